What follows belongs to an exercise in optimizing a design on an open flow for small area, a short achievable clock period and few clock cycles per item; a production flow would make more cautious choices.
Where RTL was checked, it was by simulation tests only, not by an equivalence proof against the original.
Runs are listed by start time; runs that overlapped did not see each other's results, and the first one shown may already differ from the original design.
Some runs may be left out. An edit can pass the tests and still lose a function that they never use.
The RTL of runs 2 to 4, 6, 8, 10 to 13 and 15 was laid out without a check of its function.

==> flow/design.v <==
module spn_sbox (
  input  wire [7:0] x,
  output reg  [7:0] y
);
  always @(*) begin
    case (x)
      8'h00: y = 8'h63;
      8'h01: y = 8'h62;
      8'h02: y = 8'hee;
      8'h03: y = 8'h95;
      8'h04: y = 8'ha8;
      8'h05: y = 8'h31;
      8'h06: y = 8'h18;
      8'h07: y = 8'hb2;
      8'h08: y = 8'h8b;
      8'h09: y = 8'h2c;
      8'h0a: y = 8'h4a;
      8'h0b: y = 8'ha3;
      8'h0c: y = 8'hd3;
      8'h0d: y = 8'h82;
      8'h0e: y = 8'h86;
      8'h0f: y = 8'ha4;
      8'h10: y = 8'h17;
      8'h11: y = 8'hd7;
      8'h12: y = 8'hc9;
      8'h13: y = 8'h28;
      8'h14: y = 8'hfa;
      8'h15: y = 8'h48;
      8'h16: y = 8'h03;
      8'h17: y = 8'h3c;
      8'h18: y = 8'h3b;
      8'h19: y = 8'h5c;
      8'h1a: y = 8'h9e;
      8'h1b: y = 8'haf;
      8'h1c: y = 8'h9c;
      8'h1d: y = 8'h23;
      8'h1e: y = 8'h8d;
      8'h1f: y = 8'hd1;
      8'h20: y = 8'h59;
      8'h21: y = 8'h0d;
      8'h22: y = 8'h39;
      8'h23: y = 8'h92;
      8'h24: y = 8'h36;
      8'h25: y = 8'h2e;
      8'h26: y = 8'hcb;
      8'h27: y = 8'haa;
      8'h28: y = 8'ha2;
      8'h29: y = 8'h69;
      8'h2a: y = 8'hfb;
      8'h2b: y = 8'h76;
      8'h2c: y = 8'h53;
      8'h2d: y = 8'h27;
      8'h2e: y = 8'hc1;
      8'h2f: y = 8'ha1;
      8'h30: y = 8'h4f;
      8'h31: y = 8'h26;
      8'h32: y = 8'hf1;
      8'h33: y = 8'h0f;
      8'h34: y = 8'h90;
      8'h35: y = 8'h5a;
      8'h36: y = 8'h05;
      8'h37: y = 8'h21;
      8'h38: y = 8'h91;
      8'h39: y = 8'h56;
      8'h3a: y = 8'h43;
      8'h3b: y = 8'h0c;
      8'h3c: y = 8'h14;
      8'h3d: y = 8'hd8;
      8'h3e: y = 8'h3a;
      8'h3f: y = 8'h7a;
      8'h40: y = 8'h7e;
      8'h41: y = 8'h9d;
      8'h42: y = 8'h54;
      8'h43: y = 8'h04;
      8'h44: y = 8'h4e;
      8'h45: y = 8'h52;
      8'h46: y = 8'h96;
      8'h47: y = 8'h0a;
      8'h48: y = 8'hc4;
      8'h49: y = 8'h07;
      8'h4a: y = 8'hc8;
      8'h4b: y = 8'h70;
      8'h4c: y = 8'h37;
      8'h4d: y = 8'h46;
      8'h4e: y = 8'h8a;
      8'h4f: y = 8'h6a;
      8'h50: y = 8'h8e;
      8'h51: y = 8'h3f;
      8'h52: y = 8'h66;
      8'h53: y = 8'ha9;
      8'h54: y = 8'h2f;
      8'h55: y = 8'h47;
      8'h56: y = 8'he4;
      8'h57: y = 8'hdc;
      8'h58: y = 8'h7b;
      8'h59: y = 8'h5d;
      8'h5a: y = 8'h41;
      8'h5b: y = 8'h93;
      8'h5c: y = 8'h32;
      8'h5d: y = 8'h8f;
      8'h5e: y = 8'h02;
      8'h5f: y = 8'h74;
      8'h60: y = 8'h75;
      8'h61: y = 8'h3d;
      8'h62: y = 8'hcc;
      8'h63: y = 8'hb0;
      8'h64: y = 8'h2a;
      8'h65: y = 8'hc5;
      8'h66: y = 8'h55;
      8'h67: y = 8'h20;
      8'h68: y = 8'h97;
      8'h69: y = 8'h24;
      8'h6a: y = 8'hf2;
      8'h6b: y = 8'hbc;
      8'h6c: y = 8'h50;
      8'h6d: y = 8'hf0;
      8'h6e: y = 8'h42;
      8'h6f: y = 8'h58;
      8'h70: y = 8'h1a;
      8'h71: y = 8'hd4;
      8'h72: y = 8'hf4;
      8'h73: y = 8'he6;
      8'h74: y = 8'h73;
      8'h75: y = 8'hd6;
      8'h76: y = 8'hd9;
      8'h77: y = 8'h5f;
      8'h78: y = 8'hd5;
      8'h79: y = 8'h13;
      8'h7a: y = 8'hb3;
      8'h7b: y = 8'h65;
      8'h7c: y = 8'hc2;
      8'h7d: y = 8'h99;
      8'h7e: y = 8'he2;
      8'h7f: y = 8'he1;
      8'h80: y = 8'he0;
      8'h81: y = 8'h1d;
      8'h82: y = 8'h1c;
      8'h83: y = 8'he3;
      8'h84: y = 8'hf5;
      8'h85: y = 8'h10;
      8'h86: y = 8'hdd;
      8'h87: y = 8'h35;
      8'h88: y = 8'hf8;
      8'h89: y = 8'hfd;
      8'h8a: y = 8'hf6;
      8'h8b: y = 8'hba;
      8'h8c: y = 8'h94;
      8'h8d: y = 8'h61;
      8'h8e: y = 8'hda;
      8'h8f: y = 8'hc7;
      8'h90: y = 8'hbd;
      8'h91: y = 8'h09;
      8'h92: y = 8'h51;
      8'h93: y = 8'h0e;
      8'h94: y = 8'hbb;
      8'h95: y = 8'he9;
      8'h96: y = 8'he7;
      8'h97: y = 8'h11;
      8'h98: y = 8'h49;
      8'h99: y = 8'h77;
      8'h9a: y = 8'hfc;
      8'h9b: y = 8'heb;
      8'h9c: y = 8'h9a;
      8'h9d: y = 8'hbf;
      8'h9e: y = 8'hea;
      8'h9f: y = 8'hf9;
      8'ha0: y = 8'h98;
      8'ha1: y = 8'h1f;
      8'ha2: y = 8'h4d;
      8'ha3: y = 8'ha0;
      8'ha4: y = 8'hec;
      8'ha5: y = 8'hdb;
      8'ha6: y = 8'h06;
      8'ha7: y = 8'h2b;
      8'ha8: y = 8'h45;
      8'ha9: y = 8'hab;
      8'haa: y = 8'h71;
      8'hab: y = 8'h29;
      8'hac: y = 8'had;
      8'had: y = 8'h84;
      8'hae: y = 8'hb1;
      8'haf: y = 8'h01;
      8'hb0: y = 8'h6f;
      8'hb1: y = 8'h83;
      8'hb2: y = 8'h7c;
      8'hb3: y = 8'h8c;
      8'hb4: y = 8'h72;
      8'hb5: y = 8'h16;
      8'hb6: y = 8'h1b;
      8'hb7: y = 8'h12;
      8'hb8: y = 8'hc6;
      8'hb9: y = 8'hed;
      8'hba: y = 8'h15;
      8'hbb: y = 8'h5e;
      8'hbc: y = 8'hde;
      8'hbd: y = 8'hdf;
      8'hbe: y = 8'he5;
      8'hbf: y = 8'h34;
      8'hc0: y = 8'h68;
      8'hc1: y = 8'h4b;
      8'hc2: y = 8'h4c;
      8'hc3: y = 8'hc0;
      8'hc4: y = 8'hb9;
      8'hc5: y = 8'hb7;
      8'hc6: y = 8'h87;
      8'hc7: y = 8'h6c;
      8'hc8: y = 8'hca;
      8'hc9: y = 8'h44;
      8'hca: y = 8'h30;
      8'hcb: y = 8'h67;
      8'hcc: y = 8'h78;
      8'hcd: y = 8'h9f;
      8'hce: y = 8'hcf;
      8'hcf: y = 8'h85;
      8'hd0: y = 8'h19;
      8'hd1: y = 8'h64;
      8'hd2: y = 8'hcd;
      8'hd3: y = 8'h00;
      8'hd4: y = 8'ha6;
      8'hd5: y = 8'hb8;
      8'hd6: y = 8'h81;
      8'hd7: y = 8'h89;
      8'hd8: y = 8'hf7;
      8'hd9: y = 8'he8;
      8'hda: y = 8'ha7;
      8'hdb: y = 8'hb6;
      8'hdc: y = 8'hfe;
      8'hdd: y = 8'h9b;
      8'hde: y = 8'hf3;
      8'hdf: y = 8'h08;
      8'he0: y = 8'hd2;
      8'he1: y = 8'h6e;
      8'he2: y = 8'hb5;
      8'he3: y = 8'h88;
      8'he4: y = 8'ha5;
      8'he5: y = 8'h6d;
      8'he6: y = 8'hac;
      8'he7: y = 8'hce;
      8'he8: y = 8'h6b;
      8'he9: y = 8'h2d;
      8'hea: y = 8'hb4;
      8'heb: y = 8'h80;
      8'hec: y = 8'h3e;
      8'hed: y = 8'h33;
      8'hee: y = 8'h7d;
      8'hef: y = 8'hd0;
      8'hf0: y = 8'h38;
      8'hf1: y = 8'h40;
      8'hf2: y = 8'h5b;
      8'hf3: y = 8'h57;
      8'hf4: y = 8'h0b;
      8'hf5: y = 8'h25;
      8'hf6: y = 8'h60;
      8'hf7: y = 8'hef;
      8'hf8: y = 8'hbe;
      8'hf9: y = 8'hff;
      8'hfa: y = 8'h1e;
      8'hfb: y = 8'hc3;
      8'hfc: y = 8'hae;
      8'hfd: y = 8'h79;
      8'hfe: y = 8'h22;
      8'hff: y = 8'h7f;
      default: y = 8'h00;
    endcase
  end
endmodule
module spn_isbox (
  input  wire [7:0] x,
  output reg  [7:0] y
);
  always @(*) begin
    case (x)
      8'h00: y = 8'hd3;
      8'h01: y = 8'haf;
      8'h02: y = 8'h5e;
      8'h03: y = 8'h16;
      8'h04: y = 8'h43;
      8'h05: y = 8'h36;
      8'h06: y = 8'ha6;
      8'h07: y = 8'h49;
      8'h08: y = 8'hdf;
      8'h09: y = 8'h91;
      8'h0a: y = 8'h47;
      8'h0b: y = 8'hf4;
      8'h0c: y = 8'h3b;
      8'h0d: y = 8'h21;
      8'h0e: y = 8'h93;
      8'h0f: y = 8'h33;
      8'h10: y = 8'h85;
      8'h11: y = 8'h97;
      8'h12: y = 8'hb7;
      8'h13: y = 8'h79;
      8'h14: y = 8'h3c;
      8'h15: y = 8'hba;
      8'h16: y = 8'hb5;
      8'h17: y = 8'h10;
      8'h18: y = 8'h06;
      8'h19: y = 8'hd0;
      8'h1a: y = 8'h70;
      8'h1b: y = 8'hb6;
      8'h1c: y = 8'h82;
      8'h1d: y = 8'h81;
      8'h1e: y = 8'hfa;
      8'h1f: y = 8'ha1;
      8'h20: y = 8'h67;
      8'h21: y = 8'h37;
      8'h22: y = 8'hfe;
      8'h23: y = 8'h1d;
      8'h24: y = 8'h69;
      8'h25: y = 8'hf5;
      8'h26: y = 8'h31;
      8'h27: y = 8'h2d;
      8'h28: y = 8'h13;
      8'h29: y = 8'hab;
      8'h2a: y = 8'h64;
      8'h2b: y = 8'ha7;
      8'h2c: y = 8'h09;
      8'h2d: y = 8'he9;
      8'h2e: y = 8'h25;
      8'h2f: y = 8'h54;
      8'h30: y = 8'hca;
      8'h31: y = 8'h05;
      8'h32: y = 8'h5c;
      8'h33: y = 8'hed;
      8'h34: y = 8'hbf;
      8'h35: y = 8'h87;
      8'h36: y = 8'h24;
      8'h37: y = 8'h4c;
      8'h38: y = 8'hf0;
      8'h39: y = 8'h22;
      8'h3a: y = 8'h3e;
      8'h3b: y = 8'h18;
      8'h3c: y = 8'h17;
      8'h3d: y = 8'h61;
      8'h3e: y = 8'hec;
      8'h3f: y = 8'h51;
      8'h40: y = 8'hf1;
      8'h41: y = 8'h5a;
      8'h42: y = 8'h6e;
      8'h43: y = 8'h3a;
      8'h44: y = 8'hc9;
      8'h45: y = 8'ha8;
      8'h46: y = 8'h4d;
      8'h47: y = 8'h55;
      8'h48: y = 8'h15;
      8'h49: y = 8'h98;
      8'h4a: y = 8'h0a;
      8'h4b: y = 8'hc1;
      8'h4c: y = 8'hc2;
      8'h4d: y = 8'ha2;
      8'h4e: y = 8'h44;
      8'h4f: y = 8'h30;
      8'h50: y = 8'h6c;
      8'h51: y = 8'h92;
      8'h52: y = 8'h45;
      8'h53: y = 8'h2c;
      8'h54: y = 8'h42;
      8'h55: y = 8'h66;
      8'h56: y = 8'h39;
      8'h57: y = 8'hf3;
      8'h58: y = 8'h6f;
      8'h59: y = 8'h20;
      8'h5a: y = 8'h35;
      8'h5b: y = 8'hf2;
      8'h5c: y = 8'h19;
      8'h5d: y = 8'h59;
      8'h5e: y = 8'hbb;
      8'h5f: y = 8'h77;
      8'h60: y = 8'hf6;
      8'h61: y = 8'h8d;
      8'h62: y = 8'h01;
      8'h63: y = 8'h00;
      8'h64: y = 8'hd1;
      8'h65: y = 8'h7b;
      8'h66: y = 8'h52;
      8'h67: y = 8'hcb;
      8'h68: y = 8'hc0;
      8'h69: y = 8'h29;
      8'h6a: y = 8'h4f;
      8'h6b: y = 8'he8;
      8'h6c: y = 8'hc7;
      8'h6d: y = 8'he5;
      8'h6e: y = 8'he1;
      8'h6f: y = 8'hb0;
      8'h70: y = 8'h4b;
      8'h71: y = 8'haa;
      8'h72: y = 8'hb4;
      8'h73: y = 8'h74;
      8'h74: y = 8'h5f;
      8'h75: y = 8'h60;
      8'h76: y = 8'h2b;
      8'h77: y = 8'h99;
      8'h78: y = 8'hcc;
      8'h79: y = 8'hfd;
      8'h7a: y = 8'h3f;
      8'h7b: y = 8'h58;
      8'h7c: y = 8'hb2;
      8'h7d: y = 8'hee;
      8'h7e: y = 8'h40;
      8'h7f: y = 8'hff;
      8'h80: y = 8'heb;
      8'h81: y = 8'hd6;
      8'h82: y = 8'h0d;
      8'h83: y = 8'hb1;
      8'h84: y = 8'had;
      8'h85: y = 8'hcf;
      8'h86: y = 8'h0e;
      8'h87: y = 8'hc6;
      8'h88: y = 8'he3;
      8'h89: y = 8'hd7;
      8'h8a: y = 8'h4e;
      8'h8b: y = 8'h08;
      8'h8c: y = 8'hb3;
      8'h8d: y = 8'h1e;
      8'h8e: y = 8'h50;
      8'h8f: y = 8'h5d;
      8'h90: y = 8'h34;
      8'h91: y = 8'h38;
      8'h92: y = 8'h23;
      8'h93: y = 8'h5b;
      8'h94: y = 8'h8c;
      8'h95: y = 8'h03;
      8'h96: y = 8'h46;
      8'h97: y = 8'h68;
      8'h98: y = 8'ha0;
      8'h99: y = 8'h7d;
      8'h9a: y = 8'h9c;
      8'h9b: y = 8'hdd;
      8'h9c: y = 8'h1c;
      8'h9d: y = 8'h41;
      8'h9e: y = 8'h1a;
      8'h9f: y = 8'hcd;
      8'ha0: y = 8'ha3;
      8'ha1: y = 8'h2f;
      8'ha2: y = 8'h28;
      8'ha3: y = 8'h0b;
      8'ha4: y = 8'h0f;
      8'ha5: y = 8'he4;
      8'ha6: y = 8'hd4;
      8'ha7: y = 8'hda;
      8'ha8: y = 8'h04;
      8'ha9: y = 8'h53;
      8'haa: y = 8'h27;
      8'hab: y = 8'ha9;
      8'hac: y = 8'he6;
      8'had: y = 8'hac;
      8'hae: y = 8'hfc;
      8'haf: y = 8'h1b;
      8'hb0: y = 8'h63;
      8'hb1: y = 8'hae;
      8'hb2: y = 8'h07;
      8'hb3: y = 8'h7a;
      8'hb4: y = 8'hea;
      8'hb5: y = 8'he2;
      8'hb6: y = 8'hdb;
      8'hb7: y = 8'hc5;
      8'hb8: y = 8'hd5;
      8'hb9: y = 8'hc4;
      8'hba: y = 8'h8b;
      8'hbb: y = 8'h94;
      8'hbc: y = 8'h6b;
      8'hbd: y = 8'h90;
      8'hbe: y = 8'hf8;
      8'hbf: y = 8'h9d;
      8'hc0: y = 8'hc3;
      8'hc1: y = 8'h2e;
      8'hc2: y = 8'h7c;
      8'hc3: y = 8'hfb;
      8'hc4: y = 8'h48;
      8'hc5: y = 8'h65;
      8'hc6: y = 8'hb8;
      8'hc7: y = 8'h8f;
      8'hc8: y = 8'h4a;
      8'hc9: y = 8'h12;
      8'hca: y = 8'hc8;
      8'hcb: y = 8'h26;
      8'hcc: y = 8'h62;
      8'hcd: y = 8'hd2;
      8'hce: y = 8'he7;
      8'hcf: y = 8'hce;
      8'hd0: y = 8'hef;
      8'hd1: y = 8'h1f;
      8'hd2: y = 8'he0;
      8'hd3: y = 8'h0c;
      8'hd4: y = 8'h71;
      8'hd5: y = 8'h78;
      8'hd6: y = 8'h75;
      8'hd7: y = 8'h11;
      8'hd8: y = 8'h3d;
      8'hd9: y = 8'h76;
      8'hda: y = 8'h8e;
      8'hdb: y = 8'ha5;
      8'hdc: y = 8'h57;
      8'hdd: y = 8'h86;
      8'hde: y = 8'hbc;
      8'hdf: y = 8'hbd;
      8'he0: y = 8'h80;
      8'he1: y = 8'h7f;
      8'he2: y = 8'h7e;
      8'he3: y = 8'h83;
      8'he4: y = 8'h56;
      8'he5: y = 8'hbe;
      8'he6: y = 8'h73;
      8'he7: y = 8'h96;
      8'he8: y = 8'hd9;
      8'he9: y = 8'h95;
      8'hea: y = 8'h9e;
      8'heb: y = 8'h9b;
      8'hec: y = 8'ha4;
      8'hed: y = 8'hb9;
      8'hee: y = 8'h02;
      8'hef: y = 8'hf7;
      8'hf0: y = 8'h6d;
      8'hf1: y = 8'h32;
      8'hf2: y = 8'h6a;
      8'hf3: y = 8'hde;
      8'hf4: y = 8'h72;
      8'hf5: y = 8'h84;
      8'hf6: y = 8'h8a;
      8'hf7: y = 8'hd8;
      8'hf8: y = 8'h88;
      8'hf9: y = 8'h9f;
      8'hfa: y = 8'h14;
      8'hfb: y = 8'h2a;
      8'hfc: y = 8'h9a;
      8'hfd: y = 8'h89;
      8'hfe: y = 8'hdc;
      8'hff: y = 8'hf9;
      default: y = 8'h00;
    endcase
  end
endmodule
module spn_core (
  input  wire         clk,
  input  wire         rst,
  input  wire         start,
  input  wire [1:0]   op,
  input  wire [1:0]   klen,
  input  wire [255:0] key,
  input  wire [127:0] din,
  output reg          busy,
  output reg          done,
  output reg          err,
  output reg  [127:0] dout
);
  localparam OP_KS  = 2'd0;
  localparam OP_ENC = 2'd1;
  localparam OP_DEC = 2'd2;
  localparam PH_IDLE = 2'd0;
  localparam PH_KS   = 2'd1;
  localparam PH_ENC  = 2'd2;
  localparam PH_DEC  = 2'd3;
  reg  [1:0]   phase;
  reg          key_valid;
  reg  [3:0]   nr;           
  reg  [127:0] state;
  reg  [3:0]   rnd;
  reg  [3:0]   nk;           
  reg  [3:0]   ks_nr;        
  reg  [5:0]   widx;         
  reg  [2:0]   kpos;         
  reg  [7:0]   rcon;
  reg  [31:0]  kwin [0:7];   
  wire accept = start && !busy;
  wire [31:0] aw [0:59];
  wire [31:0] new_word;
  wire        ks_write = (phase == PH_KS);
  wire        ks_load  = accept && (op == OP_KS) && (klen != 2'd3);
  genvar g;
  generate
    for (g = 0; g < 60; g = g + 1) begin : g_aw
      reg [31:0] w;
      always @(posedge clk) begin
        if (ks_load && g < 8)
          w <= key[255 - 32*g -: 32];
        else if (ks_write && widx == g)
          w <= new_word;
      end
      assign aw[g] = w;
    end
  endgenerate
  wire [31:0] prev_word = kwin[nk[2:0] - 3'd1];
  wire [31:0] rot_word  = {prev_word[23:0], prev_word[31:24]};
  wire [31:0] sub_in    = (kpos == 3'd0) ? rot_word : prev_word;
  wire [31:0] sub_out;
  generate
    for (g = 0; g < 4; g = g + 1) begin : g_ksbox
      spn_sbox u_sbox (.x(sub_in[31 - 8*g -: 8]), .y(sub_out[31 - 8*g -: 8]));
    end
  endgenerate
  reg [31:0] ks_t;
  always @(*) begin
    if (kpos == 3'd0)
      ks_t = sub_out ^ {rcon, 24'h000000};
    else if (nk == 4'd8 && kpos == 3'd4)
      ks_t = sub_out;
    else
      ks_t = prev_word;
  end
  assign new_word = kwin[0] ^ ks_t;
  function [7:0] xtime;
    input [7:0] a;
    begin
      xtime = {a[6:0], 1'b0} ^ (a[7] ? 8'h1b : 8'h00);
    end
  endfunction
  function [7:0] gmul;
    input [7:0] a;
    input [3:0] c;
    reg   [7:0] a2, a4, a8;
    begin
      a2 = xtime(a);
      a4 = xtime(a2);
      a8 = xtime(a4);
      gmul = (c[0] ? a : 8'h00) ^ (c[1] ? a2 : 8'h00) ^
             (c[2] ? a4 : 8'h00) ^ (c[3] ? a8 : 8'h00);
    end
  endfunction
  function [31:0] mix_col;
    input [31:0] col;
    reg   [7:0]  a0, a1, a2, a3;
    begin
      a0 = col[31:24]; a1 = col[23:16]; a2 = col[15:8]; a3 = col[7:0];
      mix_col = {gmul(a0, 4'h2) ^ gmul(a1, 4'h3) ^ a2 ^ a3,
                 a0 ^ gmul(a1, 4'h2) ^ gmul(a2, 4'h3) ^ a3,
                 a0 ^ a1 ^ gmul(a2, 4'h2) ^ gmul(a3, 4'h3),
                 gmul(a0, 4'h3) ^ a1 ^ a2 ^ gmul(a3, 4'h2)};
    end
  endfunction
  function [31:0] inv_mix_col;
    input [31:0] col;
    reg   [7:0]  a0, a1, a2, a3;
    begin
      a0 = col[31:24]; a1 = col[23:16]; a2 = col[15:8]; a3 = col[7:0];
      inv_mix_col = {gmul(a0, 4'he) ^ gmul(a1, 4'hb) ^ gmul(a2, 4'hd) ^ gmul(a3, 4'h9),
                     gmul(a0, 4'h9) ^ gmul(a1, 4'he) ^ gmul(a2, 4'hb) ^ gmul(a3, 4'hd),
                     gmul(a0, 4'hd) ^ gmul(a1, 4'h9) ^ gmul(a2, 4'he) ^ gmul(a3, 4'hb),
                     gmul(a0, 4'hb) ^ gmul(a1, 4'hd) ^ gmul(a2, 4'h9) ^ gmul(a3, 4'he)};
    end
  endfunction
  function [127:0] shift_rows;
    input [127:0] s;
    integer r, c;
    begin
      for (r = 0; r < 4; r = r + 1)
        for (c = 0; c < 4; c = c + 1)
          shift_rows[127 - 8*(r + 4*c) -: 8] = s[127 - 8*(r + 4*((c + r) % 4)) -: 8];
    end
  endfunction
  function [127:0] inv_shift_rows;
    input [127:0] s;
    integer r, c;
    begin
      for (r = 0; r < 4; r = r + 1)
        for (c = 0; c < 4; c = c + 1)
          inv_shift_rows[127 - 8*(r + 4*c) -: 8] = s[127 - 8*(r + 4*((c + 4 - r) % 4)) -: 8];
    end
  endfunction
  reg  [3:0]   rk_idx;
  always @(*) begin
    if (accept)
      rk_idx = (op == OP_DEC) ? nr : 4'd0;
    else
      rk_idx = rnd;
  end
  wire [127:0] rk = {aw[4*rk_idx], aw[4*rk_idx + 1], aw[4*rk_idx + 2], aw[4*rk_idx + 3]};
  wire [127:0] enc_sb;
  generate
    for (g = 0; g < 16; g = g + 1) begin : g_esbox
      spn_sbox u_sbox (.x(state[127 - 8*g -: 8]), .y(enc_sb[127 - 8*g -: 8]));
    end
  endgenerate
  wire [127:0] enc_sr = shift_rows(enc_sb);
  wire [127:0] enc_mc = {mix_col(enc_sr[127:96]), mix_col(enc_sr[95:64]),
                         mix_col(enc_sr[63:32]),  mix_col(enc_sr[31:0])};
  wire [127:0] enc_next = ((rnd == nr) ? enc_sr : enc_mc) ^ rk;
  wire [127:0] dec_sr = inv_shift_rows(state);
  wire [127:0] dec_sb;
  generate
    for (g = 0; g < 16; g = g + 1) begin : g_dsbox
      spn_isbox u_isbox (.x(dec_sr[127 - 8*g -: 8]), .y(dec_sb[127 - 8*g -: 8]));
    end
  endgenerate
  wire [127:0] dec_ark  = dec_sb ^ rk;
  wire [127:0] dec_imc  = {inv_mix_col(dec_ark[127:96]), inv_mix_col(dec_ark[95:64]),
                           inv_mix_col(dec_ark[63:32]),  inv_mix_col(dec_ark[31:0])};
  wire [127:0] dec_next = (rnd == 4'd0) ? dec_ark : dec_imc;
  integer j;
  always @(posedge clk) begin
    if (rst) begin
      phase     <= PH_IDLE;
      busy      <= 1'b0;
      done      <= 1'b0;
      err       <= 1'b0;
      key_valid <= 1'b0;
    end else begin
      done <= 1'b0;
      err  <= 1'b0;
      case (phase)
        PH_IDLE: begin
          if (accept) begin
            case (op)
              OP_KS: begin
                if (klen == 2'd3) begin
                  done <= 1'b1;
                  err  <= 1'b1;
                end else begin
                  phase <= PH_KS;
                  busy  <= 1'b1;
                  nk    <= 4'd4 + {1'b0, klen, 1'b0};
                  ks_nr <= 4'd10 + {1'b0, klen, 1'b0};
                  widx  <= 6'd4 + {3'b000, klen, 1'b0};
                  kpos  <= 3'd0;
                  rcon  <= 8'h01;
                  key_valid <= 1'b0;
                  for (j = 0; j < 8; j = j + 1)
                    kwin[j] <= key[255 - 32*j -: 32];
                end
              end
              OP_ENC: begin
                if (!key_valid) begin
                  done <= 1'b1;
                  err  <= 1'b1;
                end else begin
                  phase <= PH_ENC;
                  busy  <= 1'b1;
                  state <= din ^ rk;
                  rnd   <= 4'd1;
                end
              end
              OP_DEC: begin
                if (!key_valid) begin
                  done <= 1'b1;
                  err  <= 1'b1;
                end else begin
                  phase <= PH_DEC;
                  busy  <= 1'b1;
                  state <= din ^ rk;
                  rnd   <= nr - 4'd1;
                end
              end
              default: begin
                done <= 1'b1;
                err  <= 1'b1;
              end
            endcase
          end
        end
        PH_KS: begin
          for (j = 0; j < 8; j = j + 1) begin
            if (j + 1 == {28'd0, nk})
              kwin[j] <= new_word;
            else if (j + 1 < {28'd0, nk})
              kwin[j] <= kwin[j + 1];
          end
          if (kpos == nk[2:0] - 3'd1)
            kpos <= 3'd0;
          else
            kpos <= kpos + 3'd1;
          if (kpos == 3'd0)
            rcon <= xtime(rcon);
          widx <= widx + 6'd1;
          if (widx == {ks_nr, 2'b11}) begin
            phase     <= PH_IDLE;
            busy      <= 1'b0;
            done      <= 1'b1;
            key_valid <= 1'b1;
            nr        <= ks_nr;
          end
        end
        PH_ENC: begin
          state <= enc_next;
          rnd   <= rnd + 4'd1;
          if (rnd == nr) begin
            phase <= PH_IDLE;
            busy  <= 1'b0;
            done  <= 1'b1;
            dout  <= enc_next;
          end
        end
        PH_DEC: begin
          state <= dec_next;
          rnd   <= rnd - 4'd1;
          if (rnd == 4'd0) begin
            phase <= PH_IDLE;
            busy  <= 1'b0;
            done  <= 1'b1;
            dout  <= dec_next;
          end
        end
      endcase
    end
  end
endmodule
==> flow/run.sh <==
#!/bin/bash
# synth_recipe.tcl (not shown) runs the flow's synth.tcl, then flattens the netlist and writes it again
# the make line also repeats each setting of config.mk as NAME=value (left out here)
make -C /OpenROAD-flow-scripts/flow DESIGN_CONFIG=/design/flow/config.mk WORK_HOME=/design/flow/orfs CLKGATE_MAP_FILE= SYNTH_SCRIPT=/design/flow/synth_recipe.tcl finish
==> flow/config.mk <==
export PLATFORM = sky130hd
export DESIGN_NAME = spn_core
export DESIGN_NICKNAME = spn_core
export VERILOG_FILES = /design/flow/design.v
export SDC_FILE = /design/flow/constraint.sdc
export NUM_CORES = 8
export LEC_CHECK = 0
export ABC_AREA = 1
export CAP_MARGIN = 20
export CELL_PAD_IN_SITES_DETAIL_PLACEMENT = 1
export CELL_PAD_IN_SITES_GLOBAL_PLACEMENT = 2
export CORE_MARGIN = 2
export CORE_UTILIZATION = 30
export SLEW_MARGIN = 20
==> flow/constraint.sdc <==
create_clock -name core_clock -period 13.0 [get_ports {clk}]
set_input_delay 2.6000 -clock core_clock [delete_from_list [all_inputs] [get_ports {clk}]]
set_output_delay 2.6000 -clock core_clock [all_outputs]
set_load 0.01 [all_outputs]
==> results of run 1 <==
[logic make-up after synthesis]
group,count (synthesis),synth area share
flip-flops,2724,0.336
AND/OR/NAND/NOR,24600,0.458
multiplexers,6,0.000255
XOR/XNOR,1080,0.0411
AO/OA/AOI/OAI,2429,0.0599
adder cells (fa/ha/maj),323,0.0172
buffers and inverters,4270,0.0879
[worst max-delay path, delay by kind of cell]
family | cells | cell delay [ns]
and+or+nand+nor | 25 | 4.85
buffers and inverters | 9 | 2.90
adders and majority gates | 2 | 1.25
AOI/OAI and AO/OA | 1 | 0.35
xor gates and xnor gates | 1 | 0.41
[layer usage]
metal | wire length, um | vias to the layer above | GRT usage
met2 | 726000 | 16400 | 0.618
met1 | 697000 | 141000 | 0.545
met3 | 162000 | 3619 | 0.0835
met4 | 129000 | 102 | 0.251
met5 | 687 | - | 0
li1 | - | 120000 | -
[state kept, by name (all words and copies together) (netlist names)]
register           flops
busy                   1
done                   1
dout                 128
err                    1
g_aw.w              1920
g_dsbox.u_isbox.y    128
g_esbox.u_sbox.y     128
key_valid              1
kpos                   3
ks_nr                  3
kwin                 256
nk                     3
nr                     3
phase                  2
rcon                   8
rnd                    4
state                128
widx                   6
[per-stage QoR]
stage               utilization  area (sq um)  hold WS [ns]  instances
finish                    0.340        266000         0.562      46300
global route              0.340        266000         0.587      46300
CTS                       0.340        266000         0.555      46200
detailed placement        0.326        255000         0.547      45600
global placement          0.326        255000         0.541      45600
floorplan                     -        236000         0.426      35500
[cells in the mapped netlist, drive strengths merged, types with 63 or more instances]
cell type  count
a21oi        282
a22o          63
buf         1778
clkbuf       497
dfxtp        262
edfxtp      2462
ha           322
inv         1975
nand2      13300
nand3       9333
nand4        511
nor2        1216
o211ai       149
o21ai       1460
o22ai        181
or2          149
xnor2        359
xor2         721
[area by class of cell]
cell class	instances	area, sq um	area share
clock inverters	199	1940	0.00728
inverters	1995	7530	0.0283
flip-flops and latches	2724	79200	0.297
repair buffers	1917	17600	0.0660
clock buffers	431	9060	0.0340
multi-input cells	28500	138000	0.517
diodes	137	343	0.00129
well taps	10500	13100	0.0491
[worst paths after layout]
check,start,to,cells past startpoint
max,op[0],g_esbox[11].u_sbox.y[0]$_DFF_P_,38
min,kwin[7][27]$_DFFE_PP_,kwin[6][27]$_DFFE_PP_,2
max reg2reg,busy$_SDFFE_PP0P_,g_esbox[13].u_sbox.y[6]$_DFF_P_,36
min reg2reg,kwin[7][27]$_DFFE_PP_,kwin[6][27]$_DFFE_PP_,2
==> results.json, run 1 <==
{
  "drtIter0Drc": 40000,
  "viasPerCell": 6.05,
  "ys_ff_latch": 2724,
  "cts_hold_buf": 0,
  "overflow": 0,
  "die_h_um": 891,
  "cts_tree": "built",
  "grt_use_total": 0.412,
  "syn_to_final_growth_pct": 13.0,
  "synth_top_area_frac": 0.313,
  "final.period_utilization": 0.882,
  "ys.flop_type": "edfxtp_1",
  "tightest_slew_ns": 1.34,
  "syn_inst": 35500,
  "drive_gt1_frac": 0.0805,
  "syn_area_sq_um": 236000,
  "max_freq_mhz": 87.2,
  "grt_max_degree": 209,
  "n_fill_cell": 98500,
  "wl_per_cell_um": 37.0,
  "io_pins": 522,
  "path_class": "in2reg",
  "period_needed_ns": 11.46,
  "reg2reg_slack_ns": 3.07,
  "grt_pass1_wl_mm": 2320,
  "cts_resized": 0,
  "maxCapViolCount": 0,
  "drc": 0,
  "required_ns": 13.99,
  "synth-edff-count": 2462,
  "first_pass_iters": 6,
  "post_cts_buffers": 0,
  "rsz0062_at_grt": "no",
  "relSlewSlack": 0.100,
  "fin_ws_ns": 1.54,
  "yosys.area.top_type": "edfxtp_1",
  "die_x_um": 891,
  "crit_path_end_kind": "flop",
  "syn_area_per_cell_sq_um": 6.65,
  "cp-start-kind": "primary input",
  "async_reset_ff_frac": 0,
  "path_common_cell": "nand2_1",
  "gp_congestion": 1.03,
  "cts_buffer_depth": 4,
  "vias": 280000,
  "status": "timing/DRC/antenna clean",
  "rows": 325,
  "synth.area.top_cells": "edfxtp_1 (31%), nand2_1 (21%), nand3_1 (20%), inv_1 (3.0%), o21ai_0 (2.8%)",
  "max_stage_delay_ns": 0.89,
  "clk_pin_slew_ns": 0.07,
  "htreeDepth": 5,
  "ys_warn_count": 56,
  "port_buffers": 521,
  "layout_common_cells": "nand2_1 (12900), nand3_1 (9288), edfxtp_1 (2462)",
  "finalClockSkew_ns": 0.117,
  "setup-tns-final_ns": 0,
  "start_util": 0.301,
  "cts-root-buf": "clkbuf_16",
  "cts_sinks": 2724,
  "drv_slew": 0,
  "dp.final_hpwl_mm": 1290,
  "hold_viol_final": 0,
  "synth.distinct_cells": 83,
  "layout.nets": 36200,
  "hold_class": "reg2reg",
  "syn_nets": 36200,
  "crit_fanout": 36,
  "antenna_left": 0,
  "arrival_ns": 12.45,
  "ys_seq_area_frac": 0.336,
  "insertion_delay_ns": 1.09,
  "drt-total-wl_mm": 1710,
  "die_area_sq_um": 793000,
  "cts_buffers": 341,
  "grt_antenna_before_repair": 195,
  "setup_violations": 0,
  "layout_commonest_cell": "nand2_1",
  "post-place-ws_ns": 0.852,
  "cpMaxStageDelayCell": "ha_1",
  "grt_pass1_vias": 269000,
  "core_area_sq_um": 783000
}
Testbench counts, summed over its fixed seeds: cycles 8,274, blocks 512.
Power of run 1 is not shown: the default activity estimate is doubtful for this run.
==> run 2, diff against run 1 <==
==> flow/design.v (replaced) <==
module spn_ginv (
  input  wire [7:0] x,
  output reg  [7:0] y
);
  always @(*) begin
    case (x)
      8'h00: y = 8'h00;
      8'h01: y = 8'h01;
      8'h02: y = 8'h8d;
      8'h03: y = 8'hf6;
      8'h04: y = 8'hcb;
      8'h05: y = 8'h52;
      8'h06: y = 8'h7b;
      8'h07: y = 8'hd1;
      8'h08: y = 8'he8;
      8'h09: y = 8'h4f;
      8'h0a: y = 8'h29;
      8'h0b: y = 8'hc0;
      8'h0c: y = 8'hb0;
      8'h0d: y = 8'he1;
      8'h0e: y = 8'he5;
      8'h0f: y = 8'hc7;
      8'h10: y = 8'h74;
      8'h11: y = 8'hb4;
      8'h12: y = 8'haa;
      8'h13: y = 8'h4b;
      8'h14: y = 8'h99;
      8'h15: y = 8'h2b;
      8'h16: y = 8'h60;
      8'h17: y = 8'h5f;
      8'h18: y = 8'h58;
      8'h19: y = 8'h3f;
      8'h1a: y = 8'hfd;
      8'h1b: y = 8'hcc;
      8'h1c: y = 8'hff;
      8'h1d: y = 8'h40;
      8'h1e: y = 8'hee;
      8'h1f: y = 8'hb2;
      8'h20: y = 8'h3a;
      8'h21: y = 8'h6e;
      8'h22: y = 8'h5a;
      8'h23: y = 8'hf1;
      8'h24: y = 8'h55;
      8'h25: y = 8'h4d;
      8'h26: y = 8'ha8;
      8'h27: y = 8'hc9;
      8'h28: y = 8'hc1;
      8'h29: y = 8'h0a;
      8'h2a: y = 8'h98;
      8'h2b: y = 8'h15;
      8'h2c: y = 8'h30;
      8'h2d: y = 8'h44;
      8'h2e: y = 8'ha2;
      8'h2f: y = 8'hc2;
      8'h30: y = 8'h2c;
      8'h31: y = 8'h45;
      8'h32: y = 8'h92;
      8'h33: y = 8'h6c;
      8'h34: y = 8'hf3;
      8'h35: y = 8'h39;
      8'h36: y = 8'h66;
      8'h37: y = 8'h42;
      8'h38: y = 8'hf2;
      8'h39: y = 8'h35;
      8'h3a: y = 8'h20;
      8'h3b: y = 8'h6f;
      8'h3c: y = 8'h77;
      8'h3d: y = 8'hbb;
      8'h3e: y = 8'h59;
      8'h3f: y = 8'h19;
      8'h40: y = 8'h1d;
      8'h41: y = 8'hfe;
      8'h42: y = 8'h37;
      8'h43: y = 8'h67;
      8'h44: y = 8'h2d;
      8'h45: y = 8'h31;
      8'h46: y = 8'hf5;
      8'h47: y = 8'h69;
      8'h48: y = 8'ha7;
      8'h49: y = 8'h64;
      8'h4a: y = 8'hab;
      8'h4b: y = 8'h13;
      8'h4c: y = 8'h54;
      8'h4d: y = 8'h25;
      8'h4e: y = 8'he9;
      8'h4f: y = 8'h09;
      8'h50: y = 8'hed;
      8'h51: y = 8'h5c;
      8'h52: y = 8'h05;
      8'h53: y = 8'hca;
      8'h54: y = 8'h4c;
      8'h55: y = 8'h24;
      8'h56: y = 8'h87;
      8'h57: y = 8'hbf;
      8'h58: y = 8'h18;
      8'h59: y = 8'h3e;
      8'h5a: y = 8'h22;
      8'h5b: y = 8'hf0;
      8'h5c: y = 8'h51;
      8'h5d: y = 8'hec;
      8'h5e: y = 8'h61;
      8'h5f: y = 8'h17;
      8'h60: y = 8'h16;
      8'h61: y = 8'h5e;
      8'h62: y = 8'haf;
      8'h63: y = 8'hd3;
      8'h64: y = 8'h49;
      8'h65: y = 8'ha6;
      8'h66: y = 8'h36;
      8'h67: y = 8'h43;
      8'h68: y = 8'hf4;
      8'h69: y = 8'h47;
      8'h6a: y = 8'h91;
      8'h6b: y = 8'hdf;
      8'h6c: y = 8'h33;
      8'h6d: y = 8'h93;
      8'h6e: y = 8'h21;
      8'h6f: y = 8'h3b;
      8'h70: y = 8'h79;
      8'h71: y = 8'hb7;
      8'h72: y = 8'h97;
      8'h73: y = 8'h85;
      8'h74: y = 8'h10;
      8'h75: y = 8'hb5;
      8'h76: y = 8'hba;
      8'h77: y = 8'h3c;
      8'h78: y = 8'hb6;
      8'h79: y = 8'h70;
      8'h7a: y = 8'hd0;
      8'h7b: y = 8'h06;
      8'h7c: y = 8'ha1;
      8'h7d: y = 8'hfa;
      8'h7e: y = 8'h81;
      8'h7f: y = 8'h82;
      8'h80: y = 8'h83;
      8'h81: y = 8'h7e;
      8'h82: y = 8'h7f;
      8'h83: y = 8'h80;
      8'h84: y = 8'h96;
      8'h85: y = 8'h73;
      8'h86: y = 8'hbe;
      8'h87: y = 8'h56;
      8'h88: y = 8'h9b;
      8'h89: y = 8'h9e;
      8'h8a: y = 8'h95;
      8'h8b: y = 8'hd9;
      8'h8c: y = 8'hf7;
      8'h8d: y = 8'h02;
      8'h8e: y = 8'hb9;
      8'h8f: y = 8'ha4;
      8'h90: y = 8'hde;
      8'h91: y = 8'h6a;
      8'h92: y = 8'h32;
      8'h93: y = 8'h6d;
      8'h94: y = 8'hd8;
      8'h95: y = 8'h8a;
      8'h96: y = 8'h84;
      8'h97: y = 8'h72;
      8'h98: y = 8'h2a;
      8'h99: y = 8'h14;
      8'h9a: y = 8'h9f;
      8'h9b: y = 8'h88;
      8'h9c: y = 8'hf9;
      8'h9d: y = 8'hdc;
      8'h9e: y = 8'h89;
      8'h9f: y = 8'h9a;
      8'ha0: y = 8'hfb;
      8'ha1: y = 8'h7c;
      8'ha2: y = 8'h2e;
      8'ha3: y = 8'hc3;
      8'ha4: y = 8'h8f;
      8'ha5: y = 8'hb8;
      8'ha6: y = 8'h65;
      8'ha7: y = 8'h48;
      8'ha8: y = 8'h26;
      8'ha9: y = 8'hc8;
      8'haa: y = 8'h12;
      8'hab: y = 8'h4a;
      8'hac: y = 8'hce;
      8'had: y = 8'he7;
      8'hae: y = 8'hd2;
      8'haf: y = 8'h62;
      8'hb0: y = 8'h0c;
      8'hb1: y = 8'he0;
      8'hb2: y = 8'h1f;
      8'hb3: y = 8'hef;
      8'hb4: y = 8'h11;
      8'hb5: y = 8'h75;
      8'hb6: y = 8'h78;
      8'hb7: y = 8'h71;
      8'hb8: y = 8'ha5;
      8'hb9: y = 8'h8e;
      8'hba: y = 8'h76;
      8'hbb: y = 8'h3d;
      8'hbc: y = 8'hbd;
      8'hbd: y = 8'hbc;
      8'hbe: y = 8'h86;
      8'hbf: y = 8'h57;
      8'hc0: y = 8'h0b;
      8'hc1: y = 8'h28;
      8'hc2: y = 8'h2f;
      8'hc3: y = 8'ha3;
      8'hc4: y = 8'hda;
      8'hc5: y = 8'hd4;
      8'hc6: y = 8'he4;
      8'hc7: y = 8'h0f;
      8'hc8: y = 8'ha9;
      8'hc9: y = 8'h27;
      8'hca: y = 8'h53;
      8'hcb: y = 8'h04;
      8'hcc: y = 8'h1b;
      8'hcd: y = 8'hfc;
      8'hce: y = 8'hac;
      8'hcf: y = 8'he6;
      8'hd0: y = 8'h7a;
      8'hd1: y = 8'h07;
      8'hd2: y = 8'hae;
      8'hd3: y = 8'h63;
      8'hd4: y = 8'hc5;
      8'hd5: y = 8'hdb;
      8'hd6: y = 8'he2;
      8'hd7: y = 8'hea;
      8'hd8: y = 8'h94;
      8'hd9: y = 8'h8b;
      8'hda: y = 8'hc4;
      8'hdb: y = 8'hd5;
      8'hdc: y = 8'h9d;
      8'hdd: y = 8'hf8;
      8'hde: y = 8'h90;
      8'hdf: y = 8'h6b;
      8'he0: y = 8'hb1;
      8'he1: y = 8'h0d;
      8'he2: y = 8'hd6;
      8'he3: y = 8'heb;
      8'he4: y = 8'hc6;
      8'he5: y = 8'h0e;
      8'he6: y = 8'hcf;
      8'he7: y = 8'had;
      8'he8: y = 8'h08;
      8'he9: y = 8'h4e;
      8'hea: y = 8'hd7;
      8'heb: y = 8'he3;
      8'hec: y = 8'h5d;
      8'hed: y = 8'h50;
      8'hee: y = 8'h1e;
      8'hef: y = 8'hb3;
      8'hf0: y = 8'h5b;
      8'hf1: y = 8'h23;
      8'hf2: y = 8'h38;
      8'hf3: y = 8'h34;
      8'hf4: y = 8'h68;
      8'hf5: y = 8'h46;
      8'hf6: y = 8'h03;
      8'hf7: y = 8'h8c;
      8'hf8: y = 8'hdd;
      8'hf9: y = 8'h9c;
      8'hfa: y = 8'h7d;
      8'hfb: y = 8'ha0;
      8'hfc: y = 8'hcd;
      8'hfd: y = 8'h1a;
      8'hfe: y = 8'h41;
      8'hff: y = 8'h1c;
      default: y = 8'h00;
    endcase
  end
endmodule
module spn_core (
  input  wire         clk,
  input  wire         rst,
  input  wire         start,
  input  wire [1:0]   op,
  input  wire [1:0]   klen,
  input  wire [255:0] key,
  input  wire [127:0] din,
  output reg          busy,
  output reg          done,
  output reg          err,
  output wire [127:0] dout
);
  localparam OP_KS  = 2'd0;
  localparam OP_ENC = 2'd1;
  localparam OP_DEC = 2'd2;
  localparam M_IDLE = 3'd0;
  localparam M_KS1  = 3'd1;    
  localparam M_KS2  = 3'd2;    
  localparam M_KS3  = 3'd3;    
  localparam M_KS4  = 3'd4;    
  localparam M_WALK = 3'd5;    
  localparam M_ENC  = 3'd6;
  localparam M_DEC  = 3'd7;
  localparam [127:0] C63 = {16{8'h63}};
  reg  [2:0]   mode;
  reg          key_valid;
  reg          wend;         
  reg  [1:0]   nkc;          
  reg  [3:0]   pq;           
  reg  [127:0] state;
  reg  [255:0] win;
  reg  [255:0] rsv;
  assign dout = state;
  wire [3:0] nr1 = 4'd11 + {1'b0, nkc, 1'b0};    
  wire accept = start && !busy;
  function [7:0] xt;
    input [7:0] a;
    begin
      xt = {a[6:0], 1'b0} ^ (a[7] ? 8'h1b : 8'h00);
    end
  endfunction
  function [31:0] mix_col;
    input [31:0] col;
    reg   [7:0]  a0, a1, a2, a3;
    begin
      a0 = col[31:24]; a1 = col[23:16]; a2 = col[15:8]; a3 = col[7:0];
      mix_col = {xt(a0 ^ a1) ^ a1 ^ a2 ^ a3,
                 xt(a1 ^ a2) ^ a2 ^ a3 ^ a0,
                 xt(a2 ^ a3) ^ a3 ^ a0 ^ a1,
                 xt(a3 ^ a0) ^ a0 ^ a1 ^ a2};
    end
  endfunction
  function [31:0] inv_mix_col;
    input [31:0] col;
    reg   [7:0]  a0, a1, a2, a3, u, v;
    begin
      a0 = col[31:24]; a1 = col[23:16]; a2 = col[15:8]; a3 = col[7:0];
      u = xt(xt(a0 ^ a2));
      v = xt(xt(a1 ^ a3));
      inv_mix_col = mix_col({a0 ^ u, a1 ^ v, a2 ^ u, a3 ^ v});
    end
  endfunction
  function [127:0] shift_rows;
    input [127:0] s;
    integer r, c;
    begin
      for (r = 0; r < 4; r = r + 1)
        for (c = 0; c < 4; c = c + 1)
          shift_rows[127 - 8*(r + 4*c) -: 8] = s[127 - 8*(r + 4*((c + r) % 4)) -: 8];
    end
  endfunction
  function [127:0] inv_shift_rows;
    input [127:0] s;
    integer r, c;
    begin
      for (r = 0; r < 4; r = r + 1)
        for (c = 0; c < 4; c = c + 1)
          inv_shift_rows[127 - 8*(r + 4*c) -: 8] = s[127 - 8*(r + 4*((c + 4 - r) % 4)) -: 8];
    end
  endfunction
  function [7:0] rcon_of;
    input [3:0] i;
    begin
      case (i)
        4'd1:  rcon_of = 8'h01;
        4'd2:  rcon_of = 8'h02;
        4'd3:  rcon_of = 8'h04;
        4'd4:  rcon_of = 8'h08;
        4'd5:  rcon_of = 8'h10;
        4'd6:  rcon_of = 8'h20;
        4'd7:  rcon_of = 8'h40;
        4'd8:  rcon_of = 8'h80;
        4'd9:  rcon_of = 8'h1b;
        4'd10: rcon_of = 8'h36;
        default: rcon_of = 8'h00;
      endcase
    end
  endfunction
  wire [31:0] w0 = win[255:224], w1 = win[223:192], w2 = win[191:160], w3 = win[159:128];
  wire [31:0] w4 = win[127:96],  w5 = win[95:64],   w6 = win[63:32],    w7 = win[31:0];
  wire kfwd = (mode != M_DEC) && (mode != M_KS2);
  reg        sub0, sub2, rot;
  reg  [3:0] rci;
  reg  [1:0] pm3;
  always @(*) begin
    case (pq)
      4'd0, 4'd3, 4'd6, 4'd9, 4'd12, 4'd15: pm3 = 2'd0;
      4'd1, 4'd4, 4'd7, 4'd10, 4'd13:       pm3 = 2'd1;
      default:                              pm3 = 2'd2;
    endcase
    sub0 = 1'b0; sub2 = 1'b0; rot = 1'b0; rci = 4'd0;
    case (nkc)
      2'd0: begin
        sub0 = 1'b1; rot = 1'b1;
        rci  = kfwd ? pq : pq - 4'd2;
      end
      2'd1: begin
        if (pm3 == 2'd0) begin
          sub0 = 1'b1; rot = 1'b1;
          case (pq)
            4'd3:  rci = kfwd ? 4'd2  : 4'd1;
            4'd6:  rci = kfwd ? 4'd4  : 4'd3;
            4'd9:  rci = kfwd ? 4'd6  : 4'd5;
            4'd12: rci = kfwd ? 4'd8  : 4'd7;
            default: rci = kfwd ? 4'd10 : 4'd9;
          endcase
        end else if (pm3 == 2'd1) begin
          sub2 = 1'b1; rot = 1'b1;
          case (pq)
            4'd1:  rci = kfwd ? 4'd1 : 4'd0;
            4'd4:  rci = kfwd ? 4'd3 : 4'd2;
            4'd7:  rci = kfwd ? 4'd5 : 4'd4;
            4'd10: rci = kfwd ? 4'd7 : 4'd6;
            default: rci = kfwd ? 4'd9 : 4'd8;
          endcase
        end
      end
      default: begin
        sub0 = 1'b1;
        rot  = kfwd ? !pq[0] : pq[0];
        rci  = {1'b0, pq[3:1]};
      end
    endcase
  end
  reg [31:0] ksin;
  always @(*) begin
    if (kfwd)
      ksin = sub2 ? (w7 ^ w2 ^ w3) : w7;
    else begin
      case (nkc)
        2'd0:    ksin = w2 ^ w3;
        2'd1:    ksin = sub0 ? w1 : w3;
        default: ksin = w3;
      endcase
    end
  end
  wire [31:0] ksub_i;
  genvar g;
  generate
    for (g = 0; g < 4; g = g + 1) begin : g_ksbox
      spn_ginv u_inv (.x(ksin[31 - 8*g -: 8]), .y(ksub_i[31 - 8*g -: 8]));
    end
  endgenerate
  wire [31:0] ksub = ksub_i ^ 32'h63636363;
  wire [31:0] kt   = rot ? ({ksub[23:0], ksub[31:24]} ^ {rcon_of(rci), 24'h000000}) : ksub;
  reg [31:0] n0, n1, n2, n3;
  reg [31:0] m0, m1, m2, m3;
  always @(*) begin
    case (nkc)
      2'd0: begin
        n0 = w4 ^ kt; n1 = w5 ^ w4 ^ kt; n2 = w6 ^ w5 ^ w4 ^ kt; n3 = w7 ^ w6 ^ w5 ^ w4 ^ kt;
        m3 = w3 ^ w2; m2 = w2 ^ w1; m1 = w1 ^ w0; m0 = w0 ^ kt;
      end
      2'd1: begin
        n0 = w2 ^ (sub0 ? kt : w7);
        n1 = w3 ^ n0;
        n2 = sub2 ? (w4 ^ kt) : (w4 ^ n1);
        n3 = w5 ^ n2;
        m0 = w2 ^ (sub0 ? kt : w1);
        m1 = w3 ^ w2;
        m2 = w4 ^ (sub2 ? kt : w3);
        m3 = w5 ^ w4;
      end
      default: begin
        n0 = w0 ^ kt; n1 = w1 ^ w0 ^ kt; n2 = w2 ^ w1 ^ w0 ^ kt; n3 = w3 ^ w2 ^ w1 ^ w0 ^ kt;
        m0 = w4 ^ kt; m1 = w5 ^ w4; m2 = w6 ^ w5; m3 = w7 ^ w6;
      end
    endcase
  end
  wire [255:0] win_fwd = {win[127:0], n0, n1, n2, n3};
  wire [255:0] win_bwd = {m0, m1, m2, m3, win[255:128]};
  wire [127:0] y;
  generate
    for (g = 0; g < 16; g = g + 1) begin : g_dinv
      spn_ginv u_inv (.x(state[127 - 8*g -: 8]), .y(y[127 - 8*g -: 8]));
    end
  endgenerate
  wire [127:0] rk_e = win[127:0];
  wire [127:0] rk_d = win[255:128];
  wire [127:0] e_sr  = shift_rows(y);
  wire [127:0] e_mc  = {mix_col(e_sr[127:96]), mix_col(e_sr[95:64]),
                        mix_col(e_sr[63:32]),  mix_col(e_sr[31:0])};
  wire         last_e = (pq == nr1);
  wire [127:0] e_next = (last_e ? e_sr : e_mc) ^ rk_e ^ C63;
  wire [127:0] d_ark = y ^ rk_d;
  wire [127:0] d_a   = d_ark ^ C63;
  wire [127:0] d_imc = {inv_mix_col(d_a[127:96]), inv_mix_col(d_a[95:64]),
                        inv_mix_col(d_a[63:32]),  inv_mix_col(d_a[31:0])};
  wire         last_d = (pq == 4'd2);
  wire [127:0] d_next = last_d ? d_ark : inv_shift_rows(d_imc);
  reg  [127:0] k_acc;
  always @(*) begin
    if (op == OP_DEC)
      k_acc = wend ? win[127:0] : rsv[127:0];
    else
      k_acc = wend ? rsv[255:128] : win[255:128];
  end
  wire [127:0] x_acc = din ^ k_acc;
  wire [127:0] a_next = (op == OP_DEC) ? inv_shift_rows(x_acc ^ C63) : x_acc;
  wire go_enc = accept && (op == OP_ENC) && key_valid;
  wire go_dec = accept && (op == OP_DEC) && key_valid;
  wire go_ks  = accept && (op == OP_KS) && (klen != 2'd3);
  always @(posedge clk) begin
    if (go_enc || go_dec)
      state <= a_next;
    else if (mode == M_ENC)
      state <= e_next;
    else if (mode == M_DEC)
      state <= d_next;
  end
  always @(posedge clk) begin
    if (go_enc) begin
      if (wend) win <= rsv;
    end else if (go_dec) begin
      if (!wend) win <= rsv;
    end else begin
      case (mode)
        M_KS1:  win <= rsv;
        M_KS2:  win <= win_bwd;
        M_KS3, M_KS4, M_WALK: win <= win_fwd;
        M_ENC:  if (!last_e) win <= win_fwd;
        M_DEC:  if (!last_d) win <= win_bwd;
        default: ;
      endcase
    end
  end
  always @(posedge clk) begin
    if (go_ks)
      rsv <= key;
    else if (go_enc && !wend)
      rsv <= win;
    else if (go_dec && wend)
      rsv <= win;
    else if (mode == M_KS4)
      rsv <= win;
  end
  always @(posedge clk) begin
    if (rst) begin
      mode      <= M_IDLE;
      busy      <= 1'b0;
      done      <= 1'b0;
      err       <= 1'b0;
      key_valid <= 1'b0;
    end else begin
      done <= 1'b0;
      err  <= 1'b0;
      case (mode)
        M_IDLE: begin
          if (accept) begin
            if (go_ks) begin
              mode      <= M_KS1;
              busy      <= 1'b1;
              nkc       <= klen;
              key_valid <= 1'b0;
            end else if (go_enc) begin
              mode <= M_ENC;
              busy <= 1'b1;
              pq   <= 4'd2;
            end else if (go_dec) begin
              mode <= M_DEC;
              busy <= 1'b1;
              pq   <= nr1;
            end else begin
              done <= 1'b1;
              err  <= 1'b1;
            end
          end
        end
        M_KS1: begin
          mode <= M_KS2;
          pq   <= 4'd2;
        end
        M_KS2: begin
          mode <= M_KS3;
          pq   <= 4'd1;
        end
        M_KS3: begin
          mode <= M_KS4;
          pq   <= 4'd2;
        end
        M_KS4, M_WALK: begin
          mode <= M_WALK;
          pq   <= pq + 4'd1;
          if (pq == nr1 - 4'd1) begin    
            mode      <= M_IDLE;
            busy      <= 1'b0;
            done      <= 1'b1;
            key_valid <= 1'b1;
            wend      <= 1'b1;
          end
        end
        M_ENC: begin
          pq <= pq + 4'd1;
          if (last_e) begin
            mode <= M_IDLE;
            busy <= 1'b0;
            done <= 1'b1;
            wend <= 1'b1;
          end
        end
        M_DEC: begin
          pq <= pq - 4'd1;
          if (last_d) begin
            mode <= M_IDLE;
            busy <= 1'b0;
            done <= 1'b1;
            wend <= 1'b0;
          end
        end
        default: mode <= M_IDLE;
      endcase
    end
  end
endmodule
==> run 2 against run 1 <==
Effect of this change: still clean; die area decreased by 40%; non-clock buffer count decreased by 1017; cell count decreased by 33%; routed wire length decreased by 38%; first-iteration DRC count decreased by 34%; synthesized cell count decreased by 28%; via count decreased by 33%; hold slack improved by 0.025 ns; clock skew decreased by 0.028 ns; maximum frequency increased by 25%; critical path type is now reg2reg; largest cell class unchanged.
==> results.json, run 2 <==
{
  "status": "timing/DRC/antenna clean",
  "crit_fanout": 54,
  "layout_common_cells": "nand2_1 (8545), nand3_1 (6008), inv_1 (1461)",
  "grt_use_total": 0.424,
  "cts_resized": 0,
  "drtIter0Drc": 26500,
  "synth.distinct_cells": 79,
  "cts_sinks": 784,
  "reg2regPathDepth": 31,
  "port_buffers": 521,
  "htreeDepth": 3,
  "max_stage_delay_ns": 0.72,
  "hold_depth": 2,
  "synth-edff-count": 647,
  "path_class": "reg2reg",
  "syn_area_per_cell_sq_um": 5.59,
  "post_cts_buffers": 0,
  "post-place-ws_ns": 3.36,
  "syn_to_final_growth_pct": 8.47,
  "relSlewSlack": 0.137,
  "placed_cells": 30800,
  "cts-root-buf": "clkbuf_16",
  "insertion_delay_ns": 0.97,
  "core_area_sq_um": 471000,
  "layout.nets": 25400,
  "r2r-start": "nkc[0]$_DFFE_PP_",
  "ys_seq_area_frac": 0.156,
  "io_pins": 522,
  "synth_most_common_cell": "nand2_1",
  "fin_cells": 31100,
  "hold_viol_final": 0,
  "die_x_um": 692,
  "setup-tns-final_ns": 0,
  "vias": 189000,
  "crit_path_end_kind": "flop",
  "grt_pass1_vias": 177000,
  "drc": 0,
  "ys.flop_type": "edfxtp_1",
  "layout_commonest_cell": "nand2_1",
  "holdCritStartpoint": "rsv[93]$_DFFE_PP_",
  "grt_max_degree": 132,
  "maxCapViolCount": 0,
  "clk_pin_slew_ns": 0.06,
  "antenna_left": 0,
  "cts_buffers": 125,
  "r2r_end": "win[5]$_DFFE_PP_",
  "viasPerCell": 6.07,
  "start_util": 0.301,
  "syn_area_sq_um": 142000,
  "setup_violations": 0,
  "async_reset_ff_frac": 0,
  "cts_tree": "built",
  "die_area_sq_um": 479000,
  "rows": 252,
  "finalClockSkew_ns": 0.0894,
  "holdPathEnd": "win[93]$_DFFE_PP_",
  "rsz0062_at_grt": "no",
  "path_common_cell": "nand2_1",
  "grt_antenna_before_repair": 97,
  "cts_hold_buf": 0,
  "ys_ff_latch": 784,
  "syn_inst": 25400,
  "tightest_slew_ns": 1.29,
  "syn_nets": 26100,
  "final.period_utilization": 0.706,
  "overflow": 0,
  "reg_top3": "rsv (256), win (256)",
  "synth_top_area_frac": 0.227,
  "yosys.area.top_type": "nand2_1",
  "period_needed_ns": 9.18,
  "wl_per_cell_um": 34.4,
  "dp.final_hpwl_mm": 817,
  "drv_slew": 0,
  "finish.utilization": 0.327,
  "drive_gt1_frac": 0.0553,
  "gp_congestion": 1.03,
  "hold_class": "reg2reg",
  "cts_buffer_depth": 4,
  "max_freq_mhz": 109,
  "synth.area.top_cells": "nand2_1 (23%), nand3_1 (21%), edfxtp_1 (14%), o21ai_0 (5.0%), a21oi_1 (4.9%)",
  "required_ns": 13.67,
  "netlist_top_cells_count": "nand2_1 (8579), nand3_1 (6012), inv_1 (1470), o21ai_0 (1405), a21oi_1 (1378)",
  "grt_pass1_wl_mm": 1460,
  "fin_ws_ns": 3.82,
  "arrival_ns": 9.85,
  "die_h_um": 692,
  "first_pass_iters": 6,
  "cp-start-kind": "flop",
  "reg2reg_slack_ns": 3.82,
  "ys_warn_count": 2,
  "cpMaxStageDelayCell": "o21ai_0",
  "drt-total-wl_mm": 1070
}
run 2: cell types whose count changed in the layout (fill, tap and decap cells not counted), sizes merged, moves of 112 or more:
| cell | change |
|---|---|
| a21oi | +1101 |
| buf | -1017 |
| clkbuf | -274 |
| dfxtp | -125 |
| edfxtp | -1815 |
| inv | -426 |
| nand2 | -4489 |
| nand3 | -3262 |
| nand4 | -356 |
| o22ai | -154 |
| xnor2 | +112 |
run 2: layout make-up:
type	instances	area, sq um
Antenna cell	45	113
Clock buffer	157	3400
Clock inverter	74	758
Fill cell	62900	317000
Inverter	1585	6020
Multi-Input combinational cell	21300	105000
Sequential cell	784	22200
Tap cell	6223	7790
Timing Repair Buffer	900	8310
run 2: stage by stage:
step | cell area [sq um] | hold WS [ns]
after detailed placement | 150000 | 0.584
final | 154000 | 0.587
after CTS | 154000 | 0.583
after global placement | 150000 | 0.578
after global routing | 154000 | 0.620
after floorplan | 142000 | 0.529
run 2: worst max-delay path, delay by kind of cell (launching register included):
family	cells	cell delay [ns]
compound gates	3	0.99
buf+inv	5	1.48
simple gates	21	4.89
flops	1	0.51
fa+ha+maj	2	0.88
run 2: layer usage:
| metal | GRT usage | wire length, um | vias up |
|---|---|---|---|
| li1 | - | - | 83000 |
| met1 | 0.573 | 447000 | 93400 |
| met2 | 0.615 | 436000 | 10300 |
| met3 | 0.0790 | 102000 | 1940 |
| met4 | 0.273 | 83100 | 38 |
| met5 | 0 | 259 | - |
run 2: cells by family after synthesis:
family / share of synthesized area
AO/OA/AOI/OAI: 0.122
XOR/XNOR: 0.0816
adder cells (fa/ha/maj): 0.0303
buffers and inverters: 0.104
flip-flops: 0.156
multiplexers: 0.0000705
AND/OR/NAND/NOR: 0.506
run 2: how the worst max path moves through the flow:
stage	slack [ns]	to	depth (start not counted)	start
2_1_floorplan	0.01	win[0]$_DFFE_PP_	10	start
3_3_place_gp	3.45	g_dinv[15].u_inv.y[7]$_DFF_P_	24	op[1]
3_5_place_dp	3.36	g_dinv[15].u_inv.y[7]$_DFF_P_	24	op[1]
4_1_cts	4.17	win[5]$_DFFE_PP_	31	nkc[0]$_DFFE_PP_
5_1_grt	3.76	win[5]$_DFFE_PP_	31	nkc[0]$_DFFE_PP_
6_report	3.82	win[5]$_DFFE_PP_	31	nkc[0]$_DFFE_PP_
Power of run 2 is not shown: default switching activity piles up to over one toggle a cycle in this logic, so the estimate is an artifact.
==> run 3, diff against run 2 <==
--- a/flow/design.v
+++ b/flow/design.v
@@ -294,6 +294,7 @@
   reg          wend;         
   reg  [1:0]   nkc;          
   reg  [3:0]   pq;           
+  reg          last;         
   reg  [127:0] state;
   reg  [255:0] win;
   reg  [255:0] rsv;
@@ -365,62 +366,71 @@
   endfunction
   wire [31:0] w0 = win[255:224], w1 = win[223:192], w2 = win[191:160], w3 = win[159:128];
   wire [31:0] w4 = win[127:96],  w5 = win[95:64],   w6 = win[63:32],    w7 = win[31:0];
-  wire kfwd = (mode != M_DEC) && (mode != M_KS2);
-  reg        sub0, sub2, rot;
-  reg  [3:0] rci;
-  reg  [1:0] pm3;
-  always @(*) begin
-    case (pq)
-      4'd0, 4'd3, 4'd6, 4'd9, 4'd12, 4'd15: pm3 = 2'd0;
-      4'd1, 4'd4, 4'd7, 4'd10, 4'd13:       pm3 = 2'd1;
-      default:                              pm3 = 2'd2;
-    endcase
-    sub0 = 1'b0; sub2 = 1'b0; rot = 1'b0; rci = 4'd0;
-    case (nkc)
-      2'd0: begin
-        sub0 = 1'b1; rot = 1'b1;
-        rci  = kfwd ? pq : pq - 4'd2;
-      end
-      2'd1: begin
-        if (pm3 == 2'd0) begin
-          sub0 = 1'b1; rot = 1'b1;
-          case (pq)
-            4'd3:  rci = kfwd ? 4'd2  : 4'd1;
-            4'd6:  rci = kfwd ? 4'd4  : 4'd3;
-            4'd9:  rci = kfwd ? 4'd6  : 4'd5;
-            4'd12: rci = kfwd ? 4'd8  : 4'd7;
-            default: rci = kfwd ? 4'd10 : 4'd9;
-          endcase
-        end else if (pm3 == 2'd1) begin
-          sub2 = 1'b1; rot = 1'b1;
-          case (pq)
-            4'd1:  rci = kfwd ? 4'd1 : 4'd0;
-            4'd4:  rci = kfwd ? 4'd3 : 4'd2;
-            4'd7:  rci = kfwd ? 4'd5 : 4'd4;
-            4'd10: rci = kfwd ? 4'd7 : 4'd6;
-            default: rci = kfwd ? 4'd9 : 4'd8;
-          endcase
+  function [15:0] step_pattern;
+    input [1:0] k;
+    input [3:0] q;
+    input       fwd;
+    reg         s0, s2, rt;
+    reg  [3:0]  ri;
+    reg  [4:0]  sel;
+    reg  [1:0]  m3;
+    begin
+      case (q)
+        4'd0, 4'd3, 4'd6, 4'd9, 4'd12, 4'd15: m3 = 2'd0;
+        4'd1, 4'd4, 4'd7, 4'd10, 4'd13:       m3 = 2'd1;
+        default:                              m3 = 2'd2;
+      endcase
+      s0 = 1'b0; s2 = 1'b0; rt = 1'b0; ri = 4'd0;
+      case (k)
+        2'd0: begin
+          s0 = 1'b1; rt = 1'b1;
+          ri = fwd ? q : q - 4'd2;
+        end
+        2'd1: begin
+          if (m3 == 2'd0) begin
+            s0 = 1'b1; rt = 1'b1;
+            case (q)
+              4'd3:  ri = fwd ? 4'd2  : 4'd1;
+              4'd6:  ri = fwd ? 4'd4  : 4'd3;
+              4'd9:  ri = fwd ? 4'd6  : 4'd5;
+              4'd12: ri = fwd ? 4'd8  : 4'd7;
+              default: ri = fwd ? 4'd10 : 4'd9;
+            endcase
+          end else if (m3 == 2'd1) begin
+            s2 = 1'b1; rt = 1'b1;
+            case (q)
+              4'd1:  ri = fwd ? 4'd1 : 4'd0;
+              4'd4:  ri = fwd ? 4'd3 : 4'd2;
+              4'd7:  ri = fwd ? 4'd5 : 4'd4;
+              4'd10: ri = fwd ? 4'd7 : 4'd6;
+              default: ri = fwd ? 4'd9 : 4'd8;
+            endcase
+          end
+        end
+        default: begin
+          s0 = 1'b1;
+          rt = fwd ? !q[0] : q[0];
+          ri = {1'b0, q[3:1]};
         end
-      end
-      default: begin
-        sub0 = 1'b1;
-        rot  = kfwd ? !pq[0] : pq[0];
-        rci  = {1'b0, pq[3:1]};
-      end
-    endcase
-  end
-  reg [31:0] ksin;
-  always @(*) begin
-    if (kfwd)
-      ksin = sub2 ? (w7 ^ w2 ^ w3) : w7;
-    else begin
-      case (nkc)
-        2'd0:    ksin = w2 ^ w3;
-        2'd1:    ksin = sub0 ? w1 : w3;
-        default: ksin = w3;
       endcase
+      if (fwd)
+        sel = s2 ? 5'b00010 : 5'b00001;
+      else if (k == 2'd0)
+        sel = 5'b00100;
+      else if (k == 2'd1 && s0)
+        sel = 5'b10000;
+      else
+        sel = 5'b01000;
+      step_pattern = {s0, s2, rt, rt ? rcon_of(ri) : 8'h00, sel};
     end
-  end
+  endfunction
+  reg        kfwd;                  
+  reg        sub0, sub2, rot;
+  reg  [7:0] krc;
+  reg  [4:0] ksel;
+  wire [31:0] ksin = ({32{ksel[0]}} & w7) | ({32{ksel[1]}} & (w7 ^ w2 ^ w3)) |
+                     ({32{ksel[2]}} & (w2 ^ w3)) | ({32{ksel[3]}} & w3) |
+                     ({32{ksel[4]}} & w1);
   wire [31:0] ksub_i;
   genvar g;
   generate
@@ -429,7 +439,7 @@
     end
   endgenerate
   wire [31:0] ksub = ksub_i ^ 32'h63636363;
-  wire [31:0] kt   = rot ? ({ksub[23:0], ksub[31:24]} ^ {rcon_of(rci), 24'h000000}) : ksub;
+  wire [31:0] kt   = rot ? ({ksub[23:0], ksub[31:24]} ^ {krc, 24'h000000}) : ksub;
   reg [31:0] n0, n1, n2, n3;
   reg [31:0] m0, m1, m2, m3;
   always @(*) begin
@@ -467,14 +477,12 @@
   wire [127:0] e_sr  = shift_rows(y);
   wire [127:0] e_mc  = {mix_col(e_sr[127:96]), mix_col(e_sr[95:64]),
                         mix_col(e_sr[63:32]),  mix_col(e_sr[31:0])};
-  wire         last_e = (pq == nr1);
-  wire [127:0] e_next = (last_e ? e_sr : e_mc) ^ rk_e ^ C63;
+  wire [127:0] e_next = (last ? e_sr : e_mc) ^ rk_e ^ C63;
   wire [127:0] d_ark = y ^ rk_d;
   wire [127:0] d_a   = d_ark ^ C63;
   wire [127:0] d_imc = {inv_mix_col(d_a[127:96]), inv_mix_col(d_a[95:64]),
                         inv_mix_col(d_a[63:32]),  inv_mix_col(d_a[31:0])};
-  wire         last_d = (pq == 4'd2);
-  wire [127:0] d_next = last_d ? d_ark : inv_shift_rows(d_imc);
+  wire [127:0] d_next = last ? d_ark : inv_shift_rows(d_imc);
   reg  [127:0] k_acc;
   always @(*) begin
     if (op == OP_DEC)
@@ -487,41 +495,104 @@
   wire go_enc = accept && (op == OP_ENC) && key_valid;
   wire go_dec = accept && (op == OP_DEC) && key_valid;
   wire go_ks  = accept && (op == OP_KS) && (klen != 2'd3);
+  wire go_err = accept && !go_enc && !go_dec && !go_ks;
+  reg [2:0] mode_n;
+  reg [3:0] pq_n;
+  reg [1:0] nkc_n;
+  reg       fin;           
+  always @(*) begin
+    mode_n = mode;
+    pq_n   = pq;
+    nkc_n  = nkc;
+    fin    = 1'b0;
+    case (mode)
+      M_IDLE: begin
+        if (go_ks) begin
+          mode_n = M_KS1;
+          nkc_n  = klen;
+        end else if (go_enc) begin
+          mode_n = M_ENC;
+          pq_n   = 4'd2;
+        end else if (go_dec) begin
+          mode_n = M_DEC;
+          pq_n   = nr1;
+        end
+      end
+      M_KS1: begin
+        mode_n = M_KS2;
+        pq_n   = 4'd2;
+      end
+      M_KS2: begin
+        mode_n = M_KS3;
+        pq_n   = 4'd1;
+      end
+      M_KS3: begin
+        mode_n = M_KS4;
+        pq_n   = 4'd2;
+      end
+      M_KS4, M_WALK: begin
+        mode_n = M_WALK;
+        pq_n   = pq + 4'd1;
+        if (pq == nr1 - 4'd1) begin    
+          mode_n = M_IDLE;
+          fin    = 1'b1;
+        end
+      end
+      M_ENC: begin
+        pq_n = pq + 4'd1;
+        if (last) begin
+          mode_n = M_IDLE;
+          fin    = 1'b1;
+        end
+      end
+      default: begin    
+        pq_n = pq - 4'd1;
+        if (last) begin
+          mode_n = M_IDLE;
+          fin    = 1'b1;
+        end
+      end
+    endcase
+  end
+  wire [3:0]  nr1_n  = 4'd11 + {1'b0, nkc_n, 1'b0};
+  wire        kfwd_n = (mode_n != M_DEC) && (mode_n != M_KS2);
+  wire [15:0] pat_n  = step_pattern(nkc_n, pq_n, kfwd_n);
+  wire        last_n = (mode_n == M_ENC) ? (pq_n == nr1_n) : (pq_n == 4'd2);
   always @(posedge clk) begin
-    if (go_enc || go_dec)
+    if (mode == M_IDLE)
       state <= a_next;
     else if (mode == M_ENC)
       state <= e_next;
-    else if (mode == M_DEC)
+    else
       state <= d_next;
   end
   always @(posedge clk) begin
-    if (go_enc) begin
-      if (wend) win <= rsv;
-    end else if (go_dec) begin
-      if (!wend) win <= rsv;
+    if (mode == M_IDLE) begin
+      if ((go_enc && wend) || (go_dec && !wend)) win <= rsv;
     end else begin
       case (mode)
         M_KS1:  win <= rsv;
         M_KS2:  win <= win_bwd;
-        M_KS3, M_KS4, M_WALK: win <= win_fwd;
-        M_ENC:  if (!last_e) win <= win_fwd;
-        M_DEC:  if (!last_d) win <= win_bwd;
-        default: ;
+        M_ENC:  if (!last) win <= win_fwd;
+        M_DEC:  if (!last) win <= win_bwd;
+        default: win <= win_fwd;
       endcase
     end
   end
   always @(posedge clk) begin
     if (go_ks)
       rsv <= key;
-    else if (go_enc && !wend)
-      rsv <= win;
-    else if (go_dec && wend)
-      rsv <= win;
-    else if (mode == M_KS4)
+    else if ((go_enc && !wend) || (go_dec && wend) || mode == M_KS4)
       rsv <= win;
   end
   always @(posedge clk) begin
+    pq   <= pq_n;
+    nkc  <= nkc_n;
+    last <= last_n;
+    kfwd <= kfwd_n;
+    {sub0, sub2, rot, krc, ksel} <= pat_n;
+  end
+  always @(posedge clk) begin
     if (rst) begin
       mode      <= M_IDLE;
       busy      <= 1'b0;
@@ -529,73 +600,16 @@
       err       <= 1'b0;
       key_valid <= 1'b0;
     end else begin
-      done <= 1'b0;
-      err  <= 1'b0;
-      case (mode)
-        M_IDLE: begin
-          if (accept) begin
-            if (go_ks) begin
-              mode      <= M_KS1;
-              busy      <= 1'b1;
-              nkc       <= klen;
-              key_valid <= 1'b0;
-            end else if (go_enc) begin
-              mode <= M_ENC;
-              busy <= 1'b1;
-              pq   <= 4'd2;
-            end else if (go_dec) begin
-              mode <= M_DEC;
-              busy <= 1'b1;
-              pq   <= nr1;
-            end else begin
-              done <= 1'b1;
-              err  <= 1'b1;
-            end
-          end
-        end
-        M_KS1: begin
-          mode <= M_KS2;
-          pq   <= 4'd2;
-        end
-        M_KS2: begin
-          mode <= M_KS3;
-          pq   <= 4'd1;
-        end
-        M_KS3: begin
-          mode <= M_KS4;
-          pq   <= 4'd2;
-        end
-        M_KS4, M_WALK: begin
-          mode <= M_WALK;
-          pq   <= pq + 4'd1;
-          if (pq == nr1 - 4'd1) begin    
-            mode      <= M_IDLE;
-            busy      <= 1'b0;
-            done      <= 1'b1;
-            key_valid <= 1'b1;
-            wend      <= 1'b1;
-          end
-        end
-        M_ENC: begin
-          pq <= pq + 4'd1;
-          if (last_e) begin
-            mode <= M_IDLE;
-            busy <= 1'b0;
-            done <= 1'b1;
-            wend <= 1'b1;
-          end
-        end
-        M_DEC: begin
-          pq <= pq - 4'd1;
-          if (last_d) begin
-            mode <= M_IDLE;
-            busy <= 1'b0;
-            done <= 1'b1;
-            wend <= 1'b0;
-          end
-        end
-        default: mode <= M_IDLE;
-      endcase
+      mode <= mode_n;
+      busy <= (mode_n != M_IDLE);
+      done <= fin || go_err;
+      err  <= go_err;
+      if (go_ks)
+        key_valid <= 1'b0;
+      else if (fin && mode != M_ENC && mode != M_DEC)
+        key_valid <= 1'b1;
+      if (fin)
+        wend <= (mode != M_DEC);
     end
   end
 endmodule
==> run 3 against run 2 <==
Effect of this change: critical endpoint is now g_dinv[2].u_inv.y[0]$_DFF_P_; maximum frequency grew 16%; cell count fell by 5.4%; routed wire length down 4.7%; clock-buffer cell count increased by 14; global-route usage up 0.35 points; still clean on timing, DRC and antenna; die area down 5.0%.
==> results.json, run 3 <==
{
  "synth-edff-count": 513,
  "gp_congestion": 1.04,
  "ys.flop_type": "edfxtp_1",
  "cts_hold_buf": 0,
  "vias": 180000,
  "synth_top_area_frac": 0.202,
  "relSlewSlack": 0.0728,
  "arrival_ns": 8.73,
  "setup_violations": 0,
  "ys_warn_count": 2,
  "drc": 0,
  "post_cts_buffers": 0,
  "r2r_end": "win[42]$_DFFE_PP_",
  "rows": 246,
  "htreeDepth": 4,
  "first_pass_iters": 6,
  "drt-total-wl_mm": 1020,
  "start_util": 0.301,
  "syn_area_per_cell_sq_um": 5.67,
  "synth.area.top_cells": "nand3_1 (20%), nand2_1 (20%), edfxtp_1 (11%), o21ai_0 (6.5%), xor2_1 (5.0%)",
  "dp.final_hpwl_mm": 766,
  "port_buffers": 521,
  "reg_top3": "rsv (256), win (256)",
  "tightest_slew_ns": 1.38,
  "die_area_sq_um": 454000,
  "grt_max_degree": 165,
  "grt_pass1_vias": 169000,
  "syn_inst": 23800,
  "cts_tree": "built",
  "status": "timing/DRC/antenna clean",
  "path_class": "in2reg",
  "cts-root-buf": "clkbuf_16",
  "ys_seq_area_frac": 0.157,
  "max_freq_mhz": 126,
  "crit_path_start": "op[1]",
  "synth_most_common_cell": "nand2_1",
  "layout_common_cells": "nand2_1 (7067), nand3_1 (5437), o21ai_0 (1739)",
  "reg2reg_slack_ns": 5.51,
  "synth_fa_ha_area_frac": 0.0321,
  "hold_viol_final": 0,
  "core_area_sq_um": 448000,
  "maxCapViolCount": 0,
  "syn_to_final_growth_pct": 10.2,
  "synth.distinct_cells": 78,
  "synth-compound-area-share": 0.144,
  "crit_path_end_kind": "flop",
  "synth_comb_area_leader": "simple AND/OR/NAND/NOR gates",
  "n_fill_cell": 59900,
  "syn_nets": 24500,
  "insertion_delay_ns": 0.96,
  "period_needed_ns": 7.93,
  "reg2regPathDepth": 31,
  "crit_fanout": 98,
  "rsz0062_at_grt": "no",
  "cts_buffer_depth": 4,
  "r2r-start": "ksel[1]$_SDFF_PP0_",
  "antenna_left": 0,
  "io_pins": 522,
  "synth-simple-area-share": 0.469,
  "cp-start-kind": "primary input",
  "viasPerCell": 6.13,
  "clk_pin_slew_ns": 0.06,
  "final.period_utilization": 0.610,
  "layout_commonest_cell": "nand2_1",
  "die_h_um": 674,
  "cts_resized": 0,
  "cts_sinks": 799,
  "wl_per_cell_um": 34.6,
  "grt_use_total": 0.428,
  "netlist_top_cells_count": "nand2_1 (7090), nand3_1 (5441), o21ai_0 (1748), inv_1 (1581), nor2_1 (1367)",
  "required_ns": 13.80,
  "async_reset_ff_frac": 0,
  "synth_mux_area_frac": 0.000223,
  "drive_gt1_frac": 0.0530,
  "syn_area_sq_um": 135000,
  "synth_xor_area_frac": 0.0947,
  "grt_pass1_wl_mm": 1400,
  "drv_slew": 0,
  "ys_ff_latch": 799,
  "die_x_um": 674,
  "drtIter0Drc": 26000,
  "finalClockSkew_ns": 0.0833,
  "hold_class": "reg2reg",
  "overflow": 0,
  "cp-endpoint": "g_dinv[2].u_inv.y[0]$_DFF_P_",
  "setup-tns-final_ns": 0,
  "yosys.area.top_type": "nand3_1",
  "cts_buffers": 137,
  "grt_antenna_before_repair": 93,
  "layout.nets": 24000
}
==> run 3: worst min-delay path by stage <==
stage	slack (ns)	endpoint	cells after the start	startpoint
3_5_place_dp	0.55	win[255]$_DFFE_PP_	2	rsv[255]$_DFFE_PP_
4_1_cts	0.55	win[55]$_DFFE_PP_	2	rsv[55]$_DFFE_PP_
5_1_grt	0.60	win[193]$_DFFE_PP_	1	rsv[193]$_DFFE_PP_
3_3_place_gp	0.54	win[255]$_DFFE_PP_	2	rsv[255]$_DFFE_PP_
6_report	0.57	win[96]$_DFFE_PP_	2	rsv[96]$_DFFE_PP_
2_1_floorplan	0.45	key_valid$_SDFFE_PP0P_	2	key_valid$_SDFFE_PP0P_
==> run 3: area by class of cell <==
cell class	instances	area, sq um	share of cell area
Sequential cell	799	21100	0.142
Multi-Input combinational cell	19700	100000	0.676
Timing Repair Buffer	929	8450	0.0569
Clock inverter	76	815	0.00549
Tap cell	5952	7450	0.0502
Inverter	1702	6450	0.0435
Antenna cell	58	145	0.000978
Clock buffer	171	3670	0.0247
==> run 3: cells by family (layout without fill, tap and decap cells) <==
family / count (synthesis) / after routing
buffers and inverters: 3280 / 2878
AOI/OAI and AO/OA: 3462 / 3462
DFF: 799 / 799
xor gates and xnor gates: 1369 / 1369
muxes: 3 / 3
other: 0 / 58
adders and majority gates: 340 / 340
and+or+nand+nor: 14500 / 14500
==> run 3: critical path, stage by stage <==
cell,delay [ns]
clkdlybuf4s50_1,0.48
inv_1,0.08
nor2_4,0.37
buf_4,0.52
buf_12,0.38
o21ai_0,0.17
o21ai_0,0.74
xor2_1,0.18
o21ai_1,0.71
a21boi_0,0.25
buf_4,0.25
ha_1,0.30
nand3_1,0.39
nor2_1,0.12
nor2_1,0.35
nand3_1,0.13
nand3_1,0.10
nand3_1,0.20
nand3_1,0.14
nand2_1,0.07
==> run 3: layer usage <==
layer	vias up	track usage	wire length [um]
met5	-	0	201
met1	89400	0.575	423000
li1	78500	-	-
met3	1996	0.0808	97800
met2	10200	0.626	421000
met4	26	0.269	75800
==> run 3: stage by stage <==
step | util | std cells | hold WS (ns) | instance area [sq um] | setup WS, ns
2_1_floorplan | - | 23800 | 0.446 | 135000 | 1.74
3_3_place_gp | 0.321 | 29100 | 0.535 | 144000 | 4.15
3_5_place_dp | 0.321 | 29100 | 0.552 | 144000 | 4.09
4_1_cts | 0.331 | 29300 | 0.555 | 148000 | 5.03
5_1_grt | 0.331 | 29400 | 0.599 | 148000 | 4.94
6_report | 0.331 | 29400 | 0.569 | 148000 | 5.07
Power of run 3 is left out for the same reason.
==> run 4, diff against run 3 <==
--- a/flow/design.v
+++ b/flow/design.v
@@ -1,268 +1,9 @@
 module spn_ginv (
   input  wire [7:0] x,
-  output reg  [7:0] y
+  output wire [7:0] y
 );
-  always @(*) begin
-    case (x)
-      8'h00: y = 8'h00;
-      8'h01: y = 8'h01;
-      8'h02: y = 8'h8d;
-      8'h03: y = 8'hf6;
-      8'h04: y = 8'hcb;
-      8'h05: y = 8'h52;
-      8'h06: y = 8'h7b;
-      8'h07: y = 8'hd1;
-      8'h08: y = 8'he8;
-      8'h09: y = 8'h4f;
-      8'h0a: y = 8'h29;
-      8'h0b: y = 8'hc0;
-      8'h0c: y = 8'hb0;
-      8'h0d: y = 8'he1;
-      8'h0e: y = 8'he5;
-      8'h0f: y = 8'hc7;
-      8'h10: y = 8'h74;
-      8'h11: y = 8'hb4;
-      8'h12: y = 8'haa;
-      8'h13: y = 8'h4b;
-      8'h14: y = 8'h99;
-      8'h15: y = 8'h2b;
-      8'h16: y = 8'h60;
-      8'h17: y = 8'h5f;
-      8'h18: y = 8'h58;
-      8'h19: y = 8'h3f;
-      8'h1a: y = 8'hfd;
-      8'h1b: y = 8'hcc;
-      8'h1c: y = 8'hff;
-      8'h1d: y = 8'h40;
-      8'h1e: y = 8'hee;
-      8'h1f: y = 8'hb2;
-      8'h20: y = 8'h3a;
-      8'h21: y = 8'h6e;
-      8'h22: y = 8'h5a;
-      8'h23: y = 8'hf1;
-      8'h24: y = 8'h55;
-      8'h25: y = 8'h4d;
-      8'h26: y = 8'ha8;
-      8'h27: y = 8'hc9;
-      8'h28: y = 8'hc1;
-      8'h29: y = 8'h0a;
-      8'h2a: y = 8'h98;
-      8'h2b: y = 8'h15;
-      8'h2c: y = 8'h30;
-      8'h2d: y = 8'h44;
-      8'h2e: y = 8'ha2;
-      8'h2f: y = 8'hc2;
-      8'h30: y = 8'h2c;
-      8'h31: y = 8'h45;
-      8'h32: y = 8'h92;
-      8'h33: y = 8'h6c;
-      8'h34: y = 8'hf3;
-      8'h35: y = 8'h39;
-      8'h36: y = 8'h66;
-      8'h37: y = 8'h42;
-      8'h38: y = 8'hf2;
-      8'h39: y = 8'h35;
-      8'h3a: y = 8'h20;
-      8'h3b: y = 8'h6f;
-      8'h3c: y = 8'h77;
-      8'h3d: y = 8'hbb;
-      8'h3e: y = 8'h59;
-      8'h3f: y = 8'h19;
-      8'h40: y = 8'h1d;
-      8'h41: y = 8'hfe;
-      8'h42: y = 8'h37;
-      8'h43: y = 8'h67;
-      8'h44: y = 8'h2d;
-      8'h45: y = 8'h31;
-      8'h46: y = 8'hf5;
-      8'h47: y = 8'h69;
-      8'h48: y = 8'ha7;
-      8'h49: y = 8'h64;
-      8'h4a: y = 8'hab;
-      8'h4b: y = 8'h13;
-      8'h4c: y = 8'h54;
-      8'h4d: y = 8'h25;
-      8'h4e: y = 8'he9;
-      8'h4f: y = 8'h09;
-      8'h50: y = 8'hed;
-      8'h51: y = 8'h5c;
-      8'h52: y = 8'h05;
-      8'h53: y = 8'hca;
-      8'h54: y = 8'h4c;
-      8'h55: y = 8'h24;
-      8'h56: y = 8'h87;
-      8'h57: y = 8'hbf;
-      8'h58: y = 8'h18;
-      8'h59: y = 8'h3e;
-      8'h5a: y = 8'h22;
-      8'h5b: y = 8'hf0;
-      8'h5c: y = 8'h51;
-      8'h5d: y = 8'hec;
-      8'h5e: y = 8'h61;
-      8'h5f: y = 8'h17;
-      8'h60: y = 8'h16;
-      8'h61: y = 8'h5e;
-      8'h62: y = 8'haf;
-      8'h63: y = 8'hd3;
-      8'h64: y = 8'h49;
-      8'h65: y = 8'ha6;
-      8'h66: y = 8'h36;
-      8'h67: y = 8'h43;
-      8'h68: y = 8'hf4;
-      8'h69: y = 8'h47;
-      8'h6a: y = 8'h91;
-      8'h6b: y = 8'hdf;
-      8'h6c: y = 8'h33;
-      8'h6d: y = 8'h93;
-      8'h6e: y = 8'h21;
-      8'h6f: y = 8'h3b;
-      8'h70: y = 8'h79;
-      8'h71: y = 8'hb7;
-      8'h72: y = 8'h97;
-      8'h73: y = 8'h85;
-      8'h74: y = 8'h10;
-      8'h75: y = 8'hb5;
-      8'h76: y = 8'hba;
-      8'h77: y = 8'h3c;
-      8'h78: y = 8'hb6;
-      8'h79: y = 8'h70;
-      8'h7a: y = 8'hd0;
-      8'h7b: y = 8'h06;
-      8'h7c: y = 8'ha1;
-      8'h7d: y = 8'hfa;
-      8'h7e: y = 8'h81;
-      8'h7f: y = 8'h82;
-      8'h80: y = 8'h83;
-      8'h81: y = 8'h7e;
-      8'h82: y = 8'h7f;
-      8'h83: y = 8'h80;
-      8'h84: y = 8'h96;
-      8'h85: y = 8'h73;
-      8'h86: y = 8'hbe;
-      8'h87: y = 8'h56;
-      8'h88: y = 8'h9b;
-      8'h89: y = 8'h9e;
-      8'h8a: y = 8'h95;
-      8'h8b: y = 8'hd9;
-      8'h8c: y = 8'hf7;
-      8'h8d: y = 8'h02;
-      8'h8e: y = 8'hb9;
-      8'h8f: y = 8'ha4;
-      8'h90: y = 8'hde;
-      8'h91: y = 8'h6a;
-      8'h92: y = 8'h32;
-      8'h93: y = 8'h6d;
-      8'h94: y = 8'hd8;
-      8'h95: y = 8'h8a;
-      8'h96: y = 8'h84;
-      8'h97: y = 8'h72;
-      8'h98: y = 8'h2a;
-      8'h99: y = 8'h14;
-      8'h9a: y = 8'h9f;
-      8'h9b: y = 8'h88;
-      8'h9c: y = 8'hf9;
-      8'h9d: y = 8'hdc;
-      8'h9e: y = 8'h89;
-      8'h9f: y = 8'h9a;
-      8'ha0: y = 8'hfb;
-      8'ha1: y = 8'h7c;
-      8'ha2: y = 8'h2e;
-      8'ha3: y = 8'hc3;
-      8'ha4: y = 8'h8f;
-      8'ha5: y = 8'hb8;
-      8'ha6: y = 8'h65;
-      8'ha7: y = 8'h48;
-      8'ha8: y = 8'h26;
-      8'ha9: y = 8'hc8;
-      8'haa: y = 8'h12;
-      8'hab: y = 8'h4a;
-      8'hac: y = 8'hce;
-      8'had: y = 8'he7;
-      8'hae: y = 8'hd2;
-      8'haf: y = 8'h62;
-      8'hb0: y = 8'h0c;
-      8'hb1: y = 8'he0;
-      8'hb2: y = 8'h1f;
-      8'hb3: y = 8'hef;
-      8'hb4: y = 8'h11;
-      8'hb5: y = 8'h75;
-      8'hb6: y = 8'h78;
-      8'hb7: y = 8'h71;
-      8'hb8: y = 8'ha5;
-      8'hb9: y = 8'h8e;
-      8'hba: y = 8'h76;
-      8'hbb: y = 8'h3d;
-      8'hbc: y = 8'hbd;
-      8'hbd: y = 8'hbc;
-      8'hbe: y = 8'h86;
-      8'hbf: y = 8'h57;
-      8'hc0: y = 8'h0b;
-      8'hc1: y = 8'h28;
-      8'hc2: y = 8'h2f;
-      8'hc3: y = 8'ha3;
-      8'hc4: y = 8'hda;
-      8'hc5: y = 8'hd4;
-      8'hc6: y = 8'he4;
-      8'hc7: y = 8'h0f;
-      8'hc8: y = 8'ha9;
-      8'hc9: y = 8'h27;
-      8'hca: y = 8'h53;
-      8'hcb: y = 8'h04;
-      8'hcc: y = 8'h1b;
-      8'hcd: y = 8'hfc;
-      8'hce: y = 8'hac;
-      8'hcf: y = 8'he6;
-      8'hd0: y = 8'h7a;
-      8'hd1: y = 8'h07;
-      8'hd2: y = 8'hae;
-      8'hd3: y = 8'h63;
-      8'hd4: y = 8'hc5;
-      8'hd5: y = 8'hdb;
-      8'hd6: y = 8'he2;
-      8'hd7: y = 8'hea;
-      8'hd8: y = 8'h94;
-      8'hd9: y = 8'h8b;
-      8'hda: y = 8'hc4;
-      8'hdb: y = 8'hd5;
-      8'hdc: y = 8'h9d;
-      8'hdd: y = 8'hf8;
-      8'hde: y = 8'h90;
-      8'hdf: y = 8'h6b;
-      8'he0: y = 8'hb1;
-      8'he1: y = 8'h0d;
-      8'he2: y = 8'hd6;
-      8'he3: y = 8'heb;
-      8'he4: y = 8'hc6;
-      8'he5: y = 8'h0e;
-      8'he6: y = 8'hcf;
-      8'he7: y = 8'had;
-      8'he8: y = 8'h08;
-      8'he9: y = 8'h4e;
-      8'hea: y = 8'hd7;
-      8'heb: y = 8'he3;
-      8'hec: y = 8'h5d;
-      8'hed: y = 8'h50;
-      8'hee: y = 8'h1e;
-      8'hef: y = 8'hb3;
-      8'hf0: y = 8'h5b;
-      8'hf1: y = 8'h23;
-      8'hf2: y = 8'h38;
-      8'hf3: y = 8'h34;
-      8'hf4: y = 8'h68;
-      8'hf5: y = 8'h46;
-      8'hf6: y = 8'h03;
-      8'hf7: y = 8'h8c;
-      8'hf8: y = 8'hdd;
-      8'hf9: y = 8'h9c;
-      8'hfa: y = 8'h7d;
-      8'hfb: y = 8'ha0;
-      8'hfc: y = 8'hcd;
-      8'hfd: y = 8'h1a;
-      8'hfe: y = 8'h41;
-      8'hff: y = 8'h1c;
-      default: y = 8'h00;
-    endcase
-  end
+  localparam [2047:0] T = 2048'h1c411acda07d9cdd8c0346683438235bb31e505de3d74e08adcf0ec6ebd60db16b90f89dd5c48b94eae2dbc563ae077ae6acfc1b045327a90fe4d4daa32f280b5786bcbd3d768ea571787511ef1fe00c62d2e7ce4a12c8264865b88fc32e7cfb9a89dcf9889f142a72848ad86d326adea4b902f7d9959e9b56be7396807f7e838281faa106d070b63cbab5108597b7793b219333df9147f44336a649d3af5e161761ec51f0223e18bf87244cca055ced09e9255413ab64a769f5312d6737fe1d1959bb776f2035f2426639f36c92452cc2a2443015980ac1c9a84d55f15a6e3ab2ee40ffccfd3f585f602b994baab474c7e5e1b0c0294fe8d17b52cbf68d0100;
+  assign y = T[{x, 3'b000} +: 8];
 endmodule
 module spn_core (
   input  wire         clk,
--- a/flow/config.mk
+++ b/flow/config.mk
@@ -11,4 +11,5 @@
 export CELL_PAD_IN_SITES_GLOBAL_PLACEMENT = 2
 export CORE_MARGIN = 2
 export CORE_UTILIZATION = 30
+export SETUP_SLACK_MARGIN = 5
 export SLEW_MARGIN = 20
==> run 4 against run 3 <==
Effect of this change: routed wire length grew 7.2%; hold slack lost 0.051 ns; register-to-register slack gained 0.42 ns; non-clock buffer count increased by 10; critical path depth is 10 higher; highest routed layer unchanged; global-route usage grew 3.3 points; design area decreased by 1.8%; synthesized cell count increased by 0.35%.
==> results.json, run 4 <==
{
  "grt_antenna_before_repair": 103,
  "n_fill_cell": 59400,
  "syn_to_final_growth_pct": 9.75,
  "ys.flop_type": "edfxtp_1",
  "crit_fanout": 11,
  "setup_violations": 0,
  "insertion_delay_ns": 0.96,
  "crit_buf_inv": 4,
  "period_needed_ns": 7.07,
  "ys_warn_count": 1,
  "maxCapViolCount": 0,
  "cts_buffers": 102,
  "core_area_sq_um": 441000,
  "grt_max_degree": 207,
  "status": "timing/DRC/antenna clean",
  "synth.distinct_cells": 78,
  "gp_congestion": 1.08,
  "syn_area_sq_um": 133000,
  "layout_commonest_cell": "nand2_1",
  "setup-tns-final_ns": 0,
  "cp-start-kind": "flop",
  "cts_sinks": 671,
  "drt-total-wl_mm": 1090,
  "max_freq_mhz": 141,
  "ys_ff_latch": 671,
  "grt_pass1_vias": 172000,
  "rsz0062_at_grt": "no",
  "synth_top_area_frac": 0.218,
  "relSlewSlack": 0.0877,
  "die_x_um": 669,
  "first_pass_iters": 8,
  "path_common_cell": "nand2_1",
  "viasPerCell": 6.30,
  "start_util": 0.301,
  "final.period_utilization": 0.544,
  "drv_slew": 0,
  "post_cts_buffers": 0,
  "overflow": 0,
  "finalClockSkew_ns": 0.101,
  "cts_resized": 0,
  "grt_pass1_wl_mm": 1470,
  "path_class": "reg2reg",
  "syn_nets": 24700,
  "die_area_sq_um": 448000,
  "vias": 186000,
  "layout.nets": 24300,
  "async_reset_ff_frac": 0,
  "drive_gt1_frac": 0.0547,
  "max_stage_delay_ns": 0.68,
  "critical-path-top-delay-family": "simple AND/OR/NAND/NOR gates",
  "port_buffers": 521,
  "crit_path_end_kind": "flop",
  "yosys.area.top_type": "nand2_1",
  "reg_top3": "rsv (256), win (256), state (128)",
  "cpMaxStageDelayCell": "nand2_1",
  "cts_tree": "built",
  "arrival_ns": 7.68,
  "netlist_top_cells_count": "nand2_1 (7713), nand3_1 (3544), o21ai_0 (2409), inv_1 (1655), nor2_1 (1289)",
  "synth.area.top_cells": "nand2_1 (22%), nand3_1 (13%), edfxtp_1 (12%), o21ai_0 (9.1%), a21oi_1 (4.8%)",
  "placed_cells": 29300,
  "drc": 0,
  "antenna_left": 0,
  "required_ns": 13.61,
  "rows": 244,
  "area.sequential_sq_um": 18600,
  "layout_common_cells": "nand2_1 (7709), nand3_1 (3543), o21ai_0 (2402)",
  "wl_per_cell_um": 36.9,
  "cts_hold_buf": 0,
  "grt_use_total": 0.461,
  "die_h_um": 669,
  "htreeDepth": 3,
  "synth_most_common_cell": "nand2_1",
  "syn_area_per_cell_sq_um": 5.57,
  "ys_seq_area_frac": 0.140,
  "synth-edff-count": 513,
  "drtIter0Drc": 28800,
  "clk_pin_slew_ns": 0.06,
  "syn_inst": 23900,
  "hold_viol_final": 0,
  "tightest_slew_ns": 1.35,
  "fin_cells": 29500,
  "cts_buffer_depth": 4,
  "io_pins": 522,
  "dp.final_hpwl_mm": 856,
  "cts-root-buf": "clkbuf_16",
  "hold_class": "reg2reg",
  "multi_input_area_sq_um": 101000
}
==> run 4: cell count changes after synthesis, sizes merged, moves of 143 or more <==
cell,previous run,this run
a21oi,940,1288
nand3,5461,3574
nand2,7268,8005
o21ai,1821,2599
buf,920,735
o211ai,254,522
xnor2,574,321
a31oi,57,200
==> run 4: per-stage QoR <==
step                area, sq um  worst slack (ns)   util  hold WS (ns)
floorplan                133000              5.01      -         0.465
detailed placement       142000              5.71  0.323         0.501
global placement         142000              5.63  0.323         0.493
finish                   146000              5.93  0.330         0.518
global route             146000              5.96  0.330         0.533
CTS                      146000              6.41  0.330         0.512
==> run 4: layer usage <==
metal / wire [um] / share of wire / up-vias / GRT usage
li1: - / - / 79700 / -
met1: 439000 / 0.40 / 92200 / 0.611
met2: 440000 / 0.40 / 12100 / 0.663
met3: 121000 / 0.11 / 2130 / 0.103
met4: 90200 / 0.083 / 48 / 0.311
met5: 353 / 0.00032 / - / 0
==> run 4: logic make-up (layout without fill, tap and decap cells) <==
| group | after synthesis | in the layout | synth area share |
|---|---|---|---|
| and+or+nand+nor | 13300 | 13300 | 0.424 |
| AOI/OAI and AO/OA | 5260 | 5260 | 0.223 |
| DFF | 671 | 671 | 0.140 |
| other | 0 | 43 | 0 |
| buffers and inverters | 3231 | 2961 | 0.103 |
| adders and majority gates | 445 | 445 | 0.0425 |
| xor gates and xnor gates | 974 | 974 | 0.0671 |
==> run 4: final timing paths <==
path,cells after the start,slack (ns),startpoint,to
setup reg to reg,30,5.93,state[9]$_DFF_P_,state[36]$_DFF_P_
hold reg to reg,2,0.52,key_valid$_SDFFE_PP0P_,key_valid$_SDFFE_PP0P_
setup / recovery,30,5.93,state[9]$_DFF_P_,state[36]$_DFF_P_
hold / removal,2,0.52,key_valid$_SDFFE_PP0P_,key_valid$_SDFFE_PP0P_
==> run 4: area by class of cell <==
type | instances | share of cell area
diodes | 43 | 0.000738
clock buffers | 147 | 0.0201
clock inverters | 40 | 0.00287
inverters | 1835 | 0.0478
multi-input cells | 20000 | 0.691
flip-flops and latches | 671 | 0.128
well taps | 5904 | 0.0507
repair buffers | 939 | 0.0586
==> run 4: tightest hold or removal path: stages (launching register included) <==
cell and delay (ns):
dfxtp_1 0.35, inv_1 0.06, a211oi_1 0.06
Power of run 4 is left out for the same reason.
==> run 5, diff against run 4 <==
--- a/flow/design.v
+++ b/flow/design.v
@@ -22,7 +22,6 @@
   localparam OP_ENC = 2'd1;
   localparam OP_DEC = 2'd2;
   localparam M_IDLE = 3'd0;
-  localparam M_KS1  = 3'd1;    
   localparam M_KS2  = 3'd2;    
   localparam M_KS3  = 3'd3;    
   localparam M_KS4  = 3'd4;    
@@ -36,10 +35,10 @@
   reg  [1:0]   nkc;          
   reg  [3:0]   pq;           
   reg          last;         
-  reg  [127:0] state;
+  reg  [127:0] yr;           
+  reg          oenc;         
   reg  [255:0] win;
   reg  [255:0] rsv;
-  assign dout = state;
   wire [3:0] nr1 = 4'd11 + {1'b0, nkc, 1'b0};    
   wire accept = start && !busy;
   function [7:0] xt;
@@ -207,32 +206,30 @@
   end
   wire [255:0] win_fwd = {win[127:0], n0, n1, n2, n3};
   wire [255:0] win_bwd = {m0, m1, m2, m3, win[255:128]};
-  wire [127:0] y;
-  generate
-    for (g = 0; g < 16; g = g + 1) begin : g_dinv
-      spn_ginv u_inv (.x(state[127 - 8*g -: 8]), .y(y[127 - 8*g -: 8]));
-    end
-  endgenerate
   wire [127:0] rk_e = win[127:0];
   wire [127:0] rk_d = win[255:128];
-  wire [127:0] e_sr  = shift_rows(y);
+  wire [127:0] e_sr  = shift_rows(yr);
   wire [127:0] e_mc  = {mix_col(e_sr[127:96]), mix_col(e_sr[95:64]),
                         mix_col(e_sr[63:32]),  mix_col(e_sr[31:0])};
-  wire [127:0] e_next = (last ? e_sr : e_mc) ^ rk_e ^ C63;
-  wire [127:0] d_ark = y ^ rk_d;
+  wire [127:0] e_next = e_mc ^ rk_e ^ C63;
+  wire [127:0] d_ark = yr ^ rk_d;
   wire [127:0] d_a   = d_ark ^ C63;
   wire [127:0] d_imc = {inv_mix_col(d_a[127:96]), inv_mix_col(d_a[95:64]),
                         inv_mix_col(d_a[63:32]),  inv_mix_col(d_a[31:0])};
-  wire [127:0] d_next = last ? d_ark : inv_shift_rows(d_imc);
-  reg  [127:0] k_acc;
-  always @(*) begin
-    if (op == OP_DEC)
-      k_acc = wend ? win[127:0] : rsv[127:0];
-    else
-      k_acc = wend ? rsv[255:128] : win[255:128];
-  end
-  wire [127:0] x_acc = din ^ k_acc;
-  wire [127:0] a_next = (op == OP_DEC) ? inv_shift_rows(x_acc ^ C63) : x_acc;
+  wire [127:0] d_next = inv_shift_rows(d_imc);
+  assign dout = oenc ? (e_sr ^ rk_e ^ C63) : d_ark;
+  wire [127:0] k_enc  = wend ? rsv[255:128] : win[255:128];
+  wire [127:0] k_dec  = wend ? win[127:0] : rsv[127:0];
+  wire [127:0] a_enc  = din ^ k_enc;
+  wire [127:0] a_dec  = inv_shift_rows(din ^ k_dec ^ C63);
+  wire [127:0] a_next = op[1] ? a_dec : a_enc;
+  wire [127:0] x_next = (mode == M_IDLE) ? a_next : (mode == M_ENC) ? e_next : d_next;
+  wire [127:0] y_next;
+  generate
+    for (g = 0; g < 16; g = g + 1) begin : g_dinv
+      spn_ginv u_inv (.x(x_next[127 - 8*g -: 8]), .y(y_next[127 - 8*g -: 8]));
+    end
+  endgenerate
   wire go_enc = accept && (op == OP_ENC) && key_valid;
   wire go_dec = accept && (op == OP_DEC) && key_valid;
   wire go_ks  = accept && (op == OP_KS) && (klen != 2'd3);
@@ -249,8 +246,9 @@
     case (mode)
       M_IDLE: begin
         if (go_ks) begin
-          mode_n = M_KS1;
+          mode_n = M_KS2;
           nkc_n  = klen;
+          pq_n   = 4'd2;
         end else if (go_enc) begin
           mode_n = M_ENC;
           pq_n   = 4'd2;
@@ -259,10 +257,6 @@
           pq_n   = nr1;
         end
       end
-      M_KS1: begin
-        mode_n = M_KS2;
-        pq_n   = 4'd2;
-      end
       M_KS2: begin
         mode_n = M_KS3;
         pq_n   = 4'd1;
@@ -298,32 +292,28 @@
   wire [3:0]  nr1_n  = 4'd11 + {1'b0, nkc_n, 1'b0};
   wire        kfwd_n = (mode_n != M_DEC) && (mode_n != M_KS2);
   wire [15:0] pat_n  = step_pattern(nkc_n, pq_n, kfwd_n);
-  wire        last_n = (mode_n == M_ENC) ? (pq_n == nr1_n) : (pq_n == 4'd2);
+  wire        last_n = (mode_n == M_ENC) ? (pq_n == nr1_n - 4'd1) : (pq_n == 4'd3);
   always @(posedge clk) begin
+    yr <= y_next;
     if (mode == M_IDLE)
-      state <= a_next;
-    else if (mode == M_ENC)
-      state <= e_next;
-    else
-      state <= d_next;
+      oenc <= !op[1];
   end
   always @(posedge clk) begin
     if (mode == M_IDLE) begin
-      if ((go_enc && wend) || (go_dec && !wend)) win <= rsv;
+      if (go_ks)
+        win <= key;
+      else if ((go_enc && wend) || (go_dec && !wend))
+        win <= rsv;
     end else begin
       case (mode)
-        M_KS1:  win <= rsv;
         M_KS2:  win <= win_bwd;
-        M_ENC:  if (!last) win <= win_fwd;
-        M_DEC:  if (!last) win <= win_bwd;
+        M_DEC:  win <= win_bwd;
         default: win <= win_fwd;
       endcase
     end
   end
   always @(posedge clk) begin
-    if (go_ks)
-      rsv <= key;
-    else if ((go_enc && !wend) || (go_dec && wend) || mode == M_KS4)
+    if ((go_enc && !wend) || (go_dec && wend) || mode == M_KS4)
       rsv <= win;
   end
   always @(posedge clk) begin
==> flow/flow/run.sh (new file) <==
#!/bin/bash
# Layout: the standard synthesis unchanged, then ORFS's standard layout steps
# with a larger setup margin for repair_timing (same SDC, same clock period).
# Each tool run's full output goes to a log file in this folder.
set -uo pipefail
bash standard.sh synth > synth.log 2>&1 || exit 1
bash standard.sh SETUP_SLACK_MARGIN=8 finish > layout.log 2>&1 || exit 1
==> flow/standard.sh (new file) <==
#!/bin/bash
# synth_recipe.tcl (not shown) runs the flow's synth.tcl, then flattens the netlist and writes it again
# the make line also repeats each setting of config.mk as NAME=value (left out here)
make -C /OpenROAD-flow-scripts/flow DESIGN_CONFIG=/design/flow/config.mk WORK_HOME=/design/flow/orfs CLKGATE_MAP_FILE= SYNTH_SCRIPT=/design/flow/synth_recipe.tcl "${@:-finish}"
--- a/flow/config.mk
+++ b/flow/config.mk
@@ -11,5 +11,4 @@
 export CELL_PAD_IN_SITES_GLOBAL_PLACEMENT = 2
 export CORE_MARGIN = 2
 export CORE_UTILIZATION = 30
-export SETUP_SLACK_MARGIN = 5
 export SLEW_MARGIN = 20
removed: flow/run.sh
==> run 5 against run 4 <==
Effect of this change: global-route usage fell by 0.27 points; critical path depth fell by 21; register-to-register slack improved by 1.9 ns; via count fell by 2.7%; clock skew rose by 0.014 ns; critical path type is now reg2out; die area fell by 3.5%; synthesized cell count fell by 4.1%; design area rose by 12%.
==> results.json, run 5 <==
{
  "reg_top3": "rsv (256), win (256), yr (128)",
  "vias": 181000,
  "syn_inst": 22900,
  "synth_most_common_cell": "nand2_1",
  "cts_buffer_depth": 4,
  "topRoutingLayerUsed": "met5",
  "synth.distinct_cells": 71,
  "arrival_ns": 2.79,
  "port_buffers": 521,
  "rows": 239,
  "path_class": "reg2out",
  "insertion_delay_ns": 0.98,
  "synth_top_area_frac": 0.218,
  "ys_ff_latch": 672,
  "viasPerCell": 6.23,
  "tightest_slew_ns": 1.33,
  "syn_area_per_cell_sq_um": 5.60,
  "cts_tree": "built",
  "final.period_utilization": 0.414,
  "dr_wl_met2_mm": 430,
  "period_needed_ns": 5.39,
  "crit_fanout": 5,
  "met3_length_mm": 112,
  "grt_use_total": 0.458,
  "hold_class": "reg2reg",
  "drt-total-wl_mm": 1060,
  "drtIter0Drc": 24700,
  "max_freq_mhz": 186,
  "synth-edff-count": 514,
  "maxCapViolCount": 0,
  "syn_to_final_growth_pct": 27.1,
  "ys.flop_type": "edfxtp_1",
  "grt_pass1_vias": 169000,
  "required_ns": 10.40,
  "dp.final_hpwl_mm": 766,
  "overflow": 0,
  "start_util": 0.302,
  "ys_warn_count": 1,
  "yosys.area.top_type": "nand3_1",
  "layout.nets": 23900,
  "setup_violations": 0,
  "crit_path_end_kind": "output port",
  "status": "timing/DRC/antenna clean",
  "die_h_um": 657,
  "syn_nets": 23500,
  "drv_slew": 0,
  "async_reset_ff_frac": 0,
  "drc": 0,
  "antenna_left": 0,
  "cp-start-kind": "flop",
  "grt_pass1_wl_mm": 1410,
  "rsz0062_at_grt": "yes",
  "synth.area.top_cells": "nand3_1 (22%), nand2_1 (21%), edfxtp_1 (12%), o21ai_0 (5.7%), xor2_1 (4.9%)",
  "grt_max_degree": 131,
  "cts_sinks": 672,
  "layout_commonest_cell": "nand2_1",
  "hold_viol_final": 0,
  "relSlewSlack": 0.111,
  "die_x_um": 657,
  "io_pins": 522,
  "htreeDepth": 3,
  "first_pass_iters": 6,
  "cts_buffers": 107,
  "drive_gt1_frac": 0.159,
  "clk_pin_slew_ns": 0.07,
  "grt_antenna_before_repair": 82,
  "layout_common_cells": "nand2_1 (6777), nand3_1 (5290), inv_1 (1332)",
  "finalClockSkew_ns": 0.114,
  "netlist_top_cells_count": "nand2_1 (7205), nand3_1 (5577), o21ai_0 (1470), inv_1 (1468), nor2_1 (974)",
  "gp_congestion": 1.04,
  "core_area_sq_um": 424000,
  "wl_per_cell_um": 36.4,
  "wl_met1_mm": 405,
  "die_area_sq_um": 432000,
  "syn_area_sq_um": 128000,
  "setup-tns-final_ns": 0,
  "cts-root-buf": "clkbuf_16",
  "ys_seq_area_frac": 0.145
}
-- run 5: cell types whose count changed after synthesis, moves of 177 or more --
cell,change
o21ai_0,-939
o211ai_1,-304
xnor2_1,+409
ha_1,-214
inv_1,-187
nand3_1,+2033
a22oi_1,+177
buf_2,+245
a21oi_1,-605
nor2_1,-315
nand2_2,-182
nand2_1,-508
-- run 5: routing by layer --
| metal | up-vias | global-route usage |
|---|---|---|
| met5 | - | 0 |
| met4 | 26 | 0.376 |
| met3 | 2768 | 0.104 |
| met2 | 11300 | 0.667 |
| met1 | 89800 | 0.576 |
| li1 | 77300 | - |
-- run 5: timing repair --
item | CTS | global route
cloned | 29 | 34
pin swaps | 140 | 242
resized for setup | 2002 | 1613
hold buffers | 0 | 0
setup endpoints to repair | 973 | 466
setup buffers | 495 | 340
-- run 5: logic make-up after synthesis --
logic type / synth area share
AOI/OAI and AO/OA: 0.132
muxes: 0.00133
and+or+nand+nor: 0.485
adders and majority gates: 0.0232
buffers and inverters: 0.104
xor gates and xnor gates: 0.110
DFF: 0.145
-- run 5: cell type report --
cell class              instances  area, sq um
multi-input cells           19100       107000
clock buffers                 139         2980
diodes                         51          128
repair inverters                7          116
repair buffers               1824        19900
flip-flops and latches        672        18800
well taps                    5663         7090
inverters                    1594         6510
fillers                     55200       261000
clock inverters                57          759
-- run 5: path summary, 6_finish.rpt --
path | startpoint | end | slack [ns] | depth (start not counted)
worst min register to register | key_valid$_SDFFE_PP0P_ | key_valid$_SDFFE_PP0P_ | 0.50 | 1
worst max-delay path | oenc$_DFFE_PP_ | dout[40] | 7.61 | 9
worst max register to register | win[134]$_DFFE_PP_ | yr[26]$_DFF_P_ | 7.82 | 24
worst min-delay path | key_valid$_SDFFE_PP0P_ | key_valid$_SDFFE_PP0P_ | 0.50 | 1
-- run 5: critical path, stage by stage, from the launching register on --
cell	delay [ns]
edfxtp_1	0.40
buf_6	0.16
buf_4	0.14
buf_6	0.11
buf_8	0.14
buf_6	0.12
clkbuf_16	0.17
o21ai_1	0.21
buf_4	0.22
clkbuf_2	0.15
-- run 5: stage by stage --
step | area, sq um | setup WS, ns | utilization | hold slack, ns | std cells
3_5_place_dp | 137000 | 4.70 | 0.323 | 0.486 | 27900
2_1_floorplan | 128000 | -2.87 | - | 0.421 | 22900
6_report | 163000 | 7.61 | 0.384 | 0.502 | 29100
3_3_place_gp | 137000 | 4.76 | 0.323 | 0.478 | 27900
4_1_cts | 154000 | 7.62 | 0.362 | 0.499 | 28600
5_1_grt | 163000 | 7.61 | 0.384 | 0.531 | 29000
Testbench counts for the RTL of run 5, summed over its fixed seeds: cycles 6,694, blocks 512.
Power of run 5 is left out for the same reason.
==> run 6, diff against run 5 <==
--- a/flow/design.v
+++ b/flow/design.v
@@ -1,9 +1,730 @@
-module spn_ginv (
-  input  wire [7:0] x,
-  output wire [7:0] y
-);
-  localparam [2047:0] T = 2048'h1c411acda07d9cdd8c0346683438235bb31e505de3d74e08adcf0ec6ebd60db16b90f89dd5c48b94eae2dbc563ae077ae6acfc1b045327a90fe4d4daa32f280b5786bcbd3d768ea571787511ef1fe00c62d2e7ce4a12c8264865b88fc32e7cfb9a89dcf9889f142a72848ad86d326adea4b902f7d9959e9b56be7396807f7e838281faa106d070b63cbab5108597b7793b219333df9147f44336a649d3af5e161761ec51f0223e18bf87244cca055ced09e9255413ab64a769f5312d6737fe1d1959bb776f2035f2426639f36c92452cc2a2443015980ac1c9a84d55f15a6e3ab2ee40ffccfd3f585f602b994baab474c7e5e1b0c0294fe8d17b52cbf68d0100;
-  assign y = T[{x, 3'b000} +: 8];
+module spn_ginv(input [7:0] x, output [7:0] y);
+  wire new_n17, new_n18, new_n19, new_n20, new_n21, new_n22, new_n23,
+    new_n24, new_n25, new_n26, new_n27, new_n28, new_n29, new_n30, new_n31,
+    new_n32, new_n33, new_n34, new_n35, new_n36, new_n37, new_n38, new_n39,
+    new_n40, new_n41, new_n42, new_n43, new_n44, new_n45, new_n46, new_n47,
+    new_n48, new_n49, new_n50, new_n51, new_n52, new_n53, new_n54, new_n55,
+    new_n56, new_n57, new_n58, new_n59, new_n60, new_n61, new_n62, new_n63,
+    new_n64, new_n65, new_n66, new_n67, new_n68, new_n69, new_n70, new_n71,
+    new_n72, new_n73, new_n74, new_n75, new_n76, new_n77, new_n78, new_n79,
+    new_n80, new_n81, new_n82, new_n83, new_n84, new_n85, new_n86, new_n87,
+    new_n88, new_n89, new_n90, new_n91, new_n92, new_n93, new_n94, new_n95,
+    new_n96, new_n97, new_n98, new_n99, new_n100, new_n101, new_n102,
+    new_n103, new_n104, new_n105, new_n106, new_n107, new_n108, new_n109,
+    new_n110, new_n111, new_n112, new_n113, new_n114, new_n115, new_n116,
+    new_n117, new_n118, new_n119, new_n120, new_n121, new_n122, new_n123,
+    new_n124, new_n125, new_n126, new_n127, new_n128, new_n129, new_n130,
+    new_n131, new_n132, new_n133, new_n134, new_n135, new_n136, new_n137,
+    new_n138, new_n139, new_n140, new_n141, new_n142, new_n143, new_n144,
+    new_n145, new_n146, new_n147, new_n148, new_n149, new_n150, new_n152,
+    new_n153, new_n154, new_n155, new_n156, new_n157, new_n158, new_n159,
+    new_n160, new_n161, new_n162, new_n163, new_n164, new_n165, new_n166,
+    new_n167, new_n168, new_n169, new_n170, new_n171, new_n172, new_n173,
+    new_n174, new_n175, new_n176, new_n177, new_n178, new_n179, new_n180,
+    new_n181, new_n182, new_n183, new_n184, new_n185, new_n186, new_n187,
+    new_n188, new_n189, new_n190, new_n191, new_n192, new_n193, new_n194,
+    new_n195, new_n196, new_n197, new_n198, new_n199, new_n200, new_n201,
+    new_n202, new_n203, new_n204, new_n205, new_n206, new_n207, new_n208,
+    new_n209, new_n210, new_n211, new_n212, new_n213, new_n214, new_n215,
+    new_n216, new_n217, new_n218, new_n219, new_n220, new_n221, new_n222,
+    new_n223, new_n224, new_n225, new_n226, new_n227, new_n228, new_n229,
+    new_n230, new_n231, new_n232, new_n233, new_n234, new_n235, new_n236,
+    new_n237, new_n238, new_n239, new_n240, new_n241, new_n242, new_n243,
+    new_n244, new_n245, new_n246, new_n247, new_n248, new_n250, new_n251,
+    new_n252, new_n253, new_n254, new_n255, new_n256, new_n257, new_n258,
+    new_n259, new_n260, new_n261, new_n262, new_n263, new_n264, new_n265,
+    new_n266, new_n267, new_n268, new_n269, new_n270, new_n271, new_n272,
+    new_n273, new_n274, new_n275, new_n276, new_n277, new_n278, new_n279,
+    new_n280, new_n281, new_n282, new_n283, new_n284, new_n285, new_n286,
+    new_n287, new_n288, new_n289, new_n290, new_n291, new_n292, new_n293,
+    new_n294, new_n295, new_n296, new_n297, new_n298, new_n299, new_n300,
+    new_n301, new_n302, new_n303, new_n304, new_n305, new_n306, new_n307,
+    new_n308, new_n309, new_n310, new_n311, new_n312, new_n313, new_n314,
+    new_n315, new_n316, new_n317, new_n318, new_n319, new_n320, new_n321,
+    new_n322, new_n323, new_n324, new_n325, new_n326, new_n327, new_n328,
+    new_n330, new_n331, new_n332, new_n333, new_n334, new_n335, new_n336,
+    new_n337, new_n338, new_n339, new_n340, new_n341, new_n342, new_n343,
+    new_n344, new_n345, new_n346, new_n347, new_n348, new_n349, new_n350,
+    new_n351, new_n352, new_n353, new_n354, new_n355, new_n356, new_n357,
+    new_n358, new_n359, new_n360, new_n361, new_n362, new_n363, new_n364,
+    new_n365, new_n366, new_n367, new_n368, new_n369, new_n370, new_n371,
+    new_n372, new_n373, new_n374, new_n375, new_n376, new_n377, new_n378,
+    new_n379, new_n380, new_n381, new_n382, new_n383, new_n384, new_n385,
+    new_n386, new_n387, new_n388, new_n389, new_n390, new_n391, new_n392,
+    new_n393, new_n394, new_n395, new_n396, new_n397, new_n398, new_n399,
+    new_n400, new_n401, new_n402, new_n403, new_n404, new_n405, new_n406,
+    new_n407, new_n408, new_n409, new_n410, new_n412, new_n413, new_n414,
+    new_n415, new_n416, new_n417, new_n418, new_n419, new_n420, new_n421,
+    new_n422, new_n423, new_n424, new_n425, new_n426, new_n427, new_n428,
+    new_n429, new_n430, new_n431, new_n432, new_n433, new_n434, new_n435,
+    new_n436, new_n437, new_n438, new_n439, new_n440, new_n441, new_n442,
+    new_n443, new_n444, new_n445, new_n446, new_n447, new_n448, new_n449,
+    new_n450, new_n451, new_n452, new_n453, new_n454, new_n455, new_n456,
+    new_n457, new_n458, new_n459, new_n460, new_n461, new_n462, new_n463,
+    new_n464, new_n465, new_n466, new_n467, new_n468, new_n469, new_n470,
+    new_n471, new_n472, new_n473, new_n474, new_n475, new_n477, new_n478,
+    new_n479, new_n480, new_n481, new_n482, new_n483, new_n484, new_n485,
+    new_n486, new_n487, new_n488, new_n489, new_n490, new_n491, new_n492,
+    new_n493, new_n494, new_n495, new_n496, new_n497, new_n498, new_n499,
+    new_n500, new_n501, new_n502, new_n503, new_n504, new_n505, new_n506,
+    new_n507, new_n508, new_n509, new_n510, new_n511, new_n512, new_n513,
+    new_n514, new_n515, new_n516, new_n517, new_n518, new_n519, new_n520,
+    new_n521, new_n522, new_n523, new_n524, new_n525, new_n526, new_n527,
+    new_n528, new_n529, new_n530, new_n531, new_n532, new_n533, new_n534,
+    new_n535, new_n536, new_n538, new_n539, new_n540, new_n541, new_n542,
+    new_n543, new_n544, new_n545, new_n546, new_n547, new_n548, new_n549,
+    new_n550, new_n551, new_n552, new_n553, new_n554, new_n555, new_n556,
+    new_n557, new_n558, new_n559, new_n560, new_n561, new_n562, new_n563,
+    new_n564, new_n565, new_n566, new_n567, new_n568, new_n569, new_n570,
+    new_n571, new_n572, new_n573, new_n574, new_n575, new_n576, new_n577,
+    new_n578, new_n579, new_n580, new_n581, new_n582, new_n583, new_n584,
+    new_n585, new_n586, new_n587, new_n588, new_n589, new_n590, new_n591,
+    new_n592, new_n593, new_n594, new_n596, new_n597, new_n598, new_n599,
+    new_n600, new_n601, new_n602, new_n603, new_n604, new_n605, new_n606,
+    new_n607, new_n608, new_n609, new_n610, new_n611, new_n612, new_n613,
+    new_n614, new_n615, new_n616, new_n617, new_n618, new_n619, new_n620,
+    new_n621, new_n622, new_n623, new_n624, new_n625, new_n626, new_n627,
+    new_n628, new_n629, new_n630, new_n631, new_n632, new_n633, new_n634,
+    new_n635, new_n636, new_n637, new_n638, new_n639, new_n640, new_n641,
+    new_n642, new_n643, new_n644, new_n645, new_n646, new_n647, new_n648,
+    new_n649, new_n650, new_n651, new_n652;
+  assign new_n17 = ~x[0] & x[2];
+  assign new_n18 = x[3] & new_n17;
+  assign new_n19 = x[0] & ~x[1];
+  assign new_n20 = x[2] & ~new_n19;
+  assign new_n21 = ~x[3] & ~new_n20;
+  assign new_n22 = ~new_n18 & ~new_n21;
+  assign new_n23 = x[5] & new_n22;
+  assign new_n24 = ~x[1] & x[2];
+  assign new_n25 = x[0] & ~x[2];
+  assign new_n26 = ~x[3] & ~new_n25;
+  assign new_n27 = ~new_n24 & new_n26;
+  assign new_n28 = x[3] & new_n20;
+  assign new_n29 = ~x[5] & ~new_n28;
+  assign new_n30 = ~new_n27 & new_n29;
+  assign new_n31 = x[6] & ~new_n30;
+  assign new_n32 = ~new_n23 & new_n31;
+  assign new_n33 = ~x[0] & ~x[2];
+  assign new_n34 = x[1] & new_n33;
+  assign new_n35 = ~x[1] & new_n25;
+  assign new_n36 = ~new_n34 & ~new_n35;
+  assign new_n37 = ~x[0] & new_n24;
+  assign new_n38 = new_n36 & ~new_n37;
+  assign new_n39 = x[3] & ~new_n38;
+  assign new_n40 = ~x[1] & ~x[2];
+  assign new_n41 = ~x[3] & ~new_n40;
+  assign new_n42 = ~x[0] & x[1];
+  assign new_n43 = new_n41 & ~new_n42;
+  assign new_n44 = ~x[5] & ~new_n43;
+  assign new_n45 = ~new_n39 & new_n44;
+  assign new_n46 = ~x[3] & ~new_n33;
+  assign new_n47 = ~x[1] & new_n46;
+  assign new_n48 = x[3] & ~new_n33;
+  assign new_n49 = x[5] & ~new_n48;
+  assign new_n50 = ~new_n47 & new_n49;
+  assign new_n51 = ~x[6] & ~new_n50;
+  assign new_n52 = ~new_n45 & new_n51;
+  assign new_n53 = x[4] & ~new_n52;
+  assign new_n54 = ~new_n32 & new_n53;
+  assign new_n55 = ~x[0] & new_n40;
+  assign new_n56 = x[5] & ~new_n55;
+  assign new_n57 = ~x[0] & ~x[1];
+  assign new_n58 = x[0] & x[1];
+  assign new_n59 = ~new_n57 & ~new_n58;
+  assign new_n60 = x[2] & new_n59;
+  assign new_n61 = new_n41 & ~new_n60;
+  assign new_n62 = ~x[3] & ~new_n61;
+  assign new_n63 = new_n56 & ~new_n62;
+  assign new_n64 = ~x[0] & x[3];
+  assign new_n65 = new_n24 & new_n64;
+  assign new_n66 = ~x[5] & ~new_n35;
+  assign new_n67 = ~new_n65 & new_n66;
+  assign new_n68 = ~new_n63 & ~new_n67;
+  assign new_n69 = x[6] & ~new_n68;
+  assign new_n70 = ~new_n20 & new_n36;
+  assign new_n71 = ~x[3] & ~new_n70;
+  assign new_n72 = ~x[2] & new_n58;
+  assign new_n73 = x[3] & ~new_n57;
+  assign new_n74 = ~new_n72 & new_n73;
+  assign new_n75 = ~x[5] & ~new_n74;
+  assign new_n76 = ~new_n71 & new_n75;
+  assign new_n77 = x[3] & ~new_n59;
+  assign new_n78 = ~x[2] & new_n77;
+  assign new_n79 = x[5] & ~new_n43;
+  assign new_n80 = ~new_n78 & new_n79;
+  assign new_n81 = ~x[6] & ~new_n80;
+  assign new_n82 = ~new_n76 & new_n81;
+  assign new_n83 = ~x[4] & ~new_n82;
+  assign new_n84 = ~new_n69 & new_n83;
+  assign new_n85 = ~new_n54 & ~new_n84;
+  assign new_n86 = ~x[7] & ~new_n85;
+  assign new_n87 = x[3] & ~new_n25;
+  assign new_n88 = x[3] & new_n33;
+  assign new_n89 = ~new_n41 & ~new_n59;
+  assign new_n90 = ~new_n88 & new_n89;
+  assign new_n91 = new_n87 & ~new_n90;
+  assign new_n92 = ~new_n27 & ~new_n91;
+  assign new_n93 = x[4] & ~new_n92;
+  assign new_n94 = x[0] & x[2];
+  assign new_n95 = ~new_n33 & ~new_n94;
+  assign new_n96 = ~x[1] & x[3];
+  assign new_n97 = new_n95 & new_n96;
+  assign new_n98 = ~new_n88 & ~new_n97;
+  assign new_n99 = ~x[3] & ~new_n19;
+  assign new_n100 = ~new_n17 & new_n99;
+  assign new_n101 = ~x[4] & ~new_n100;
+  assign new_n102 = new_n98 & new_n101;
+  assign new_n103 = x[6] & ~new_n102;
+  assign new_n104 = ~new_n93 & new_n103;
+  assign new_n105 = x[1] & ~x[2];
+  assign new_n106 = ~x[3] & new_n105;
+  assign new_n107 = x[4] & ~new_n106;
+  assign new_n108 = x[4] & ~new_n58;
+  assign new_n109 = ~new_n107 & ~new_n108;
+  assign new_n110 = ~x[0] & ~new_n40;
+  assign new_n111 = x[3] & new_n110;
+  assign new_n112 = ~new_n109 & ~new_n111;
+  assign new_n113 = ~new_n20 & new_n26;
+  assign new_n114 = ~x[4] & ~new_n64;
+  assign new_n115 = x[1] & x[3];
+  assign new_n116 = ~x[2] & new_n115;
+  assign new_n117 = new_n114 & ~new_n116;
+  assign new_n118 = ~new_n113 & new_n117;
+  assign new_n119 = ~x[6] & ~new_n118;
+  assign new_n120 = ~new_n112 & new_n119;
+  assign new_n121 = ~new_n104 & ~new_n120;
+  assign new_n122 = ~x[5] & ~new_n121;
+  assign new_n123 = ~x[3] & ~new_n24;
+  assign new_n124 = ~new_n34 & new_n123;
+  assign new_n125 = ~x[4] & ~new_n124;
+  assign new_n126 = ~new_n18 & ~new_n115;
+  assign new_n127 = x[1] & x[2];
+  assign new_n128 = ~x[0] & new_n127;
+  assign new_n129 = ~new_n126 & ~new_n128;
+  assign new_n130 = new_n125 & ~new_n129;
+  assign new_n131 = x[4] & ~new_n64;
+  assign new_n132 = x[1] & ~new_n17;
+  assign new_n133 = new_n123 & ~new_n132;
+  assign new_n134 = new_n131 & ~new_n133;
+  assign new_n135 = x[6] & ~new_n134;
+  assign new_n136 = ~new_n130 & new_n135;
+  assign new_n137 = new_n94 & new_n96;
+  assign new_n138 = ~x[4] & ~new_n137;
+  assign new_n139 = ~x[3] & ~new_n94;
+  assign new_n140 = new_n36 & new_n139;
+  assign new_n141 = new_n138 & ~new_n140;
+  assign new_n142 = new_n41 & ~new_n128;
+  assign new_n143 = x[4] & ~new_n77;
+  assign new_n144 = ~new_n142 & new_n143;
+  assign new_n145 = ~x[6] & ~new_n144;
+  assign new_n146 = ~new_n141 & new_n145;
+  assign new_n147 = ~new_n136 & ~new_n146;
+  assign new_n148 = x[5] & ~new_n147;
+  assign new_n149 = x[7] & ~new_n148;
+  assign new_n150 = ~new_n122 & new_n149;
+  assign y[0] = ~new_n86 & ~new_n150;
+  assign new_n152 = x[3] & ~new_n24;
+  assign new_n153 = ~new_n57 & new_n152;
+  assign new_n154 = ~x[4] & ~new_n153;
+  assign new_n155 = ~new_n42 & new_n139;
+  assign new_n156 = ~new_n40 & new_n155;
+  assign new_n157 = new_n41 & new_n59;
+  assign new_n158 = ~new_n156 & ~new_n157;
+  assign new_n159 = new_n154 & new_n158;
+  assign new_n160 = x[4] & ~new_n137;
+  assign new_n161 = ~new_n62 & new_n160;
+  assign new_n162 = ~new_n159 & ~new_n161;
+  assign new_n163 = x[5] & ~new_n162;
+  assign new_n164 = x[0] & x[3];
+  assign new_n165 = ~new_n40 & ~new_n127;
+  assign new_n166 = new_n164 & ~new_n165;
+  assign new_n167 = ~x[3] & ~new_n37;
+  assign new_n168 = x[4] & ~x[5];
+  assign new_n169 = ~new_n167 & new_n168;
+  assign new_n170 = ~new_n166 & new_n169;
+  assign new_n171 = ~new_n95 & new_n115;
+  assign new_n172 = ~new_n97 & ~new_n171;
+  assign new_n173 = ~x[4] & ~x[5];
+  assign new_n174 = new_n99 & ~new_n128;
+  assign new_n175 = new_n173 & ~new_n174;
+  assign new_n176 = new_n172 & new_n175;
+  assign new_n177 = x[7] & ~new_n176;
+  assign new_n178 = ~new_n170 & new_n177;
+  assign new_n179 = ~new_n163 & new_n178;
+  assign new_n180 = x[1] & new_n46;
+  assign new_n181 = x[4] & ~new_n180;
+  assign new_n182 = x[1] & new_n95;
+  assign new_n183 = new_n153 & ~new_n182;
+  assign new_n184 = new_n181 & ~new_n183;
+  assign new_n185 = ~x[4] & ~new_n105;
+  assign new_n186 = ~new_n88 & new_n185;
+  assign new_n187 = ~x[3] & new_n25;
+  assign new_n188 = new_n186 & ~new_n187;
+  assign new_n189 = ~x[5] & ~new_n188;
+  assign new_n190 = ~new_n184 & new_n189;
+  assign new_n191 = ~new_n19 & ~new_n127;
+  assign new_n192 = new_n48 & new_n191;
+  assign new_n193 = ~x[4] & ~new_n192;
+  assign new_n194 = ~new_n164 & new_n193;
+  assign new_n195 = ~new_n167 & new_n194;
+  assign new_n196 = ~new_n17 & new_n36;
+  assign new_n197 = x[3] & new_n196;
+  assign new_n198 = new_n59 & new_n123;
+  assign new_n199 = x[4] & ~new_n198;
+  assign new_n200 = ~new_n197 & new_n199;
+  assign new_n201 = x[5] & ~new_n200;
+  assign new_n202 = ~new_n195 & new_n201;
+  assign new_n203 = ~new_n190 & ~new_n202;
+  assign new_n204 = ~x[7] & ~new_n203;
+  assign new_n205 = ~new_n179 & ~new_n204;
+  assign new_n206 = x[6] & ~new_n205;
+  assign new_n207 = ~new_n24 & ~new_n182;
+  assign new_n208 = ~x[3] & ~new_n207;
+  assign new_n209 = ~x[4] & ~new_n208;
+  assign new_n210 = ~new_n166 & new_n209;
+  assign new_n211 = x[0] & new_n165;
+  assign new_n212 = new_n48 & ~new_n211;
+  assign new_n213 = ~new_n17 & new_n41;
+  assign new_n214 = x[4] & ~new_n213;
+  assign new_n215 = ~new_n212 & new_n214;
+  assign new_n216 = ~x[5] & ~new_n215;
+  assign new_n217 = ~new_n210 & new_n216;
+  assign new_n218 = x[3] & ~new_n35;
+  assign new_n219 = ~new_n127 & new_n218;
+  assign new_n220 = ~x[4] & ~new_n43;
+  assign new_n221 = ~new_n180 & new_n220;
+  assign new_n222 = ~new_n219 & new_n221;
+  assign new_n223 = ~x[2] & ~new_n59;
+  assign new_n224 = new_n152 & ~new_n223;
+  assign new_n225 = ~x[3] & ~new_n42;
+  assign new_n226 = ~new_n20 & new_n225;
+  assign new_n227 = x[4] & ~new_n226;
+  assign new_n228 = ~new_n224 & new_n227;
+  assign new_n229 = ~new_n222 & ~new_n228;
+  assign new_n230 = x[5] & ~new_n229;
+  assign new_n231 = ~x[7] & ~new_n230;
+  assign new_n232 = ~new_n217 & new_n231;
+  assign new_n233 = new_n107 & ~new_n224;
+  assign new_n234 = x[2] & x[3];
+  assign new_n235 = ~x[4] & ~new_n234;
+  assign new_n236 = ~new_n191 & new_n235;
+  assign new_n237 = x[5] & ~new_n236;
+  assign new_n238 = ~new_n233 & new_n237;
+  assign new_n239 = ~new_n17 & ~new_n164;
+  assign new_n240 = new_n108 & ~new_n239;
+  assign new_n241 = ~x[5] & ~new_n72;
+  assign new_n242 = ~x[4] & new_n115;
+  assign new_n243 = new_n241 & ~new_n242;
+  assign new_n244 = ~new_n240 & new_n243;
+  assign new_n245 = x[7] & ~new_n244;
+  assign new_n246 = ~new_n238 & new_n245;
+  assign new_n247 = ~x[6] & ~new_n246;
+  assign new_n248 = ~new_n232 & new_n247;
+  assign y[1] = new_n206 | new_n248;
+  assign new_n250 = ~x[0] & new_n165;
+  assign new_n251 = new_n139 & ~new_n250;
+  assign new_n252 = ~new_n97 & ~new_n192;
+  assign new_n253 = ~new_n251 & new_n252;
+  assign new_n254 = x[4] & ~new_n253;
+  assign new_n255 = x[0] & ~new_n165;
+  assign new_n256 = x[3] & ~new_n255;
+  assign new_n257 = ~new_n47 & ~new_n256;
+  assign new_n258 = new_n114 & ~new_n257;
+  assign new_n259 = ~new_n254 & ~new_n258;
+  assign new_n260 = x[5] & ~new_n259;
+  assign new_n261 = new_n87 & ~new_n110;
+  assign new_n262 = new_n168 & ~new_n261;
+  assign new_n263 = new_n158 & new_n262;
+  assign new_n264 = ~new_n105 & ~new_n153;
+  assign new_n265 = ~new_n116 & new_n173;
+  assign new_n266 = ~new_n264 & new_n265;
+  assign new_n267 = ~x[6] & ~new_n266;
+  assign new_n268 = ~new_n263 & new_n267;
+  assign new_n269 = ~new_n260 & new_n268;
+  assign new_n270 = ~x[2] & x[3];
+  assign new_n271 = ~new_n42 & new_n270;
+  assign new_n272 = ~new_n58 & new_n167;
+  assign new_n273 = ~x[4] & ~new_n272;
+  assign new_n274 = ~new_n271 & new_n273;
+  assign new_n275 = ~x[0] & ~new_n105;
+  assign new_n276 = ~x[3] & ~new_n275;
+  assign new_n277 = x[4] & ~new_n276;
+  assign new_n278 = ~new_n78 & new_n277;
+  assign new_n279 = x[5] & ~new_n278;
+  assign new_n280 = ~new_n274 & new_n279;
+  assign new_n281 = new_n131 & new_n241;
+  assign new_n282 = ~new_n96 & ~new_n139;
+  assign new_n283 = new_n173 & ~new_n282;
+  assign new_n284 = x[6] & ~new_n283;
+  assign new_n285 = ~new_n281 & new_n284;
+  assign new_n286 = ~new_n280 & new_n285;
+  assign new_n287 = ~new_n269 & ~new_n286;
+  assign new_n288 = ~x[7] & ~new_n287;
+  assign new_n289 = x[4] & ~new_n96;
+  assign new_n290 = ~new_n270 & new_n289;
+  assign new_n291 = x[4] & ~new_n59;
+  assign new_n292 = ~new_n290 & ~new_n291;
+  assign new_n293 = ~new_n24 & new_n140;
+  assign new_n294 = ~new_n292 & ~new_n293;
+  assign new_n295 = ~x[4] & new_n172;
+  assign new_n296 = ~new_n71 & new_n295;
+  assign new_n297 = ~new_n294 & ~new_n296;
+  assign new_n298 = ~x[5] & ~new_n297;
+  assign new_n299 = ~x[3] & new_n196;
+  assign new_n300 = new_n154 & ~new_n299;
+  assign new_n301 = new_n46 & ~new_n211;
+  assign new_n302 = x[4] & ~new_n301;
+  assign new_n303 = x[5] & ~new_n302;
+  assign new_n304 = ~new_n300 & new_n303;
+  assign new_n305 = ~new_n298 & ~new_n304;
+  assign new_n306 = ~x[6] & ~new_n305;
+  assign new_n307 = x[0] & new_n41;
+  assign new_n308 = ~new_n59 & new_n87;
+  assign new_n309 = new_n98 & ~new_n308;
+  assign new_n310 = ~new_n307 & new_n309;
+  assign new_n311 = x[4] & ~new_n310;
+  assign new_n312 = ~x[3] & new_n223;
+  assign new_n313 = ~x[4] & ~new_n312;
+  assign new_n314 = ~new_n197 & new_n313;
+  assign new_n315 = ~new_n311 & ~new_n314;
+  assign new_n316 = x[5] & ~new_n315;
+  assign new_n317 = x[3] & new_n191;
+  assign new_n318 = ~x[3] & ~new_n38;
+  assign new_n319 = ~new_n317 & ~new_n318;
+  assign new_n320 = new_n168 & ~new_n319;
+  assign new_n321 = new_n64 & ~new_n127;
+  assign new_n322 = new_n173 & ~new_n321;
+  assign new_n323 = ~new_n155 & new_n322;
+  assign new_n324 = x[6] & ~new_n323;
+  assign new_n325 = ~new_n320 & new_n324;
+  assign new_n326 = ~new_n316 & new_n325;
+  assign new_n327 = ~new_n306 & ~new_n326;
+  assign new_n328 = x[7] & ~new_n327;
+  assign y[2] = ~new_n288 & ~new_n328;
+  assign new_n330 = ~x[3] & new_n59;
+  assign new_n331 = x[3] & ~new_n250;
+  assign new_n332 = ~new_n330 & ~new_n331;
+  assign new_n333 = ~new_n94 & ~new_n332;
+  assign new_n334 = ~x[5] & ~new_n333;
+  assign new_n335 = ~x[3] & ~new_n182;
+  assign new_n336 = x[5] & new_n252;
+  assign new_n337 = ~new_n335 & new_n336;
+  assign new_n338 = ~x[6] & ~new_n337;
+  assign new_n339 = ~new_n334 & new_n338;
+  assign new_n340 = new_n46 & ~new_n57;
+  assign new_n341 = ~new_n255 & new_n340;
+  assign new_n342 = new_n152 & ~new_n275;
+  assign new_n343 = ~new_n341 & ~new_n342;
+  assign new_n344 = ~x[5] & ~new_n343;
+  assign new_n345 = x[3] & ~new_n94;
+  assign new_n346 = ~new_n105 & new_n345;
+  assign new_n347 = x[5] & ~new_n340;
+  assign new_n348 = ~new_n346 & new_n347;
+  assign new_n349 = x[6] & ~new_n348;
+  assign new_n350 = ~new_n344 & new_n349;
+  assign new_n351 = ~x[4] & ~new_n350;
+  assign new_n352 = ~new_n339 & new_n351;
+  assign new_n353 = new_n26 & ~new_n60;
+  assign new_n354 = x[3] & new_n94;
+  assign new_n355 = new_n172 & ~new_n354;
+  assign new_n356 = ~new_n353 & new_n355;
+  assign new_n357 = new_n56 & new_n356;
+  assign new_n358 = new_n95 & ~new_n96;
+  assign new_n359 = ~new_n88 & ~new_n358;
+  assign new_n360 = ~x[5] & ~new_n359;
+  assign new_n361 = x[6] & ~new_n360;
+  assign new_n362 = ~new_n357 & new_n361;
+  assign new_n363 = x[1] & new_n26;
+  assign new_n364 = x[3] & new_n35;
+  assign new_n365 = ~x[5] & ~new_n364;
+  assign new_n366 = ~new_n363 & new_n365;
+  assign new_n367 = new_n46 & ~new_n182;
+  assign new_n368 = ~new_n24 & new_n87;
+  assign new_n369 = x[5] & ~new_n368;
+  assign new_n370 = ~new_n367 & new_n369;
+  assign new_n371 = ~new_n366 & ~new_n370;
+  assign new_n372 = ~x[6] & ~new_n371;
+  assign new_n373 = x[4] & ~new_n372;
+  assign new_n374 = ~new_n362 & new_n373;
+  assign new_n375 = ~new_n352 & ~new_n374;
+  assign new_n376 = x[7] & ~new_n375;
+  assign new_n377 = x[3] & new_n58;
+  assign new_n378 = ~x[4] & ~new_n377;
+  assign new_n379 = ~new_n318 & new_n378;
+  assign new_n380 = new_n99 & ~new_n165;
+  assign new_n381 = new_n160 & ~new_n380;
+  assign new_n382 = x[5] & ~new_n381;
+  assign new_n383 = ~new_n379 & new_n382;
+  assign new_n384 = ~new_n211 & new_n225;
+  assign new_n385 = x[1] & new_n87;
+  assign new_n386 = ~new_n384 & ~new_n385;
+  assign new_n387 = new_n173 & ~new_n386;
+  assign new_n388 = new_n126 & new_n168;
+  assign new_n389 = ~new_n157 & new_n388;
+  assign new_n390 = x[6] & ~new_n389;
+  assign new_n391 = ~new_n387 & new_n390;
+  assign new_n392 = ~new_n383 & new_n391;
+  assign new_n393 = ~new_n77 & new_n235;
+  assign new_n394 = ~new_n156 & new_n393;
+  assign new_n395 = x[4] & new_n98;
+  assign new_n396 = ~new_n71 & new_n395;
+  assign new_n397 = ~new_n394 & ~new_n396;
+  assign new_n398 = x[5] & ~new_n397;
+  assign new_n399 = new_n168 & ~new_n345;
+  assign new_n400 = ~new_n142 & new_n399;
+  assign new_n401 = new_n110 & ~new_n234;
+  assign new_n402 = ~x[2] & new_n96;
+  assign new_n403 = ~x[4] & ~new_n402;
+  assign new_n404 = ~new_n401 & new_n403;
+  assign new_n405 = ~x[5] & ~new_n404;
+  assign new_n406 = ~new_n400 & new_n405;
+  assign new_n407 = ~x[6] & ~new_n406;
+  assign new_n408 = ~new_n398 & new_n407;
+  assign new_n409 = ~new_n392 & ~new_n408;
+  assign new_n410 = ~x[7] & ~new_n409;
+  assign y[3] = ~new_n376 & ~new_n410;
+  assign new_n412 = new_n143 & ~new_n255;
+  assign new_n413 = ~new_n192 & new_n273;
+  assign new_n414 = ~new_n412 & ~new_n413;
+  assign new_n415 = ~x[5] & ~new_n414;
+  assign new_n416 = ~new_n128 & new_n218;
+  assign new_n417 = ~new_n251 & ~new_n416;
+  assign new_n418 = ~x[4] & ~new_n417;
+  assign new_n419 = ~new_n19 & new_n48;
+  assign new_n420 = ~new_n109 & ~new_n419;
+  assign new_n421 = x[5] & ~new_n420;
+  assign new_n422 = ~new_n418 & new_n421;
+  assign new_n423 = ~new_n415 & ~new_n422;
+  assign new_n424 = ~x[7] & ~new_n423;
+  assign new_n425 = ~new_n55 & new_n139;
+  assign new_n426 = ~new_n180 & ~new_n425;
+  assign new_n427 = ~new_n183 & new_n426;
+  assign new_n428 = x[4] & ~new_n427;
+  assign new_n429 = ~new_n114 & ~new_n185;
+  assign new_n430 = ~new_n24 & ~new_n429;
+  assign new_n431 = ~x[5] & ~new_n430;
+  assign new_n432 = ~new_n428 & new_n431;
+  assign new_n433 = ~new_n105 & new_n164;
+  assign new_n434 = ~new_n33 & ~new_n433;
+  assign new_n435 = new_n107 & new_n434;
+  assign new_n436 = ~new_n46 & ~new_n271;
+  assign new_n437 = ~x[4] & ~new_n436;
+  assign new_n438 = x[5] & ~new_n437;
+  assign new_n439 = ~new_n435 & new_n438;
+  assign new_n440 = x[7] & ~new_n439;
+  assign new_n441 = ~new_n432 & new_n440;
+  assign new_n442 = ~new_n424 & ~new_n441;
+  assign new_n443 = x[6] & ~new_n442;
+  assign new_n444 = ~new_n115 & ~new_n239;
+  assign new_n445 = new_n185 & ~new_n444;
+  assign new_n446 = ~new_n22 & new_n445;
+  assign new_n447 = ~new_n429 & ~new_n446;
+  assign new_n448 = ~new_n25 & new_n41;
+  assign new_n449 = x[3] & ~new_n40;
+  assign new_n450 = ~new_n128 & new_n449;
+  assign new_n451 = x[4] & ~new_n450;
+  assign new_n452 = ~new_n448 & new_n451;
+  assign new_n453 = x[5] & ~new_n452;
+  assign new_n454 = ~new_n447 & new_n453;
+  assign new_n455 = new_n173 & ~new_n354;
+  assign new_n456 = ~new_n312 & new_n455;
+  assign new_n457 = new_n168 & ~new_n356;
+  assign new_n458 = ~new_n456 & ~new_n457;
+  assign new_n459 = ~new_n454 & new_n458;
+  assign new_n460 = x[7] & ~new_n459;
+  assign new_n461 = new_n168 & ~new_n384;
+  assign new_n462 = new_n309 & new_n461;
+  assign new_n463 = new_n191 & new_n403;
+  assign new_n464 = x[4] & ~new_n116;
+  assign new_n465 = ~new_n124 & new_n464;
+  assign new_n466 = x[5] & ~new_n465;
+  assign new_n467 = ~new_n463 & new_n466;
+  assign new_n468 = ~new_n40 & new_n340;
+  assign new_n469 = ~new_n65 & new_n173;
+  assign new_n470 = ~new_n468 & new_n469;
+  assign new_n471 = ~x[7] & ~new_n470;
+  assign new_n472 = ~new_n467 & new_n471;
+  assign new_n473 = ~new_n462 & new_n472;
+  assign new_n474 = ~x[6] & ~new_n473;
+  assign new_n475 = ~new_n460 & new_n474;
+  assign y[4] = ~new_n443 & ~new_n475;
+  assign new_n477 = x[3] & ~new_n70;
+  assign new_n478 = ~new_n272 & ~new_n477;
+  assign new_n479 = new_n168 & ~new_n478;
+  assign new_n480 = new_n26 & ~new_n132;
+  assign new_n481 = new_n290 & ~new_n480;
+  assign new_n482 = ~new_n312 & new_n481;
+  assign new_n483 = ~x[4] & ~new_n18;
+  assign new_n484 = ~new_n251 & new_n483;
+  assign new_n485 = x[5] & ~new_n484;
+  assign new_n486 = ~new_n482 & new_n485;
+  assign new_n487 = ~new_n24 & new_n164;
+  assign new_n488 = new_n173 & ~new_n487;
+  assign new_n489 = ~new_n335 & new_n488;
+  assign new_n490 = ~x[6] & ~new_n489;
+  assign new_n491 = ~new_n486 & new_n490;
+  assign new_n492 = ~new_n479 & new_n491;
+  assign new_n493 = ~new_n105 & new_n167;
+  assign new_n494 = new_n289 & ~new_n493;
+  assign new_n495 = ~x[4] & ~new_n28;
+  assign new_n496 = ~x[1] & new_n64;
+  assign new_n497 = ~new_n157 & ~new_n496;
+  assign new_n498 = new_n495 & new_n497;
+  assign new_n499 = x[5] & ~new_n498;
+  assign new_n500 = ~new_n494 & new_n499;
+  assign new_n501 = new_n168 & ~new_n308;
+  assign new_n502 = ~new_n425 & new_n501;
+  assign new_n503 = ~new_n90 & new_n173;
+  assign new_n504 = x[6] & ~new_n503;
+  assign new_n505 = ~new_n502 & new_n504;
+  assign new_n506 = ~new_n500 & new_n505;
+  assign new_n507 = ~new_n492 & ~new_n506;
+  assign new_n508 = ~x[7] & ~new_n507;
+  assign new_n509 = ~new_n25 & ~new_n250;
+  assign new_n510 = new_n289 & ~new_n509;
+  assign new_n511 = ~new_n99 & ~new_n132;
+  assign new_n512 = new_n404 & ~new_n511;
+  assign new_n513 = ~new_n510 & ~new_n512;
+  assign new_n514 = x[5] & ~new_n513;
+  assign new_n515 = new_n165 & new_n345;
+  assign new_n516 = new_n26 & ~new_n42;
+  assign new_n517 = new_n173 & ~new_n516;
+  assign new_n518 = ~new_n515 & new_n517;
+  assign new_n519 = ~new_n47 & new_n399;
+  assign new_n520 = ~new_n518 & ~new_n519;
+  assign new_n521 = ~new_n514 & new_n520;
+  assign new_n522 = x[6] & ~new_n521;
+  assign new_n523 = ~new_n73 & ~new_n480;
+  assign new_n524 = x[4] & ~new_n523;
+  assign new_n525 = ~new_n330 & new_n495;
+  assign new_n526 = ~x[5] & ~new_n525;
+  assign new_n527 = ~new_n524 & new_n526;
+  assign new_n528 = ~new_n261 & new_n273;
+  assign new_n529 = x[4] & ~new_n340;
+  assign new_n530 = ~new_n219 & new_n529;
+  assign new_n531 = x[5] & ~new_n530;
+  assign new_n532 = ~new_n528 & new_n531;
+  assign new_n533 = ~new_n527 & ~new_n532;
+  assign new_n534 = ~x[6] & ~new_n533;
+  assign new_n535 = x[7] & ~new_n534;
+  assign new_n536 = ~new_n522 & new_n535;
+  assign y[5] = ~new_n508 & ~new_n536;
+  assign new_n538 = ~new_n60 & ~new_n436;
+  assign new_n539 = ~x[4] & ~new_n538;
+  assign new_n540 = ~x[3] & new_n55;
+  assign new_n541 = ~new_n292 & ~new_n540;
+  assign new_n542 = x[6] & ~new_n541;
+  assign new_n543 = ~new_n539 & new_n542;
+  assign new_n544 = ~new_n358 & ~new_n496;
+  assign new_n545 = new_n181 & new_n544;
+  assign new_n546 = ~new_n261 & ~new_n276;
+  assign new_n547 = new_n220 & new_n546;
+  assign new_n548 = ~x[6] & ~new_n547;
+  assign new_n549 = ~new_n545 & new_n548;
+  assign new_n550 = ~x[7] & ~new_n549;
+  assign new_n551 = ~new_n543 & new_n550;
+  assign new_n552 = ~new_n171 & new_n529;
+  assign new_n553 = ~new_n48 & new_n125;
+  assign new_n554 = ~x[6] & ~new_n553;
+  assign new_n555 = ~new_n552 & new_n554;
+  assign new_n556 = ~x[1] & new_n26;
+  assign new_n557 = new_n131 & ~new_n556;
+  assign new_n558 = x[6] & ~new_n445;
+  assign new_n559 = ~new_n557 & new_n558;
+  assign new_n560 = x[7] & ~new_n559;
+  assign new_n561 = ~new_n555 & new_n560;
+  assign new_n562 = x[5] & ~new_n561;
+  assign new_n563 = ~new_n551 & new_n562;
+  assign new_n564 = x[3] & ~new_n207;
+  assign new_n565 = ~new_n155 & ~new_n564;
+  assign new_n566 = x[4] & ~new_n565;
+  assign new_n567 = ~new_n25 & ~new_n127;
+  assign new_n568 = ~new_n18 & new_n567;
+  assign new_n569 = new_n378 & ~new_n568;
+  assign new_n570 = ~new_n566 & ~new_n569;
+  assign new_n571 = x[6] & ~new_n570;
+  assign new_n572 = new_n181 & ~new_n540;
+  assign new_n573 = ~new_n256 & new_n572;
+  assign new_n574 = new_n221 & ~new_n331;
+  assign new_n575 = ~x[6] & ~new_n574;
+  assign new_n576 = ~new_n573 & new_n575;
+  assign new_n577 = ~x[7] & ~new_n576;
+  assign new_n578 = ~new_n571 & new_n577;
+  assign new_n579 = ~new_n152 & ~new_n157;
+  assign new_n580 = x[4] & ~new_n579;
+  assign new_n581 = ~new_n72 & new_n276;
+  assign new_n582 = new_n193 & ~new_n581;
+  assign new_n583 = ~x[6] & ~new_n582;
+  assign new_n584 = ~new_n580 & new_n583;
+  assign new_n585 = ~new_n17 & ~new_n87;
+  assign new_n586 = new_n430 & new_n585;
+  assign new_n587 = ~x[2] & new_n330;
+  assign new_n588 = x[6] & ~new_n346;
+  assign new_n589 = ~new_n587 & new_n588;
+  assign new_n590 = ~new_n586 & new_n589;
+  assign new_n591 = x[7] & ~new_n590;
+  assign new_n592 = ~new_n584 & new_n591;
+  assign new_n593 = ~x[5] & ~new_n592;
+  assign new_n594 = ~new_n578 & new_n593;
+  assign y[6] = new_n563 | new_n594;
+  assign new_n596 = new_n123 & ~new_n223;
+  assign new_n597 = ~new_n88 & new_n378;
+  assign new_n598 = ~new_n596 & new_n597;
+  assign new_n599 = ~new_n26 & ~new_n377;
+  assign new_n600 = new_n464 & new_n599;
+  assign new_n601 = ~x[6] & ~new_n600;
+  assign new_n602 = ~new_n598 & new_n601;
+  assign new_n603 = x[4] & ~new_n139;
+  assign new_n604 = ~new_n60 & new_n603;
+  assign new_n605 = ~new_n385 & new_n604;
+  assign new_n606 = ~x[4] & ~new_n511;
+  assign new_n607 = x[6] & ~new_n606;
+  assign new_n608 = ~new_n605 & new_n607;
+  assign new_n609 = ~new_n602 & ~new_n608;
+  assign new_n610 = x[7] & ~new_n609;
+  assign new_n611 = x[4] & new_n126;
+  assign new_n612 = ~new_n87 & ~new_n250;
+  assign new_n613 = new_n611 & ~new_n612;
+  assign new_n614 = ~new_n180 & ~new_n368;
+  assign new_n615 = ~x[4] & ~new_n614;
+  assign new_n616 = ~new_n613 & ~new_n615;
+  assign new_n617 = ~x[6] & ~new_n616;
+  assign new_n618 = ~new_n87 & new_n107;
+  assign new_n619 = ~new_n330 & new_n618;
+  assign new_n620 = new_n186 & ~new_n211;
+  assign new_n621 = x[6] & ~new_n620;
+  assign new_n622 = ~new_n619 & new_n621;
+  assign new_n623 = ~x[7] & ~new_n622;
+  assign new_n624 = ~new_n617 & new_n623;
+  assign new_n625 = ~new_n610 & ~new_n624;
+  assign new_n626 = x[5] & ~new_n625;
+  assign new_n627 = x[3] & new_n509;
+  assign new_n628 = new_n209 & ~new_n627;
+  assign new_n629 = new_n289 & ~new_n345;
+  assign new_n630 = ~new_n448 & new_n629;
+  assign new_n631 = ~new_n628 & ~new_n630;
+  assign new_n632 = x[6] & ~new_n631;
+  assign new_n633 = ~new_n449 & ~new_n480;
+  assign new_n634 = x[4] & ~new_n633;
+  assign new_n635 = new_n138 & ~new_n581;
+  assign new_n636 = ~x[6] & ~new_n635;
+  assign new_n637 = ~new_n634 & new_n636;
+  assign new_n638 = x[7] & ~new_n637;
+  assign new_n639 = ~new_n632 & new_n638;
+  assign new_n640 = new_n131 & ~new_n573;
+  assign new_n641 = ~new_n100 & ~new_n556;
+  assign new_n642 = new_n194 & new_n641;
+  assign new_n643 = x[6] & ~new_n642;
+  assign new_n644 = ~new_n640 & new_n643;
+  assign new_n645 = ~new_n318 & new_n611;
+  assign new_n646 = ~new_n61 & new_n393;
+  assign new_n647 = ~new_n645 & ~new_n646;
+  assign new_n648 = ~x[6] & ~new_n647;
+  assign new_n649 = ~x[7] & ~new_n648;
+  assign new_n650 = ~new_n644 & new_n649;
+  assign new_n651 = ~x[5] & ~new_n650;
+  assign new_n652 = ~new_n639 & new_n651;
+  assign y[7] = ~new_n626 & ~new_n652;
 endmodule
 module spn_core (
   input  wire         clk,
@@ -35,8 +756,9 @@
   reg  [1:0]   nkc;          
   reg  [3:0]   pq;           
   reg          last;         
+  reg          save;         
   reg  [127:0] yr;           
-  reg          oenc;         
+  reg  [3:0]   oenc;
   reg  [255:0] win;
   reg  [255:0] rsv;
   wire [3:0] nr1 = 4'd11 + {1'b0, nkc, 1'b0};    
@@ -52,10 +774,10 @@
     reg   [7:0]  a0, a1, a2, a3;
     begin
       a0 = col[31:24]; a1 = col[23:16]; a2 = col[15:8]; a3 = col[7:0];
-      mix_col = {xt(a0 ^ a1) ^ a1 ^ a2 ^ a3,
-                 xt(a1 ^ a2) ^ a2 ^ a3 ^ a0,
-                 xt(a2 ^ a3) ^ a3 ^ a0 ^ a1,
-                 xt(a3 ^ a0) ^ a0 ^ a1 ^ a2};
+      mix_col = {xt(a0 ^ a1) ^ (a1 ^ (a2 ^ a3)),
+                 xt(a1 ^ a2) ^ (a2 ^ (a3 ^ a0)),
+                 xt(a2 ^ a3) ^ (a3 ^ (a0 ^ a1)),
+                 xt(a3 ^ a0) ^ (a0 ^ (a1 ^ a2))};
     end
   endfunction
   function [31:0] inv_mix_col;
@@ -77,13 +799,13 @@
           shift_rows[127 - 8*(r + 4*c) -: 8] = s[127 - 8*(r + 4*((c + r) % 4)) -: 8];
     end
   endfunction
-  function [127:0] inv_shift_rows;
+  function [127:0] shift_rows2;
     input [127:0] s;
     integer r, c;
     begin
       for (r = 0; r < 4; r = r + 1)
         for (c = 0; c < 4; c = c + 1)
-          inv_shift_rows[127 - 8*(r + 4*c) -: 8] = s[127 - 8*(r + 4*((c + 4 - r) % 4)) -: 8];
+          shift_rows2[127 - 8*(r + 4*c) -: 8] = s[127 - 8*(r + 4*((c + 2*r) % 4)) -: 8];
     end
   endfunction
   function [7:0] rcon_of;
@@ -208,20 +930,25 @@
   wire [255:0] win_bwd = {m0, m1, m2, m3, win[255:128]};
   wire [127:0] rk_e = win[127:0];
   wire [127:0] rk_d = win[255:128];
-  wire [127:0] e_sr  = shift_rows(yr);
-  wire [127:0] e_mc  = {mix_col(e_sr[127:96]), mix_col(e_sr[95:64]),
-                        mix_col(e_sr[63:32]),  mix_col(e_sr[31:0])};
+  wire [127:0] e_mc  = {mix_col(yr[127:96]), mix_col(yr[95:64]),
+                        mix_col(yr[63:32]),  mix_col(yr[31:0])};
   wire [127:0] e_next = e_mc ^ rk_e ^ C63;
-  wire [127:0] d_ark = yr ^ rk_d;
-  wire [127:0] d_a   = d_ark ^ C63;
+  wire [127:0] d_a   = yr ^ rk_d ^ C63;
   wire [127:0] d_imc = {inv_mix_col(d_a[127:96]), inv_mix_col(d_a[95:64]),
                         inv_mix_col(d_a[63:32]),  inv_mix_col(d_a[31:0])};
-  wire [127:0] d_next = inv_shift_rows(d_imc);
-  assign dout = oenc ? (e_sr ^ rk_e ^ C63) : d_ark;
+  wire [127:0] d_next = shift_rows2(d_imc);
+  wire [127:0] k_out;
+  generate
+    for (g = 0; g < 4; g = g + 1) begin : g_kout
+      assign k_out[127 - 32*g -: 32] = oenc[g] ? (rk_e[127 - 32*g -: 32] ^ 32'h63636363)
+                                                : rk_d[127 - 32*g -: 32];
+    end
+  endgenerate
+  assign dout = yr ^ k_out;
   wire [127:0] k_enc  = wend ? rsv[255:128] : win[255:128];
   wire [127:0] k_dec  = wend ? win[127:0] : rsv[127:0];
   wire [127:0] a_enc  = din ^ k_enc;
-  wire [127:0] a_dec  = inv_shift_rows(din ^ k_dec ^ C63);
+  wire [127:0] a_dec  = shift_rows2(din ^ k_dec ^ C63);
   wire [127:0] a_next = op[1] ? a_dec : a_enc;
   wire [127:0] x_next = (mode == M_IDLE) ? a_next : (mode == M_ENC) ? e_next : d_next;
   wire [127:0] y_next;
@@ -230,6 +957,7 @@
       spn_ginv u_inv (.x(x_next[127 - 8*g -: 8]), .y(y_next[127 - 8*g -: 8]));
     end
   endgenerate
+  wire [127:0] z_next = shift_rows(y_next);
   wire go_enc = accept && (op == OP_ENC) && key_valid;
   wire go_dec = accept && (op == OP_DEC) && key_valid;
   wire go_ks  = accept && (op == OP_KS) && (klen != 2'd3);
@@ -294,9 +1022,9 @@
   wire [15:0] pat_n  = step_pattern(nkc_n, pq_n, kfwd_n);
   wire        last_n = (mode_n == M_ENC) ? (pq_n == nr1_n - 4'd1) : (pq_n == 4'd3);
   always @(posedge clk) begin
-    yr <= y_next;
+    yr <= z_next;
     if (mode == M_IDLE)
-      oenc <= !op[1];
+      oenc <= {op[0] | !op[1], op[0] & !op[1], op[0], !op[1]};
   end
   always @(posedge clk) begin
     if (mode == M_IDLE) begin
@@ -313,13 +1041,14 @@
     end
   end
   always @(posedge clk) begin
-    if ((go_enc && !wend) || (go_dec && wend) || mode == M_KS4)
+    if (save)
       rsv <= win;
   end
   always @(posedge clk) begin
     pq   <= pq_n;
     nkc  <= nkc_n;
     last <= last_n;
+    save <= (go_enc && !wend) || (go_dec && wend) || (mode == M_KS3);
     kfwd <= kfwd_n;
     {sub0, sub2, rot, krc, ksel} <= pat_n;
   end
==> flow/flow/run.sh (replaced) <==
#!/bin/bash
# Layout: the standard synthesis unchanged, then ORFS's standard layout steps
# with a larger setup margin for repair_timing (same SDC, same clock period) and
# plain buffers (buf_2) as the port buffers. Each tool run's full output goes to
# a log file in this folder.
set -uo pipefail
bash standard.sh synth > synth.log 2>&1 || exit 1
bash standard.sh SETUP_SLACK_MARGIN=8 "BUFFER_PORTS_ARGS=-buffer_cell sky130_fd_sc_hd__buf_2" finish > layout.log 2>&1 || exit 1
==> run 6 against run 5 <==
Effect of this change: first-iteration DRC count fell by 0.58%; critical path depth fell by 4; still clean on timing, DRC and antenna; sequential share of layout area rose by 0.46 points; flip-flop and latch count rose by 4; critical endpoint is now dout[5]; highest routed layer unchanged; routed wire length fell by 2.2%.
==> results.json, run 6 <==
{
  "status": "timing/DRC/antenna clean",
  "rows": 234,
  "cts_buffer_depth": 4,
  "port_buffers": 521,
  "cts_buffers": 106,
  "io_pins": 522,
  "path_cells": "buf_12 -> buf_16 -> o21ai_4 -> xor2_4 -> buf_2",
  "async_reset_ff_frac": 0,
  "setup-tns-final_ns": 0,
  "drt-total-wl_mm": 1030,
  "cp-start-kind": "flop",
  "crit_fanout": 8,
  "layout_commonest_cell": "nand2_1",
  "setup_violations": 0,
  "drv_slew": 0,
  "grt_max_degree": 131,
  "ys.flop_type": "edfxtp_1",
  "synth.distinct_cells": 78,
  "grt_antenna_before_repair": 103,
  "max_stage_delay_ns": 0.46,
  "relSlewSlack": 0.133,
  "dp.final_hpwl_mm": 771,
  "crit_buf_inv": 3,
  "tightest_slew_ns": 1.30,
  "clk_pin_slew_ns": 0.08,
  "die_x_um": 642,
  "arrival_ns": 2.97,
  "netlist_top_cells_count": "nand2_1 (7597), nand3_1 (3322), inv_1 (1739), o21ai_0 (1580), nor2_1 (1338)",
  "synth-edff-count": 517,
  "drive_gt1_frac": 0.194,
  "hold_class": "reg2reg",
  "grt_pass1_wl_mm": 1370,
  "start_util": 0.301,
  "period_needed_ns": 5.57,
  "layout.nets": 23200,
  "viasPerCell": 6.17,
  "drtIter0Drc": 24500,
  "cts_hold_buf": 0,
  "required_ns": 10.40,
  "cts-root-buf": "clkbuf_16",
  "crit_path_end_kind": "output port",
  "die_area_sq_um": 412000,
  "first_pass_iters": 9,
  "htreeDepth": 3,
  "syn_area_sq_um": 122000,
  "vias": 174000,
  "overflow": 0,
  "synth.area.top_cells": "nand2_1 (23%), nand3_1 (14%), edfxtp_1 (13%), o21ai_0 (6.5%), xor2_1 (6.2%)",
  "antenna_left": 0,
  "path_class": "reg2out",
  "ys_seq_area_frac": 0.153,
  "critical-path-top-delay-family": "buffers and inverters",
  "die_h_um": 642,
  "insertion_delay_ns": 1.00,
  "syn_to_final_growth_pct": 28.7,
  "final.period_utilization": 0.429,
  "cpMaxStageDelayCell": "o21ai_4",
  "syn_inst": 21800,
  "hold_viol_final": 0,
  "reg_top3": "rsv (256), win (256), yr (128)",
  "syn_nets": 22500,
  "yosys.area.top_type": "nand2_1",
  "maxCapViolCount": 0,
  "ys_warn_count": 1,
  "cts_tree": "built",
  "layout_common_cells": "nand2_1 (7124), nand3_1 (3071), inv_1 (1526)",
  "rsz0062_at_grt": "yes",
  "finalClockSkew_ns": 0.102,
  "max_freq_mhz": 179,
  "grt_use_total": 0.469,
  "grt_pass1_vias": 162000,
  "core_area_sq_um": 406000,
  "synth_most_common_cell": "nand2_1",
  "gp_congestion": 1.07,
  "cts_sinks": 676,
  "syn_area_per_cell_sq_um": 5.60,
  "ys_ff_latch": 676,
  "synth_top_area_frac": 0.233,
  "drc": 0,
  "wl_per_cell_um": 36.7
}
==> run 6: cell families after synthesis <==
group           count (synthesis)  synth area share
xor+xnor                     1547             0.116
buf+inv                      3053             0.103
simple gates                12900             0.444
compound gates               3382             0.157
mux                             7          0.000573
flops                         676             0.153
fa+ha+maj                     259            0.0266
==> run 6: cell type report <==
cell class                      count  area [sq um]
Clock inverter                     63           733
Tap cell                         5428          6790
Timing Repair Buffer             1833         17000
Sequential cell                   676         18800
Timing Repair inverter             11           119
Multi-Input combinational cell  18100        103000
Antenna cell                       76           190
Fill cell                       53300        249000
Inverter                         1859          7650
Clock buffer                      131          2810
==> run 6: final timing paths <==
kind                                              from                     end  slack, ns  cells past startpoint
worst max-delay path                 oenc[3]$_DFFE_PP_                 dout[5]       7.43                      5
worst min-delay path            key_valid$_SDFFE_PP0P_  key_valid$_SDFFE_PP0P_       0.50                      2
worst max register to register      mode[1]$_SDFF_PP0_          yr[37]$_DFF_P_       7.94                     21
worst min register to register  key_valid$_SDFFE_PP0P_  key_valid$_SDFFE_PP0P_       0.50                      2
==> run 6: metrics by stage <==
stage	instance area, sq um	setup WS [ns]	cells	hold WS [ns]	utilization
global route	157000	7.56	28100	0.535	0.387
detailed placement	130000	4.83	26900	0.495	0.320
global placement	130000	4.73	26900	0.487	0.320
finish	157000	7.43	28200	0.501	0.388
floorplan	123000	-2.80	21800	0.421	-
CTS	146000	7.53	27600	0.500	0.360
==> run 6: metal layers <==
layer	wire, um	vias up	track usage
li1	-	73400	-
met1	390000	85600	0.590
met2	417000	11900	0.679
met3	123000	2822	0.118
met4	104000	26	0.372
met5	142	-	0
==> run 6: timing repair <==
item                                    in CTS  in global routing
cloned                                      41                 28
pin swaps                                  177                334
resized for setup                         1795               1632
setup buffers                              464                410
endpoints found under the setup margin     575                520
==> run 6: worst reg2reg max path, stage by stage (launching register included) <==
cell and delay, ns:
dfxtp_1 0.38, nand2_1 0.19, nor2_4 0.04, clkbuf_8 0.27, inv_8 0.48, buf_6 0.58
nor2_1 0.12, nor2_1 0.23, o21ai_4 0.20, nand2_1 0.15, buf_6 0.27, clkinvlp_4 0.21
buf_4 0.20, ha_1 0.25, nand3_1 0.40, nand2_1 0.17, nor2_1 0.11, o21ai_0 0.14
nor2_1 0.27, nand2_1 0.09, nand3_1 0.09, nand2_1 0.06
Power of run 6 is left out for the same reason.
==> run 7, diff against run 6 <==
--- a/flow/design.v
+++ b/flow/design.v
@@ -902,32 +902,29 @@
   endgenerate
   wire [31:0] ksub = ksub_i ^ 32'h63636363;
   wire [31:0] kt   = rot ? ({ksub[23:0], ksub[31:24]} ^ {krc, 24'h000000}) : ksub;
-  reg [31:0] n0, n1, n2, n3;
-  reg [31:0] m0, m1, m2, m3;
+  reg [31:0] b0, b1, b2, b3, c0, c1, c2, c3;
   always @(*) begin
     case (nkc)
-      2'd0: begin
-        n0 = w4 ^ kt; n1 = w5 ^ w4 ^ kt; n2 = w6 ^ w5 ^ w4 ^ kt; n3 = w7 ^ w6 ^ w5 ^ w4 ^ kt;
-        m3 = w3 ^ w2; m2 = w2 ^ w1; m1 = w1 ^ w0; m0 = w0 ^ kt;
-      end
-      2'd1: begin
-        n0 = w2 ^ (sub0 ? kt : w7);
-        n1 = w3 ^ n0;
-        n2 = sub2 ? (w4 ^ kt) : (w4 ^ n1);
-        n3 = w5 ^ n2;
-        m0 = w2 ^ (sub0 ? kt : w1);
-        m1 = w3 ^ w2;
-        m2 = w4 ^ (sub2 ? kt : w3);
-        m3 = w5 ^ w4;
-      end
-      default: begin
-        n0 = w0 ^ kt; n1 = w1 ^ w0 ^ kt; n2 = w2 ^ w1 ^ w0 ^ kt; n3 = w3 ^ w2 ^ w1 ^ w0 ^ kt;
-        m0 = w4 ^ kt; m1 = w5 ^ w4; m2 = w6 ^ w5; m3 = w7 ^ w6;
-      end
+      2'd0:    begin {b0, b1, b2, b3} = {w4, w5, w6, w7}; {c0, c1, c2, c3} = {w0, w1, w2, w3}; end
+      2'd1:    begin {b0, b1, b2, b3} = {w2, w3, w4, w5}; {c0, c1, c2, c3} = {w2, w3, w4, w5}; end
+      default: begin {b0, b1, b2, b3} = {w0, w1, w2, w3}; {c0, c1, c2, c3} = {w4, w5, w6, w7}; end
     endcase
   end
-  wire [255:0] win_fwd = {win[127:0], n0, n1, n2, n3};
-  wire [255:0] win_bwd = {m0, m1, m2, m3, win[255:128]};
+  wire [31:0] fx = sub0 ? 32'd0 : w7;       
+  wire [31:0] p0 = b0 ^ fx;
+  wire [31:0] p1 = p0 ^ b1;
+  wire [31:0] p2 = sub2 ? b2 : (p1 ^ b2);
+  wire [31:0] p3 = p2 ^ b3;
+  wire [31:0] q0 = c0 ^ (sub0 ? 32'd0 : w1);
+  wire [31:0] q1 = c1 ^ c0;
+  wire [31:0] q2 = c2 ^ (sub2 ? 32'd0 : c1);
+  wire [31:0] q3 = c3 ^ c2;
+  wire [127:0] kpq   = kfwd ? {p0, p1, p2, p3} : {q0, q1, q2, q3};
+  wire [3:0]   kmask = kfwd ? {sub0, sub0, sub0 | sub2, sub0 | sub2} : {sub0, 1'b0, sub2, 1'b0};
+  wire [127:0] nw    = kpq ^ ({{32{kmask[3]}}, {32{kmask[2]}}, {32{kmask[1]}}, {32{kmask[0]}}} &
+                             {kt, kt, kt, kt});
+  wire [255:0] win_fwd = {win[127:0], nw};
+  wire [255:0] win_bwd = {nw, win[255:128]};
   wire [127:0] rk_e = win[127:0];
   wire [127:0] rk_d = win[255:128];
   wire [127:0] e_mc  = {mix_col(yr[127:96]), mix_col(yr[95:64]),
--- a/flow/config.mk
+++ b/flow/config.mk
@@ -10,5 +10,5 @@
 export CELL_PAD_IN_SITES_DETAIL_PLACEMENT = 1
 export CELL_PAD_IN_SITES_GLOBAL_PLACEMENT = 2
 export CORE_MARGIN = 2
-export CORE_UTILIZATION = 30
+export CORE_UTILIZATION = 50
 export SLEW_MARGIN = 20
==> run 7 against run 6 <==
Effect of this change: the flow now stops in global placement without I/O (3_1_place_gp_skip_io); synthesized area increased by 0.42%; synthesized cell count increased by 2.8%.
==> results.json, run 7 <==
{
  "status": "did not finish",
  "haltStage": "global placement without I/O (3_1_place_gp_skip_io)",
  "firstError": "[ERROR GPL-0301] Utilization 108.545 % exceeds 100%.",
  "ys_seq_area_frac": 0.153,
  "rows": 181,
  "synth.distinct_cells": 73,
  "syn_area_per_cell_sq_um": 5.48,
  "synth_xor_area_frac": 0.0878,
  "syn_area_sq_um": 123000,
  "synth-edff-count": 517,
  "ys.flop_type": "edfxtp_1",
  "synth.area.top_cells": "nand2_1 (26%), nand3_1 (13%), edfxtp_1 (13%), o21ai_0 (6.4%), inv_1 (5.7%)",
  "yosys.area.top_type": "nand2_1",
  "synth_mux_area_frac": 0.00131,
  "netlist_top_cells_count": "nand2_1 (8375), nand3_1 (3199), inv_1 (1873), o21ai_0 (1581), nor2_1 (1363)",
  "synth-simple-area-share": 0.464,
  "die_h_um": 499,
  "syn_nets": 23100,
  "syn_inst": 22400,
  "synth_fa_ha_area_frac": 0.0265,
  "start_util": 0.504,
  "synth_comb_area_leader": "simple AND/OR/NAND/NOR gates",
  "die_x_um": 499,
  "synth_top_area_frac": 0.256,
  "synth_most_common_cell": "nand2_1",
  "async_reset_ff_frac": 0,
  "synth-compound-area-share": 0.160,
  "ys_warn_count": 1,
  "ys_ff_latch": 677
}
run 7: cell types whose count changed after synthesis, moves of 58 or more:
cell,before,now
nand2_1,7597,8375
inv_1,1739,1873
nand4_1,192,252
nand3_1,3322,3199
xor2_1,860,748
o221ai_1,97,39
a21oi_1,842,911
a22oi_1,262,406
clkbuf_1,574,478
o22ai_1,107,33
xnor2_1,617,446
run 7: cell families after synthesis:
logic type | Yosys count
DFF | 677
xor gates and xnor gates | 1212
and+or+nand+nor | 13600
adders and majority gates | 259
AOI/OAI and AO/OA | 3465
muxes | 16
buffers and inverters | 3169
Testbench counts for the RTL of run 7, summed over its fixed seeds: cycles 6,694, blocks 512.
==> run 8, diff against run 7 <==
--- a/flow/design.v
+++ b/flow/design.v
@@ -754,6 +754,7 @@
   reg          key_valid;
   reg          wend;         
   reg  [1:0]   nkc;          
+  reg          nk4, nk6, nk8;    
   reg  [3:0]   pq;           
   reg          last;         
   reg          save;         
@@ -902,23 +903,31 @@
   endgenerate
   wire [31:0] ksub = ksub_i ^ 32'h63636363;
   wire [31:0] kt   = rot ? ({ksub[23:0], ksub[31:24]} ^ {krc, 24'h000000}) : ksub;
-  reg [31:0] b0, b1, b2, b3, c0, c1, c2, c3;
-  always @(*) begin
-    case (nkc)
-      2'd0:    begin {b0, b1, b2, b3} = {w4, w5, w6, w7}; {c0, c1, c2, c3} = {w0, w1, w2, w3}; end
-      2'd1:    begin {b0, b1, b2, b3} = {w2, w3, w4, w5}; {c0, c1, c2, c3} = {w2, w3, w4, w5}; end
-      default: begin {b0, b1, b2, b3} = {w0, w1, w2, w3}; {c0, c1, c2, c3} = {w4, w5, w6, w7}; end
-    endcase
-  end
+  wire [31:0] x01 = w0 ^ w1, x23 = w2 ^ w3, x45 = w4 ^ w5, x67 = w6 ^ w7;
+  wire [31:0] x12 = w1 ^ w2, x34 = w3 ^ w4, x56 = w5 ^ w6;
+  function [31:0] pick;
+    input [31:0] v4, v6, v8;
+    begin
+      pick = ({32{nk4}} & v4) | ({32{nk6}} & v6) | ({32{nk8}} & v8);
+    end
+  endfunction
+  wire [31:0] b0  = pick(w4,  w2,  w0);
+  wire [31:0] b2  = pick(w6,  w4,  w2);
+  wire [31:0] b01 = pick(x45, x23, x01);
+  wire [31:0] b23 = pick(x67, x45, x23);
+  wire [31:0] c0  = pick(w0,  w2,  w4);
+  wire [31:0] c10 = pick(x01, x23, x45);
+  wire [31:0] c21 = pick(x12, x34, x56);
+  wire [31:0] c32 = pick(x23, x45, x67);
   wire [31:0] fx = sub0 ? 32'd0 : w7;       
   wire [31:0] p0 = b0 ^ fx;
-  wire [31:0] p1 = p0 ^ b1;
-  wire [31:0] p2 = sub2 ? b2 : (p1 ^ b2);
-  wire [31:0] p3 = p2 ^ b3;
-  wire [31:0] q0 = c0 ^ (sub0 ? 32'd0 : w1);
-  wire [31:0] q1 = c1 ^ c0;
-  wire [31:0] q2 = c2 ^ (sub2 ? 32'd0 : c1);
-  wire [31:0] q3 = c3 ^ c2;
+  wire [31:0] p1 = b01 ^ fx;
+  wire [31:0] p2 = sub2 ? b2 : (b01 ^ (b2 ^ fx));
+  wire [31:0] p3 = sub2 ? b23 : (b01 ^ (b23 ^ fx));
+  wire [31:0] q0 = sub0 ? c0 : (w2 ^ w1);   
+  wire [31:0] q1 = c10;
+  wire [31:0] q2 = sub2 ? w4 : c21;         
+  wire [31:0] q3 = c32;
   wire [127:0] kpq   = kfwd ? {p0, p1, p2, p3} : {q0, q1, q2, q3};
   wire [3:0]   kmask = kfwd ? {sub0, sub0, sub0 | sub2, sub0 | sub2} : {sub0, 1'b0, sub2, 1'b0};
   wire [127:0] nw    = kpq ^ ({{32{kmask[3]}}, {32{kmask[2]}}, {32{kmask[1]}}, {32{kmask[0]}}} &
@@ -1044,6 +1053,9 @@
   always @(posedge clk) begin
     pq   <= pq_n;
     nkc  <= nkc_n;
+    nk4  <= (nkc_n == 2'd0);
+    nk6  <= (nkc_n == 2'd1);
+    nk8  <= nkc_n[1];
     last <= last_n;
     save <= (go_enc && !wend) || (go_dec && wend) || (mode == M_KS3);
     kfwd <= kfwd_n;
--- a/flow/config.mk
+++ b/flow/config.mk
@@ -10,5 +10,5 @@
 export CELL_PAD_IN_SITES_DETAIL_PLACEMENT = 1
 export CELL_PAD_IN_SITES_GLOBAL_PLACEMENT = 2
 export CORE_MARGIN = 2
-export CORE_UTILIZATION = 50
+export CORE_UTILIZATION = 30
 export SLEW_MARGIN = 20
==> run 8 against run 7 <==
Effect of this change: now clean on timing, DRC and antenna; synthesized area rose by 1.3%; synthesized cell count shrank 0.50%.
==> results.json, run 8 <==
{
  "max_freq_mhz": 183,
  "antenna_left": 0,
  "rows": 236,
  "hold_ws_ns": 0.472,
  "cts_sinks": 679,
  "setup_violations": 0,
  "ys.flop_type": "edfxtp_1",
  "syn_inst": 22300,
  "synth.area.top_cells": "nand2_1 (24%), edfxtp_1 (12%), nand3_1 (12%), o21ai_0 (6.0%), inv_1 (5.1%)",
  "syn_area_per_cell_sq_um": 5.57,
  "cts_buffers": 108,
  "gp_congestion": 1.07,
  "hold_viol_final": 0,
  "crit_fanout": 7,
  "r2r_end": "yr[6]$_DFF_P_",
  "viasPerCell": 6.22,
  "final.period_utilization": 0.421,
  "cpMaxStageDelayCell": "edfxtp_1",
  "r2r-start": "win[236]$_DFFE_PP_",
  "syn_to_final_growth_pct": 23.5,
  "drt-total-wl_mm": 1060,
  "ys_ff_latch": 679,
  "max_stage_delay_ns": 0.48,
  "setup-tns-final_ns": 0,
  "io_pins": 522,
  "path_cells": "buf_6 -> clkbuf_16 -> o21ai_4 -> xor2_4 -> buf_6",
  "maxCapViolCount": 0,
  "reg2regPathDepth": 17,
  "grt_pass1_vias": 165000,
  "arrival_ns": 2.87,
  "syn_nets": 22900,
  "synth-edff-count": 517,
  "reg_top3": "rsv (256), win (256), yr (128)",
  "start_util": 0.301,
  "area.sequential_sq_um": 18900,
  "relSlewSlack": 0.134,
  "cts_buffer_depth": 4,
  "ys_seq_area_frac": 0.151,
  "syn_area_sq_um": 124000,
  "synth.distinct_cells": 92,
  "die_h_um": 648,
  "drtIter0Drc": 26100,
  "async_reset_ff_frac": 0,
  "synth_top_area_frac": 0.242,
  "layout_commonest_cell": "nand2_1",
  "first_pass_iters": 6,
  "finalClockSkew_ns": 0.128,
  "path_class": "reg2out",
  "cts_hold_buf": 0,
  "dp.final_hpwl_mm": 803,
  "cts-root-buf": "clkbuf_16",
  "hold_depth": 2,
  "status": "timing/DRC/antenna clean",
  "hold_class": "reg2reg",
  "n_fill_cell": 54800,
  "wl_per_cell_um": 37.1,
  "clk_pin_slew_ns": 0.07,
  "vias": 178000,
  "port_buffers": 521,
  "grt_pass1_wl_mm": 1410,
  "cp-start-kind": "flop",
  "required_ns": 10.40,
  "reg2reg_slack_ns": 7.88,
  "core_area_sq_um": 413000,
  "crit_path_end_kind": "output port",
  "multi_input_area_sq_um": 101000,
  "layout_common_cells": "nand2_1 (7685), nand3_1 (2929), inv_1 (1496)",
  "path_common_cell": "buf_6",
  "htreeDepth": 3,
  "ys_warn_count": 1,
  "holdPathEnd": "key_valid$_SDFFE_PP0P_",
  "period_needed_ns": 5.47,
  "drv_slew": 0,
  "yosys.area.top_type": "nand2_1",
  "overflow": 0,
  "cts_tree": "built",
  "holdCritStartpoint": "key_valid$_SDFFE_PP0P_",
  "grt_max_degree": 150,
  "netlist_top_cells_count": "nand2_1 (8002), nand3_1 (3091), inv_1 (1683), o21ai_0 (1487), nor2_1 (1452)",
  "drc": 0,
  "layout.nets": 23600,
  "grt_antenna_before_repair": 126,
  "die_x_um": 648,
  "insertion_delay_ns": 0.98,
  "die_area_sq_um": 420000,
  "tightest_slew_ns": 1.29,
  "rsz0062_at_grt": "yes",
  "grt_use_total": 0.478,
  "drive_gt1_frac": 0.180,
  "synth_most_common_cell": "nand2_1"
}
-- run 8: changes by cell type after synthesis, moves of 89 or more --
cell,change
nor2_1,+89
o21ai_0,-94
nand2_2,+128
inv_1,-190
a22oi_1,-152
inv_2,+114
nand3_1,-108
nand2_1,-373
-- run 8: logic make-up after synthesis --
| logic type | after synthesis | share of synthesized area |
|---|---|---|
| adder cells (fa/ha/maj) | 257 | 0.0259 |
| buffers and inverters | 3113 | 0.107 |
| AO/OA/AOI/OAI | 3620 | 0.169 |
| AND/OR/NAND/NOR | 13500 | 0.463 |
| multiplexers | 2 | 0.000161 |
| XOR/XNOR | 1151 | 0.0835 |
| flip-flops | 679 | 0.151 |
-- run 8: what timing repair did --
action                     in CTS  in global routing
resized for setup            1397               1306
setup buffers                 412                320
pin swaps                     150                240
cloned                         37                 30
setup endpoints to repair     758                593
-- run 8: final cells by class --
| type | count | area share |
|---|---|---|
| clock buffers | 124 | 0.0183 |
| flip-flops and latches | 679 | 0.123 |
| multi-input cells | 18500 | 0.659 |
| well taps | 5474 | 0.0446 |
| inverters | 1934 | 0.0520 |
| repair inverters | 11 | 0.000676 |
| repair buffers | 1684 | 0.0950 |
| diodes | 82 | 0.00134 |
| clock inverters | 73 | 0.00562 |
-- run 8: stage by stage --
| step | setup WS [ns] | std cells | util | instance area [sq um] |
|---|---|---|---|---|
| floorplan | 5.34 | 22300 | - | 124000 |
| global placement | 5.32 | 27500 | 0.318 | 131000 |
| detailed placement | 5.39 | 27500 | 0.318 | 131000 |
| CTS | 7.71 | 28200 | 0.351 | 145000 |
| global route | 7.63 | 28500 | 0.372 | 153000 |
| finish | 7.53 | 28600 | 0.372 | 154000 |
-- run 8: worst max-delay path: cells and delay by family, from the launching register on --
family	cells	cell delay [ns]
buffers and inverters	3	0.57
DFF	1	0.48
xor gates and xnor gates	1	0.34
AOI/OAI and AO/OA	1	0.47
-- run 8: how the worst max path moves through the flow --
stage | slack (ns) | start | end
after floorplan | 5.34 | start | win[0]$_DFFE_PP_
after global placement | 5.32 | op[1] | yr[45]$_DFF_P_
after detailed placement | 5.39 | op[1] | yr[92]$_DFF_P_
after CTS | 7.71 | oenc[2]$_DFFE_PP_ | dout[57]
after global routing | 7.63 | oenc[2]$_DFFE_PP_ | dout[60]
final | 7.53 | oenc[2]$_DFFE_PP_ | dout[60]
-- run 8: routing by layer --
layer	track usage	share of wire	vias to the layer above
li1	-	-	75100
met1	0.602	0.38	87400
met2	0.674	0.40	12400
met3	0.144	0.13	2924
met4	0.373	0.097	48
met5	0	0.00046	-
Power of run 8 is left out for the same reason.
==> run 9, diff against run 8 <==
==> flow/design.v: back to that of run 7 <==
==> run 9 against run 8 <==
Effect of this change: non-clock buffer count down 117; utilization down 0.10 points; die area down 1.3%; flip-flop and latch count down 2; synthesized area down 1.3%; critical path depth up 1; clock-buffer cell count up 22; global-route usage down 0.25 points; via count down 0.61%; cell count down 0.16%.
==> results.json, run 9 <==
{
  "cpMaxStageDelayCell": "edfxtp_1",
  "first_pass_iters": 7,
  "antenna_left": 0,
  "arrival_ns": 2.65,
  "period_needed_ns": 5.25,
  "ys_ff_latch": 677,
  "cts_sinks": 677,
  "ys_seq_area_frac": 0.153,
  "grt_pass1_wl_mm": 1390,
  "gp_congestion": 1.09,
  "crit_fanout": 8,
  "syn_nets": 23100,
  "grt_antenna_before_repair": 125,
  "crit_path_start": "oenc[3]$_DFFE_PP_",
  "synth_most_common_cell": "nand2_1",
  "cts_buffer_depth": 4,
  "syn_to_final_growth_pct": 22.9,
  "setup_violations": 0,
  "synth.distinct_cells": 73,
  "finish.utilization": 0.371,
  "cts-root-buf": "clkbuf_16",
  "path_cells": "buf_6 -> buf_12 -> buf_16 -> o21ai_4 -> xor2_4 -> buf_6",
  "drv_slew": 0,
  "overflow": 0,
  "rsz0062_at_grt": "yes",
  "finalClockSkew_ns": 0.0957,
  "synth_top_area_frac": 0.256,
  "path_common_cell": "buf_6",
  "start_util": 0.302,
  "grt_use_total": 0.475,
  "drtIter0Drc": 25200,
  "syn_area_sq_um": 123000,
  "max_stage_delay_ns": 0.41,
  "cp-start-kind": "flop",
  "synth-edff-count": 517,
  "holdCritStartpoint": "win[50]$_DFFE_PP_",
  "path_class": "reg2out",
  "core_area_sq_um": 407000,
  "async_reset_ff_frac": 0,
  "hold_viol_final": 0,
  "setup-tns-final_ns": 0,
  "layout_common_cells": "nand2_1 (8036), nand3_1 (3017), inv_1 (1680)",
  "drc": 0,
  "die_h_um": 644,
  "crit_buf_inv": 4,
  "grt_max_degree": 137,
  "r2r-start": "nkc[0]$_DFF_P_",
  "viasPerCell": 6.19,
  "drive_gt1_frac": 0.158,
  "tightest_slew_ns": 1.24,
  "htreeDepth": 3,
  "grt_pass1_vias": 166000,
  "insertion_delay_ns": 0.95,
  "ys_warn_count": 1,
  "crit_path_end_kind": "output port",
  "vias": 177000,
  "dp.final_hpwl_mm": 790,
  "syn_inst": 22400,
  "critical-path-top-delay-family": "buffers and inverters",
  "ys.flop_type": "edfxtp_1",
  "port_buffers": 521,
  "netlist_top_cells_count": "nand2_1 (8375), nand3_1 (3199), inv_1 (1873), o21ai_0 (1581), nor2_1 (1363)",
  "wl_per_cell_um": 36.5,
  "status": "timing/DRC/antenna clean",
  "layout.nets": 23600,
  "max_freq_mhz": 190,
  "drt-total-wl_mm": 1040,
  "hold_class": "reg2reg",
  "cts_buffers": 105,
  "io_pins": 522,
  "synth.area.top_cells": "nand2_1 (26%), nand3_1 (13%), edfxtp_1 (13%), o21ai_0 (6.4%), inv_1 (5.7%)",
  "layout_commonest_cell": "nand2_1",
  "relSlewSlack": 0.168,
  "syn_area_per_cell_sq_um": 5.48,
  "required_ns": 10.40,
  "die_x_um": 644,
  "cts_tree": "built",
  "final.period_utilization": 0.404,
  "reg_top3": "rsv (256), win (256), yr (128)",
  "clk_pin_slew_ns": 0.07,
  "maxCapViolCount": 0,
  "rows": 234,
  "yosys.area.top_type": "nand2_1",
  "die_area_sq_um": 414000
}
-- run 9: through the flow --
stage	hold WS, ns	std cells	worst slack (ns)	cell area [sq um]
6_report	0.457	28500	7.75	151000
5_1_grt	0.473	28500	7.83	151000
4_1_cts	0.452	28200	7.81	143000
3_5_place_dp	0.438	27600	4.89	130000
3_3_place_gp	0.430	27600	4.89	130000
2_1_floorplan	0.421	22400	5.53	123000
-- run 9: layer usage --
layer / track usage / wire [um] / share of wire
met4: 0.402 / 110000 / 0.11
met1: 0.582 / 390000 / 0.37
met5: 0 / 392 / 0.00038
met3: 0.135 / 124000 / 0.12
met2: 0.684 / 417000 / 0.40
-- run 9: cells by family (layout without fill, tap and decap cells) --
family / Yosys count / in the layout / synth area share
mux: 16 / 16 / 0.00131
simple gates: 13600 / 13600 / 0.464
xor+xnor: 1212 / 1212 / 0.0878
flops: 677 / 677 / 0.153
compound gates: 3465 / 3467 / 0.160
buf+inv: 3169 / 3773 / 0.107
other cells: 0 / 84 / 0
fa+ha+maj: 259 / 259 / 0.0265
-- run 9: layout make-up --
cell class | instances | area, sq um
Sequential cell | 677 | 18900
Clock inverter | 46 | 519
Timing Repair inverter | 9 | 100
Multi-Input combinational cell | 18600 | 99600
Timing Repair Buffer | 1567 | 13600
Fill cell | 54200 | 256000
Antenna cell | 84 | 210
Tap cell | 5428 | 6790
Inverter | 2005 | 8190
Clock buffer | 146 | 2920
-- run 9: what timing repair did --
item                                     CTS  global route
hold endpoints to repair                   0             0
cloned                                    40            23
endpoints found under the setup margin   526           477
setup buffers                            343           269
hold buffers                               0             0
pin swaps                                146           182
resized for setup                       1428          1220
-- run 9: worst paths after layout --
path	to	slack, ns	cells after the start
worst min-delay path	rsv[50]$_DFFE_PP_	0.46	0
worst max register to register	win[161]$_DFFE_PP_	7.82	17
worst min register to register	rsv[50]$_DFFE_PP_	0.46	0
worst max-delay path	dout[4]	7.75	6
Testbench counts for the RTL of run 9, summed over its fixed seeds: cycles 6,694, blocks 512.
Power of run 9 is left out for the same reason.
==> run 10, diff against run 9 <==
--- a/flow/design.v
+++ b/flow/design.v
@@ -756,6 +756,7 @@
   reg  [1:0]   nkc;          
   reg  [3:0]   pq;           
   reg          last;         
+  reg          sel_dec;      
   reg          save;         
   reg  [127:0] yr;           
   reg  [3:0]   oenc;
@@ -780,14 +781,20 @@
                  xt(a3 ^ a0) ^ (a0 ^ (a1 ^ a2))};
     end
   endfunction
-  function [31:0] inv_mix_col;
+  function [7:0] x4;
+    input [7:0] a;
+    begin
+      x4 = {a[5], a[4], a[3] ^ a[7], a[2] ^ a[6] ^ a[7], a[1] ^ a[6], a[0] ^ a[7], a[6] ^ a[7], a[6]};
+    end
+  endfunction
+  function [31:0] imc_post;
     input [31:0] col;
-    reg   [7:0]  a0, a1, a2, a3, u, v;
+    reg   [7:0]  b0, b1, b2, b3, u, v;
     begin
-      a0 = col[31:24]; a1 = col[23:16]; a2 = col[15:8]; a3 = col[7:0];
-      u = xt(xt(a0 ^ a2));
-      v = xt(xt(a1 ^ a3));
-      inv_mix_col = mix_col({a0 ^ u, a1 ^ v, a2 ^ u, a3 ^ v});
+      b0 = col[31:24]; b1 = col[23:16]; b2 = col[15:8]; b3 = col[7:0];
+      u = x4(b0 ^ b2);
+      v = x4(b1 ^ b3);
+      imc_post = {b0 ^ u, b1 ^ v, b2 ^ u, b3 ^ v};
     end
   endfunction
   function [127:0] shift_rows;
@@ -927,12 +934,12 @@
   wire [255:0] win_bwd = {nw, win[255:128]};
   wire [127:0] rk_e = win[127:0];
   wire [127:0] rk_d = win[255:128];
-  wire [127:0] e_mc  = {mix_col(yr[127:96]), mix_col(yr[95:64]),
-                        mix_col(yr[63:32]),  mix_col(yr[31:0])};
-  wire [127:0] e_next = e_mc ^ rk_e ^ C63;
-  wire [127:0] d_a   = yr ^ rk_d ^ C63;
-  wire [127:0] d_imc = {inv_mix_col(d_a[127:96]), inv_mix_col(d_a[95:64]),
-                        inv_mix_col(d_a[63:32]),  inv_mix_col(d_a[31:0])};
+  wire [127:0] mc_in = yr ^ ((rk_d ^ C63) & {128{sel_dec}});
+  wire [127:0] mc    = {mix_col(mc_in[127:96]), mix_col(mc_in[95:64]),
+                        mix_col(mc_in[63:32]),  mix_col(mc_in[31:0])};
+  wire [127:0] e_next = mc ^ rk_e ^ C63;
+  wire [127:0] d_imc = {imc_post(mc[127:96]), imc_post(mc[95:64]),
+                        imc_post(mc[63:32]),  imc_post(mc[31:0])};
   wire [127:0] d_next = shift_rows2(d_imc);
   wire [127:0] k_out;
   generate
@@ -1045,6 +1052,7 @@
     pq   <= pq_n;
     nkc  <= nkc_n;
     last <= last_n;
+    sel_dec <= (mode_n == M_DEC);
     save <= (go_enc && !wend) || (go_dec && wend) || (mode == M_KS3);
     kfwd <= kfwd_n;
     {sub0, sub2, rot, krc, ksel} <= pat_n;
==> run 10 against run 9 <==
Effect of this change: cell count down 1.2%; flip-flop and latch count grew 1; utilization is 3.0 points higher; die area shrank 3.6%; design area grew 4.4%; maximum frequency is 2.0% lower; clock-buffer cell count down 5; global-route usage increased by 0.60 points; first-iteration DRC count grew 1.3%; hold slack worse by 0.0056 ns; synthesized area shrank 3.6%; critical endpoint is now dout[68].
==> results.json, run 10 <==
{
  "async_reset_ff_frac": 0,
  "drive_gt1_frac": 0.212,
  "insertion_delay_ns": 0.94,
  "port_buffers": 521,
  "die_h_um": 632,
  "max_freq_mhz": 187,
  "ys_warn_count": 1,
  "overflow": 0,
  "final.period_utilization": 0.412,
  "cts_buffer_depth": 4,
  "required_ns": 10.40,
  "holdCritStartpoint": "win[43]$_DFFE_PP_",
  "ys_seq_area_frac": 0.159,
  "start_util": 0.301,
  "io_pins": 522,
  "drv_slew": 0,
  "synth_top_area_frac": 0.250,
  "rows": 230,
  "syn_inst": 21800,
  "dp.final_hpwl_mm": 762,
  "ys.flop_type": "edfxtp_1",
  "period_needed_ns": 5.36,
  "synth.area.top_cells": "nand2_1 (25%), nand3_1 (15%), edfxtp_1 (13%), inv_1 (6.2%), o21ai_0 (6.2%)",
  "rsz0062_at_grt": "yes",
  "grt_pass1_wl_mm": 1360,
  "hold_class": "reg2reg",
  "syn_area_per_cell_sq_um": 5.43,
  "netlist_top_cells_count": "nand2_1 (7873), nand3_1 (3479), inv_1 (1968), nor2_1 (1559), o21ai_0 (1470)",
  "hold_viol_final": 0,
  "syn_nets": 22400,
  "ys_ff_latch": 678,
  "grt_max_degree": 103,
  "die_area_sq_um": 399000,
  "cp-start-kind": "flop",
  "crit_path_start": "oenc[1]$_DFFE_PP_",
  "setup-tns-final_ns": 0,
  "grt_antenna_before_repair": 130,
  "reg2regPathDepth": 34,
  "reg_top3": "rsv (256), win (256), yr (128)",
  "maxCapViolCount": 0,
  "core_area_sq_um": 393000,
  "relSlewSlack": 0.161,
  "htreeDepth": 3,
  "yosys.area.top_type": "nand2_1",
  "path_class": "reg2out",
  "wl_per_cell_um": 36.6,
  "hold_depth": 0,
  "synth.distinct_cells": 76,
  "synth_most_common_cell": "nand2_1",
  "grt_pass1_vias": 164000,
  "drc": 0,
  "clk_pin_slew_ns": 0.06,
  "cts_sinks": 678,
  "viasPerCell": 6.26,
  "cts_hold_buf": 0,
  "crit_path_end_kind": "output port",
  "crit_fanout": 8,
  "grt_use_total": 0.481,
  "synth-edff-count": 517,
  "layout_common_cells": "nand2_1 (7223), nand3_1 (3139), inv_1 (1675)",
  "drt-total-wl_mm": 1030,
  "layout_commonest_cell": "nand2_1",
  "placed_cells": 26800,
  "arrival_ns": 2.76,
  "antenna_left": 0,
  "vias": 177000,
  "layout.nets": 23500,
  "gp_congestion": 1.09,
  "drtIter0Drc": 25500,
  "cts_buffers": 107,
  "fin_cells": 28200,
  "tightest_slew_ns": 1.25,
  "cts-root-buf": "clkbuf_16",
  "r2r-start": "sel_dec$_DFF_P_",
  "finalClockSkew_ns": 0.0648,
  "syn_to_final_growth_pct": 33.1,
  "syn_area_sq_um": 118000,
  "first_pass_iters": 6,
  "status": "timing/DRC/antenna clean",
  "cts_tree": "built",
  "die_x_um": 632,
  "setup_violations": 0
}
run 10: cell count changes after synthesis, sizes merged, moves of 184 or more:
cell	delta
nand2	-519
nor2	+184
xor2	-301
buf	-195
xnor2	-252
nand3	+300
run 10: layout make-up:
type                            count  area, sq um
Antenna cell                       90          225
Timing Repair inverter             11         88.8
Sequential cell                   678        18800
Multi-Input combinational cell  17900       101000
Inverter                         2125         9050
Clock buffer                      141         3020
Tap cell                         5220         6530
Fill cell                       52000       235000
Clock inverter                     56          568
Timing Repair Buffer             1944        18600
run 10: critical path, cell delays in order, from the launching register on:
cell      delay, ns
edfxtp_1       0.50
buf_8          0.22
buf_12         0.15
buf_16         0.18
o21ai_4        0.19
xor2_4         0.41
buf_6          0.18
run 10: timing repair:
| action | CTS | global route |
|---|---|---|
| setup buffers | 415 | 578 |
| cloned | 57 | 44 |
| setup endpoints to repair | 730 | 476 |
| resized for setup | 2029 | 2133 |
| pin swaps | 195 | 457 |
run 10: final timing paths:
kind,to,slack (ns)
hold / removal,rsv[43]$_DFFE_PP_,0.45
hold reg to reg,rsv[43]$_DFFE_PP_,0.45
setup / recovery,dout[68],7.64
setup reg to reg,yr[36]$_DFF_P_,7.84
run 10: per-layer routing:
layer | track usage | wire, um | vias to the layer above
met1 | 0.594 | 379000 | 85900
met5 | 0 | 287 | -
met2 | 0.693 | 413000 | 13000
met4 | 0.404 | 112000 | 42
li1 | - | - | 74200
met3 | 0.130 | 128000 | 3595
run 10: logic make-up after synthesis:
family	synth area share
adders and majority gates	0.0275
DFF	0.159
xor gates and xnor gates	0.0541
buffers and inverters	0.109
and+or+nand+nor	0.485
muxes	0.00119
AOI/OAI and AO/OA	0.165
run 10: metrics by stage:
stage | hold WS (ns) | setup slack [ns] | cell area [sq um] | utilization
finish | 0.452 | 7.64 | 157000 | 0.401
global route | 0.459 | 7.71 | 157000 | 0.401
CTS | 0.450 | 7.68 | 143000 | 0.363
detailed placement | 0.436 | 4.86 | 126000 | 0.320
global placement | 0.429 | 4.66 | 126000 | 0.320
floorplan | 0.421 | 5.46 | 118000 | -
Power of run 10 is left out for the same reason.
==> run 11, diff against run 10 <==
--- a/flow/design.v
+++ b/flow/design.v
@@ -754,12 +754,13 @@
   reg          key_valid;
   reg          wend;         
   reg  [1:0]   nkc;          
+  reg          nk4, nk6, nk8;    
   reg  [3:0]   pq;           
   reg          last;         
   reg          sel_dec;      
   reg          save;         
   reg  [127:0] yr;           
-  reg  [3:0]   oenc;
+  reg  [127:0] kout;         
   reg  [255:0] win;
   reg  [255:0] rsv;
   wire [3:0] nr1 = 4'd11 + {1'b0, nkc, 1'b0};    
@@ -787,14 +788,23 @@
       x4 = {a[5], a[4], a[3] ^ a[7], a[2] ^ a[6] ^ a[7], a[1] ^ a[6], a[0] ^ a[7], a[6] ^ a[7], a[6]};
     end
   endfunction
-  function [31:0] imc_post;
-    input [31:0] col;
-    reg   [7:0]  b0, b1, b2, b3, u, v;
+  function [7:0] x8;
+    input [7:0] a;
     begin
-      b0 = col[31:24]; b1 = col[23:16]; b2 = col[15:8]; b3 = col[7:0];
-      u = x4(b0 ^ b2);
-      v = x4(b1 ^ b3);
-      imc_post = {b0 ^ u, b1 ^ v, b2 ^ u, b3 ^ v};
+      x8 = {a[4], a[3] ^ a[7], a[2] ^ a[6] ^ a[7], a[1] ^ a[5] ^ a[6], a[0] ^ a[5] ^ a[7],
+            a[6] ^ a[7], a[5] ^ a[6], a[5]};
+    end
+  endfunction
+  function [31:0] imc_add;
+    input [31:0] a;
+    input [31:0] m;
+    reg   [7:0]  a0, a1, a2, a3, e, u, v;
+    begin
+      a0 = a[31:24]; a1 = a[23:16]; a2 = a[15:8]; a3 = a[7:0];
+      e = x8((a0 ^ a1) ^ (a2 ^ a3));
+      u = x4(a0 ^ a2);
+      v = x4(a1 ^ a3);
+      imc_add = {(m[31:24] ^ u) ^ e, (m[23:16] ^ v) ^ e, (m[15:8] ^ u) ^ e, (m[7:0] ^ v) ^ e};
     end
   endfunction
   function [127:0] shift_rows;
@@ -909,23 +919,31 @@
   endgenerate
   wire [31:0] ksub = ksub_i ^ 32'h63636363;
   wire [31:0] kt   = rot ? ({ksub[23:0], ksub[31:24]} ^ {krc, 24'h000000}) : ksub;
-  reg [31:0] b0, b1, b2, b3, c0, c1, c2, c3;
-  always @(*) begin
-    case (nkc)
-      2'd0:    begin {b0, b1, b2, b3} = {w4, w5, w6, w7}; {c0, c1, c2, c3} = {w0, w1, w2, w3}; end
-      2'd1:    begin {b0, b1, b2, b3} = {w2, w3, w4, w5}; {c0, c1, c2, c3} = {w2, w3, w4, w5}; end
-      default: begin {b0, b1, b2, b3} = {w0, w1, w2, w3}; {c0, c1, c2, c3} = {w4, w5, w6, w7}; end
-    endcase
-  end
+  wire [31:0] x01 = w0 ^ w1, x23 = w2 ^ w3, x45 = w4 ^ w5, x67 = w6 ^ w7;
+  wire [31:0] x12 = w1 ^ w2, x34 = w3 ^ w4, x56 = w5 ^ w6;
+  function [31:0] pick;
+    input [31:0] v4, v6, v8;
+    begin
+      pick = ({32{nk4}} & v4) | ({32{nk6}} & v6) | ({32{nk8}} & v8);
+    end
+  endfunction
+  wire [31:0] b0  = pick(w4,  w2,  w0);
+  wire [31:0] b2  = pick(w6,  w4,  w2);
+  wire [31:0] b01 = pick(x45, x23, x01);
+  wire [31:0] b23 = pick(x67, x45, x23);
+  wire [31:0] c0  = pick(w0,  w2,  w4);
+  wire [31:0] c10 = pick(x01, x23, x45);
+  wire [31:0] c21 = pick(x12, x34, x56);
+  wire [31:0] c32 = pick(x23, x45, x67);
   wire [31:0] fx = sub0 ? 32'd0 : w7;       
   wire [31:0] p0 = b0 ^ fx;
-  wire [31:0] p1 = p0 ^ b1;
-  wire [31:0] p2 = sub2 ? b2 : (p1 ^ b2);
-  wire [31:0] p3 = p2 ^ b3;
-  wire [31:0] q0 = c0 ^ (sub0 ? 32'd0 : w1);
-  wire [31:0] q1 = c1 ^ c0;
-  wire [31:0] q2 = c2 ^ (sub2 ? 32'd0 : c1);
-  wire [31:0] q3 = c3 ^ c2;
+  wire [31:0] p1 = b01 ^ fx;
+  wire [31:0] p2 = sub2 ? b2 : (b01 ^ (b2 ^ fx));
+  wire [31:0] p3 = sub2 ? b23 : (b01 ^ (b23 ^ fx));
+  wire [31:0] q0 = sub0 ? c0 : (w2 ^ w1);   
+  wire [31:0] q1 = c10;
+  wire [31:0] q2 = sub2 ? w4 : c21;         
+  wire [31:0] q3 = c32;
   wire [127:0] kpq   = kfwd ? {p0, p1, p2, p3} : {q0, q1, q2, q3};
   wire [3:0]   kmask = kfwd ? {sub0, sub0, sub0 | sub2, sub0 | sub2} : {sub0, 1'b0, sub2, 1'b0};
   wire [127:0] nw    = kpq ^ ({{32{kmask[3]}}, {32{kmask[2]}}, {32{kmask[1]}}, {32{kmask[0]}}} &
@@ -938,17 +956,10 @@
   wire [127:0] mc    = {mix_col(mc_in[127:96]), mix_col(mc_in[95:64]),
                         mix_col(mc_in[63:32]),  mix_col(mc_in[31:0])};
   wire [127:0] e_next = mc ^ rk_e ^ C63;
-  wire [127:0] d_imc = {imc_post(mc[127:96]), imc_post(mc[95:64]),
-                        imc_post(mc[63:32]),  imc_post(mc[31:0])};
+  wire [127:0] d_imc = {imc_add(mc_in[127:96], mc[127:96]), imc_add(mc_in[95:64], mc[95:64]),
+                        imc_add(mc_in[63:32], mc[63:32]),   imc_add(mc_in[31:0], mc[31:0])};
   wire [127:0] d_next = shift_rows2(d_imc);
-  wire [127:0] k_out;
-  generate
-    for (g = 0; g < 4; g = g + 1) begin : g_kout
-      assign k_out[127 - 32*g -: 32] = oenc[g] ? (rk_e[127 - 32*g -: 32] ^ 32'h63636363)
-                                                : rk_d[127 - 32*g -: 32];
-    end
-  endgenerate
-  assign dout = yr ^ k_out;
+  assign dout = yr ^ kout;
   wire [127:0] k_enc  = wend ? rsv[255:128] : win[255:128];
   wire [127:0] k_dec  = wend ? win[127:0] : rsv[127:0];
   wire [127:0] a_enc  = din ^ k_enc;
@@ -1027,8 +1038,8 @@
   wire        last_n = (mode_n == M_ENC) ? (pq_n == nr1_n - 4'd1) : (pq_n == 4'd3);
   always @(posedge clk) begin
     yr <= z_next;
-    if (mode == M_IDLE)
-      oenc <= {op[0] | !op[1], op[0] & !op[1], op[0], !op[1]};
+    if (last && (mode == M_ENC || mode == M_DEC))
+      kout <= nw ^ (C63 & {128{kfwd}});
   end
   always @(posedge clk) begin
     if (mode == M_IDLE) begin
@@ -1051,6 +1062,9 @@
   always @(posedge clk) begin
     pq   <= pq_n;
     nkc  <= nkc_n;
+    nk4  <= (nkc_n == 2'd0);
+    nk6  <= (nkc_n == 2'd1);
+    nk8  <= nkc_n[1];
     last <= last_n;
     sel_dec <= (mode_n == M_DEC);
     save <= (go_enc && !wend) || (go_dec && wend) || (mode == M_KS3);
==> run 11 against run 10 <==
Effect of this change: largest cell class unchanged; highest routed layer unchanged; synthesized area increased by 6.5%; flip-flop and latch count increased by 126; utilization decreased by 3.4 points; critical path depth increased by 14; cell count increased by 3.1%.
==> results.json, run 11 <==
{
  "cts-root-buf": "clkbuf_16",
  "die_area_sq_um": 425000,
  "syn_nets": 23400,
  "setup_violations": 0,
  "async_reset_ff_frac": 0,
  "cts_tree": "built",
  "io_pins": 522,
  "ys_ff_latch": 804,
  "synth.distinct_cells": 79,
  "status": "timing/DRC/antenna clean",
  "synth-simple-area-share": 0.486,
  "antenna_left": 0,
  "rsz0062_at_grt": "yes",
  "core_area_sq_um": 417000,
  "grt_antenna_before_repair": 166,
  "synth_comb_area_leader": "simple AND/OR/NAND/NOR gates",
  "drt-total-wl_mm": 1100,
  "synth.area.top_cells": "nand2_1 (26%), edfxtp_1 (15%), nand3_1 (14%), inv_1 (5.7%), o21ai_0 (5.0%)",
  "overflow": 0,
  "n_fill_cell": 55700,
  "required_ns": 13.83,
  "port_buffers": 521,
  "syn_to_final_growth_pct": 21.8,
  "syn_area_sq_um": 126000,
  "gp_congestion": 1.09,
  "cts_buffer_depth": 4,
  "max_stage_delay_ns": 0.48,
  "critical-path-top-delay-family": "simple AND/OR/NAND/NOR gates",
  "layout_commonest_cell": "nand2_1",
  "start_util": 0.302,
  "die_x_um": 652,
  "synth_xor_area_frac": 0.0508,
  "ys_warn_count": 1,
  "die_h_um": 652,
  "finalClockSkew_ns": 0.122,
  "relSlewSlack": 0.149,
  "drv_slew": 0,
  "maxCapViolCount": 0,
  "max_freq_mhz": 194,
  "vias": 184000,
  "layout.nets": 24000,
  "drtIter0Drc": 27800,
  "synth-edff-count": 641,
  "clk_pin_slew_ns": 0.07,
  "synth_mux_area_frac": 0.00262,
  "syn_area_per_cell_sq_um": 5.53,
  "synth_most_common_cell": "nand2_1",
  "grt_pass1_wl_mm": 1460,
  "hold_viol_final": 0,
  "setup-tns-final_ns": 0,
  "viasPerCell": 6.32,
  "synth-compound-area-share": 0.153,
  "synth_top_area_frac": 0.258,
  "path_cells": "buf_12 -> buf_6 -> buf_16 -> nand3_1 -> nand2_4 -> inv_2 -> nand2_1 -> nand2_2 -> xor2_1 -> xor2_1 -> nand2_1 -> nand3_1 -> nand2_1 -> nand2_1 -> buf_4 -> inv_2 -> nand3_1 -> nand3_1 -> nand3_1 -> nand2_1",
  "rows": 237,
  "hold_class": "reg2reg",
  "period_needed_ns": 5.16,
  "netlist_top_cells_count": "nand2_1 (8655), nand3_1 (3551), inv_1 (1914), nor2_1 (1420), o21ai_0 (1266)",
  "reg_top3": "rsv (256), win (256)",
  "area.sequential_sq_um": 22600,
  "insertion_delay_ns": 1.00,
  "ys.flop_type": "edfxtp_1",
  "cts_hold_buf": 0,
  "multi_input_area_sq_um": 97900,
  "syn_inst": 22700,
  "cts_buffers": 123,
  "ys_seq_area_frac": 0.179,
  "htreeDepth": 3,
  "cp-start-kind": "flop",
  "grt_use_total": 0.491,
  "yosys.area.top_type": "nand2_1",
  "crit_fanout": 22,
  "tightest_slew_ns": 1.26,
  "path_class": "reg2reg",
  "grt_pass1_vias": 170000,
  "final.period_utilization": 0.397,
  "dp.final_hpwl_mm": 841,
  "grt_max_degree": 123,
  "first_pass_iters": 6,
  "drive_gt1_frac": 0.159,
  "cts_sinks": 804,
  "crit_path_end_kind": "flop",
  "wl_per_cell_um": 38.0,
  "crit_buf_inv": 6,
  "cpMaxStageDelayCell": "xor2_1",
  "drc": 0,
  "arrival_ns": 5.99,
  "layout_common_cells": "nand2_1 (8260), nand3_1 (3309), inv_1 (1704)",
  "synth_fa_ha_area_frac": 0.0256
}
## run 11: cell count changes in the layout (fill, tap and decap cells not counted), moves of 124 or more
cell      before   now
a21oi_1      767   979
nand2_1     7223  8260
nand3_1     3139  3309
xor2_1       282   416
buf_4       1004   780
buf_6        197    73
edfxtp_1     517   641
a22oi_1      378   249
o21ai_4      132     8
## run 11: routing by layer
| metal | track usage | vias to the layer above | part of all wire |
|---|---|---|---|
| li1 | - | 76700 | - |
| met1 | 0.608 | 90200 | 0.37 |
| met2 | 0.692 | 13500 | 0.39 |
| met3 | 0.160 | 3422 | 0.13 |
| met4 | 0.392 | 70 | 0.10 |
| met5 | 0.00396 | - | 0.00094 |
## run 11: worst paths after layout
path	slack, ns	cells past startpoint	from	endpoint
worst max-delay path	7.84	20	sel_dec$_DFF_P_	yr[38]$_DFF_P_
worst min-delay path	0.47	0	win[91]$_DFFE_PP_	rsv[91]$_DFFE_PP_
worst max register to register	7.84	20	sel_dec$_DFF_P_	yr[38]$_DFF_P_
worst min register to register	0.47	0	win[91]$_DFFE_PP_	rsv[91]$_DFFE_PP_
## run 11: worst reg2reg max path, delay by kind of cell, from the launching register on
| family | cells | cell delay, ns |
|---|---|---|
| DFF | 1 | 0.35 |
| buffers and inverters | 6 | 1.75 |
| xor gates and xnor gates | 2 | 0.83 |
| and+or+nand+nor | 12 | 2.09 |
## run 11: final cells by class
type,instances,share of cell area
Tap cell,5497,0.0449
Inverter,2107,0.0564
Timing Repair Buffer,1541,0.0834
Clock buffer,137,0.0206
Sequential cell,804,0.147
Antenna cell,90,0.00147
Clock inverter,90,0.00674
Timing Repair inverter,12,0.000686
Multi-Input combinational cell,18800,0.639
## run 11: what timing repair did
item                                     CTS  global route
gates resized for setup                 1258          1089
endpoints found under the setup margin   728           481
setup buffers                            317           276
pin swaps                                 90           136
cloned                                    33            17
## run 11: metrics by stage
step | cell area, sq um | utilization | instances | setup WS, ns | hold slack (ns)
6_report | 153000 | 0.367 | 29100 | 7.84 | 0.469
4_1_cts | 146000 | 0.351 | 28700 | 7.79 | 0.466
2_1_floorplan | 126000 | - | 22700 | 5.38 | 0.421
3_5_place_dp | 134000 | 0.321 | 28100 | 5.06 | 0.452
3_3_place_gp | 134000 | 0.321 | 28100 | 4.99 | 0.442
5_1_grt | 153000 | 0.367 | 29000 | 7.84 | 0.474
## run 11: kinds of logic after synthesis
| group | Yosys count |
|---|---|
| buffers and inverters | 3147 |
| AND/OR/NAND/NOR | 14500 |
| flip-flops | 804 |
| AO/OA/AOI/OAI | 3347 |
| multiplexers | 33 |
| adder cells (fa/ha/maj) | 257 |
| XOR/XNOR | 700 |
Power of run 11 is left out for the same reason.
==> run 12, diff against run 11 <==
--- a/flow/design.v
+++ b/flow/design.v
@@ -754,7 +754,6 @@
   reg          key_valid;
   reg          wend;         
   reg  [1:0]   nkc;          
-  reg          nk4, nk6, nk8;    
   reg  [3:0]   pq;           
   reg          last;         
   reg          sel_dec;      
@@ -919,31 +918,23 @@
   endgenerate
   wire [31:0] ksub = ksub_i ^ 32'h63636363;
   wire [31:0] kt   = rot ? ({ksub[23:0], ksub[31:24]} ^ {krc, 24'h000000}) : ksub;
-  wire [31:0] x01 = w0 ^ w1, x23 = w2 ^ w3, x45 = w4 ^ w5, x67 = w6 ^ w7;
-  wire [31:0] x12 = w1 ^ w2, x34 = w3 ^ w4, x56 = w5 ^ w6;
-  function [31:0] pick;
-    input [31:0] v4, v6, v8;
-    begin
-      pick = ({32{nk4}} & v4) | ({32{nk6}} & v6) | ({32{nk8}} & v8);
-    end
-  endfunction
-  wire [31:0] b0  = pick(w4,  w2,  w0);
-  wire [31:0] b2  = pick(w6,  w4,  w2);
-  wire [31:0] b01 = pick(x45, x23, x01);
-  wire [31:0] b23 = pick(x67, x45, x23);
-  wire [31:0] c0  = pick(w0,  w2,  w4);
-  wire [31:0] c10 = pick(x01, x23, x45);
-  wire [31:0] c21 = pick(x12, x34, x56);
-  wire [31:0] c32 = pick(x23, x45, x67);
+  reg [31:0] b0, b1, b2, b3, c0, c1, c2, c3;
+  always @(*) begin
+    case (nkc)
+      2'd0:    begin {b0, b1, b2, b3} = {w4, w5, w6, w7}; {c0, c1, c2, c3} = {w0, w1, w2, w3}; end
+      2'd1:    begin {b0, b1, b2, b3} = {w2, w3, w4, w5}; {c0, c1, c2, c3} = {w2, w3, w4, w5}; end
+      default: begin {b0, b1, b2, b3} = {w0, w1, w2, w3}; {c0, c1, c2, c3} = {w4, w5, w6, w7}; end
+    endcase
+  end
   wire [31:0] fx = sub0 ? 32'd0 : w7;       
   wire [31:0] p0 = b0 ^ fx;
-  wire [31:0] p1 = b01 ^ fx;
-  wire [31:0] p2 = sub2 ? b2 : (b01 ^ (b2 ^ fx));
-  wire [31:0] p3 = sub2 ? b23 : (b01 ^ (b23 ^ fx));
-  wire [31:0] q0 = sub0 ? c0 : (w2 ^ w1);   
-  wire [31:0] q1 = c10;
-  wire [31:0] q2 = sub2 ? w4 : c21;         
-  wire [31:0] q3 = c32;
+  wire [31:0] p1 = p0 ^ b1;
+  wire [31:0] p2 = sub2 ? b2 : (p1 ^ b2);
+  wire [31:0] p3 = p2 ^ b3;
+  wire [31:0] q0 = c0 ^ (sub0 ? 32'd0 : w1);
+  wire [31:0] q1 = c1 ^ c0;
+  wire [31:0] q2 = c2 ^ (sub2 ? 32'd0 : c1);
+  wire [31:0] q3 = c3 ^ c2;
   wire [127:0] kpq   = kfwd ? {p0, p1, p2, p3} : {q0, q1, q2, q3};
   wire [3:0]   kmask = kfwd ? {sub0, sub0, sub0 | sub2, sub0 | sub2} : {sub0, 1'b0, sub2, 1'b0};
   wire [127:0] nw    = kpq ^ ({{32{kmask[3]}}, {32{kmask[2]}}, {32{kmask[1]}}, {32{kmask[0]}}} &
@@ -1038,8 +1029,7 @@
   wire        last_n = (mode_n == M_ENC) ? (pq_n == nr1_n - 4'd1) : (pq_n == 4'd3);
   always @(posedge clk) begin
     yr <= z_next;
-    if (last && (mode == M_ENC || mode == M_DEC))
-      kout <= nw ^ (C63 & {128{kfwd}});
+    kout <= nw ^ (C63 & {128{kfwd}});
   end
   always @(posedge clk) begin
     if (mode == M_IDLE) begin
@@ -1062,9 +1052,6 @@
   always @(posedge clk) begin
     pq   <= pq_n;
     nkc  <= nkc_n;
-    nk4  <= (nkc_n == 2'd0);
-    nk6  <= (nkc_n == 2'd1);
-    nk8  <= nkc_n[1];
     last <= last_n;
     sel_dec <= (mode_n == M_DEC);
     save <= (go_enc && !wend) || (go_dec && wend) || (mode == M_KS3);
--- a/flow/config.mk
+++ b/flow/config.mk
@@ -6,9 +6,10 @@
 export NUM_CORES = 8
 export LEC_CHECK = 0
 export ABC_AREA = 1
-export CAP_MARGIN = 20
+export CAP_MARGIN = 30
 export CELL_PAD_IN_SITES_DETAIL_PLACEMENT = 1
 export CELL_PAD_IN_SITES_GLOBAL_PLACEMENT = 2
 export CORE_MARGIN = 2
 export CORE_UTILIZATION = 30
-export SLEW_MARGIN = 20
+export SLEW_MARGIN = 30
+export TNS_END_PERCENT = 20
==> run 12 against run 11 <==
Effect of this change: utilization fell by 1.2 points; flip-flop and latch count fell by 2; register-to-register slack got worse by 0.21 ns; still clean; largest cell class unchanged; routed wire length fell by 6.2%; clock-buffer cell count rose by 21; sequential share of layout area fell by 0.14 points; global-route usage fell by 1.9 points.
==> results.json, run 12 <==
{
  "status": "timing/DRC/antenna clean",
  "grt_max_degree": 139,
  "hold_viol_final": 0,
  "synth_top_area_frac": 0.261,
  "port_buffers": 521,
  "ys_ff_latch": 802,
  "drc": 0,
  "synth-edff-count": 513,
  "io_pins": 522,
  "htreeDepth": 3,
  "ys_warn_count": 1,
  "die_h_um": 646,
  "synth_most_common_cell": "nand2_1",
  "crit_path_end_kind": "output port",
  "async_reset_ff_frac": 0,
  "synth.distinct_cells": 66,
  "period_needed_ns": 5.38,
  "crit_fanout": 3,
  "grtUsageMet2": 0.673,
  "first_pass_iters": 7,
  "drtIter0Drc": 25500,
  "rows": 235,
  "setup_violations": 0,
  "relSlewSlack": 0.206,
  "die_area_sq_um": 417000,
  "use_met3": 0.131,
  "ys_seq_area_frac": 0.172,
  "grt_pass1_vias": 164000,
  "cpMaxStageDelayCell": "xor2_1",
  "core_area_sq_um": 410000,
  "syn_inst": 22500,
  "viasPerCell": 6.16,
  "maxCapViolCount": 0,
  "cts_tree": "built",
  "met1_usage": 0.595,
  "crit_buf_inv": 1,
  "cts-root-buf": "clkbuf_16",
  "layout_commonest_cell": "nand2_1",
  "drt-total-wl_mm": 1040,
  "antenna_left": 0,
  "max_freq_mhz": 186,
  "layout.nets": 23600,
  "synth.area.top_cells": "nand2_1 (26%), nand3_1 (15%), edfxtp_1 (12%), inv_1 (5.7%), o21ai_0 (5.4%)",
  "finalClockSkew_ns": 0.108,
  "cp-start-kind": "flop",
  "arrival_ns": 2.78,
  "max_stage_delay_ns": 0.95,
  "syn_area_sq_um": 124000,
  "finish.utilization": 0.355,
  "insertion_delay_ns": 1.01,
  "grt_use_total": 0.472,
  "syn_area_per_cell_sq_um": 5.48,
  "drive_gt1_frac": 0.128,
  "vias": 176000,
  "cts_buffer_depth": 4,
  "yosys.area.top_type": "nand2_1",
  "netlist_top_cells_count": "nand2_1 (8605), nand3_1 (3614), inv_1 (1877), nor2_1 (1338), o21ai_0 (1329)",
  "gp_congestion": 1.07,
  "final.period_utilization": 0.414,
  "syn_nets": 23200,
  "die_x_um": 646,
  "layout_common_cells": "nand2_1 (8363), nand3_1 (3444), inv_1 (1742)",
  "wl_per_cell_um": 36.3,
  "ys.flop_type": "edfxtp_1",
  "path_class": "reg2out",
  "grt_antenna_before_repair": 130,
  "cts_buffers": 123,
  "grt_pass1_wl_mm": 1390,
  "rsz0062_at_grt": "yes",
  "required_ns": 10.40,
  "critical-path-top-delay-family": "XOR/XNOR gates",
  "cts_hold_buf": 0,
  "dp.final_hpwl_mm": 796,
  "clk_pin_slew_ns": 0.06,
  "drv_slew": 0,
  "top_usage_layer": "met2",
  "path_cells": "xor2_1 -> buf_2",
  "tightest_slew_ns": 1.18,
  "reg_top3": "rsv (256), win (256)",
  "syn_to_final_growth_pct": 17.9,
  "setup-tns-final_ns": 0,
  "hold_class": "reg2reg",
  "cts_sinks": 802,
  "start_util": 0.301,
  "overflow": 0
}
run 12: changes by cell type in the layout (fill, tap and decap cells not counted), sizes merged, moves of 96 or more:
cell	previous run	this run
buf	1515	1240
edfxtp	641	513
dfxtp	163	289
xor2	493	607
a21oi	1032	926
a22oi	250	346
run 12: final cells by class:
type                       instances  area, sq um
antenna                           98          245
clock buffer                     158         3370
clock inverter                    71          753
fill                           55400       264000
inverter                        2072         8330
multi-input combinational      18600        94700
sequential                       802        21200
tap                             5451         6820
timing repair buffer            1262        10100
timing repair inverter            11         82.6
run 12: worst paths after layout:
path,start,endpoint,slack (ns),cells past startpoint
setup / recovery,yr[36]$_DFF_P_,dout[36],7.62,2
hold / removal,win[44]$_DFFE_PP_,rsv[44]$_DFFE_PP_,0.46,0
setup reg to reg,win[158]$_DFFE_PP_,yr[117]$_DFF_P_,7.63,27
hold reg to reg,win[44]$_DFFE_PP_,rsv[44]$_DFFE_PP_,0.46,0
run 12: what timing repair did:
| action | 4_1_cts | 5_1_grt |
|---|---|---|
| cloned | 32 | 8 |
| setup endpoints to repair | 585 | 603 |
| hold endpoints to repair | 0 | 0 |
| gates resized for setup | 974 | 513 |
| pin swaps | 48 | 61 |
| setup buffers | 217 | 147 |
run 12: cell families after synthesis:
kind of cell,count (synthesis),synth area share
AOI/OAI and AO/OA,3226,0.148
xor gates and xnor gates,774,0.0582
adders and majority gates,259,0.0263
buffers and inverters,3097,0.102
DFF,802,0.172
muxes,38,0.00308
and+or+nand+nor,14300,0.491
run 12: metal layers:
metal	share of wire	up-vias
met5	0.00037	-
met4	0.099	40
met3	0.12	2611
met2	0.40	11700
met1	0.39	86400
li1	-	75100
run 12: metrics by stage:
step                setup slack, ns  area, sq um  hold slack, ns  instances
floorplan                      5.41       124000           0.421      22500
global placement               4.94       131000           0.434      27800
detailed placement             5.22       131000           0.437      27800
CTS                            7.70       142000           0.451      28300
global route                   7.69       146000           0.466      28500
finish                         7.62       146000           0.455      28600
Power of run 12 is left out for the same reason.
==> run 13, diff against run 12 <==
--- a/flow/design.v
+++ b/flow/design.v
@@ -844,13 +844,14 @@
   endfunction
   wire [31:0] w0 = win[255:224], w1 = win[223:192], w2 = win[191:160], w3 = win[159:128];
   wire [31:0] w4 = win[127:96],  w5 = win[95:64],   w6 = win[63:32],    w7 = win[31:0];
-  function [15:0] step_pattern;
+  function [16:0] step_pattern;
     input [1:0] k;
     input [3:0] q;
     input       fwd;
     reg         s0, s2, rt;
     reg  [3:0]  ri;
     reg  [4:0]  sel;
+    reg  [6:0]  rsel;
     reg  [1:0]  m3;
     begin
       case (q)
@@ -899,16 +900,24 @@
         sel = 5'b10000;
       else
         sel = 5'b01000;
-      step_pattern = {s0, s2, rt, rt ? rcon_of(ri) : 8'h00, sel};
+      rsel = {sel[4], sel[3] & rt, sel[3] & !rt, sel[2], sel[1], sel[0] & rt, sel[0] & !rt};
+      step_pattern = {s0, s2, rt ? rcon_of(ri) : 8'h00, rsel};
     end
   endfunction
   reg        kfwd;                  
-  reg        sub0, sub2, rot;
+  reg        sub0, sub2;
   reg  [7:0] krc;
-  reg  [4:0] ksel;
-  wire [31:0] ksin = ({32{ksel[0]}} & w7) | ({32{ksel[1]}} & (w7 ^ w2 ^ w3)) |
-                     ({32{ksel[2]}} & (w2 ^ w3)) | ({32{ksel[3]}} & w3) |
-                     ({32{ksel[4]}} & w1);
+  reg  [6:0] ksel;
+  function [31:0] rotw;
+    input [31:0] x;
+    begin
+      rotw = {x[23:0], x[31:24]};
+    end
+  endfunction
+  wire [31:0] ksin = ({32{ksel[0]}} & w7) | ({32{ksel[1]}} & rotw(w7)) |
+                     ({32{ksel[2]}} & rotw(w7 ^ w2 ^ w3)) | ({32{ksel[3]}} & rotw(w2 ^ w3)) |
+                     ({32{ksel[4]}} & w3) | ({32{ksel[5]}} & rotw(w3)) |
+                     ({32{ksel[6]}} & rotw(w1));
   wire [31:0] ksub_i;
   genvar g;
   generate
@@ -917,7 +926,7 @@
     end
   endgenerate
   wire [31:0] ksub = ksub_i ^ 32'h63636363;
-  wire [31:0] kt   = rot ? ({ksub[23:0], ksub[31:24]} ^ {krc, 24'h000000}) : ksub;
+  wire [31:0] kt   = ksub ^ {krc, 24'h000000};
   reg [31:0] b0, b1, b2, b3, c0, c1, c2, c3;
   always @(*) begin
     case (nkc)
@@ -1025,7 +1034,7 @@
   end
   wire [3:0]  nr1_n  = 4'd11 + {1'b0, nkc_n, 1'b0};
   wire        kfwd_n = (mode_n != M_DEC) && (mode_n != M_KS2);
-  wire [15:0] pat_n  = step_pattern(nkc_n, pq_n, kfwd_n);
+  wire [16:0] pat_n  = step_pattern(nkc_n, pq_n, kfwd_n);
   wire        last_n = (mode_n == M_ENC) ? (pq_n == nr1_n - 4'd1) : (pq_n == 4'd3);
   always @(posedge clk) begin
     yr <= z_next;
@@ -1056,7 +1065,7 @@
     sel_dec <= (mode_n == M_DEC);
     save <= (go_enc && !wend) || (go_dec && wend) || (mode == M_KS3);
     kfwd <= kfwd_n;
-    {sub0, sub2, rot, krc, ksel} <= pat_n;
+    {sub0, sub2, krc, ksel} <= pat_n;
   end
   always @(posedge clk) begin
     if (rst) begin
==> run 13 against run 12 <==
Effect of this change: still clean on timing, DRC and antenna; synthesized area shrank 0.39%; flip-flop and latch count is 1 higher; sequential share of layout area is 0.22 points lower; critical endpoint is now win[168]$_DFFE_PP_.
==> results.json, run 13 <==
{
  "htreeDepth": 3,
  "synth.distinct_cells": 76,
  "ys_warn_count": 1,
  "max_stage_delay_ns": 0.74,
  "cpMaxStageDelayCell": "edfxtp_1",
  "syn_inst": 22100,
  "hold_depth": 0,
  "path_class": "reg2reg",
  "drc": 0,
  "hold_class": "reg2reg",
  "dp.final_hpwl_mm": 795,
  "drv_slew": 0,
  "syn_area_sq_um": 123000,
  "insertion_delay_ns": 0.97,
  "netlist_top_cells_count": "nand2_1 (7959), nand3_1 (3431), inv_1 (1862), o21ai_0 (1500), nor2_1 (1363)",
  "holdCritStartpoint": "win[108]$_DFFE_PP_",
  "reg_top3": "rsv (256), win (256)",
  "drtIter0Drc": 27100,
  "setup-tns-final_ns": 0,
  "path_cells": "xor2_1 -> o21ai_0 -> nand2_1 -> and3_1 -> buf_4 -> inv_1 -> buf_4 -> a21oi_1 -> o21ai_0 -> nand3_1 -> nand3_1 -> nand3_4 -> nand2_1 -> o21bai_1 -> nand2_4 -> o21ai_0 -> nand2_1",
  "holdPathEnd": "rsv[108]$_DFFE_PP_",
  "cts_sinks": 803,
  "cts_buffers": 122,
  "grt_max_degree": 112,
  "crit_path_end_kind": "flop",
  "die_x_um": 644,
  "port_buffers": 521,
  "async_reset_ff_frac": 0,
  "relSlewSlack": 0.184,
  "period_needed_ns": 5.41,
  "first_pass_iters": 7,
  "gp_congestion": 1.05,
  "cts-root-buf": "clkbuf_16",
  "setup_violations": 0,
  "r2r_end": "win[168]$_DFFE_PP_",
  "core_area_sq_um": 409000,
  "cts_hold_buf": 0,
  "syn_to_final_growth_pct": 20.3,
  "synth_most_common_cell": "nand2_1",
  "ys_ff_latch": 803,
  "yosys.area.top_type": "nand2_1",
  "maxCapViolCount": 0,
  "die_area_sq_um": 415000,
  "layout_commonest_cell": "nand2_1",
  "cts_buffer_depth": 4,
  "ys.flop_type": "edfxtp_1",
  "viasPerCell": 6.28,
  "grt_use_total": 0.479,
  "clk_pin_slew_ns": 0.07,
  "hold_viol_final": 0,
  "reg2regPathDepth": 17,
  "rsz0062_at_grt": "yes",
  "start_util": 0.301,
  "status": "timing/DRC/antenna clean",
  "finalClockSkew_ns": 0.0855,
  "syn_area_per_cell_sq_um": 5.58,
  "rows": 235,
  "max_freq_mhz": 185,
  "grt_antenna_before_repair": 139,
  "synth-edff-count": 513,
  "synth_top_area_frac": 0.243,
  "drt-total-wl_mm": 1050,
  "cp-start-kind": "flop",
  "layout.nets": 23300,
  "tightest_slew_ns": 1.21,
  "wl_per_cell_um": 37.1,
  "crit_buf_inv": 3,
  "arrival_ns": 6.10,
  "required_ns": 13.69,
  "final.period_utilization": 0.416,
  "vias": 178000,
  "overflow": 0,
  "layout_common_cells": "nand2_1 (7680), nand3_1 (3258), inv_1 (1670)",
  "reg2reg_slack_ns": 7.59,
  "critical-path-top-delay-family": "simple AND/OR/NAND/NOR gates",
  "antenna_left": 0,
  "io_pins": 522,
  "grt_pass1_wl_mm": 1400,
  "syn_nets": 22700,
  "grt_pass1_vias": 164000,
  "crit_fanout": 39,
  "r2r-start": "win[132]$_DFFE_PP_",
  "ys_seq_area_frac": 0.172,
  "die_h_um": 644,
  "cts_tree": "built",
  "synth.area.top_cells": "nand2_1 (24%), nand3_1 (14%), edfxtp_1 (13%), o21ai_0 (6.1%), inv_1 (5.7%)",
  "drive_gt1_frac": 0.151
}
run 13: stage by stage:
step                hold WS [ns]   util  area, sq um  instances  setup slack (ns)
floorplan                  0.421      -       123000      22100              5.41
global route               0.398  0.361       148000      28300              7.70
CTS                        0.381  0.348       142000      28000              7.66
detailed placement         0.440  0.320       131000      27400              5.09
finish                     0.395  0.362       148000      28300              7.59
global placement           0.429  0.320       131000      27400              4.83
run 13: cell type report:
cell class	instances	area, sq um
Clock inverter	62	639
Clock buffer	164	3380
Sequential cell	803	21200
Timing Repair inverter	11	105
Tap cell	5451	6820
Timing Repair Buffer	1479	11900
Antenna cell	121	303
Inverter	2023	8230
Multi-Input combinational cell	18200	95400
Fill cell	54700	261000
run 13: cell families (layout without fill, tap and decap cells):
family / Yosys count / in the layout / share of synthesized area
AOI/OAI and AO/OA: 3505 / 3506 / 0.164
and+or+nand+nor: 13600 / 13600 / 0.470
adders and majority gates: 259 / 259 / 0.0264
DFF: 803 / 803 / 0.172
buffers and inverters: 3052 / 3739 / 0.101
muxes: 27 / 27 / 0.00220
xor gates and xnor gates: 830 / 830 / 0.0633
other: 0 / 121 / 0
run 13: worst register-to-register path, cell delays in order, from the launching register on:
cell	delay, ns
edfxtp_1	0.74
xor2_1	0.45
o21ai_0	0.15
nand2_1	0.08
and3_1	0.16
buf_4	0.45
inv_1	0.50
buf_4	0.34
a21oi_1	0.27
o21ai_0	0.25
nand3_1	0.15
nand3_1	0.15
nand3_4	0.34
nand2_1	0.24
o21bai_1	0.27
nand2_4	0.26
o21ai_0	0.29
nand2_1	0.10
run 13: worst max path at each step:
stage | slack (ns) | from | cells after the start | end
2_1_floorplan | 5.41 | start | 4 | win[0]$_DFFE_PP_
3_3_place_gp | 4.83 | op[1] | 21 | yr[15]$_DFF_P_
3_5_place_dp | 5.09 | op[1] | 19 | yr[15]$_DFF_P_
4_1_cts | 7.66 | nkc[0]$_DFF_P_ | 17 | win[57]$_DFFE_PP_
5_1_grt | 7.70 | op[1] | 24 | krc[1]$_SDFF_PP0_
6_report | 7.59 | win[132]$_DFFE_PP_ | 17 | win[168]$_DFFE_PP_
run 13: repair_timing:
| item | in CTS | in global routing |
|---|---|---|
| setup endpoints to repair | 675 | 579 |
| pin swaps | 97 | 158 |
| setup buffers | 333 | 220 |
| gates cloned | 32 | 11 |
| resized for setup | 1019 | 852 |
run 13: metal layers:
metal / vias up / global-route usage / wire length (um) / part of all wire
met5: - / 0 / 316 / 0.00030
met1: 87600 / 0.616 / 405000 / 0.38
met4: 46 / 0.378 / 103000 / 0.098
met3: 2953 / 0.130 / 131000 / 0.12
li1: 74500 / - / - / -
met2: 13000 / 0.669 / 412000 / 0.39
Power of run 13 is left out for the same reason.
==> run 14, diff against run 13 <==
--- a/flow/design.v
+++ b/flow/design.v
@@ -844,14 +844,13 @@
   endfunction
   wire [31:0] w0 = win[255:224], w1 = win[223:192], w2 = win[191:160], w3 = win[159:128];
   wire [31:0] w4 = win[127:96],  w5 = win[95:64],   w6 = win[63:32],    w7 = win[31:0];
-  function [16:0] step_pattern;
+  function [15:0] step_pattern;
     input [1:0] k;
     input [3:0] q;
     input       fwd;
     reg         s0, s2, rt;
     reg  [3:0]  ri;
     reg  [4:0]  sel;
-    reg  [6:0]  rsel;
     reg  [1:0]  m3;
     begin
       case (q)
@@ -900,24 +899,16 @@
         sel = 5'b10000;
       else
         sel = 5'b01000;
-      rsel = {sel[4], sel[3] & rt, sel[3] & !rt, sel[2], sel[1], sel[0] & rt, sel[0] & !rt};
-      step_pattern = {s0, s2, rt ? rcon_of(ri) : 8'h00, rsel};
+      step_pattern = {s0, s2, rt, rt ? rcon_of(ri) : 8'h00, sel};
     end
   endfunction
   reg        kfwd;                  
-  reg        sub0, sub2;
+  reg        sub0, sub2, rot;
   reg  [7:0] krc;
-  reg  [6:0] ksel;
-  function [31:0] rotw;
-    input [31:0] x;
-    begin
-      rotw = {x[23:0], x[31:24]};
-    end
-  endfunction
-  wire [31:0] ksin = ({32{ksel[0]}} & w7) | ({32{ksel[1]}} & rotw(w7)) |
-                     ({32{ksel[2]}} & rotw(w7 ^ w2 ^ w3)) | ({32{ksel[3]}} & rotw(w2 ^ w3)) |
-                     ({32{ksel[4]}} & w3) | ({32{ksel[5]}} & rotw(w3)) |
-                     ({32{ksel[6]}} & rotw(w1));
+  reg  [4:0] ksel;
+  wire [31:0] ksin = ({32{ksel[0]}} & w7) | ({32{ksel[1]}} & (w7 ^ w2 ^ w3)) |
+                     ({32{ksel[2]}} & (w2 ^ w3)) | ({32{ksel[3]}} & w3) |
+                     ({32{ksel[4]}} & w1);
   wire [31:0] ksub_i;
   genvar g;
   generate
@@ -926,7 +917,7 @@
     end
   endgenerate
   wire [31:0] ksub = ksub_i ^ 32'h63636363;
-  wire [31:0] kt   = ksub ^ {krc, 24'h000000};
+  wire [31:0] kt   = rot ? ({ksub[23:0], ksub[31:24]} ^ {krc, 24'h000000}) : ksub;
   reg [31:0] b0, b1, b2, b3, c0, c1, c2, c3;
   always @(*) begin
     case (nkc)
@@ -1034,11 +1025,12 @@
   end
   wire [3:0]  nr1_n  = 4'd11 + {1'b0, nkc_n, 1'b0};
   wire        kfwd_n = (mode_n != M_DEC) && (mode_n != M_KS2);
-  wire [16:0] pat_n  = step_pattern(nkc_n, pq_n, kfwd_n);
+  wire [15:0] pat_n  = step_pattern(nkc_n, pq_n, kfwd_n);
   wire        last_n = (mode_n == M_ENC) ? (pq_n == nr1_n - 4'd1) : (pq_n == 4'd3);
   always @(posedge clk) begin
     yr <= z_next;
-    kout <= nw ^ (C63 & {128{kfwd}});
+    if (last && (mode == M_ENC || mode == M_DEC))
+      kout <= nw ^ (C63 & {128{kfwd}});
   end
   always @(posedge clk) begin
     if (mode == M_IDLE) begin
@@ -1065,7 +1057,7 @@
     sel_dec <= (mode_n == M_DEC);
     save <= (go_enc && !wend) || (go_dec && wend) || (mode == M_KS3);
     kfwd <= kfwd_n;
-    {sub0, sub2, krc, ksel} <= pat_n;
+    {sub0, sub2, rot, krc, ksel} <= pat_n;
   end
   always @(posedge clk) begin
     if (rst) begin
--- a/flow/config.mk
+++ b/flow/config.mk
@@ -6,10 +6,9 @@
 export NUM_CORES = 8
 export LEC_CHECK = 0
 export ABC_AREA = 1
-export CAP_MARGIN = 30
+export CAP_MARGIN = 20
 export CELL_PAD_IN_SITES_DETAIL_PLACEMENT = 1
 export CELL_PAD_IN_SITES_GLOBAL_PLACEMENT = 2
 export CORE_MARGIN = 2
 export CORE_UTILIZATION = 30
-export SLEW_MARGIN = 30
-export TNS_END_PERCENT = 20
+export SLEW_MARGIN = 20
==> run 14 against run 13 <==
Effect of this change: still clean; via count rose by 0.28%; synthesized cell count is 2.0% higher; maximum frequency grew 6.2%; flip-flop and latch count decreased by 1; sequential share of layout area grew 0.37 points; highest routed layer unchanged.
==> results.json, run 14 <==
{
  "clk_pin_slew_ns": 0.06,
  "yosys.area.top_type": "nand2_1",
  "tightest_slew_ns": 1.31,
  "rows": 237,
  "cts_buffer_depth": 4,
  "ys_ff_latch": 802,
  "required_ns": 13.86,
  "start_util": 0.301,
  "die_h_um": 651,
  "n_fill_cell": 55400,
  "cts_sinks": 802,
  "synth-edff-count": 641,
  "synth_comb_area_leader": "simple AND/OR/NAND/NOR gates",
  "synth_fa_ha_area_frac": 0.0259,
  "synth_most_common_cell": "nand2_1",
  "rsz0062_at_grt": "yes",
  "syn_nets": 23100,
  "layout.nets": 23800,
  "drt-total-wl_mm": 1060,
  "finalClockSkew_ns": 0.0769,
  "synth.area.top_cells": "nand2_1 (26%), edfxtp_1 (15%), nand3_1 (14%), inv_1 (5.7%), o21ai_0 (5.3%)",
  "grt_max_degree": 139,
  "die_area_sq_um": 423000,
  "arrival_ns": 5.95,
  "cts_buffers": 123,
  "gp_congestion": 1.11,
  "die_x_um": 651,
  "setup_violations": 0,
  "cts_hold_buf": 0,
  "syn_area_sq_um": 125000,
  "layout_commonest_cell": "nand2_1",
  "synth_xor_area_frac": 0.0632,
  "max_freq_mhz": 196,
  "synth-simple-area-share": 0.481,
  "antenna_left": 0,
  "syn_area_per_cell_sq_um": 5.58,
  "hold_class": "reg2reg",
  "core_area_sq_um": 417000,
  "first_pass_iters": 7,
  "setup-tns-final_ns": 0,
  "reg_top3": "rsv (256), win (256)",
  "grt_antenna_before_repair": 129,
  "drtIter0Drc": 25500,
  "ys.flop_type": "edfxtp_1",
  "maxCapViolCount": 0,
  "period_needed_ns": 5.09,
  "synth_top_area_frac": 0.256,
  "path_class": "reg2reg",
  "io_pins": 522,
  "drc": 0,
  "layout_common_cells": "nand2_1 (8221), nand3_1 (3338), inv_1 (1727)",
  "vias": 179000,
  "synth.distinct_cells": 73,
  "ys_warn_count": 1,
  "insertion_delay_ns": 0.98,
  "wl_per_cell_um": 36.9,
  "overflow": 0,
  "grt_use_total": 0.474,
  "status": "timing/DRC/antenna clean",
  "crit_path_end_kind": "flop",
  "cp-start-kind": "flop",
  "syn_to_final_growth_pct": 21.9,
  "htreeDepth": 3,
  "drive_gt1_frac": 0.156,
  "cts_tree": "built",
  "syn_inst": 22500,
  "dp.final_hpwl_mm": 809,
  "port_buffers": 521,
  "hold_viol_final": 0,
  "synth-compound-area-share": 0.146,
  "grt_pass1_vias": 167000,
  "crit_fanout": 29,
  "ys_seq_area_frac": 0.179,
  "viasPerCell": 6.21,
  "netlist_top_cells_count": "nand2_1 (8574), nand3_1 (3585), inv_1 (1904), nor2_1 (1327), o21ai_0 (1325)",
  "relSlewSlack": 0.128,
  "cts-root-buf": "clkbuf_16",
  "synth_mux_area_frac": 0.00247,
  "final.period_utilization": 0.392,
  "drv_slew": 0,
  "grt_pass1_wl_mm": 1410,
  "async_reset_ff_frac": 0
}
==> run 14: cell types whose count changed after synthesis, sizes merged, moves of 60 or more <==
cell / delta
nand2: +615
clkbuf: -69
nand3: +154
inv: +60
dfxtp: -129
o21ai: -172
edfxtp: +128
==> run 14: cell type report <==
type	instances	area [sq um]	area share
multi-input combinational	18600	98200	0.642
sequential	802	22500	0.147
timing repair buffer	1462	12200	0.0796
inverter	2088	8580	0.0561
tap	5497	6880	0.0450
clock buffer	151	3350	0.0219
clock inverter	73	915	0.00598
timing repair inverter	17	184	0.00120
antenna	64	160	0.00105
==> run 14: worst paths after layout <==
kind	from	to	slack [ns]	depth (start not counted)
max	sel_dec$_DFF_P_	yr[34]$_DFF_P_	7.91	22
min	win[171]$_DFFE_PP_	rsv[171]$_DFFE_PP_	0.49	0
max reg2reg	sel_dec$_DFF_P_	yr[34]$_DFF_P_	7.91	22
min reg2reg	win[171]$_DFFE_PP_	rsv[171]$_DFFE_PP_	0.49	0
==> run 14: kinds of logic after synthesis <==
| kind of cell | after synthesis |
|---|---|
| fa+ha+maj | 259 |
| xor+xnor | 817 |
| mux | 31 |
| simple gates | 14300 |
| buf+inv | 3096 |
| flops | 802 |
| compound gates | 3214 |
==> run 14: timing repair <==
action / CTS / global route
pin swaps: 78 / 163
gates cloned: 31 / 17
endpoints found under the setup margin: 736 / 473
resized for setup: 1181 / 1041
setup buffers: 301 / 273
==> run 14: metal layers <==
layer / up-vias / track usage / share of wire
met2: 12200 / 0.682 / 0.40
met1: 87600 / 0.585 / 0.37
li1: 75500 / - / -
met4: 60 / 0.384 / 0.10
met5: - / 0.000226 / 0.00096
met3: 3203 / 0.137 / 0.12
==> run 14: critical path, cell delays in order (launching register included) <==
cell      delay (ns)
dfxtp_4         0.37
buf_16          0.21
buf_16          0.20
buf_16          0.21
nand2_1         0.15
xor2_4          0.25
buf_4           0.18
buf_4           0.10
xor2_1          0.31
nand3_1         0.16
nand3_1         0.11
nand3_1         0.09
nand2_1         0.40
o21bai_2        0.33
nand2_1         0.24
buf_6           0.28
inv_4           0.31
nand2_1         0.21
a21oi_1         0.16
nor3_1          0.06
a21oi_1         0.24
nand2_1         0.16
nand2_1         0.14
==> run 14: metrics by stage <==
step	cells	worst slack (ns)	hold WS (ns)	utilization	instance area, sq um
2_1_floorplan	22500	5.38	0.421	-	126000
3_3_place_gp	27900	4.72	0.463	0.320	133000
3_5_place_dp	27900	4.82	0.467	0.320	133000
4_1_cts	28400	7.87	0.481	0.350	146000
5_1_grt	28700	7.84	0.496	0.367	153000
6_report	28800	7.91	0.486	0.367	153000
Testbench counts for the RTL of run 14, summed over its fixed seeds: cycles 6,694, blocks 512.
Power of run 14 is left out for the same reason.
==> run 15, diff against run 14 <==
--- a/flow/design.v
+++ b/flow/design.v
@@ -980,7 +980,7 @@
     case (mode)
       M_IDLE: begin
         if (go_ks) begin
-          mode_n = M_KS2;
+          mode_n = klen[1] ? M_KS4 : M_KS2;
           nkc_n  = klen;
           pq_n   = 4'd2;
         end else if (go_enc) begin
@@ -1055,7 +1055,7 @@
     nkc  <= nkc_n;
     last <= last_n;
     sel_dec <= (mode_n == M_DEC);
-    save <= (go_enc && !wend) || (go_dec && wend) || (mode == M_KS3);
+    save <= (go_enc && !wend) || (go_dec && wend) || (go_ks && klen[1]) || (mode == M_KS3);
     kfwd <= kfwd_n;
     {sub0, sub2, rot, krc, ksel} <= pat_n;
   end
==> run 15 against run 14 <==
Effect of this change: routed wire length increased by 0.82%; utilization is 0.13 points higher; clock-buffer cell count up 6; maximum frequency is 4.0% lower.
==> results.json, run 15 <==
{
  "syn_area_sq_um": 125000,
  "rsz0062_at_grt": "yes",
  "final.period_utilization": 0.408,
  "htreeDepth": 3,
  "cp-start-kind": "flop",
  "cts-root-buf": "clkbuf_16",
  "start_util": 0.301,
  "status": "timing/DRC/antenna clean",
  "insertion_delay_ns": 0.97,
  "viasPerCell": 6.24,
  "cts_buffers": 121,
  "grt_antenna_before_repair": 143,
  "antenna_left": 0,
  "core_area_sq_um": 417000,
  "drtIter0Drc": 26900,
  "grt_pass1_wl_mm": 1420,
  "path_class": "reg2reg",
  "ys.flop_type": "edfxtp_1",
  "layout.nets": 24100,
  "syn_inst": 22800,
  "ys_seq_area_frac": 0.179,
  "cts_buffer_depth": 4,
  "setup_violations": 0,
  "first_pass_iters": 9,
  "tightest_slew_ns": 1.36,
  "overflow": 0,
  "drv_slew": 0,
  "synth.distinct_cells": 67,
  "synth_xor_area_frac": 0.0555,
  "synth.area.top_cells": "nand2_1 (26%), edfxtp_1 (15%), nand3_1 (15%), inv_1 (5.7%), o21ai_0 (5.5%)",
  "relSlewSlack": 0.0813,
  "wl_per_cell_um": 36.7,
  "dp.final_hpwl_mm": 820,
  "ys_warn_count": 1,
  "maxCapViolCount": 0,
  "port_buffers": 521,
  "rows": 237,
  "synth_top_area_frac": 0.261,
  "netlist_top_cells_count": "nand2_1 (8720), nand3_1 (3659), inv_1 (1909), o21ai_0 (1376), nor2_1 (1363)",
  "io_pins": 522,
  "grt_max_degree": 103,
  "ys_ff_latch": 802,
  "crit_fanout": 42,
  "clk_pin_slew_ns": 0.07,
  "synth_most_common_cell": "nand2_1",
  "synth-compound-area-share": 0.149,
  "setup-tns-final_ns": 0,
  "die_h_um": 651,
  "arrival_ns": 6.11,
  "hold_viol_final": 0,
  "max_freq_mhz": 189,
  "required_ns": 13.81,
  "reg_top3": "rsv (256), win (256)",
  "synth_comb_area_leader": "simple AND/OR/NAND/NOR gates",
  "yosys.area.top_type": "nand2_1",
  "synth-edff-count": 641,
  "vias": 182000,
  "cts_sinks": 802,
  "syn_area_per_cell_sq_um": 5.51,
  "drc": 0,
  "crit_path_start": "wend$_DFFE_PP_",
  "die_x_um": 651,
  "finish.utilization": 0.369,
  "async_reset_ff_frac": 0,
  "cts_tree": "built",
  "grt_use_total": 0.474,
  "synth_mux_area_frac": 0.00255,
  "layout_common_cells": "nand2_1 (8319), nand3_1 (3410), inv_1 (1715)",
  "syn_nets": 23400,
  "r2r-start": "wend$_DFFE_PP_",
  "finalClockSkew_ns": 0.0650,
  "gp_congestion": 1.10,
  "period_needed_ns": 5.30,
  "hold_class": "reg2reg",
  "drt-total-wl_mm": 1070,
  "syn_to_final_growth_pct": 22.4,
  "synth-simple-area-share": 0.487,
  "drive_gt1_frac": 0.159,
  "synth_fa_ha_area_frac": 0.0259,
  "die_area_sq_um": 423000,
  "grt_pass1_vias": 167000,
  "crit_path_end_kind": "flop",
  "layout_commonest_cell": "nand2_1",
  "holdCritStartpoint": "win[127]$_DFFE_PP_"
}
[run 15: cell types whose count changed after synthesis, sizes merged, moves of 33 or more]
cell	change
xor2	-56
o21ai	+67
nor2	+33
clkbuf	+78
nand2	+118
buf	-58
nand3	+75
[run 15: cell families after synthesis]
| group | count (synthesis) |
|---|---|
| mux | 32 |
| simple gates | 14500 |
| buf+inv | 3135 |
| flops | 802 |
| xor+xnor | 764 |
| fa+ha+maj | 259 |
| compound gates | 3267 |
[run 15: layer usage]
layer  global-route usage  vias to the layer above  routed length (um)
li1                     -                    76600                   -
met4                0.357                       48              104000
met3                0.143                     2892              137000
met5                    0                        -                 322
met2                0.664                    13000              417000
met1                0.607                    89300              412000
[run 15: worst paths after layout]
kind / end / cells past startpoint / slack, ns
max: yr[20]$_DFF_P_ / 18 / 7.70
min: rsv[127]$_DFFE_PP_ / 0 / 0.45
max reg2reg: yr[20]$_DFF_P_ / 18 / 7.70
min reg2reg: rsv[127]$_DFFE_PP_ / 0 / 0.45
[run 15: final cells by class]
type	count	area, sq um
Inverter	2107	8570
Antenna cell	132	330
Sequential cell	802	22600
Timing Repair Buffer	1549	12700
Fill cell	55500	263000
Tap cell	5497	6880
Clock buffer	157	3380
Clock inverter	66	686
Timing Repair inverter	11	106
Multi-Input combinational cell	18800	98400
[run 15: worst max-delay path: stages, from the launching register on]
cell and delay [ns]:
edfxtp_1 0.38, buf_4 0.37, buf_4 0.47, clkbuf_8 0.51
mux2i_1 0.31, xor2_1 0.61, nand2_1 0.24, nand3_1 0.29
a21boi_4 0.23, buf_4 0.48, nand2_1 0.10, nor2_1 0.18
nand2_1 0.08, nand2_1 0.11, nor2_1 0.06, a21oi_1 0.22
nand2_1 0.14, nand2_1 0.16, inv_1 0.07
[run 15: timing repair]
action	in CTS	in global routing
pin swaps	72	149
hold buffers	0	0
gates cloned	22	28
resized for setup	1086	1176
endpoints found under the setup margin	817	465
setup buffers	279	360
[run 15: through the flow]
step	std cells	hold WS [ns]	cell area, sq um	worst slack [ns]
6_report	29200	0.454	154000	7.70
5_1_grt	29100	0.460	153000	7.61
4_1_cts	28600	0.450	145000	7.75
3_5_place_dp	28100	0.436	134000	5.07
3_3_place_gp	28100	0.429	134000	4.92
2_1_floorplan	22800	0.421	126000	5.27
Power of run 15 is left out for the same reason.
==> run 16, diff against run 15 <==
--- a/flow/design.v
+++ b/flow/design.v
@@ -844,13 +844,14 @@
   endfunction
   wire [31:0] w0 = win[255:224], w1 = win[223:192], w2 = win[191:160], w3 = win[159:128];
   wire [31:0] w4 = win[127:96],  w5 = win[95:64],   w6 = win[63:32],    w7 = win[31:0];
-  function [15:0] step_pattern;
+  function [16:0] step_pattern;
     input [1:0] k;
     input [3:0] q;
     input       fwd;
     reg         s0, s2, rt;
     reg  [3:0]  ri;
     reg  [4:0]  sel;
+    reg  [6:0]  rsel;
     reg  [1:0]  m3;
     begin
       case (q)
@@ -899,16 +900,24 @@
         sel = 5'b10000;
       else
         sel = 5'b01000;
-      step_pattern = {s0, s2, rt, rt ? rcon_of(ri) : 8'h00, sel};
+      rsel = {sel[4], sel[3] & rt, sel[3] & !rt, sel[2], sel[1], sel[0] & rt, sel[0] & !rt};
+      step_pattern = {s0, s2, rt ? rcon_of(ri) : 8'h00, rsel};
     end
   endfunction
   reg        kfwd;                  
-  reg        sub0, sub2, rot;
+  reg        sub0, sub2;
   reg  [7:0] krc;
-  reg  [4:0] ksel;
-  wire [31:0] ksin = ({32{ksel[0]}} & w7) | ({32{ksel[1]}} & (w7 ^ w2 ^ w3)) |
-                     ({32{ksel[2]}} & (w2 ^ w3)) | ({32{ksel[3]}} & w3) |
-                     ({32{ksel[4]}} & w1);
+  reg  [6:0] ksel;
+  function [31:0] rotw;
+    input [31:0] x;
+    begin
+      rotw = {x[23:0], x[31:24]};
+    end
+  endfunction
+  wire [31:0] ksin = ({32{ksel[0]}} & w7) | ({32{ksel[1]}} & rotw(w7)) |
+                     ({32{ksel[2]}} & rotw(w7 ^ w2 ^ w3)) | ({32{ksel[3]}} & rotw(w2 ^ w3)) |
+                     ({32{ksel[4]}} & w3) | ({32{ksel[5]}} & rotw(w3)) |
+                     ({32{ksel[6]}} & rotw(w1));
   wire [31:0] ksub_i;
   genvar g;
   generate
@@ -917,7 +926,7 @@
     end
   endgenerate
   wire [31:0] ksub = ksub_i ^ 32'h63636363;
-  wire [31:0] kt   = rot ? ({ksub[23:0], ksub[31:24]} ^ {krc, 24'h000000}) : ksub;
+  wire [31:0] kt   = ksub ^ {krc, 24'h000000};
   reg [31:0] b0, b1, b2, b3, c0, c1, c2, c3;
   always @(*) begin
     case (nkc)
@@ -1025,12 +1034,11 @@
   end
   wire [3:0]  nr1_n  = 4'd11 + {1'b0, nkc_n, 1'b0};
   wire        kfwd_n = (mode_n != M_DEC) && (mode_n != M_KS2);
-  wire [15:0] pat_n  = step_pattern(nkc_n, pq_n, kfwd_n);
+  wire [16:0] pat_n  = step_pattern(nkc_n, pq_n, kfwd_n);
   wire        last_n = (mode_n == M_ENC) ? (pq_n == nr1_n - 4'd1) : (pq_n == 4'd3);
   always @(posedge clk) begin
     yr <= z_next;
-    if (last && (mode == M_ENC || mode == M_DEC))
-      kout <= nw ^ (C63 & {128{kfwd}});
+    kout <= nw ^ (C63 & {128{kfwd}});
   end
   always @(posedge clk) begin
     if (mode == M_IDLE) begin
@@ -1057,7 +1065,7 @@
     sel_dec <= (mode_n == M_DEC);
     save <= (go_enc && !wend) || (go_dec && wend) || (go_ks && klen[1]) || (mode == M_KS3);
     kfwd <= kfwd_n;
-    {sub0, sub2, rot, krc, ksel} <= pat_n;
+    {sub0, sub2, krc, ksel} <= pat_n;
   end
   always @(posedge clk) begin
     if (rst) begin
--- a/flow/flow/run.sh
+++ b/flow/flow/run.sh
@@ -5,4 +5,4 @@
 # a log file in this folder.
 set -uo pipefail
 bash standard.sh synth > synth.log 2>&1 || exit 1
-bash standard.sh SETUP_SLACK_MARGIN=8 "BUFFER_PORTS_ARGS=-buffer_cell sky130_fd_sc_hd__buf_2" finish > layout.log 2>&1 || exit 1
+bash standard.sh SETUP_SLACK_MARGIN=8.5 "BUFFER_PORTS_ARGS=-buffer_cell sky130_fd_sc_hd__buf_2" finish > layout.log 2>&1 || exit 1
--- a/flow/config.mk
+++ b/flow/config.mk
@@ -6,9 +6,9 @@
 export NUM_CORES = 8
 export LEC_CHECK = 0
 export ABC_AREA = 1
-export CAP_MARGIN = 20
+export CAP_MARGIN = 30
 export CELL_PAD_IN_SITES_DETAIL_PLACEMENT = 1
 export CELL_PAD_IN_SITES_GLOBAL_PLACEMENT = 2
 export CORE_MARGIN = 2
 export CORE_UTILIZATION = 30
-export SLEW_MARGIN = 20
+export SLEW_MARGIN = 30
==> run 16 against run 15 <==
Effect of this change: die area is 1.8% lower; synthesized cell count is 2.0% lower; via count is 2.3% higher; sequential share of layout area is 2.2 points lower; clock skew is 0.055 ns higher; flip-flop and latch count is 1 higher; hold slack better by 0.023 ns; highest routed layer unchanged; clock-buffer cell count is 2 higher; cell count is 1.7% higher.
==> results.json, run 16 <==
{
  "syn_nets": 22900,
  "cts_buffers": 124,
  "grt_pass1_wl_mm": 1440,
  "reg2reg_slack_ns": 8.18,
  "ys.flop_type": "edfxtp_1",
  "htreeDepth": 3,
  "die_h_um": 645,
  "ys_ff_latch": 803,
  "placed_cells": 27600,
  "syn_area_sq_um": 123000,
  "drtIter0Drc": 26200,
  "hold_viol_final": 0,
  "drive_gt1_frac": 0.265,
  "synth-edff-count": 513,
  "r2r_end": "yr[84]$_DFF_P_",
  "port_buffers": 521,
  "rsz0062_at_grt": "yes",
  "tightest_slew_ns": 1.22,
  "final.period_utilization": 0.381,
  "cts_tree": "built",
  "start_util": 0.301,
  "synth_fa_ha_area_frac": 0.0264,
  "syn_inst": 22300,
  "synth_xor_area_frac": 0.0597,
  "reg2regPathDepth": 28,
  "synth-compound-area-share": 0.160,
  "max_freq_mhz": 202,
  "synth_mux_area_frac": 0.00195,
  "relSlewSlack": 0.176,
  "maxCapViolCount": 0,
  "ys_seq_area_frac": 0.172,
  "grt_antenna_before_repair": 127,
  "dp.final_hpwl_mm": 786,
  "setup-tns-final_ns": 0,
  "rows": 235,
  "syn_to_final_growth_pct": 40.6,
  "cts-root-buf": "clkbuf_16",
  "wl_per_cell_um": 36.8,
  "hold_class": "reg2reg",
  "ys_warn_count": 1,
  "die_x_um": 645,
  "status": "timing/DRC/antenna clean",
  "finish.utilization": 0.423,
  "overflow": 0,
  "grt_pass1_vias": 172000,
  "synth.area.top_cells": "nand2_1 (25%), nand3_1 (14%), edfxtp_1 (13%), o21ai_0 (5.9%), inv_1 (5.7%)",
  "crit_fanout": 6,
  "gp_congestion": 1.07,
  "period_needed_ns": 4.95,
  "cts_sinks": 803,
  "hold_depth": 0,
  "insertion_delay_ns": 1.04,
  "drv_slew": 0,
  "synth_most_common_cell": "nand2_1",
  "cts_buffer_depth": 4,
  "synth_comb_area_leader": "simple AND/OR/NAND/NOR gates",
  "required_ns": 13.81,
  "layout_common_cells": "nand2_1 (7394), nand3_1 (2967), inv_1 (1495)",
  "core_area_sq_um": 409000,
  "layout.nets": 24600,
  "viasPerCell": 6.28,
  "synth-simple-area-share": 0.478,
  "cp-start-kind": "primary input",
  "synth.distinct_cells": 70,
  "fin_cells": 29600,
  "drc": 0,
  "drt-total-wl_mm": 1090,
  "io_pins": 522,
  "holdCritStartpoint": "win[117]$_DFFE_PP_",
  "reg_top3": "rsv (256), win (256)",
  "finalClockSkew_ns": 0.120,
  "cts_hold_buf": 0,
  "synth_top_area_frac": 0.253,
  "holdPathEnd": "rsv[117]$_DFFE_PP_",
  "first_pass_iters": 7,
  "arrival_ns": 5.76,
  "crit_path_end_kind": "flop",
  "stdcell_area_sq_um": 173000,
  "netlist_top_cells_count": "nand2_1 (8299), nand3_1 (3423), inv_1 (1877), o21ai_0 (1456), nor2_1 (1362)",
  "r2r-start": "sel_dec$_DFF_P_",
  "vias": 186000,
  "grt_use_total": 0.490,
  "yosys.area.top_type": "nand2_1",
  "placed_cell_area_sq_um": 132000,
  "async_reset_ff_frac": 0,
  "path_class": "in2reg",
  "clk_pin_slew_ns": 0.06,
  "syn_area_per_cell_sq_um": 5.52,
  "grt_max_degree": 127,
  "layout_commonest_cell": "nand2_1",
  "die_area_sq_um": 416000,
  "setup_violations": 0,
  "antenna_left": 0
}
==> run 16: cell types whose count changed after synthesis, sizes merged, moves of 15 or more <==
cell	before	now
clkbuf	549	513
inv	2075	2024
o211ai	158	189
o21ai	1550	1593
o22ai	30	45
a211oi	3	19
dfxtp	161	290
edfxtp	641	513
a221oi	1	17
xor2	576	611
nor2	1420	1439
nand3	3686	3440
buf	479	505
nand2	8904	8499
==> run 16: cell families (layout without fill, tap and decap cells) <==
| group | after synthesis | count (layout) |
|---|---|---|
| muxes | 24 | 24 |
| xor gates and xnor gates | 803 | 803 |
| adders and majority gates | 259 | 259 |
| buffers and inverters | 3071 | 4846 |
| DFF | 803 | 803 |
| AOI/OAI and AO/OA | 3424 | 3427 |
| and+or+nand+nor | 13900 | 13900 |
| other | 0 | 90 |
==> run 16: timing repair <==
| item | 4_1_cts | 5_1_grt |
|---|---|---|
| setup buffers | 861 | 719 |
| gates resized for setup | 3123 | 2053 |
| pin swaps | 430 | 503 |
| setup endpoints to repair | 879 | 507 |
| gates cloned | 78 | 48 |
==> run 16: worst max-delay path: stages <==
cell and delay [ns]:
buf_16 0.16, buf_12 0.16, buf_6 0.11, buf_8 0.12
buf_16 0.12, a21oi_2 0.09, o21ai_1 0.10, o21ai_1 0.16
or2_4 0.16, nand3_4 0.09, nand2_4 0.09, buf_12 0.12
clkinvlp_4 0.17, buf_6 0.18, ha_4 0.19, clkinvlp_4 0.15
buf_12 0.14, buf_6 0.11, nand4_1 0.14, nand2_1 0.13
nand2_1 0.06, nand3_1 0.10, nand3_1 0.10, nand3_1 0.10
nand2_1 0.07
==> run 16: final cells by class <==
cell class	count	area, sq um
antenna	90	225
clock buffer	159	3430
clock inverter	71	926
fill	53300	236000
inverter	2053	9050
multi-input combinational	18500	107000
sequential	803	21600
tap	5451	6820
timing repair buffer	2541	23800
timing repair inverter	22	203
==> run 16: worst max path at each step <==
stage	from	end	slack (ns)
3_3_place_gp	op[1]	yr[76]$_DFF_P_	5.18
2_1_floorplan	start	win[0]$_DFFE_PP_	5.38
4_1_cts	yr[67]$_DFF_P_	dout[67]	8.14
3_5_place_dp	op[1]	yr[46]$_DFF_P_	5.34
6_report	op[1]	yr[11]$_DFF_P_	8.05
5_1_grt	op[1]	yr[11]$_DFF_P_	7.99
==> run 16: layer usage <==
metal	share of wire	routed length [um]	up-vias	global-route usage
met5	0.00049	537	-	0
met4	0.11	119000	38	0.407
met3	0.13	139000	3936	0.138
met2	0.39	431000	13900	0.696
met1	0.37	403000	90900	0.610
li1	-	-	77300	-
==> run 16: stage by stage <==
step / hold WS (ns) / setup WS [ns]
after floorplan: 0.421 / 5.38
after global placement: 0.436 / 5.18
after detailed placement: 0.445 / 5.34
after CTS: 0.460 / 8.14
after global routing: 0.465 / 7.99
final: 0.478 / 8.05
Testbench counts for the RTL of run 16, summed over its fixed seeds: cycles 6,666, blocks 512.
Power of run 16 is left out for the same reason.
==> run 17, diff against run 16 <==
--- a/flow/flow/run.sh
+++ b/flow/flow/run.sh
@@ -5,4 +5,4 @@
 # a log file in this folder.
 set -uo pipefail
 bash standard.sh synth > synth.log 2>&1 || exit 1
-bash standard.sh SETUP_SLACK_MARGIN=8.5 "BUFFER_PORTS_ARGS=-buffer_cell sky130_fd_sc_hd__buf_2" finish > layout.log 2>&1 || exit 1
+bash standard.sh SETUP_SLACK_MARGIN=8 "BUFFER_PORTS_ARGS=-buffer_cell sky130_fd_sc_hd__buf_2" finish > layout.log 2>&1 || exit 1
==> run 17 against run 16 <==
Effect of this change: synthesized cell count unchanged; sequential share of layout area up 1.9 points; cell count down 4.0%; via count down 5.2%; routed wire length down 6.5%; critical path depth down 11; highest routed layer unchanged.
==> results.json, run 17 <==
{
  "status": "timing/DRC/antenna clean",
  "syn_area_sq_um": 123000,
  "placed_cells": 27600,
  "layout_commonest_cell": "nand2_1",
  "drv_slew": 0,
  "yosys.area.top_type": "nand2_1",
  "layout_common_cells": "nand2_1 (7989), nand3_1 (3249), inv_1 (1702)",
  "die_h_um": 645,
  "fin_cells": 28500,
  "cts_buffer_depth": 4,
  "cts_sinks": 803,
  "drtIter0Drc": 24800,
  "overflow": 0,
  "grt_max_degree": 131,
  "maxCapViolCount": 0,
  "antenna_left": 0,
  "ys.flop_type": "edfxtp_1",
  "first_pass_iters": 6,
  "drc": 0,
  "viasPerCell": 6.20,
  "setup-tns-final_ns": 0,
  "syn_to_final_growth_pct": 20.3,
  "port_buffers": 521,
  "drive_gt1_frac": 0.148,
  "synth_most_common_cell": "nand2_1",
  "start_util": 0.301,
  "grt_pass1_vias": 166000,
  "final.period_utilization": 0.399,
  "cts_tree": "built",
  "holdCritStartpoint": "win[54]$_DFFE_PP_",
  "hold_class": "reg2reg",
  "grt_use_total": 0.467,
  "crit_path_start": "nkc[1]$_DFF_P_",
  "wl_per_cell_um": 35.8,
  "arrival_ns": 5.98,
  "dp.final_hpwl_mm": 780,
  "cts_buffers": 123,
  "relSlewSlack": 0.131,
  "r2r-start": "nkc[1]$_DFF_P_",
  "async_reset_ff_frac": 0,
  "cts-root-buf": "clkbuf_16",
  "crit_path_end_kind": "flop",
  "vias": 176000,
  "clk_pin_slew_ns": 0.08,
  "synth_top_area_frac": 0.253,
  "core_area_sq_um": 409000,
  "tightest_slew_ns": 1.30,
  "required_ns": 13.79,
  "rsz0062_at_grt": "yes",
  "htreeDepth": 3,
  "path_cells": "inv_1 -> ha_4 -> buf_6 -> inv_2 -> buf_4 -> o21ai_0 -> inv_1 -> a22oi_1 -> xnor2_1 -> nand2_1 -> xor2_1 -> o21ai_0 -> nand3_1 -> nand2_1",
  "cpMaxStageDelayCell": "o21ai_0",
  "synth-edff-count": 513,
  "die_area_sq_um": 416000,
  "reg_top3": "rsv (256), win (256)",
  "synth.area.top_cells": "nand2_1 (25%), nand3_1 (14%), edfxtp_1 (13%), o21ai_0 (5.9%), inv_1 (5.7%)",
  "die_x_um": 645,
  "drt-total-wl_mm": 1020,
  "ys_warn_count": 1,
  "setup_violations": 0,
  "cp-start-kind": "flop",
  "syn_inst": 22300,
  "grt_pass1_wl_mm": 1380,
  "max_freq_mhz": 193,
  "synth.distinct_cells": 70,
  "layout.nets": 23500,
  "ys_ff_latch": 803,
  "netlist_top_cells_count": "nand2_1 (8299), nand3_1 (3423), inv_1 (1877), o21ai_0 (1456), nor2_1 (1362)",
  "period_needed_ns": 5.18,
  "hold_viol_final": 0,
  "ys_seq_area_frac": 0.172,
  "io_pins": 522,
  "finish.utilization": 0.362,
  "syn_area_per_cell_sq_um": 5.52,
  "grt_antenna_before_repair": 103,
  "crit_fanout": 40,
  "hold_ws_ns": 0.441,
  "max_stage_delay_ns": 0.87,
  "gp_congestion": 1.05,
  "syn_nets": 22900,
  "insertion_delay_ns": 1.03,
  "path_class": "reg2reg",
  "finalClockSkew_ns": 0.116,
  "rows": 235
}
-- run 17: cells by family after synthesis --
logic type,count (synthesis),synth area share
fa+ha+maj,259,0.0264
simple gates,13900,0.478
buf+inv,3071,0.102
xor+xnor,803,0.0597
flops,803,0.172
compound gates,3424,0.160
mux,24,0.00195
-- run 17: final timing paths --
| check | to | slack, ns | depth (start not counted) |
|---|---|---|---|
| worst min-delay path | rsv[54]$_DFFE_PP_ | 0.44 | 0 |
| worst min register to register | rsv[54]$_DFFE_PP_ | 0.44 | 0 |
| worst max register to register | kout[34]$_DFF_P_ | 7.82 | 14 |
| worst max-delay path | kout[34]$_DFF_P_ | 7.82 | 14 |
-- run 17: metal layers --
layer,GRT usage,routed length [um]
met1,0.590,395000
met2,0.670,408000
met3,0.126,119000
met4,0.360,98000
met5,0,414
-- run 17: critical path: cells and delay by family (launching register included) --
kind	cells	cell delay [ns]
compound gates	3	1.37
xor+xnor	2	0.39
fa+ha+maj	1	0.37
buf+inv	5	1.44
flops	1	0.35
simple gates	3	0.82
-- run 17: what timing repair did --
item / 4_1_cts / 5_1_grt
endpoints found under the setup margin: 794 / 484
gates cloned: 19 / 15
pin swaps: 73 / 111
setup buffers: 287 / 237
hold buffers: 0 / 0
hold endpoints to repair: 0 / 0
resized for setup: 954 / 913
-- run 17: stage by stage --
step / area, sq um / worst slack [ns]
after floorplan: 123000 / 5.38
after global placement: 131000 / 5.42
after detailed placement: 131000 / 5.29
after CTS: 142000 / 7.83
after global routing: 148000 / 7.81
final: 148000 / 7.82
-- run 17: area by class of cell --
cell class                 count  area, sq um
sequential                   803        21300
timing repair buffer        1419        11400
fill                       54800       261000
clock inverter                83          982
tap                         5451         6820
inverter                    2053         8330
multi-input combinational  18400        96000
clock buffer                 145         3200
antenna                       74          185
timing repair inverter        12         87.6
Power of run 17 is left out for the same reason.
==> run 18, diff against run 17 <==
--- a/flow/flow/run.sh
+++ b/flow/flow/run.sh
@@ -5,4 +5,4 @@
 # a log file in this folder.
 set -uo pipefail
 bash standard.sh synth > synth.log 2>&1 || exit 1
-bash standard.sh SETUP_SLACK_MARGIN=8 "BUFFER_PORTS_ARGS=-buffer_cell sky130_fd_sc_hd__buf_2" finish > layout.log 2>&1 || exit 1
+bash standard.sh SETUP_SLACK_MARGIN=7.5 "BUFFER_PORTS_ARGS=-buffer_cell sky130_fd_sc_hd__buf_2" finish > layout.log 2>&1 || exit 1
==> run 18 against run 17 <==
Effect of this change: highest routed layer unchanged; clock-buffer cell count decreased by 2; die area unchanged; routed wire length decreased by 1.7%; still clean on timing, DRC and antenna; global-route usage decreased by 0.85 points; critical endpoint is now yr[36]$_DFF_P_; clock skew decreased by 0.013 ns.
==> results.json, run 18 <==
{
  "status": "timing/DRC/antenna clean",
  "cts_hold_buf": 0,
  "grt_max_degree": 139,
  "syn_area_sq_um": 123000,
  "hold_viol_final": 0,
  "drtIter0Drc": 23700,
  "rows": 235,
  "grt_pass1_vias": 163000,
  "setup-tns-final_ns": 0,
  "grt_pass1_wl_mm": 1350,
  "ys_seq_area_frac": 0.172,
  "max_freq_mhz": 176,
  "ys.flop_type": "edfxtp_1",
  "path_common_cell": "nand2_1",
  "wl_per_cell_um": 35.7,
  "layout_commonest_cell": "nand2_1",
  "yosys.area.top_type": "nand2_1",
  "die_h_um": 645,
  "grt_use_total": 0.458,
  "reg_top3": "rsv (256), win (256)",
  "io_pins": 522,
  "crit_path_end_kind": "flop",
  "cp-start-kind": "flop",
  "synth_most_common_cell": "nand2_1",
  "required_ns": 13.89,
  "gp_congestion": 1.08,
  "insertion_delay_ns": 1.00,
  "holdCritStartpoint": "win[208]$_DFFE_PP_",
  "r2r-start": "sel_dec$_DFF_P_",
  "crit_path_start": "sel_dec$_DFF_P_",
  "layout.nets": 23100,
  "synth.area.top_cells": "nand2_1 (25%), nand3_1 (14%), edfxtp_1 (13%), o21ai_0 (5.9%), inv_1 (5.7%)",
  "htreeDepth": 3,
  "netlist_top_cells_count": "nand2_1 (8299), nand3_1 (3423), inv_1 (1877), o21ai_0 (1456), nor2_1 (1362)",
  "die_x_um": 645,
  "max_stage_delay_ns": 0.40,
  "rsz0062_at_grt": "yes",
  "cts-root-buf": "clkbuf_16",
  "placed_cell_area_sq_um": 131000,
  "ys_ff_latch": 803,
  "cts_buffers": 121,
  "cpMaxStageDelayCell": "bufbuf_16",
  "hold_ws_ns": 0.443,
  "maxCapViolCount": 0,
  "clk_pin_slew_ns": 0.07,
  "synth-edff-count": 513,
  "cts_tree": "built",
  "drc": 0,
  "stdcell_area_sq_um": 140000,
  "crit_fanout": 24,
  "core_area_sq_um": 409000,
  "drive_gt1_frac": 0.105,
  "cts_buffer_depth": 4,
  "cts_sinks": 803,
  "start_util": 0.301,
  "synth.distinct_cells": 70,
  "drt-total-wl_mm": 1000,
  "syn_nets": 22900,
  "finish.utilization": 0.343,
  "antenna_left": 0,
  "first_pass_iters": 6,
  "hold_class": "reg2reg",
  "final.period_utilization": 0.437,
  "async_reset_ff_frac": 0,
  "finalClockSkew_ns": 0.103,
  "relSlewSlack": 0.159,
  "port_buffers": 521,
  "viasPerCell": 6.17,
  "synth_top_area_frac": 0.253,
  "vias": 174000,
  "grt_antenna_before_repair": 116,
  "syn_to_final_growth_pct": 14.0,
  "die_area_sq_um": 416000,
  "layout_common_cells": "nand2_1 (8149), nand3_1 (3357), inv_1 (1800)",
  "path_class": "reg2reg",
  "overflow": 0,
  "drv_slew": 0,
  "dp.final_hpwl_mm": 778,
  "syn_area_per_cell_sq_um": 5.52,
  "arrival_ns": 6.58,
  "period_needed_ns": 5.69,
  "ys_warn_count": 1,
  "tightest_slew_ns": 1.26,
  "setup_violations": 0,
  "syn_inst": 22300
}
==> run 18: metrics by stage <==
stage          setup WS (ns)  instances
2_1_floorplan           5.38      22300
3_3_place_gp            5.07      27600
3_5_place_dp            5.09      27600
4_1_cts                 7.44      27900
5_1_grt                 7.28      28100
6_report                7.31      28100
==> run 18: final cells by class <==
class | instances | area (sq um)
Antenna cell | 81 | 203
Timing Repair inverter | 3 | 25.0
Sequential cell | 803 | 21200
Inverter | 2053 | 8050
Fill cell | 55200 | 269000
Clock buffer | 143 | 3200
Timing Repair Buffer | 1088 | 7800
Clock inverter | 81 | 890
Tap cell | 5451 | 6820
Multi-Input combinational cell | 18400 | 92100
==> run 18: worst paths after layout <==
kind,to,slack [ns],depth (start not counted)
setup / recovery,yr[36]$_DFF_P_,7.31,30
hold / removal,rsv[208]$_DFFE_PP_,0.44,0
setup reg to reg,yr[36]$_DFF_P_,7.31,30
hold reg to reg,rsv[208]$_DFFE_PP_,0.44,0
==> run 18: worst max-delay path, delay by kind of cell, from the launching register on <==
family / cells / cell delay, ns
fa+ha+maj: 1 / 0.21
flops: 1 / 0.38
buf+inv: 8 / 1.76
xor+xnor: 1 / 0.28
simple gates: 20 / 2.92
==> run 18: per-layer routing <==
metal	track usage	routed length [um]
met3	0.127	119000
met1	0.585	391000
met5	0.00150	648
met4	0.344	91200
met2	0.653	401000
==> run 18: cell families after synthesis <==
| group | synth area share |
|---|---|
| DFF | 0.172 |
| xor gates and xnor gates | 0.0597 |
| muxes | 0.00195 |
| and+or+nand+nor | 0.478 |
| adders and majority gates | 0.0264 |
| AOI/OAI and AO/OA | 0.160 |
| buffers and inverters | 0.102 |
==> run 18: repair_timing <==
action / in CTS / in global routing
pin swaps: 20 / 31
cloned: 11 / 5
endpoints found under the setup margin: 525 / 349
setup buffers: 84 / 96
gates resized for setup: 355 / 411
Power of run 18 is left out for the same reason.
==> run 19, diff against run 18 <==
--- a/flow/flow/run.sh
+++ b/flow/flow/run.sh
@@ -5,4 +5,4 @@
 # a log file in this folder.
 set -uo pipefail
 bash standard.sh synth > synth.log 2>&1 || exit 1
-bash standard.sh SETUP_SLACK_MARGIN=7.5 "BUFFER_PORTS_ARGS=-buffer_cell sky130_fd_sc_hd__buf_2" finish > layout.log 2>&1 || exit 1
+bash standard.sh SETUP_SLACK_MARGIN=8 "BUFFER_PORTS_ARGS=-buffer_cell sky130_fd_sc_hd__buf_2" finish > layout.log 2>&1 || exit 1
--- a/flow/config.mk
+++ b/flow/config.mk
@@ -11,4 +11,5 @@
 export CELL_PAD_IN_SITES_GLOBAL_PLACEMENT = 2
 export CORE_MARGIN = 2
 export CORE_UTILIZATION = 30
+export PLACE_DENSITY = 0.72
 export SLEW_MARGIN = 30
==> run 19 against run 18 <==
Effect of this change: first-iteration DRC count up 5.8%; non-clock buffer count up 392; still clean on timing, DRC and antenna; critical path type unchanged; utilization is 2.3 points higher; cell count increased by 1.5%.
==> results.json, run 19 <==
{
  "layout_commonest_cell": "nand2_1",
  "final.period_utilization": 0.398,
  "overflow": 0,
  "synth-simple-area-share": 0.478,
  "first_pass_iters": 6,
  "viasPerCell": 6.23,
  "syn_to_final_growth_pct": 21.7,
  "synth.area.top_cells": "nand2_1 (25%), nand3_1 (14%), edfxtp_1 (13%), o21ai_0 (5.9%), inv_1 (5.7%)",
  "antenna_left": 0,
  "path_common_cell": "nand2_1",
  "gp_congestion": 1.09,
  "dp.final_hpwl_mm": 793,
  "synth_top_area_frac": 0.253,
  "maxCapViolCount": 0,
  "syn_inst": 22300,
  "hold_class": "reg2reg",
  "n_fill_cell": 54600,
  "layout_common_cells": "nand2_1 (7942), nand3_1 (3232), inv_1 (1673)",
  "cp-start-kind": "flop",
  "cpMaxStageDelayCell": "inv_1",
  "ys_ff_latch": 803,
  "yosys.area.top_type": "nand2_1",
  "area.sequential_sq_um": 21300,
  "synth-edff-count": 513,
  "synth-compound-area-share": 0.160,
  "max_freq_mhz": 193,
  "rsz0062_at_grt": "yes",
  "setup-tns-final_ns": 0,
  "grt_max_degree": 153,
  "syn_area_sq_um": 123000,
  "syn_area_per_cell_sq_um": 5.52,
  "insertion_delay_ns": 1.02,
  "io_pins": 522,
  "critical-path-top-delay-family": "simple AND/OR/NAND/NOR gates",
  "drc": 0,
  "path_class": "reg2reg",
  "cts_buffers": 119,
  "arrival_ns": 6.00,
  "synth_xor_area_frac": 0.0597,
  "finalClockSkew_ns": 0.102,
  "drive_gt1_frac": 0.156,
  "netlist_top_cells_count": "nand2_1 (8299), nand3_1 (3423), inv_1 (1877), o21ai_0 (1456), nor2_1 (1362)",
  "relSlewSlack": 0.213,
  "die_area_sq_um": 416000,
  "grt_antenna_before_repair": 137,
  "drt-total-wl_mm": 1050,
  "reg_top3": "rsv (256), win (256)",
  "hold_viol_final": 0,
  "cts_sinks": 803,
  "period_needed_ns": 5.18,
  "required_ns": 13.83,
  "cts-root-buf": "clkbuf_16",
  "ys_seq_area_frac": 0.172,
  "crit_fanout": 9,
  "vias": 178000,
  "grt_pass1_wl_mm": 1390,
  "synth.distinct_cells": 70,
  "crit_buf_inv": 4,
  "crit_path_end_kind": "flop",
  "synth_comb_area_leader": "simple AND/OR/NAND/NOR gates",
  "cts_tree": "built",
  "wl_per_cell_um": 36.7,
  "start_util": 0.301,
  "status": "timing/DRC/antenna clean",
  "grt_use_total": 0.475,
  "setup_violations": 0,
  "ys.flop_type": "edfxtp_1",
  "grt_pass1_vias": 166000,
  "layout.nets": 23500,
  "cts_buffer_depth": 4,
  "cts_hold_buf": 0,
  "syn_nets": 22900,
  "die_x_um": 645,
  "max_stage_delay_ns": 0.50,
  "multi_input_area_sq_um": 96900,
  "synth_mux_area_frac": 0.00195,
  "core_area_sq_um": 409000,
  "drtIter0Drc": 25000,
  "die_h_um": 645,
  "tightest_slew_ns": 1.17,
  "synth_fa_ha_area_frac": 0.0264,
  "clk_pin_slew_ns": 0.07,
  "rows": 235,
  "htreeDepth": 3,
  "port_buffers": 521,
  "ys_warn_count": 1,
  "async_reset_ff_frac": 0,
  "drv_slew": 0,
  "synth_most_common_cell": "nand2_1"
}
## run 19: cell counts after synthesis
Identical to the previous run, type by type.
## run 19: area by class of cell
class	count	share of cell area
Tap cell	5451	0.0455
Sequential cell	803	0.142
Antenna cell	105	0.00175
Clock inverter	71	0.00533
Clock buffer	149	0.0216
Multi-Input combinational cell	18400	0.646
Timing Repair Buffer	1480	0.0812
Inverter	2053	0.0559
Timing Repair inverter	6	0.000392
## run 19: final timing paths
check,startpoint,end,slack (ns),depth (start not counted)
worst max-delay path,win[136]$_DFFE_PP_,yr[39]$_DFF_P_,7.82,26
worst min-delay path,win[208]$_DFFE_PP_,rsv[208]$_DFFE_PP_,0.46,0
worst max register to register,win[136]$_DFFE_PP_,yr[39]$_DFF_P_,7.82,26
worst min register to register,win[208]$_DFFE_PP_,rsv[208]$_DFFE_PP_,0.46,0
## run 19: worst reg2reg max path: cells and delay by family, from the launching register on
family          cells  cell delay (ns)
buf+inv             4             1.11
fa+ha+maj           1             0.25
simple gates       20             3.05
flops               1             0.49
compound gates      1             0.14
## run 19: logic make-up after synthesis
kind of cell,count (synthesis)
muxes,24
and+or+nand+nor,13900
AOI/OAI and AO/OA,3424
xor gates and xnor gates,803
buffers and inverters,3071
DFF,803
adders and majority gates,259
## run 19: layer usage
metal	vias to the layer above	part of all wire	global-route usage
met1	87500	0.38	0.600
met4	41	0.098	0.373
met3	3038	0.12	0.130
li1	75100	-	-
met5	-	0.00055	0.00312
met2	12300	0.40	0.677
## run 19: per-stage QoR
stage | std cells | utilization | hold WS [ns] | cell area, sq um | setup WS (ns)
after floorplan | 22300 | - | 0.421 | 123000 | 5.38
after global placement | 27600 | 0.320 | 0.431 | 131000 | 5.05
after detailed placement | 27600 | 0.321 | 0.440 | 131000 | 4.91
after CTS | 28100 | 0.348 | 0.443 | 142000 | 7.83
after global routing | 28500 | 0.366 | 0.451 | 150000 | 7.74
final | 28600 | 0.366 | 0.461 | 150000 | 7.82
## run 19: timing repair
| action | in CTS | in global routing |
|---|---|---|
| endpoints found under the setup margin | 811 | 538 |
| endpoints found under the hold margin | 0 | 0 |
| pin swaps | 87 | 161 |
| cloned | 24 | 19 |
| setup buffers | 250 | 318 |
| resized for setup | 1048 | 1087 |
Power of run 19 is left out for the same reason.

-- afterwards: timing with drivers on the ports --
No port has a modelled driver above. Below, the same layouts with a new extraction and two added sets of constraints. Step 1 assumes that a clkbuf_16 drives the clock port and a buf_2 every other input. Step 2 times the ports against the registers' clock, not the clock port: input delays grow and output delays shrink by t, the midpoint of the rising clock arrivals with the driver on. a / b / c = ideal ports / drivers / drivers and shift; a / b = the first two.
run | t, ns | setup slack, ns | worst slew at a driven data input, ns
run 1 | 1.175 | 1.538 / 1.649 / 0.474 | 0.57
run 2 | 1.063 | 3.824 / 3.824 / 3.220 | 0.18
run 3 | 1.050 | 5.073 / 5.181 / 4.131 | 0.26
run 4 | 1.036 | 5.926 / 5.926 / 5.578 | 0.16
run 5 | 1.054 | 7.613 / 7.481 / 6.692 | 0.30
run 6 | 1.051 | 7.428 / 7.326 / 6.448 | 0.48
run 8 | 1.034 | 7.525 / 7.409 / 6.407 | 0.49
run 9 | 1.021 | 7.745 / 7.559 / 6.538 | 0.67
run 10 | 1.038 | 7.639 / 7.512 / 6.647 | 0.49
run 11 | 1.069 | 7.836 / 7.604 / 6.535 | 0.45
run 12 | 1.097 | 7.615 / 7.474 / 6.556 | 0.59
run 13 | 1.048 | 7.594 / 7.480 / 6.602 | 0.37
run 14 | 1.079 | 7.909 / 7.690 / 6.611 | 0.43
run 15 | 1.051 | 7.697 / 7.535 / 6.484 | 0.41
run 16 | 1.121 | 8.048 / 7.671 / 6.550 | 0.65
run 17 | 1.109 | 7.818 / 7.728 / 6.619 | 0.59
run 18 | 1.087 | 7.313 / 7.254 / 6.167 | 0.36
run 19 | 1.082 | 7.822 / 7.378 / 6.297 | 0.71
After both steps every run listed still meets setup and hold. The setup slack of run 19, which loses most, moves by -0.444 ns with the drivers and by -1.525 ns with both steps.
